Context: an optimization exercise on an open-source flow, tuned for small area, a short achievable clock period and few clock cycles. The choices shown serve that exercise and are no tape-out recipe.
RTL that was checked went through simulation tests only; none was proved equivalent to the original.
Runs are listed by start time; runs that overlapped did not see each other's results, and the first one shown may already differ from the original design.
Some runs may be left out. An edit can pass the tests and still lose a function that they never use.
No functional check of the RTL was part of runs 3 to 7 and 11.
No activity file was given, so power comes from the tool's default toggle rates.

`config.mk`:
```
export PLATFORM = sky130hd
export DESIGN_NAME = bkosc
export DESIGN_NICKNAME = bkosc
export VERILOG_FILES = /design/flow/design.v
export SDC_FILE = /design/flow/constraint.sdc
export NUM_CORES = 4
export LEC_CHECK = 0
export CAP_MARGIN = 20
export CORE_MARGIN = 2
export CORE_UTILIZATION = 40
export PLACE_DENSITY = 0.6
export SLEW_MARGIN = 20
```
`constraint.sdc`:
```
create_clock -name core_clock -period 15.0 [get_ports {clk}]
set_input_delay 3.0000 -clock core_clock [delete_from_list [all_inputs] [get_ports {clk}]]
set_output_delay 3.0000 -clock core_clock [all_outputs]
set_load 0.01 [all_outputs]
```
`design.v`:
```
module bkosc (
    input  wire        clk,
    input  wire        rst,
    input  wire        cmd_valid,
    output wire        cmd_ready,
    input  wire [31:0] cmd_data,
    output wire        rsp_valid,
    input  wire        rsp_ready,
    output wire [31:0] rsp_data,
    output wire        pls_valid,
    input  wire        pls_ready,
    output wire [2:0]  pls_chan,
    output wire [31:0] pls_time,
    output wire [31:0] pls_delta
);
    localparam OP_SET_ATTR = 4'h1, OP_GET_ATTR = 4'h2, OP_SET_PTR = 4'h3, OP_GET_PTR = 4'h4,
               OP_RUN = 4'h5, OP_END = 4'h6, OP_RESET = 4'h7, OP_ATTACH = 4'h8,
               OP_DETACH = 4'h9, OP_NOTIFY = 4'hA, OP_REPLY = 4'hB;
    localparam [31:0] ST_OK = 32'd0, ST_INV_ATTR = -32'sd2, ST_INV_VALUE = -32'sd3,
                      ST_INV_STATE = -32'sd4, ST_INV_NCH = -32'sd5;
    localparam [2:0] WF_SQUARE = 3'd1, WF_TRIANGLE = 3'd2, WF_NOISE = 3'd3,
                     WF_SAWTOOTH = 3'd4;    
    localparam [2:0] S_HDR = 3'd0, S_OP1 = 3'd1, S_OP2 = 3'd2, S_EXEC = 3'd3,
                     S_RUN = 3'd4, S_RSP0 = 3'd5, S_RSP1 = 3'd6;
    reg [2:0]  state;
    reg [31:0] hdr, w1, w2;
    reg [31:0] rsp0, rsp1;
    reg        rsp_two;
    reg        attached;
    reg [3:0]  nch;
    reg [2:0]  waveform;
    reg [4:0]  phase;
    reg [3:0]  duty;
    reg [30:0] period;
    reg [14:0] volume [0:7];
    reg [32:0] time_q;
    reg signed [15:0] last [0:7];
    reg [14:0] lfsr;
    reg [32:0] end_t;
    reg        run_is_end;
    reg [2:0]  ch;
    reg [32:0] s_time;
    reg [4:0]  s_phase;
    reg [14:0] s_lfsr;
    wire [3:0]  op  = hdr[31:28];
    wire [7:0]  key = hdr[27:20];
    wire        rsv_bad = (hdr[19:0] != 20'd0);
    function [1:0] op_words(input [3:0] o);
        case (o)
            OP_SET_ATTR, OP_SET_PTR, OP_ATTACH, OP_NOTIFY, OP_REPLY: op_words = 2'd1;
            OP_RUN, OP_END: op_words = 2'd2;
            default: op_words = 2'd0;
        endcase
    endfunction
    function [5:0] phase_count(input [2:0] wf);
        case (wf)
            WF_SQUARE:   phase_count = 6'd16;
            WF_TRIANGLE: phase_count = 6'd32;
            WF_NOISE:    phase_count = 6'd8;
            WF_SAWTOOTH: phase_count = 6'd7;
            default:     phase_count = 6'd32;
        endcase
    endfunction
    reg signed [15:0] tri_amp, saw_amp, sine_amp, amp;
    always @(*) begin
        case (phase)
            5'd0,  5'd31: tri_amp = -16'sd32767;
            5'd1,  5'd30: tri_amp = -16'sd28398;
            5'd2,  5'd29: tri_amp = -16'sd24029;
            5'd3,  5'd28: tri_amp = -16'sd19660;
            5'd4,  5'd27: tri_amp = -16'sd15291;
            5'd5,  5'd26: tri_amp = -16'sd10922;
            5'd6,  5'd25: tri_amp = -16'sd6553;
            5'd7,  5'd24: tri_amp = -16'sd2184;
            5'd8,  5'd23: tri_amp =  16'sd2184;
            5'd9,  5'd22: tri_amp =  16'sd6553;
            5'd10, 5'd21: tri_amp =  16'sd10922;
            5'd11, 5'd20: tri_amp =  16'sd15291;
            5'd12, 5'd19: tri_amp =  16'sd19660;
            5'd13, 5'd18: tri_amp =  16'sd24029;
            5'd14, 5'd17: tri_amp =  16'sd28398;
            default:      tri_amp =  16'sd32767;
        endcase
    end
    always @(*) begin
        case (phase)
            5'd0:    saw_amp = -16'sd32767;
            5'd1:    saw_amp = -16'sd21844;
            5'd2:    saw_amp = -16'sd10922;
            5'd3:    saw_amp =  16'sd0;
            5'd4:    saw_amp =  16'sd10922;
            5'd5:    saw_amp =  16'sd21844;
            default: saw_amp =  16'sd32767;
        endcase
    end
    always @(*) begin
        case (phase)
            5'd0:  sine_amp =  16'sd0;
            5'd1:  sine_amp =  16'sd6393;
            5'd2:  sine_amp =  16'sd12539;
            5'd3:  sine_amp =  16'sd18204;
            5'd4:  sine_amp =  16'sd23170;
            5'd5:  sine_amp =  16'sd27245;
            5'd6:  sine_amp =  16'sd30273;
            5'd7:  sine_amp =  16'sd32137;
            5'd8:  sine_amp =  16'sd32767;
            5'd9:  sine_amp =  16'sd32137;
            5'd10: sine_amp =  16'sd30273;
            5'd11: sine_amp =  16'sd27245;
            5'd12: sine_amp =  16'sd23170;
            5'd13: sine_amp =  16'sd18204;
            5'd14: sine_amp =  16'sd12539;
            5'd15: sine_amp =  16'sd6393;
            5'd16: sine_amp =  16'sd0;
            5'd17: sine_amp = -16'sd6393;
            5'd18: sine_amp = -16'sd12539;
            5'd19: sine_amp = -16'sd18204;
            5'd20: sine_amp = -16'sd23170;
            5'd21: sine_amp = -16'sd27245;
            5'd22: sine_amp = -16'sd30273;
            5'd23: sine_amp = -16'sd32137;
            5'd24: sine_amp = -16'sd32767;
            5'd25: sine_amp = -16'sd32137;
            5'd26: sine_amp = -16'sd30273;
            5'd27: sine_amp = -16'sd27245;
            5'd28: sine_amp = -16'sd23170;
            5'd29: sine_amp = -16'sd18204;
            5'd30: sine_amp = -16'sd12539;
            default: sine_amp = -16'sd6393;
        endcase
    end
    always @(*) begin
        case (waveform)
            WF_SQUARE:   amp = ({1'b0, phase} < {2'b0, duty}) ? 16'sd32767 : -16'sd32767;
            WF_TRIANGLE: amp = tri_amp;
            WF_NOISE:    amp = lfsr[0] ? 16'sd32767 : -16'sd32767;
            WF_SAWTOOTH: amp = saw_amp;
            default:     amp = sine_amp;
        endcase
    end
    wire signed [31:0] prod  = amp * $signed({1'b0, volume[ch]});
    wire signed [15:0] level = prod[30:15];
    wire signed [16:0] delta = {level[15], level} - {last[ch][15], last[ch]};
    wire               step_due = (time_q < end_t);
    wire [5:0]  pc         = phase_count(waveform);
    wire [4:0]  phase_next = ({1'b0, phase} + 6'd1 == pc) ? 5'd0 : phase + 5'd1;
    wire [14:0] lfsr_next  = {lfsr[0] ^ lfsr[1], lfsr[14:1]};
    wire [63:0] opnd64  = {w2, w1};
    wire        time_ok = (opnd64 <= 64'h0000_0001_0000_0000);
    wire signed [31:0] val = w1;
    reg [31:0] clamped;
    always @(*) begin
        clamped = 32'd0;
        case (key)
            8'h02: clamped = (val < 1) ? 32'd1 : (val > 15) ? 32'd15 : val;
            8'h03: clamped = (val < 1) ? 32'd1 : val;
            8'h04: clamped = (val < 0) ? 32'd0 :
                             (val > $signed({26'd0, pc} - 32'd1)) ? ({26'd0, pc} - 32'd1) : val;
            default: clamped = (val < 0) ? 32'd0 : (val > 32767) ? 32'd32767 : val;
        endcase
    end
    reg hdr_bad;
    always @(*) begin
        case (op)
            OP_SET_ATTR, OP_GET_ATTR: hdr_bad = rsv_bad;
            OP_RUN, OP_END, OP_RESET, OP_ATTACH, OP_DETACH:
                hdr_bad = rsv_bad || (key != 8'd0);
            default: hdr_bad = 1'b1;    
        endcase
    end
    wire set_key_ok = (key == 8'h01) || (key == 8'h02) || (key == 8'h03) || (key == 8'h04) ||
                      (key == 8'h06) || (key[7:3] == 5'b00010);
    wire get_key_ok = set_key_ok || (key == 8'h05) || (key == 8'h07) || (key == 8'h08);
    reg [31:0] get_val;
    always @(*) begin
        case (key)
            8'h01: get_val = {29'd0, waveform};
            8'h02: get_val = {28'd0, duty};
            8'h03: get_val = {1'b0, period};
            8'h04: get_val = {27'd0, phase};
            8'h05: get_val = {26'd0, pc};
            8'h06: get_val = {17'd0, volume[0]};
            8'h07: get_val = {31'd0, attached};
            8'h08: get_val = {28'd0, nch};
            default: get_val = {17'd0, volume[key[2:0]]};
        endcase
    end
    assign cmd_ready = (state == S_HDR) || (state == S_OP1) || (state == S_OP2);
    assign rsp_valid = (state == S_RSP0) || (state == S_RSP1);
    assign rsp_data  = (state == S_RSP1) ? rsp1 : rsp0;
    assign pls_valid = (state == S_RUN) && step_due && (delta != 17'd0);
    assign pls_chan  = ch;
    assign pls_time  = time_q[31:0];
    assign pls_delta = {{15{delta[16]}}, delta};
    integer i;
    task clear_time;
        begin
            time_q <= 33'd0;
            phase  <= 5'd0;
            lfsr   <= 15'h0001;
            for (i = 0; i < 8; i = i + 1) last[i] <= 16'sd0;
        end
    endtask
    task respond(input [31:0] st, input two, input [31:0] v);
        begin
            rsp0    <= st;
            rsp1    <= v;
            rsp_two <= two;
            state   <= S_RSP0;
        end
    endtask
    always @(posedge clk) begin
        if (rst) begin
            state      <= S_HDR;
            hdr        <= 32'd0;
            w1         <= 32'd0;
            w2         <= 32'd0;
            rsp0       <= 32'd0;
            rsp1       <= 32'd0;
            rsp_two    <= 1'b0;
            attached   <= 1'b0;
            nch        <= 4'd0;
            waveform   <= WF_SQUARE;
            duty       <= 4'd4;
            period     <= 31'h100000;
            end_t      <= 33'd0;
            run_is_end <= 1'b0;
            ch         <= 3'd0;
            s_time     <= 33'd0;
            s_phase    <= 5'd0;
            s_lfsr     <= 15'h0001;
            for (i = 0; i < 8; i = i + 1) volume[i] <= 15'd0;
            clear_time;
        end else begin
            case (state)
                S_HDR: if (cmd_valid) begin
                    hdr <= cmd_data;
                    w1  <= 32'd0;
                    w2  <= 32'd0;
                    state <= (op_words(cmd_data[31:28]) == 2'd0) ? S_EXEC : S_OP1;
                end
                S_OP1: if (cmd_valid) begin
                    w1 <= cmd_data;
                    state <= (op_words(op) == 2'd2) ? S_OP2 : S_EXEC;
                end
                S_OP2: if (cmd_valid) begin
                    w2 <= cmd_data;
                    state <= S_EXEC;
                end
                S_EXEC: begin
                    if (hdr_bad) begin
                        respond(ST_INV_STATE, (op == OP_GET_ATTR) || (op == OP_GET_PTR), 32'd0);
                    end else begin
                        case (op)
                            OP_SET_ATTR: begin
                                if (!set_key_ok)
                                    respond(ST_INV_ATTR, 1'b0, 32'd0);
                                else if (key == 8'h01) begin
                                    if (val < 1 || val > 5)
                                        respond(ST_INV_VALUE, 1'b0, 32'd0);
                                    else begin
                                        if (val[2:0] != waveform) begin
                                            waveform <= val[2:0];
                                            phase    <= 5'd0;
                                        end
                                        respond(ST_OK, 1'b0, 32'd0);
                                    end
                                end else begin
                                    case (key)
                                        8'h02: duty   <= clamped[3:0];
                                        8'h03: period <= clamped[30:0];
                                        8'h04: phase  <= clamped[4:0];
                                        8'h06: for (i = 0; i < 8; i = i + 1) volume[i] <= clamped[14:0];
                                        default: volume[key[2:0]] <= clamped[14:0];
                                    endcase
                                    respond(ST_OK, 1'b0, 32'd0);
                                end
                            end
                            OP_GET_ATTR: begin
                                if (!get_key_ok)
                                    respond(ST_INV_ATTR, 1'b1, 32'd0);
                                else
                                    respond(ST_OK, 1'b1, get_val);
                            end
                            OP_RUN, OP_END: begin
                                if (!attached)
                                    respond(ST_INV_STATE, 1'b0, 32'd0);
                                else if (!time_ok)
                                    respond(ST_INV_VALUE, 1'b0, 32'd0);
                                else if (time_q < {w2[0], w1}) begin
                                    end_t      <= {w2[0], w1};
                                    run_is_end <= (op == OP_END);
                                    ch         <= 3'd0;
                                    s_time     <= time_q;
                                    s_phase    <= phase;
                                    s_lfsr     <= lfsr;
                                    state      <= S_RUN;
                                end else begin
                                    if (op == OP_END)
                                        time_q <= time_q - {w2[0], w1[31:20], 20'd0};
                                    respond(ST_OK, 1'b0, 32'd0);
                                end
                            end
                            OP_RESET: begin
                                clear_time;
                                respond(ST_OK, 1'b0, 32'd0);
                            end
                            OP_ATTACH: begin
                                if (attached)
                                    respond(ST_INV_STATE, 1'b0, 32'd0);
                                else if (val < 1 || val > 8)
                                    respond(ST_INV_NCH, 1'b0, 32'd0);
                                else begin
                                    attached <= 1'b1;
                                    nch      <= val[3:0];
                                    clear_time;
                                    respond(ST_OK, 1'b0, 32'd0);
                                end
                            end
                            default: begin  
                                if (!attached)
                                    respond(ST_INV_STATE, 1'b0, 32'd0);
                                else begin
                                    attached <= 1'b0;
                                    nch      <= 4'd0;
                                    clear_time;
                                    respond(ST_OK, 1'b0, 32'd0);
                                end
                            end
                        endcase
                    end
                end
                S_RUN: begin
                    if (step_due) begin
                        if (delta == 17'd0 || pls_ready) begin
                            last[ch] <= level;
                            time_q   <= time_q + {2'b0, period};
                            phase    <= phase_next;
                            if (waveform == WF_NOISE) lfsr <= lfsr_next;
                        end
                    end else if ({1'b0, ch} + 4'd1 < nch) begin
                        ch     <= ch + 3'd1;
                        time_q <= s_time;
                        phase  <= s_phase;
                        lfsr   <= s_lfsr;
                    end else begin
                        if (run_is_end)
                            time_q <= time_q - {end_t[32:20], 20'd0};
                        respond(ST_OK, 1'b0, 32'd0);
                    end
                end
                S_RSP0: if (rsp_ready) state <= rsp_two ? S_RSP1 : S_HDR;
                S_RSP1: if (rsp_ready) state <= S_HDR;
                default: state <= S_HDR;
            endcase
        end
    end
endmodule
```
`run.sh`:
```
#!/bin/bash
# synth_recipe.tcl (not shown) runs the flow's synth.tcl, then flattens the netlist and writes it again
# the make line also repeats each setting of config.mk as NAME=value (left out here)
make -C /OpenROAD-flow-scripts/flow DESIGN_CONFIG=/design/flow/config.mk WORK_HOME=/design/flow/orfs CLKGATE_MAP_FILE= SYNTH_SCRIPT=/design/flow/synth_recipe.tcl finish
```
==> results.yml, run 1 <==
timing:
  finalHoldViolCount: 0
  rsz0062_at_grt: "false"
  finalCritPeriodShare: 0.952
  relSlewSlack: 0.266
  setup_viol: 0
  clock.fmax_mhz: 70.0
  tightest_slew_ns: 1.10
  slew_viol_final: 0
  fin_crit_ns: 14.28
  finalSetupTns_ns: 0
  fin_skew_ns: 0.0351
  whs_ns: 0.451
cts:
  hold_buffers: 0
  clk_path_buf_depth: 3
  clk_latency_ns: 0.63
  cts.htree.levels: 3
  clk_pin_slew_ns: 0.06
  root_buffer: "clkbuf_16"
  cts_buffers: 66
  cts_tree: "built"
  cts.sinks: 600
cells_and_area:
  multiInputGateArea_sq_mm: 0.0250
  drive_gt1_frac: 0.0997
  area_growth_pct: 11.9
  final_nets: 5148
  seqCellArea_sq_mm: 0.0145
  antenna_cells: 0
  fin_area_sq_mm: 0.0474
  nFillCells: 10300
setup_path:
  arrival_ns: 11.28
  crit_fanout: 9
  critPathSlowestCell: "fa_1"
  cp_slowest_stage_delay_ns: 0.59
  reg2reg_depth: 50
  crit_type: "register to output port"
  worstSetupEndpointType: "output port"
  start_kind: "register"
  cp_common_cell: "fa_1"
  required_ns: 12.00
run_status:
  outcome: "finished clean"
floorplan:
  coreArea_sq_mm: 0.105
  rows: 119
  die_height_um: 329
  start_util: 0.402
  io_pins: 139
  fp.dieArea_sq_mm: 0.108
  chipWidth_um: 329
drt:
  drtPass1Iterations: 5
  ant_nets: 0
  drc: 0
  drt-vias-per-instance: 5.61
  routed_wl_mm: 129
  num_vias: 34200
  dr.first_iter.drc_count: 2793
  wl_per_cell_um: 21.2
run:
  drv_cap: 0
placement:
  dpl.hpwl_mm: 92.2
  place.gp.congestion: 0.930
  port_buffers: 138
  place_area_sq_mm: 0.0448
logic_synthesis:
  syn_avg_cell_area_sq_um: 9.08
  syn_inst: 4660
  ys.flop_type: "dfxtp_1"
  yosys_warnings: 1
  synth_cell_types: 108
  synth_edf_count: 248
  seq_area_frac_synth: 0.343
  synth_nets: 5151
  netlist_area_sq_mm: 0.0423
  synthArstFlopShare: 0
  ys_ff_latch: 600
grt:
  grt_max_degree: 155
  first_global_vias: 33600
  antenna_found_initial: 1
  gr-total-overflow: 0
  grt_pass1_wl_mm: 199
  grt_use_total: 0.237
worst_hold_path:
  worstHoldPathType: "register to register"
  hold_path_depth: 2
[worst max-delay path, delay by kind of cell (launching register included)]
family	cells	cell delay, ns
fa+ha+maj	9	3.96
compound gates	13	2.91
simple gates	12	2.43
xor+xnor	1	0.17
buf+inv	8	0.80
flops	1	0.33
[per-stage QoR]
stage          setup WS, ns  utilization  std cells
2_1_floorplan         0.674            -       4660
3_3_place_gp          0.446        0.426       5965
3_5_place_dp          0.190        0.426       5965
6_report              0.717        0.451       6097
4_1_cts              0.0536        0.448       6086
5_1_grt               0.120        0.451       6097
[per-layer routing]
metal	vias to the layer above	global-route usage	wire length [um]
met1	16900	0.331	56500
met5	-	0	11
met4	2	0.0799	3940
met2	1206	0.380	60000
met3	210	0.0314	8770
li1	15900	-	-
[what timing repair did]
item | in CTS | in global routing
pin swaps | 5 | 7
setup buffers | 4 | 11
gates resized for setup | 42 | 41
setup endpoints to repair | 1 | 2
[flip-flops by register name, indices dropped and copies added (netlist names), 4 cells and up, named ones only]
signal and cells:
duty 4, end_t 33, hdr 32, last 128
lfsr 15, nch 4, period 31, phase 5
rsp0 4, rsp1 31, s_lfsr 15, s_phase 5
s_time 33, sine_amp 16, time_q 33, tri_amp 9
volume 120, w1 32, w2 32
[placed cells by master (no fill, tap or decap), types with 17 or more instances in the layout]
master	synthesis	layout
nand2_1	598	586
nor2_1	565	556
inv_1	449	449
dfxtp_1	352	344
a21oi_1	341	332
edfxtp_1	248	248
fa_1	244	242
ha_1	210	199
nand3_1	157	157
clkdlybuf4s50_1	0	136
o21ai_0	133	126
buf_4	61	105
mux4_2	92	92
a21o_1	84	81
mux2i_1	75	73
xnor2_1	69	69
clkbuf_16	0	67
nor3_1	45	44
a211oi_1	41	40
nand2b_1	41	39
a22oi_1	41	39
nor2b_1	39	37
xor2_1	32	32
mux2_2	29	29
and2_1	32	27
o21bai_1	25	25
nor4_1	26	24
nand4_1	24	24
o211ai_1	22	22
and3_1	21	21
o31ai_1	22	21
o21a_1	20	18
o21ai_1	14	17
a221oi_1	17	17
[Yosys cell counts (10+ instances only)]
cell type    n  share of area
nand2_1    598          0.053
nor2_1     565          0.050
inv_1      449          0.040
dfxtp_1    352           0.17
a21oi_1    341          0.040
edfxtp_1   248           0.18
fa_1       244           0.12
ha_1       210          0.062
clkbuf_1   205          0.018
nand3_1    157          0.019
o21ai_0    133          0.016
mux4_2      92          0.049
a21o_1      84          0.015
mux2i_1     75          0.018
xnor2_1     69          0.014
buf_4       61          0.011
nor3_1      45         0.0053
a211oi_1    41         0.0073
a22oi_1     41         0.0073
nand2b_1    41         0.0061
nor2b_1     39         0.0058
and2_1      32         0.0047
xor2_1      32         0.0066
mux2_2      29         0.0077
nor4_1      26         0.0038
o21bai_1    25         0.0044
buf_1       24         0.0021
nand4_1     24         0.0035
o211ai_1    22         0.0039
o31ai_1     22         0.0039
and3_1      21         0.0031
o21a_1      20         0.0035
buf_2       19         0.0022
a221oi_1    17         0.0035
a31oi_1     16         0.0024
o22ai_1     15         0.0022
o21ai_1     14         0.0017
or3_1       13         0.0019
o31a_1      10         0.0021
or2_2       10         0.0015
[path summary, 6_finish.rpt]
kind | start | end | slack, ns
worst max-delay path | duty[3]$_SDFFE_PP0P_ | pls_valid | 0.72
worst min-delay path | s_lfsr[6]$_SDFFE_PP0P_ | s_lfsr[6]$_SDFFE_PP0P_ | 0.45
worst max register to register | duty[3]$_SDFFE_PP0P_ | sine_amp[2]$_DFF_P_ | 1.82
worst min register to register | s_lfsr[6]$_SDFFE_PP0P_ | s_lfsr[6]$_SDFFE_PP0P_ | 0.45
[cell type report]
cell class,instances,share of cell area
multi-input combinational,3288,0.528
sequential,600,0.306
timing repair buffer,248,0.0478
clock buffer,92,0.0395
tap,1391,0.0367
inverter,453,0.0359
clock inverter,25,0.00589
[logic make-up (layout without fill, tap and decap cells)]
group | Yosys count | in the layout | synth area share
fa+ha+maj | 454 | 454 | 0.178
compound gates | 908 | 908 | 0.138
mux | 199 | 199 | 0.0756
xor+xnor | 104 | 104 | 0.0224
flops | 600 | 600 | 0.343
simple gates | 1622 | 1622 | 0.168
other cells | 1 | 1 | 0.0000886
buf+inv | 772 | 818 | 0.0760
Testbench counts, summed over its fixed seeds: cycles 64,917.
Power of run 1 is not shown: default switching activity piles up to over one toggle a cycle in this logic, so the estimate is an artifact.
==> run 2: changes to the inputs <==
==> design.v (replaced) <==
module bkosc (
    input  wire        clk,
    input  wire        rst,
    input  wire        cmd_valid,
    output wire        cmd_ready,
    input  wire [31:0] cmd_data,
    output wire        rsp_valid,
    input  wire        rsp_ready,
    output wire [31:0] rsp_data,
    output wire        pls_valid,
    input  wire        pls_ready,
    output wire [2:0]  pls_chan,
    output wire [31:0] pls_time,
    output wire [31:0] pls_delta
);
    localparam OP_SET_ATTR = 4'h1, OP_GET_ATTR = 4'h2, OP_GET_PTR = 4'h4,
               OP_RUN = 4'h5, OP_END = 4'h6, OP_RESET = 4'h7, OP_ATTACH = 4'h8,
               OP_DETACH = 4'h9;
    localparam [2:0] WF_SQUARE = 3'd1, WF_TRIANGLE = 3'd2, WF_NOISE = 3'd3,
                     WF_SAWTOOTH = 3'd4;    
    localparam [2:0] C_OK = 3'd0, C_ATTR = 3'd6, C_VALUE = 3'd5, C_STATE = 3'd4, C_NCH = 3'd3;
    reg        attached;
    reg [3:0]  nch;
    reg [2:0]  waveform;
    reg [3:0]  duty;
    reg [30:0] period;
    reg [14:0] volume [0:7];
    reg signed [15:0] last [0:7];
    reg [32:0] g_t;         
    reg [4:0]  g_p;         
    reg [14:0] g_l;         
    reg        sl_full;
    reg [1:0]  sl_cnt;
    reg [3:0]  sl_op;
    reg [7:0]  sl_key;
    reg        sl_rsv;
    reg [31:0] sl_w1;
    reg        sl_w2b0;     
    reg        sl_w2hi;     
    localparam [1:0] R_IDLE = 2'd0, R_GEN = 2'd1, R_FIN = 2'd2;
    reg [1:0]  r_st;
    reg        fin_first;
    reg        g_tail;
    reg        g_final;
    reg [2:0]  g_ch;
    reg [33:0] g_q;         
    reg [32:0] t0;
    reg [33:0] q0;
    reg [4:0]  p0;
    reg [14:0] l0;
    reg        is_end;
    reg [12:0] end_hi;
    reg        m_v;
    reg [2:0]  m_ch;
    reg [31:0] m_t;
    reg        m_s;
    reg [14:0] m_hi;
    reg        m_lonz;
    reg        o_v;
    reg [2:0]  o_ch;
    reg [31:0] o_t;
    reg [16:0] o_d;
    reg        r_v;
    reg [31:0] r_d;
    reg        r_two;
    reg        r_zero;
    reg [4:0]  r_key;
    assign rsp_valid = r_v;
    assign rsp_data  = r_d;
    assign pls_valid = o_v;
    assign pls_chan  = o_ch;
    assign pls_time  = o_t;
    assign pls_delta = {{15{o_d[16]}}, o_d};
    wire stall = o_v & ~pls_ready;
    wire exec  = sl_full & (r_st == R_IDLE) & ~r_v;
    assign cmd_ready = ~sl_full | exec;
    function [1:0] op_words(input [3:0] o);
        case (o)
            4'h1, 4'h3, 4'h8, 4'hA, 4'hB: op_words = 2'd1;
            4'h5, 4'h6: op_words = 2'd2;
            default: op_words = 2'd0;
        endcase
    endfunction
    wire [5:0] pc = (waveform == WF_SQUARE)   ? 6'd16 :
                    (waveform == WF_NOISE)    ? 6'd8  :
                    (waveform == WF_SAWTOOTH) ? 6'd7  : 6'd32;
    wire [22:0] s_seq;
    assign s_seq[14:0] = g_l;
    genvar gi;
    generate for (gi = 0; gi < 8; gi = gi + 1) begin : g_lx
        assign s_seq[15 + gi] = s_seq[gi] ^ s_seq[gi + 1];
    end endgenerate
    reg [3:0] nk;
    always @(*) begin
        if      (s_seq[1] != s_seq[0]) nk = 4'd1;
        else if (s_seq[2] != s_seq[0]) nk = 4'd2;
        else if (s_seq[3] != s_seq[0]) nk = 4'd3;
        else if (s_seq[4] != s_seq[0]) nk = 4'd4;
        else if (s_seq[5] != s_seq[0]) nk = 4'd5;
        else if (s_seq[6] != s_seq[0]) nk = 4'd6;
        else if (s_seq[7] != s_seq[0]) nk = 4'd7;
        else                           nk = 4'd8;
    end
    reg [3:0] kc;
    always @(*) begin
        case (waveform)
            WF_SQUARE:   kc = (g_p[3:0] < duty) ? (duty - g_p[3:0]) : (4'd0 - g_p[3:0]);
            WF_TRIANGLE: kc = (g_p[3:0] == 4'hf) ? 4'd2 : 4'd1;
            WF_NOISE:    kc = nk;
            default:     kc = 4'd1;
        endcase
    end
    wire [3:0] k = g_tail ? 4'd1 : kc;
    wire [35:0] pp0 = k[0] ? {5'd0, period}        : 36'd0;
    wire [35:0] pp1 = k[1] ? {4'd0, period, 1'b0}  : 36'd0;
    wire [35:0] pp2 = k[2] ? {3'd0, period, 2'b0}  : 36'd0;
    wire [35:0] pp3 = k[3] ? {2'd0, period, 3'b0}  : 36'd0;
    wire [35:0] ka1 = pp0 ^ pp1 ^ pp2;
    wire [35:0] kb1 = {(pp0[34:0] & pp1[34:0]) | (pp0[34:0] & pp2[34:0]) | (pp1[34:0] & pp2[34:0]), 1'b0};
    wire [35:0] ka2 = ka1 ^ kb1 ^ pp3;
    wire [35:0] kb2 = {(ka1[34:0] & kb1[34:0]) | (ka1[34:0] & pp3[34:0]) | (kb1[34:0] & pp3[34:0]), 1'b0};
    wire [35:0] tx  = {3'd0, g_t};
    wire [35:0] ta  = tx ^ ka2 ^ kb2;
    wire [35:0] tb  = {(tx[34:0] & ka2[34:0]) | (tx[34:0] & kb2[34:0]) | (ka2[34:0] & kb2[34:0]), 1'b0};
    wire [35:0] t_n = ta + tb;
    wire [35:0] qx  = {{2{g_q[33]}}, g_q};
    wire [35:0] qa  = qx ^ ka2 ^ kb2;
    wire [35:0] qb  = {(qx[34:0] & ka2[34:0]) | (qx[34:0] & kb2[34:0]) | (ka2[34:0] & kb2[34:0]), 1'b0};
    wire [35:0] q_n = qa + qb;
    wire        ex_n = q_n[35];    
    wire [4:0] p_sum = g_p + {1'b0, k};
    reg  [4:0] p_n;
    always @(*) begin
        case (waveform)
            WF_SQUARE:   p_n = {1'b0, p_sum[3:0]};
            WF_NOISE:    p_n = {2'b0, p_sum[2:0]};
            WF_SAWTOOTH: p_n = (g_p == 5'd6) ? 5'd0 : p_sum;
            default:     p_n = p_sum;
        endcase
    end
    reg [14:0] l_n;
    always @(*) begin
        if (waveform != WF_NOISE) l_n = g_l;
        else case (k)
            4'd1: l_n = s_seq[15:1];
            4'd2: l_n = s_seq[16:2];
            4'd3: l_n = s_seq[17:3];
            4'd4: l_n = s_seq[18:4];
            4'd5: l_n = s_seq[19:5];
            4'd6: l_n = s_seq[20:6];
            4'd7: l_n = s_seq[21:7];
            default: l_n = s_seq[22:8];
        endcase
    end
    reg        a_s;
    reg [14:0] a_m;
    wire [3:0] tri_i = g_p[4] ? ~g_p[3:0] : g_p[3:0];
    wire [2:0] tri_j = tri_i[3] ? tri_i[2:0] : ~tri_i[2:0];
    wire [3:0] sin_i = g_p[3] ? (4'd0 - g_p[3:0]) : g_p[3:0];
    reg  [14:0] tri_m, sin_m, saw_m;
    always @(*) begin
        case (tri_j)
            3'd0: tri_m = 15'd2184;
            3'd1: tri_m = 15'd6553;
            3'd2: tri_m = 15'd10922;
            3'd3: tri_m = 15'd15291;
            3'd4: tri_m = 15'd19660;
            3'd5: tri_m = 15'd24029;
            3'd6: tri_m = 15'd28398;
            default: tri_m = 15'd32767;
        endcase
        case (sin_i)
            4'd0: sin_m = 15'd0;
            4'd1: sin_m = 15'd6393;
            4'd2: sin_m = 15'd12539;
            4'd3: sin_m = 15'd18204;
            4'd4: sin_m = 15'd23170;
            4'd5: sin_m = 15'd27245;
            4'd6: sin_m = 15'd30273;
            4'd7: sin_m = 15'd32137;
            default: sin_m = 15'd32767;
        endcase
        case (g_p[2:0])
            3'd0, 3'd6: saw_m = 15'd32767;
            3'd1, 3'd5: saw_m = 15'd21844;
            3'd2, 3'd4: saw_m = 15'd10922;
            default:    saw_m = 15'd0;
        endcase
        case (waveform)
            WF_SQUARE:   begin a_s = ~(g_p[3:0] < duty); a_m = 15'd32767; end
            WF_TRIANGLE: begin a_s = ~tri_i[3];         a_m = tri_m;     end
            WF_NOISE:    begin a_s = ~g_l[0];           a_m = 15'd32767; end
            WF_SAWTOOTH: begin a_s = (g_p[2:0] < 3'd3); a_m = saw_m;     end
            default:     begin a_s = g_p[4];            a_m = sin_m;     end
        endcase
    end
    wire [14:0] mm_a = a_m;
    wire [14:0] mm_b = volume[g_ch];
    wire mm_n1 = (mm_a[0] & mm_b[13]) ^ (mm_a[1] & mm_b[12]);
    wire mm_n2 = (mm_a[0] & mm_b[13]) & (mm_a[1] & mm_b[12]);
    wire mm_n3 = (mm_a[0] & mm_b[14]) ^ (mm_a[1] & mm_b[13]) ^ (mm_a[2] & mm_b[12]);
    wire mm_n4 = ((mm_a[0] & mm_b[14]) & (mm_a[1] & mm_b[13])) | ((mm_a[0] & mm_b[14]) & (mm_a[2] & mm_b[12])) | ((mm_a[1] & mm_b[13]) & (mm_a[2] & mm_b[12]));
    wire mm_n5 = (mm_a[3] & mm_b[11]) ^ (mm_a[4] & mm_b[10]);
    wire mm_n6 = (mm_a[3] & mm_b[11]) & (mm_a[4] & mm_b[10]);
    wire mm_n7 = (mm_a[1] & mm_b[14]) ^ (mm_a[2] & mm_b[13]) ^ (mm_a[3] & mm_b[12]);
    wire mm_n8 = ((mm_a[1] & mm_b[14]) & (mm_a[2] & mm_b[13])) | ((mm_a[1] & mm_b[14]) & (mm_a[3] & mm_b[12])) | ((mm_a[2] & mm_b[13]) & (mm_a[3] & mm_b[12]));
    wire mm_n9 = (mm_a[4] & mm_b[11]) ^ (mm_a[5] & mm_b[10]);
    wire mm_n10 = (mm_a[4] & mm_b[11]) & (mm_a[5] & mm_b[10]);
    wire mm_n11 = (mm_a[2] & mm_b[14]) ^ (mm_a[3] & mm_b[13]) ^ (mm_a[4] & mm_b[12]);
    wire mm_n12 = ((mm_a[2] & mm_b[14]) & (mm_a[3] & mm_b[13])) | ((mm_a[2] & mm_b[14]) & (mm_a[4] & mm_b[12])) | ((mm_a[3] & mm_b[13]) & (mm_a[4] & mm_b[12]));
    wire mm_n13 = (mm_a[0] & mm_b[9]) ^ (mm_a[1] & mm_b[8]);
    wire mm_n14 = (mm_a[0] & mm_b[9]) & (mm_a[1] & mm_b[8]);
    wire mm_n15 = (mm_a[0] & mm_b[10]) ^ (mm_a[1] & mm_b[9]) ^ (mm_a[2] & mm_b[8]);
    wire mm_n16 = ((mm_a[0] & mm_b[10]) & (mm_a[1] & mm_b[9])) | ((mm_a[0] & mm_b[10]) & (mm_a[2] & mm_b[8])) | ((mm_a[1] & mm_b[9]) & (mm_a[2] & mm_b[8]));
    wire mm_n17 = (mm_a[3] & mm_b[7]) ^ (mm_a[4] & mm_b[6]);
    wire mm_n18 = (mm_a[3] & mm_b[7]) & (mm_a[4] & mm_b[6]);
    wire mm_n19 = (mm_a[0] & mm_b[11]) ^ (mm_a[1] & mm_b[10]) ^ (mm_a[2] & mm_b[9]);
    wire mm_n20 = ((mm_a[0] & mm_b[11]) & (mm_a[1] & mm_b[10])) | ((mm_a[0] & mm_b[11]) & (mm_a[2] & mm_b[9])) | ((mm_a[1] & mm_b[10]) & (mm_a[2] & mm_b[9]));
    wire mm_n21 = (mm_a[3] & mm_b[8]) ^ (mm_a[4] & mm_b[7]) ^ (mm_a[5] & mm_b[6]);
    wire mm_n22 = ((mm_a[3] & mm_b[8]) & (mm_a[4] & mm_b[7])) | ((mm_a[3] & mm_b[8]) & (mm_a[5] & mm_b[6])) | ((mm_a[4] & mm_b[7]) & (mm_a[5] & mm_b[6]));
    wire mm_n23 = (mm_a[6] & mm_b[5]) ^ (mm_a[7] & mm_b[4]);
    wire mm_n24 = (mm_a[6] & mm_b[5]) & (mm_a[7] & mm_b[4]);
    wire mm_n25 = (mm_a[0] & mm_b[12]) ^ (mm_a[1] & mm_b[11]) ^ (mm_a[2] & mm_b[10]);
    wire mm_n26 = ((mm_a[0] & mm_b[12]) & (mm_a[1] & mm_b[11])) | ((mm_a[0] & mm_b[12]) & (mm_a[2] & mm_b[10])) | ((mm_a[1] & mm_b[11]) & (mm_a[2] & mm_b[10]));
    wire mm_n27 = (mm_a[3] & mm_b[9]) ^ (mm_a[4] & mm_b[8]) ^ (mm_a[5] & mm_b[7]);
    wire mm_n28 = ((mm_a[3] & mm_b[9]) & (mm_a[4] & mm_b[8])) | ((mm_a[3] & mm_b[9]) & (mm_a[5] & mm_b[7])) | ((mm_a[4] & mm_b[8]) & (mm_a[5] & mm_b[7]));
    wire mm_n29 = (mm_a[6] & mm_b[6]) ^ (mm_a[7] & mm_b[5]) ^ (mm_a[8] & mm_b[4]);
    wire mm_n30 = ((mm_a[6] & mm_b[6]) & (mm_a[7] & mm_b[5])) | ((mm_a[6] & mm_b[6]) & (mm_a[8] & mm_b[4])) | ((mm_a[7] & mm_b[5]) & (mm_a[8] & mm_b[4]));
    wire mm_n31 = (mm_a[9] & mm_b[3]) ^ (mm_a[10] & mm_b[2]);
    wire mm_n32 = (mm_a[9] & mm_b[3]) & (mm_a[10] & mm_b[2]);
    wire mm_n33 = mm_n1 ^ (mm_a[2] & mm_b[11]) ^ (mm_a[3] & mm_b[10]);
    wire mm_n34 = (mm_n1 & (mm_a[2] & mm_b[11])) | (mm_n1 & (mm_a[3] & mm_b[10])) | ((mm_a[2] & mm_b[11]) & (mm_a[3] & mm_b[10]));
    wire mm_n35 = (mm_a[4] & mm_b[9]) ^ (mm_a[5] & mm_b[8]) ^ (mm_a[6] & mm_b[7]);
    wire mm_n36 = ((mm_a[4] & mm_b[9]) & (mm_a[5] & mm_b[8])) | ((mm_a[4] & mm_b[9]) & (mm_a[6] & mm_b[7])) | ((mm_a[5] & mm_b[8]) & (mm_a[6] & mm_b[7]));
    wire mm_n37 = (mm_a[7] & mm_b[6]) ^ (mm_a[8] & mm_b[5]) ^ (mm_a[9] & mm_b[4]);
    wire mm_n38 = ((mm_a[7] & mm_b[6]) & (mm_a[8] & mm_b[5])) | ((mm_a[7] & mm_b[6]) & (mm_a[9] & mm_b[4])) | ((mm_a[8] & mm_b[5]) & (mm_a[9] & mm_b[4]));
    wire mm_n39 = (mm_a[10] & mm_b[3]) ^ (mm_a[11] & mm_b[2]) ^ (mm_a[12] & mm_b[1]);
    wire mm_n40 = ((mm_a[10] & mm_b[3]) & (mm_a[11] & mm_b[2])) | ((mm_a[10] & mm_b[3]) & (mm_a[12] & mm_b[1])) | ((mm_a[11] & mm_b[2]) & (mm_a[12] & mm_b[1]));
    wire mm_n41 = mm_n2 ^ mm_n3 ^ mm_n5;
    wire mm_n42 = (mm_n2 & mm_n3) | (mm_n2 & mm_n5) | (mm_n3 & mm_n5);
    wire mm_n43 = (mm_a[5] & mm_b[9]) ^ (mm_a[6] & mm_b[8]) ^ (mm_a[7] & mm_b[7]);
    wire mm_n44 = ((mm_a[5] & mm_b[9]) & (mm_a[6] & mm_b[8])) | ((mm_a[5] & mm_b[9]) & (mm_a[7] & mm_b[7])) | ((mm_a[6] & mm_b[8]) & (mm_a[7] & mm_b[7]));
    wire mm_n45 = (mm_a[8] & mm_b[6]) ^ (mm_a[9] & mm_b[5]) ^ (mm_a[10] & mm_b[4]);
    wire mm_n46 = ((mm_a[8] & mm_b[6]) & (mm_a[9] & mm_b[5])) | ((mm_a[8] & mm_b[6]) & (mm_a[10] & mm_b[4])) | ((mm_a[9] & mm_b[5]) & (mm_a[10] & mm_b[4]));
    wire mm_n47 = (mm_a[11] & mm_b[3]) ^ (mm_a[12] & mm_b[2]) ^ (mm_a[13] & mm_b[1]);
    wire mm_n48 = ((mm_a[11] & mm_b[3]) & (mm_a[12] & mm_b[2])) | ((mm_a[11] & mm_b[3]) & (mm_a[13] & mm_b[1])) | ((mm_a[12] & mm_b[2]) & (mm_a[13] & mm_b[1]));
    wire mm_n49 = mm_n4 ^ mm_n6 ^ mm_n7;
    wire mm_n50 = (mm_n4 & mm_n6) | (mm_n4 & mm_n7) | (mm_n6 & mm_n7);
    wire mm_n51 = mm_n9 ^ (mm_a[6] & mm_b[9]) ^ (mm_a[7] & mm_b[8]);
    wire mm_n52 = (mm_n9 & (mm_a[6] & mm_b[9])) | (mm_n9 & (mm_a[7] & mm_b[8])) | ((mm_a[6] & mm_b[9]) & (mm_a[7] & mm_b[8]));
    wire mm_n53 = (mm_a[8] & mm_b[7]) ^ (mm_a[9] & mm_b[6]) ^ (mm_a[10] & mm_b[5]);
    wire mm_n54 = ((mm_a[8] & mm_b[7]) & (mm_a[9] & mm_b[6])) | ((mm_a[8] & mm_b[7]) & (mm_a[10] & mm_b[5])) | ((mm_a[9] & mm_b[6]) & (mm_a[10] & mm_b[5]));
    wire mm_n55 = (mm_a[11] & mm_b[4]) ^ (mm_a[12] & mm_b[3]) ^ (mm_a[13] & mm_b[2]);
    wire mm_n56 = ((mm_a[11] & mm_b[4]) & (mm_a[12] & mm_b[3])) | ((mm_a[11] & mm_b[4]) & (mm_a[13] & mm_b[2])) | ((mm_a[12] & mm_b[3]) & (mm_a[13] & mm_b[2]));
    wire mm_n57 = mm_n8 ^ mm_n10 ^ mm_n11;
    wire mm_n58 = (mm_n8 & mm_n10) | (mm_n8 & mm_n11) | (mm_n10 & mm_n11);
    wire mm_n59 = (mm_a[5] & mm_b[11]) ^ (mm_a[6] & mm_b[10]) ^ (mm_a[7] & mm_b[9]);
    wire mm_n60 = ((mm_a[5] & mm_b[11]) & (mm_a[6] & mm_b[10])) | ((mm_a[5] & mm_b[11]) & (mm_a[7] & mm_b[9])) | ((mm_a[6] & mm_b[10]) & (mm_a[7] & mm_b[9]));
    wire mm_n61 = (mm_a[8] & mm_b[8]) ^ (mm_a[9] & mm_b[7]) ^ (mm_a[10] & mm_b[6]);
    wire mm_n62 = ((mm_a[8] & mm_b[8]) & (mm_a[9] & mm_b[7])) | ((mm_a[8] & mm_b[8]) & (mm_a[10] & mm_b[6])) | ((mm_a[9] & mm_b[7]) & (mm_a[10] & mm_b[6]));
    wire mm_n63 = (mm_a[11] & mm_b[5]) ^ (mm_a[12] & mm_b[4]) ^ (mm_a[13] & mm_b[3]);
    wire mm_n64 = ((mm_a[11] & mm_b[5]) & (mm_a[12] & mm_b[4])) | ((mm_a[11] & mm_b[5]) & (mm_a[13] & mm_b[3])) | ((mm_a[12] & mm_b[4]) & (mm_a[13] & mm_b[3]));
    wire mm_n65 = mm_n12 ^ (mm_a[3] & mm_b[14]) ^ (mm_a[4] & mm_b[13]);
    wire mm_n66 = (mm_n12 & (mm_a[3] & mm_b[14])) | (mm_n12 & (mm_a[4] & mm_b[13])) | ((mm_a[3] & mm_b[14]) & (mm_a[4] & mm_b[13]));
    wire mm_n67 = (mm_a[5] & mm_b[12]) ^ (mm_a[6] & mm_b[11]) ^ (mm_a[7] & mm_b[10]);
    wire mm_n68 = ((mm_a[5] & mm_b[12]) & (mm_a[6] & mm_b[11])) | ((mm_a[5] & mm_b[12]) & (mm_a[7] & mm_b[10])) | ((mm_a[6] & mm_b[11]) & (mm_a[7] & mm_b[10]));
    wire mm_n69 = (mm_a[8] & mm_b[9]) ^ (mm_a[9] & mm_b[8]) ^ (mm_a[10] & mm_b[7]);
    wire mm_n70 = ((mm_a[8] & mm_b[9]) & (mm_a[9] & mm_b[8])) | ((mm_a[8] & mm_b[9]) & (mm_a[10] & mm_b[7])) | ((mm_a[9] & mm_b[8]) & (mm_a[10] & mm_b[7]));
    wire mm_n71 = (mm_a[11] & mm_b[6]) ^ (mm_a[12] & mm_b[5]) ^ (mm_a[13] & mm_b[4]);
    wire mm_n72 = ((mm_a[11] & mm_b[6]) & (mm_a[12] & mm_b[5])) | ((mm_a[11] & mm_b[6]) & (mm_a[13] & mm_b[4])) | ((mm_a[12] & mm_b[5]) & (mm_a[13] & mm_b[4]));
    wire mm_n73 = (mm_a[4] & mm_b[14]) ^ (mm_a[5] & mm_b[13]) ^ (mm_a[6] & mm_b[12]);
    wire mm_n74 = ((mm_a[4] & mm_b[14]) & (mm_a[5] & mm_b[13])) | ((mm_a[4] & mm_b[14]) & (mm_a[6] & mm_b[12])) | ((mm_a[5] & mm_b[13]) & (mm_a[6] & mm_b[12]));
    wire mm_n75 = (mm_a[7] & mm_b[11]) ^ (mm_a[8] & mm_b[10]) ^ (mm_a[9] & mm_b[9]);
    wire mm_n76 = ((mm_a[7] & mm_b[11]) & (mm_a[8] & mm_b[10])) | ((mm_a[7] & mm_b[11]) & (mm_a[9] & mm_b[9])) | ((mm_a[8] & mm_b[10]) & (mm_a[9] & mm_b[9]));
    wire mm_n77 = (mm_a[10] & mm_b[8]) ^ (mm_a[11] & mm_b[7]) ^ (mm_a[12] & mm_b[6]);
    wire mm_n78 = ((mm_a[10] & mm_b[8]) & (mm_a[11] & mm_b[7])) | ((mm_a[10] & mm_b[8]) & (mm_a[12] & mm_b[6])) | ((mm_a[11] & mm_b[7]) & (mm_a[12] & mm_b[6]));
    wire mm_n79 = (mm_a[5] & mm_b[14]) ^ (mm_a[6] & mm_b[13]) ^ (mm_a[7] & mm_b[12]);
    wire mm_n80 = ((mm_a[5] & mm_b[14]) & (mm_a[6] & mm_b[13])) | ((mm_a[5] & mm_b[14]) & (mm_a[7] & mm_b[12])) | ((mm_a[6] & mm_b[13]) & (mm_a[7] & mm_b[12]));
    wire mm_n81 = (mm_a[8] & mm_b[11]) ^ (mm_a[9] & mm_b[10]) ^ (mm_a[10] & mm_b[9]);
    wire mm_n82 = ((mm_a[8] & mm_b[11]) & (mm_a[9] & mm_b[10])) | ((mm_a[8] & mm_b[11]) & (mm_a[10] & mm_b[9])) | ((mm_a[9] & mm_b[10]) & (mm_a[10] & mm_b[9]));
    wire mm_n83 = (mm_a[6] & mm_b[14]) ^ (mm_a[7] & mm_b[13]) ^ (mm_a[8] & mm_b[12]);
    wire mm_n84 = ((mm_a[6] & mm_b[14]) & (mm_a[7] & mm_b[13])) | ((mm_a[6] & mm_b[14]) & (mm_a[8] & mm_b[12])) | ((mm_a[7] & mm_b[13]) & (mm_a[8] & mm_b[12]));
    wire mm_n85 = (mm_a[0] & mm_b[6]) ^ (mm_a[1] & mm_b[5]);
    wire mm_n86 = (mm_a[0] & mm_b[6]) & (mm_a[1] & mm_b[5]);
    wire mm_n87 = (mm_a[0] & mm_b[7]) ^ (mm_a[1] & mm_b[6]) ^ (mm_a[2] & mm_b[5]);
    wire mm_n88 = ((mm_a[0] & mm_b[7]) & (mm_a[1] & mm_b[6])) | ((mm_a[0] & mm_b[7]) & (mm_a[2] & mm_b[5])) | ((mm_a[1] & mm_b[6]) & (mm_a[2] & mm_b[5]));
    wire mm_n89 = (mm_a[3] & mm_b[4]) ^ (mm_a[4] & mm_b[3]);
    wire mm_n90 = (mm_a[3] & mm_b[4]) & (mm_a[4] & mm_b[3]);
    wire mm_n91 = (mm_a[0] & mm_b[8]) ^ (mm_a[1] & mm_b[7]) ^ (mm_a[2] & mm_b[6]);
    wire mm_n92 = ((mm_a[0] & mm_b[8]) & (mm_a[1] & mm_b[7])) | ((mm_a[0] & mm_b[8]) & (mm_a[2] & mm_b[6])) | ((mm_a[1] & mm_b[7]) & (mm_a[2] & mm_b[6]));
    wire mm_n93 = (mm_a[3] & mm_b[5]) ^ (mm_a[4] & mm_b[4]) ^ (mm_a[5] & mm_b[3]);
    wire mm_n94 = ((mm_a[3] & mm_b[5]) & (mm_a[4] & mm_b[4])) | ((mm_a[3] & mm_b[5]) & (mm_a[5] & mm_b[3])) | ((mm_a[4] & mm_b[4]) & (mm_a[5] & mm_b[3]));
    wire mm_n95 = (mm_a[6] & mm_b[2]) ^ (mm_a[7] & mm_b[1]);
    wire mm_n96 = (mm_a[6] & mm_b[2]) & (mm_a[7] & mm_b[1]);
    wire mm_n97 = mm_n13 ^ (mm_a[2] & mm_b[7]) ^ (mm_a[3] & mm_b[6]);
    wire mm_n98 = (mm_n13 & (mm_a[2] & mm_b[7])) | (mm_n13 & (mm_a[3] & mm_b[6])) | ((mm_a[2] & mm_b[7]) & (mm_a[3] & mm_b[6]));
    wire mm_n99 = (mm_a[4] & mm_b[5]) ^ (mm_a[5] & mm_b[4]) ^ (mm_a[6] & mm_b[3]);
    wire mm_n100 = ((mm_a[4] & mm_b[5]) & (mm_a[5] & mm_b[4])) | ((mm_a[4] & mm_b[5]) & (mm_a[6] & mm_b[3])) | ((mm_a[5] & mm_b[4]) & (mm_a[6] & mm_b[3]));
    wire mm_n101 = (mm_a[7] & mm_b[2]) ^ (mm_a[8] & mm_b[1]) ^ (mm_a[9] & mm_b[0]);
    wire mm_n102 = ((mm_a[7] & mm_b[2]) & (mm_a[8] & mm_b[1])) | ((mm_a[7] & mm_b[2]) & (mm_a[9] & mm_b[0])) | ((mm_a[8] & mm_b[1]) & (mm_a[9] & mm_b[0]));
    wire mm_n103 = mm_n14 ^ mm_n15 ^ mm_n17;
    wire mm_n104 = (mm_n14 & mm_n15) | (mm_n14 & mm_n17) | (mm_n15 & mm_n17);
    wire mm_n105 = (mm_a[5] & mm_b[5]) ^ (mm_a[6] & mm_b[4]) ^ (mm_a[7] & mm_b[3]);
    wire mm_n106 = ((mm_a[5] & mm_b[5]) & (mm_a[6] & mm_b[4])) | ((mm_a[5] & mm_b[5]) & (mm_a[7] & mm_b[3])) | ((mm_a[6] & mm_b[4]) & (mm_a[7] & mm_b[3]));
    wire mm_n107 = (mm_a[8] & mm_b[2]) ^ (mm_a[9] & mm_b[1]) ^ (mm_a[10] & mm_b[0]);
    wire mm_n108 = ((mm_a[8] & mm_b[2]) & (mm_a[9] & mm_b[1])) | ((mm_a[8] & mm_b[2]) & (mm_a[10] & mm_b[0])) | ((mm_a[9] & mm_b[1]) & (mm_a[10] & mm_b[0]));
    wire mm_n109 = mm_n16 ^ mm_n18 ^ mm_n19;
    wire mm_n110 = (mm_n16 & mm_n18) | (mm_n16 & mm_n19) | (mm_n18 & mm_n19);
    wire mm_n111 = mm_n21 ^ mm_n23 ^ (mm_a[8] & mm_b[3]);
    wire mm_n112 = (mm_n21 & mm_n23) | (mm_n21 & (mm_a[8] & mm_b[3])) | (mm_n23 & (mm_a[8] & mm_b[3]));
    wire mm_n113 = (mm_a[9] & mm_b[2]) ^ (mm_a[10] & mm_b[1]) ^ (mm_a[11] & mm_b[0]);
    wire mm_n114 = ((mm_a[9] & mm_b[2]) & (mm_a[10] & mm_b[1])) | ((mm_a[9] & mm_b[2]) & (mm_a[11] & mm_b[0])) | ((mm_a[10] & mm_b[1]) & (mm_a[11] & mm_b[0]));
    wire mm_n115 = mm_n20 ^ mm_n22 ^ mm_n24;
    wire mm_n116 = (mm_n20 & mm_n22) | (mm_n20 & mm_n24) | (mm_n22 & mm_n24);
    wire mm_n117 = mm_n25 ^ mm_n27 ^ mm_n29;
    wire mm_n118 = (mm_n25 & mm_n27) | (mm_n25 & mm_n29) | (mm_n27 & mm_n29);
    wire mm_n119 = mm_n31 ^ (mm_a[11] & mm_b[1]) ^ (mm_a[12] & mm_b[0]);
    wire mm_n120 = (mm_n31 & (mm_a[11] & mm_b[1])) | (mm_n31 & (mm_a[12] & mm_b[0])) | ((mm_a[11] & mm_b[1]) & (mm_a[12] & mm_b[0]));
    wire mm_n121 = mm_n26 ^ mm_n28 ^ mm_n30;
    wire mm_n122 = (mm_n26 & mm_n28) | (mm_n26 & mm_n30) | (mm_n28 & mm_n30);
    wire mm_n123 = mm_n32 ^ mm_n33 ^ mm_n35;
    wire mm_n124 = (mm_n32 & mm_n33) | (mm_n32 & mm_n35) | (mm_n33 & mm_n35);
    wire mm_n125 = mm_n37 ^ mm_n39 ^ (mm_a[13] & mm_b[0]);
    wire mm_n126 = (mm_n37 & mm_n39) | (mm_n37 & (mm_a[13] & mm_b[0])) | (mm_n39 & (mm_a[13] & mm_b[0]));
    wire mm_n127 = mm_n34 ^ mm_n36 ^ mm_n38;
    wire mm_n128 = (mm_n34 & mm_n36) | (mm_n34 & mm_n38) | (mm_n36 & mm_n38);
    wire mm_n129 = mm_n40 ^ mm_n41 ^ mm_n43;
    wire mm_n130 = (mm_n40 & mm_n41) | (mm_n40 & mm_n43) | (mm_n41 & mm_n43);
    wire mm_n131 = mm_n45 ^ mm_n47 ^ (mm_a[14] & mm_b[0]);
    wire mm_n132 = (mm_n45 & mm_n47) | (mm_n45 & (mm_a[14] & mm_b[0])) | (mm_n47 & (mm_a[14] & mm_b[0]));
    wire mm_n133 = mm_n42 ^ mm_n44 ^ mm_n46;
    wire mm_n134 = (mm_n42 & mm_n44) | (mm_n42 & mm_n46) | (mm_n44 & mm_n46);
    wire mm_n135 = mm_n48 ^ mm_n49 ^ mm_n51;
    wire mm_n136 = (mm_n48 & mm_n49) | (mm_n48 & mm_n51) | (mm_n49 & mm_n51);
    wire mm_n137 = mm_n53 ^ mm_n55 ^ (mm_a[14] & mm_b[1]);
    wire mm_n138 = (mm_n53 & mm_n55) | (mm_n53 & (mm_a[14] & mm_b[1])) | (mm_n55 & (mm_a[14] & mm_b[1]));
    wire mm_n139 = mm_n50 ^ mm_n52 ^ mm_n54;
    wire mm_n140 = (mm_n50 & mm_n52) | (mm_n50 & mm_n54) | (mm_n52 & mm_n54);
    wire mm_n141 = mm_n56 ^ mm_n57 ^ mm_n59;
    wire mm_n142 = (mm_n56 & mm_n57) | (mm_n56 & mm_n59) | (mm_n57 & mm_n59);
    wire mm_n143 = mm_n61 ^ mm_n63 ^ (mm_a[14] & mm_b[2]);
    wire mm_n144 = (mm_n61 & mm_n63) | (mm_n61 & (mm_a[14] & mm_b[2])) | (mm_n63 & (mm_a[14] & mm_b[2]));
    wire mm_n145 = mm_n58 ^ mm_n60 ^ mm_n62;
    wire mm_n146 = (mm_n58 & mm_n60) | (mm_n58 & mm_n62) | (mm_n60 & mm_n62);
    wire mm_n147 = mm_n64 ^ mm_n65 ^ mm_n67;
    wire mm_n148 = (mm_n64 & mm_n65) | (mm_n64 & mm_n67) | (mm_n65 & mm_n67);
    wire mm_n149 = mm_n69 ^ mm_n71 ^ (mm_a[14] & mm_b[3]);
    wire mm_n150 = (mm_n69 & mm_n71) | (mm_n69 & (mm_a[14] & mm_b[3])) | (mm_n71 & (mm_a[14] & mm_b[3]));
    wire mm_n151 = mm_n66 ^ mm_n68 ^ mm_n70;
    wire mm_n152 = (mm_n66 & mm_n68) | (mm_n66 & mm_n70) | (mm_n68 & mm_n70);
    wire mm_n153 = mm_n72 ^ mm_n73 ^ mm_n75;
    wire mm_n154 = (mm_n72 & mm_n73) | (mm_n72 & mm_n75) | (mm_n73 & mm_n75);
    wire mm_n155 = mm_n77 ^ (mm_a[13] & mm_b[5]) ^ (mm_a[14] & mm_b[4]);
    wire mm_n156 = (mm_n77 & (mm_a[13] & mm_b[5])) | (mm_n77 & (mm_a[14] & mm_b[4])) | ((mm_a[13] & mm_b[5]) & (mm_a[14] & mm_b[4]));
    wire mm_n157 = mm_n74 ^ mm_n76 ^ mm_n78;
    wire mm_n158 = (mm_n74 & mm_n76) | (mm_n74 & mm_n78) | (mm_n76 & mm_n78);
    wire mm_n159 = mm_n79 ^ mm_n81 ^ (mm_a[11] & mm_b[8]);
    wire mm_n160 = (mm_n79 & mm_n81) | (mm_n79 & (mm_a[11] & mm_b[8])) | (mm_n81 & (mm_a[11] & mm_b[8]));
    wire mm_n161 = (mm_a[12] & mm_b[7]) ^ (mm_a[13] & mm_b[6]) ^ (mm_a[14] & mm_b[5]);
    wire mm_n162 = ((mm_a[12] & mm_b[7]) & (mm_a[13] & mm_b[6])) | ((mm_a[12] & mm_b[7]) & (mm_a[14] & mm_b[5])) | ((mm_a[13] & mm_b[6]) & (mm_a[14] & mm_b[5]));
    wire mm_n163 = mm_n80 ^ mm_n82 ^ mm_n83;
    wire mm_n164 = (mm_n80 & mm_n82) | (mm_n80 & mm_n83) | (mm_n82 & mm_n83);
    wire mm_n165 = (mm_a[9] & mm_b[11]) ^ (mm_a[10] & mm_b[10]) ^ (mm_a[11] & mm_b[9]);
    wire mm_n166 = ((mm_a[9] & mm_b[11]) & (mm_a[10] & mm_b[10])) | ((mm_a[9] & mm_b[11]) & (mm_a[11] & mm_b[9])) | ((mm_a[10] & mm_b[10]) & (mm_a[11] & mm_b[9]));
    wire mm_n167 = (mm_a[12] & mm_b[8]) ^ (mm_a[13] & mm_b[7]) ^ (mm_a[14] & mm_b[6]);
    wire mm_n168 = ((mm_a[12] & mm_b[8]) & (mm_a[13] & mm_b[7])) | ((mm_a[12] & mm_b[8]) & (mm_a[14] & mm_b[6])) | ((mm_a[13] & mm_b[7]) & (mm_a[14] & mm_b[6]));
    wire mm_n169 = mm_n84 ^ (mm_a[7] & mm_b[14]) ^ (mm_a[8] & mm_b[13]);
    wire mm_n170 = (mm_n84 & (mm_a[7] & mm_b[14])) | (mm_n84 & (mm_a[8] & mm_b[13])) | ((mm_a[7] & mm_b[14]) & (mm_a[8] & mm_b[13]));
    wire mm_n171 = (mm_a[9] & mm_b[12]) ^ (mm_a[10] & mm_b[11]) ^ (mm_a[11] & mm_b[10]);
    wire mm_n172 = ((mm_a[9] & mm_b[12]) & (mm_a[10] & mm_b[11])) | ((mm_a[9] & mm_b[12]) & (mm_a[11] & mm_b[10])) | ((mm_a[10] & mm_b[11]) & (mm_a[11] & mm_b[10]));
    wire mm_n173 = (mm_a[12] & mm_b[9]) ^ (mm_a[13] & mm_b[8]) ^ (mm_a[14] & mm_b[7]);
    wire mm_n174 = ((mm_a[12] & mm_b[9]) & (mm_a[13] & mm_b[8])) | ((mm_a[12] & mm_b[9]) & (mm_a[14] & mm_b[7])) | ((mm_a[13] & mm_b[8]) & (mm_a[14] & mm_b[7]));
    wire mm_n175 = (mm_a[8] & mm_b[14]) ^ (mm_a[9] & mm_b[13]) ^ (mm_a[10] & mm_b[12]);
    wire mm_n176 = ((mm_a[8] & mm_b[14]) & (mm_a[9] & mm_b[13])) | ((mm_a[8] & mm_b[14]) & (mm_a[10] & mm_b[12])) | ((mm_a[9] & mm_b[13]) & (mm_a[10] & mm_b[12]));
    wire mm_n177 = (mm_a[11] & mm_b[11]) ^ (mm_a[12] & mm_b[10]) ^ (mm_a[13] & mm_b[9]);
    wire mm_n178 = ((mm_a[11] & mm_b[11]) & (mm_a[12] & mm_b[10])) | ((mm_a[11] & mm_b[11]) & (mm_a[13] & mm_b[9])) | ((mm_a[12] & mm_b[10]) & (mm_a[13] & mm_b[9]));
    wire mm_n179 = (mm_a[9] & mm_b[14]) ^ (mm_a[10] & mm_b[13]) ^ (mm_a[11] & mm_b[12]);
    wire mm_n180 = ((mm_a[9] & mm_b[14]) & (mm_a[10] & mm_b[13])) | ((mm_a[9] & mm_b[14]) & (mm_a[11] & mm_b[12])) | ((mm_a[10] & mm_b[13]) & (mm_a[11] & mm_b[12]));
    wire mm_n181 = (mm_a[0] & mm_b[4]) ^ (mm_a[1] & mm_b[3]);
    wire mm_n182 = (mm_a[0] & mm_b[4]) & (mm_a[1] & mm_b[3]);
    wire mm_n183 = (mm_a[0] & mm_b[5]) ^ (mm_a[1] & mm_b[4]) ^ (mm_a[2] & mm_b[3]);
    wire mm_n184 = ((mm_a[0] & mm_b[5]) & (mm_a[1] & mm_b[4])) | ((mm_a[0] & mm_b[5]) & (mm_a[2] & mm_b[3])) | ((mm_a[1] & mm_b[4]) & (mm_a[2] & mm_b[3]));
    wire mm_n185 = (mm_a[3] & mm_b[2]) ^ (mm_a[4] & mm_b[1]);
    wire mm_n186 = (mm_a[3] & mm_b[2]) & (mm_a[4] & mm_b[1]);
    wire mm_n187 = mm_n85 ^ (mm_a[2] & mm_b[4]) ^ (mm_a[3] & mm_b[3]);
    wire mm_n188 = (mm_n85 & (mm_a[2] & mm_b[4])) | (mm_n85 & (mm_a[3] & mm_b[3])) | ((mm_a[2] & mm_b[4]) & (mm_a[3] & mm_b[3]));
    wire mm_n189 = (mm_a[4] & mm_b[2]) ^ (mm_a[5] & mm_b[1]) ^ (mm_a[6] & mm_b[0]);
    wire mm_n190 = ((mm_a[4] & mm_b[2]) & (mm_a[5] & mm_b[1])) | ((mm_a[4] & mm_b[2]) & (mm_a[6] & mm_b[0])) | ((mm_a[5] & mm_b[1]) & (mm_a[6] & mm_b[0]));
    wire mm_n191 = mm_n86 ^ mm_n87 ^ mm_n89;
    wire mm_n192 = (mm_n86 & mm_n87) | (mm_n86 & mm_n89) | (mm_n87 & mm_n89);
    wire mm_n193 = (mm_a[5] & mm_b[2]) ^ (mm_a[6] & mm_b[1]) ^ (mm_a[7] & mm_b[0]);
    wire mm_n194 = ((mm_a[5] & mm_b[2]) & (mm_a[6] & mm_b[1])) | ((mm_a[5] & mm_b[2]) & (mm_a[7] & mm_b[0])) | ((mm_a[6] & mm_b[1]) & (mm_a[7] & mm_b[0]));
    wire mm_n195 = mm_n88 ^ mm_n90 ^ mm_n91;
    wire mm_n196 = (mm_n88 & mm_n90) | (mm_n88 & mm_n91) | (mm_n90 & mm_n91);
    wire mm_n197 = mm_n93 ^ mm_n95 ^ (mm_a[8] & mm_b[0]);
    wire mm_n198 = (mm_n93 & mm_n95) | (mm_n93 & (mm_a[8] & mm_b[0])) | (mm_n95 & (mm_a[8] & mm_b[0]));
    wire mm_n199 = mm_n92 ^ mm_n94 ^ mm_n96;
    wire mm_n200 = (mm_n92 & mm_n94) | (mm_n92 & mm_n96) | (mm_n94 & mm_n96);
    wire mm_n201 = mm_n97 ^ mm_n99 ^ mm_n101;
    wire mm_n202 = (mm_n97 & mm_n99) | (mm_n97 & mm_n101) | (mm_n99 & mm_n101);
    wire mm_n203 = mm_n98 ^ mm_n100 ^ mm_n102;
    wire mm_n204 = (mm_n98 & mm_n100) | (mm_n98 & mm_n102) | (mm_n100 & mm_n102);
    wire mm_n205 = mm_n103 ^ mm_n105 ^ mm_n107;
    wire mm_n206 = (mm_n103 & mm_n105) | (mm_n103 & mm_n107) | (mm_n105 & mm_n107);
    wire mm_n207 = mm_n104 ^ mm_n106 ^ mm_n108;
    wire mm_n208 = (mm_n104 & mm_n106) | (mm_n104 & mm_n108) | (mm_n106 & mm_n108);
    wire mm_n209 = mm_n109 ^ mm_n111 ^ mm_n113;
    wire mm_n210 = (mm_n109 & mm_n111) | (mm_n109 & mm_n113) | (mm_n111 & mm_n113);
    wire mm_n211 = mm_n110 ^ mm_n112 ^ mm_n114;
    wire mm_n212 = (mm_n110 & mm_n112) | (mm_n110 & mm_n114) | (mm_n112 & mm_n114);
    wire mm_n213 = mm_n115 ^ mm_n117 ^ mm_n119;
    wire mm_n214 = (mm_n115 & mm_n117) | (mm_n115 & mm_n119) | (mm_n117 & mm_n119);
    wire mm_n215 = mm_n116 ^ mm_n118 ^ mm_n120;
    wire mm_n216 = (mm_n116 & mm_n118) | (mm_n116 & mm_n120) | (mm_n118 & mm_n120);
    wire mm_n217 = mm_n121 ^ mm_n123 ^ mm_n125;
    wire mm_n218 = (mm_n121 & mm_n123) | (mm_n121 & mm_n125) | (mm_n123 & mm_n125);
    wire mm_n219 = mm_n122 ^ mm_n124 ^ mm_n126;
    wire mm_n220 = (mm_n122 & mm_n124) | (mm_n122 & mm_n126) | (mm_n124 & mm_n126);
    wire mm_n221 = mm_n127 ^ mm_n129 ^ mm_n131;
    wire mm_n222 = (mm_n127 & mm_n129) | (mm_n127 & mm_n131) | (mm_n129 & mm_n131);
    wire mm_n223 = mm_n128 ^ mm_n130 ^ mm_n132;
    wire mm_n224 = (mm_n128 & mm_n130) | (mm_n128 & mm_n132) | (mm_n130 & mm_n132);
    wire mm_n225 = mm_n133 ^ mm_n135 ^ mm_n137;
    wire mm_n226 = (mm_n133 & mm_n135) | (mm_n133 & mm_n137) | (mm_n135 & mm_n137);
    wire mm_n227 = mm_n134 ^ mm_n136 ^ mm_n138;
    wire mm_n228 = (mm_n134 & mm_n136) | (mm_n134 & mm_n138) | (mm_n136 & mm_n138);
    wire mm_n229 = mm_n139 ^ mm_n141 ^ mm_n143;
    wire mm_n230 = (mm_n139 & mm_n141) | (mm_n139 & mm_n143) | (mm_n141 & mm_n143);
    wire mm_n231 = mm_n140 ^ mm_n142 ^ mm_n144;
    wire mm_n232 = (mm_n140 & mm_n142) | (mm_n140 & mm_n144) | (mm_n142 & mm_n144);
    wire mm_n233 = mm_n145 ^ mm_n147 ^ mm_n149;
    wire mm_n234 = (mm_n145 & mm_n147) | (mm_n145 & mm_n149) | (mm_n147 & mm_n149);
    wire mm_n235 = mm_n146 ^ mm_n148 ^ mm_n150;
    wire mm_n236 = (mm_n146 & mm_n148) | (mm_n146 & mm_n150) | (mm_n148 & mm_n150);
    wire mm_n237 = mm_n151 ^ mm_n153 ^ mm_n155;
    wire mm_n238 = (mm_n151 & mm_n153) | (mm_n151 & mm_n155) | (mm_n153 & mm_n155);
    wire mm_n239 = mm_n152 ^ mm_n154 ^ mm_n156;
    wire mm_n240 = (mm_n152 & mm_n154) | (mm_n152 & mm_n156) | (mm_n154 & mm_n156);
    wire mm_n241 = mm_n157 ^ mm_n159 ^ mm_n161;
    wire mm_n242 = (mm_n157 & mm_n159) | (mm_n157 & mm_n161) | (mm_n159 & mm_n161);
    wire mm_n243 = mm_n158 ^ mm_n160 ^ mm_n162;
    wire mm_n244 = (mm_n158 & mm_n160) | (mm_n158 & mm_n162) | (mm_n160 & mm_n162);
    wire mm_n245 = mm_n163 ^ mm_n165 ^ mm_n167;
    wire mm_n246 = (mm_n163 & mm_n165) | (mm_n163 & mm_n167) | (mm_n165 & mm_n167);
    wire mm_n247 = mm_n164 ^ mm_n166 ^ mm_n168;
    wire mm_n248 = (mm_n164 & mm_n166) | (mm_n164 & mm_n168) | (mm_n166 & mm_n168);
    wire mm_n249 = mm_n169 ^ mm_n171 ^ mm_n173;
    wire mm_n250 = (mm_n169 & mm_n171) | (mm_n169 & mm_n173) | (mm_n171 & mm_n173);
    wire mm_n251 = mm_n170 ^ mm_n172 ^ mm_n174;
    wire mm_n252 = (mm_n170 & mm_n172) | (mm_n170 & mm_n174) | (mm_n172 & mm_n174);
    wire mm_n253 = mm_n175 ^ mm_n177 ^ (mm_a[14] & mm_b[8]);
    wire mm_n254 = (mm_n175 & mm_n177) | (mm_n175 & (mm_a[14] & mm_b[8])) | (mm_n177 & (mm_a[14] & mm_b[8]));
    wire mm_n255 = mm_n176 ^ mm_n178 ^ mm_n179;
    wire mm_n256 = (mm_n176 & mm_n178) | (mm_n176 & mm_n179) | (mm_n178 & mm_n179);
    wire mm_n257 = (mm_a[12] & mm_b[11]) ^ (mm_a[13] & mm_b[10]) ^ (mm_a[14] & mm_b[9]);
    wire mm_n258 = ((mm_a[12] & mm_b[11]) & (mm_a[13] & mm_b[10])) | ((mm_a[12] & mm_b[11]) & (mm_a[14] & mm_b[9])) | ((mm_a[13] & mm_b[10]) & (mm_a[14] & mm_b[9]));
    wire mm_n259 = mm_n180 ^ (mm_a[10] & mm_b[14]) ^ (mm_a[11] & mm_b[13]);
    wire mm_n260 = (mm_n180 & (mm_a[10] & mm_b[14])) | (mm_n180 & (mm_a[11] & mm_b[13])) | ((mm_a[10] & mm_b[14]) & (mm_a[11] & mm_b[13]));
    wire mm_n261 = (mm_a[12] & mm_b[12]) ^ (mm_a[13] & mm_b[11]) ^ (mm_a[14] & mm_b[10]);
    wire mm_n262 = ((mm_a[12] & mm_b[12]) & (mm_a[13] & mm_b[11])) | ((mm_a[12] & mm_b[12]) & (mm_a[14] & mm_b[10])) | ((mm_a[13] & mm_b[11]) & (mm_a[14] & mm_b[10]));
    wire mm_n263 = (mm_a[11] & mm_b[14]) ^ (mm_a[12] & mm_b[13]) ^ (mm_a[13] & mm_b[12]);
    wire mm_n264 = ((mm_a[11] & mm_b[14]) & (mm_a[12] & mm_b[13])) | ((mm_a[11] & mm_b[14]) & (mm_a[13] & mm_b[12])) | ((mm_a[12] & mm_b[13]) & (mm_a[13] & mm_b[12]));
    wire mm_n265 = (mm_a[0] & mm_b[3]) ^ (mm_a[1] & mm_b[2]);
    wire mm_n266 = (mm_a[0] & mm_b[3]) & (mm_a[1] & mm_b[2]);
    wire mm_n267 = mm_n181 ^ (mm_a[2] & mm_b[2]) ^ (mm_a[3] & mm_b[1]);
    wire mm_n268 = (mm_n181 & (mm_a[2] & mm_b[2])) | (mm_n181 & (mm_a[3] & mm_b[1])) | ((mm_a[2] & mm_b[2]) & (mm_a[3] & mm_b[1]));
    wire mm_n269 = mm_n182 ^ mm_n183 ^ mm_n185;
    wire mm_n270 = (mm_n182 & mm_n183) | (mm_n182 & mm_n185) | (mm_n183 & mm_n185);
    wire mm_n271 = mm_n184 ^ mm_n186 ^ mm_n187;
    wire mm_n272 = (mm_n184 & mm_n186) | (mm_n184 & mm_n187) | (mm_n186 & mm_n187);
    wire mm_n273 = mm_n188 ^ mm_n190 ^ mm_n191;
    wire mm_n274 = (mm_n188 & mm_n190) | (mm_n188 & mm_n191) | (mm_n190 & mm_n191);
    wire mm_n275 = mm_n192 ^ mm_n194 ^ mm_n195;
    wire mm_n276 = (mm_n192 & mm_n194) | (mm_n192 & mm_n195) | (mm_n194 & mm_n195);
    wire mm_n277 = mm_n196 ^ mm_n198 ^ mm_n199;
    wire mm_n278 = (mm_n196 & mm_n198) | (mm_n196 & mm_n199) | (mm_n198 & mm_n199);
    wire mm_n279 = mm_n200 ^ mm_n202 ^ mm_n203;
    wire mm_n280 = (mm_n200 & mm_n202) | (mm_n200 & mm_n203) | (mm_n202 & mm_n203);
    wire mm_n281 = mm_n204 ^ mm_n206 ^ mm_n207;
    wire mm_n282 = (mm_n204 & mm_n206) | (mm_n204 & mm_n207) | (mm_n206 & mm_n207);
    wire mm_n283 = mm_n208 ^ mm_n210 ^ mm_n211;
    wire mm_n284 = (mm_n208 & mm_n210) | (mm_n208 & mm_n211) | (mm_n210 & mm_n211);
    wire mm_n285 = mm_n212 ^ mm_n214 ^ mm_n215;
    wire mm_n286 = (mm_n212 & mm_n214) | (mm_n212 & mm_n215) | (mm_n214 & mm_n215);
    wire mm_n287 = mm_n216 ^ mm_n218 ^ mm_n219;
    wire mm_n288 = (mm_n216 & mm_n218) | (mm_n216 & mm_n219) | (mm_n218 & mm_n219);
    wire mm_n289 = mm_n220 ^ mm_n222 ^ mm_n223;
    wire mm_n290 = (mm_n220 & mm_n222) | (mm_n220 & mm_n223) | (mm_n222 & mm_n223);
    wire mm_n291 = mm_n224 ^ mm_n226 ^ mm_n227;
    wire mm_n292 = (mm_n224 & mm_n226) | (mm_n224 & mm_n227) | (mm_n226 & mm_n227);
    wire mm_n293 = mm_n228 ^ mm_n230 ^ mm_n231;
    wire mm_n294 = (mm_n228 & mm_n230) | (mm_n228 & mm_n231) | (mm_n230 & mm_n231);
    wire mm_n295 = mm_n232 ^ mm_n234 ^ mm_n235;
    wire mm_n296 = (mm_n232 & mm_n234) | (mm_n232 & mm_n235) | (mm_n234 & mm_n235);
    wire mm_n297 = mm_n236 ^ mm_n238 ^ mm_n239;
    wire mm_n298 = (mm_n236 & mm_n238) | (mm_n236 & mm_n239) | (mm_n238 & mm_n239);
    wire mm_n299 = mm_n240 ^ mm_n242 ^ mm_n243;
    wire mm_n300 = (mm_n240 & mm_n242) | (mm_n240 & mm_n243) | (mm_n242 & mm_n243);
    wire mm_n301 = mm_n244 ^ mm_n246 ^ mm_n247;
    wire mm_n302 = (mm_n244 & mm_n246) | (mm_n244 & mm_n247) | (mm_n246 & mm_n247);
    wire mm_n303 = mm_n248 ^ mm_n250 ^ mm_n251;
    wire mm_n304 = (mm_n248 & mm_n250) | (mm_n248 & mm_n251) | (mm_n250 & mm_n251);
    wire mm_n305 = mm_n252 ^ mm_n254 ^ mm_n255;
    wire mm_n306 = (mm_n252 & mm_n254) | (mm_n252 & mm_n255) | (mm_n254 & mm_n255);
    wire mm_n307 = mm_n256 ^ mm_n258 ^ mm_n259;
    wire mm_n308 = (mm_n256 & mm_n258) | (mm_n256 & mm_n259) | (mm_n258 & mm_n259);
    wire mm_n309 = mm_n260 ^ mm_n262 ^ mm_n263;
    wire mm_n310 = (mm_n260 & mm_n262) | (mm_n260 & mm_n263) | (mm_n262 & mm_n263);
    wire mm_n311 = mm_n264 ^ (mm_a[12] & mm_b[14]) ^ (mm_a[13] & mm_b[13]);
    wire mm_n312 = (mm_n264 & (mm_a[12] & mm_b[14])) | (mm_n264 & (mm_a[13] & mm_b[13])) | ((mm_a[12] & mm_b[14]) & (mm_a[13] & mm_b[13]));
    wire mm_n313 = (mm_a[0] & mm_b[2]) ^ (mm_a[1] & mm_b[1]);
    wire mm_n314 = (mm_a[0] & mm_b[2]) & (mm_a[1] & mm_b[1]);
    wire mm_n315 = mm_n265 ^ (mm_a[2] & mm_b[1]) ^ (mm_a[3] & mm_b[0]);
    wire mm_n316 = (mm_n265 & (mm_a[2] & mm_b[1])) | (mm_n265 & (mm_a[3] & mm_b[0])) | ((mm_a[2] & mm_b[1]) & (mm_a[3] & mm_b[0]));
    wire mm_n317 = mm_n266 ^ mm_n267 ^ (mm_a[4] & mm_b[0]);
    wire mm_n318 = (mm_n266 & mm_n267) | (mm_n266 & (mm_a[4] & mm_b[0])) | (mm_n267 & (mm_a[4] & mm_b[0]));
    wire mm_n319 = mm_n268 ^ mm_n269 ^ (mm_a[5] & mm_b[0]);
    wire mm_n320 = (mm_n268 & mm_n269) | (mm_n268 & (mm_a[5] & mm_b[0])) | (mm_n269 & (mm_a[5] & mm_b[0]));
    wire mm_n321 = mm_n270 ^ mm_n271 ^ mm_n189;
    wire mm_n322 = (mm_n270 & mm_n271) | (mm_n270 & mm_n189) | (mm_n271 & mm_n189);
    wire mm_n323 = mm_n272 ^ mm_n273 ^ mm_n193;
    wire mm_n324 = (mm_n272 & mm_n273) | (mm_n272 & mm_n193) | (mm_n273 & mm_n193);
    wire mm_n325 = mm_n274 ^ mm_n275 ^ mm_n197;
    wire mm_n326 = (mm_n274 & mm_n275) | (mm_n274 & mm_n197) | (mm_n275 & mm_n197);
    wire mm_n327 = mm_n276 ^ mm_n277 ^ mm_n201;
    wire mm_n328 = (mm_n276 & mm_n277) | (mm_n276 & mm_n201) | (mm_n277 & mm_n201);
    wire mm_n329 = mm_n278 ^ mm_n279 ^ mm_n205;
    wire mm_n330 = (mm_n278 & mm_n279) | (mm_n278 & mm_n205) | (mm_n279 & mm_n205);
    wire mm_n331 = mm_n280 ^ mm_n281 ^ mm_n209;
    wire mm_n332 = (mm_n280 & mm_n281) | (mm_n280 & mm_n209) | (mm_n281 & mm_n209);
    wire mm_n333 = mm_n282 ^ mm_n283 ^ mm_n213;
    wire mm_n334 = (mm_n282 & mm_n283) | (mm_n282 & mm_n213) | (mm_n283 & mm_n213);
    wire mm_n335 = mm_n284 ^ mm_n285 ^ mm_n217;
    wire mm_n336 = (mm_n284 & mm_n285) | (mm_n284 & mm_n217) | (mm_n285 & mm_n217);
    wire mm_n337 = mm_n286 ^ mm_n287 ^ mm_n221;
    wire mm_n338 = (mm_n286 & mm_n287) | (mm_n286 & mm_n221) | (mm_n287 & mm_n221);
    wire mm_n339 = mm_n288 ^ mm_n289 ^ mm_n225;
    wire mm_n340 = (mm_n288 & mm_n289) | (mm_n288 & mm_n225) | (mm_n289 & mm_n225);
    wire mm_n341 = mm_n290 ^ mm_n291 ^ mm_n229;
    wire mm_n342 = (mm_n290 & mm_n291) | (mm_n290 & mm_n229) | (mm_n291 & mm_n229);
    wire mm_n343 = mm_n292 ^ mm_n293 ^ mm_n233;
    wire mm_n344 = (mm_n292 & mm_n293) | (mm_n292 & mm_n233) | (mm_n293 & mm_n233);
    wire mm_n345 = mm_n294 ^ mm_n295 ^ mm_n237;
    wire mm_n346 = (mm_n294 & mm_n295) | (mm_n294 & mm_n237) | (mm_n295 & mm_n237);
    wire mm_n347 = mm_n296 ^ mm_n297 ^ mm_n241;
    wire mm_n348 = (mm_n296 & mm_n297) | (mm_n296 & mm_n241) | (mm_n297 & mm_n241);
    wire mm_n349 = mm_n298 ^ mm_n299 ^ mm_n245;
    wire mm_n350 = (mm_n298 & mm_n299) | (mm_n298 & mm_n245) | (mm_n299 & mm_n245);
    wire mm_n351 = mm_n300 ^ mm_n301 ^ mm_n249;
    wire mm_n352 = (mm_n300 & mm_n301) | (mm_n300 & mm_n249) | (mm_n301 & mm_n249);
    wire mm_n353 = mm_n302 ^ mm_n303 ^ mm_n253;
    wire mm_n354 = (mm_n302 & mm_n303) | (mm_n302 & mm_n253) | (mm_n303 & mm_n253);
    wire mm_n355 = mm_n304 ^ mm_n305 ^ mm_n257;
    wire mm_n356 = (mm_n304 & mm_n305) | (mm_n304 & mm_n257) | (mm_n305 & mm_n257);
    wire mm_n357 = mm_n306 ^ mm_n307 ^ mm_n261;
    wire mm_n358 = (mm_n306 & mm_n307) | (mm_n306 & mm_n261) | (mm_n307 & mm_n261);
    wire mm_n359 = mm_n308 ^ mm_n309 ^ (mm_a[14] & mm_b[11]);
    wire mm_n360 = (mm_n308 & mm_n309) | (mm_n308 & (mm_a[14] & mm_b[11])) | (mm_n309 & (mm_a[14] & mm_b[11]));
    wire mm_n361 = mm_n310 ^ mm_n311 ^ (mm_a[14] & mm_b[12]);
    wire mm_n362 = (mm_n310 & mm_n311) | (mm_n310 & (mm_a[14] & mm_b[12])) | (mm_n311 & (mm_a[14] & mm_b[12]));
    wire mm_n363 = mm_n312 ^ (mm_a[13] & mm_b[14]) ^ (mm_a[14] & mm_b[13]);
    wire mm_n364 = (mm_n312 & (mm_a[13] & mm_b[14])) | (mm_n312 & (mm_a[14] & mm_b[13])) | ((mm_a[13] & mm_b[14]) & (mm_a[14] & mm_b[13]));
    wire [29:0] mm_x = {1'b0, mm_n364, mm_n362, mm_n360, mm_n358, mm_n356, mm_n354, mm_n352, mm_n350, mm_n348, mm_n346, mm_n344, mm_n342, mm_n340, mm_n338, mm_n336, mm_n334, mm_n332, mm_n330, mm_n328, mm_n326, mm_n324, mm_n322, mm_n320, mm_n318, mm_n316, mm_n314, mm_n313, (mm_a[0] & mm_b[1]), (mm_a[0] & mm_b[0])};
    wire [29:0] mm_y = {1'b0, (mm_a[14] & mm_b[14]), mm_n363, mm_n361, mm_n359, mm_n357, mm_n355, mm_n353, mm_n351, mm_n349, mm_n347, mm_n345, mm_n343, mm_n341, mm_n339, mm_n337, mm_n335, mm_n333, mm_n331, mm_n329, mm_n327, mm_n325, mm_n323, mm_n321, mm_n319, mm_n317, mm_n315, (mm_a[2] & mm_b[0]), (mm_a[1] & mm_b[0]), 1'b0};
    wire [29:0] prod = mm_x + mm_y;
    wire [15:0] m_level = m_s ? (~{1'b0, m_hi} + {15'd0, ~m_lonz}) : {1'b0, m_hi};
    wire [16:0] m_delta = {m_level[15], m_level} - {last[m_ch][15], last[m_ch]};
    wire [3:0] op  = sl_op;
    wire [7:0] key = sl_key;
    wire signed [31:0] val = sl_w1;
    reg hdr_bad;
    always @(*) begin
        case (op)
            OP_SET_ATTR, OP_GET_ATTR: hdr_bad = sl_rsv;
            OP_RUN, OP_END, OP_RESET, OP_ATTACH, OP_DETACH:
                hdr_bad = sl_rsv || (key != 8'd0);
            default: hdr_bad = 1'b1;
        endcase
    end
    wire set_key_ok = (key == 8'h01) || (key == 8'h02) || (key == 8'h03) || (key == 8'h04) ||
                      (key == 8'h06) || (key[7:3] == 5'b00010);
    wire get_key_ok = set_key_ok || (key == 8'h05) || (key == 8'h07) || (key == 8'h08);
    wire val_neg = val[31];
    wire val_lt1 = val_neg | (val == 32'd0);
    wire [3:0]  duty_c  = val_lt1 ? 4'd1 : (val > 32'sd15) ? 4'd15 : val[3:0];
    wire [30:0] per_c   = val_lt1 ? 31'd1 : val[30:0];
    wire [4:0]  pcm1    = pc[4:0] - 5'd1;
    wire [4:0]  phase_c = val_neg ? 5'd0 : (val > $signed({27'd0, pcm1})) ? pcm1 : val[4:0];
    wire [14:0] vol_c   = val_neg ? 15'd0 : (val > 32'sd32767) ? 15'd32767 : val[14:0];
    wire [32:0] endv    = {sl_w2b0, sl_w1};
    wire        time_ok = ~sl_w2hi & (~sl_w2b0 | (sl_w1 == 32'd0));
    wire [33:0] q_start = {1'b0, g_t} - {1'b0, endv};
    wire        has_steps = q_start[33];
    reg [31:0] get_val;
    always @(*) begin
        case (r_key)
            5'h01: get_val = {29'd0, waveform};
            5'h02: get_val = {28'd0, duty};
            5'h03: get_val = {1'b0, period};
            5'h04: get_val = {27'd0, g_p};
            5'h05: get_val = {26'd0, pc};
            5'h06: get_val = {17'd0, volume[0]};
            5'h07: get_val = {31'd0, attached};
            5'h08: get_val = {28'd0, nch};
            default: get_val = {17'd0, volume[r_key[2:0]]};
        endcase
    end
    wire [12:0] adj_hi = (r_st == R_IDLE) ? {sl_w2b0, sl_w1[31:20]} : end_hi;
    wire [12:0] t_adj  = g_t[32:20] - adj_hi;
    integer i;
    always @(posedge clk) begin
        if (rst) begin
            sl_full  <= 1'b0;
            sl_cnt   <= 2'd0;
            r_st     <= R_IDLE;
            m_v      <= 1'b0;
            o_v      <= 1'b0;
            r_v      <= 1'b0;
            r_two    <= 1'b0;
            attached <= 1'b0;
            nch      <= 4'd0;
            waveform <= WF_SQUARE;
            duty     <= 4'd4;
            period   <= 31'h100000;
            g_t      <= 33'd0;
            g_p      <= 5'd0;
            g_l      <= 15'h0001;
            for (i = 0; i < 8; i = i + 1) begin
                volume[i] <= 15'd0;
                last[i]   <= 16'sd0;
            end
        end else begin
            if (exec) sl_full <= 1'b0;
            if (cmd_valid && (~sl_full | exec)) begin
                case (sl_cnt)
                    2'd0: begin
                        sl_op  <= cmd_data[31:28];
                        sl_key <= cmd_data[27:20];
                        sl_rsv <= (cmd_data[19:0] != 20'd0);
                        if (op_words(cmd_data[31:28]) == 2'd0) sl_full <= 1'b1;
                        else sl_cnt <= 2'd1;
                    end
                    2'd1: begin
                        sl_w1   <= cmd_data;
                        sl_w2b0 <= 1'b0;
                        sl_w2hi <= 1'b0;
                        if (op_words(sl_op) == 2'd2) sl_cnt <= 2'd2;
                        else begin sl_cnt <= 2'd0; sl_full <= 1'b1; end
                    end
                    default: begin
                        sl_w2b0 <= cmd_data[0];
                        sl_w2hi <= (cmd_data[31:1] != 31'd0);
                        sl_cnt  <= 2'd0;
                        sl_full <= 1'b1;
                    end
                endcase
            end
            if (r_v && rsp_ready) begin
                if (r_two) begin
                    r_two <= 1'b0;
                    r_d   <= r_zero ? 32'd0 : get_val;
                end else
                    r_v <= 1'b0;
            end
            if (!stall) begin
                o_v  <= m_v && (m_delta != 17'd0);
                o_ch <= m_ch;
                o_t  <= m_t;
                o_d  <= m_delta;
                if (m_v) last[m_ch] <= m_level;
                m_v    <= (r_st == R_GEN) && !g_tail;
                m_ch   <= g_ch;
                m_t    <= g_t[31:0];
                m_s    <= a_s;
                m_hi   <= prod[29:15];
                m_lonz <= (prod[14:0] != 15'd0);
            end
            if (r_st == R_GEN && !stall) begin
                if (ex_n) begin
                    g_t <= t_n[32:0];
                    g_q <= q_n[33:0];
                    g_p <= p_n;
                    g_l <= l_n;
                end else if (!g_final) begin
                    g_ch    <= g_ch + 3'd1;
                    g_final <= ({1'b0, g_ch} + 4'd2 == nch);
                    g_tail  <= 1'b0;
                    g_t     <= t0;
                    g_q     <= q0;
                    g_p     <= p0;
                    g_l     <= l0;
                end else if (k == 4'd1) begin
                    g_t       <= t_n[32:0];
                    g_p       <= p_n;
                    g_l       <= l_n;
                    r_st      <= R_FIN;
                    fin_first <= 1'b1;
                end else
                    g_tail <= 1'b1;
            end
            if (r_st == R_FIN) begin
                fin_first <= 1'b0;
                if (fin_first) begin
                    if (is_end) g_t[32:20] <= t_adj;
                end else if (!m_v && (!o_v || pls_ready)) begin
                    r_st  <= R_IDLE;
                    r_v   <= 1'b1;
                    r_d   <= 32'd0;
                    r_two <= 1'b0;
                end
            end
            if (exec) begin
                r_two  <= (op == OP_GET_ATTR) || (op == OP_GET_PTR);
                r_key  <= {key[4], key[3:0]};
                r_zero <= 1'b1;
                r_v    <= 1'b1;
                r_d    <= {{29{1'b1}}, C_STATE};
                if (!hdr_bad) begin
                    case (op)
                        OP_SET_ATTR: begin
                            if (!set_key_ok)
                                r_d <= {{29{1'b1}}, C_ATTR};
                            else if (key == 8'h01) begin
                                if (val < 1 || val > 5)
                                    r_d <= {{29{1'b1}}, C_VALUE};
                                else begin
                                    if (val[2:0] != waveform) begin
                                        waveform <= val[2:0];
                                        g_p      <= 5'd0;
                                    end
                                    r_d <= 32'd0;
                                end
                            end else begin
                                case (key)
                                    8'h02: duty   <= duty_c;
                                    8'h03: period <= per_c;
                                    8'h04: g_p    <= phase_c;
                                    8'h06: for (i = 0; i < 8; i = i + 1) volume[i] <= vol_c;
                                    default: volume[key[2:0]] <= vol_c;
                                endcase
                                r_d <= 32'd0;
                            end
                        end
                        OP_GET_ATTR: begin
                            if (!get_key_ok)
                                r_d <= {{29{1'b1}}, C_ATTR};
                            else begin
                                r_d    <= 32'd0;
                                r_zero <= 1'b0;
                            end
                        end
                        OP_RUN, OP_END: begin
                            if (!attached)
                                r_d <= {{29{1'b1}}, C_STATE};
                            else if (!time_ok)
                                r_d <= {{29{1'b1}}, C_VALUE};
                            else if (has_steps) begin
                                r_v     <= 1'b0;
                                r_st    <= R_GEN;
                                is_end  <= (op == OP_END);
                                end_hi  <= {sl_w2b0, sl_w1[31:20]};
                                g_ch    <= 3'd0;
                                g_final <= (nch == 4'd1);
                                g_tail  <= 1'b0;
                                g_q     <= q_start;
                                q0      <= q_start;
                                t0      <= g_t;
                                p0      <= g_p;
                                l0      <= g_l;
                            end else begin
                                if (op == OP_END) g_t[32:20] <= t_adj;
                                r_d <= 32'd0;
                            end
                        end
                        OP_RESET: begin
                            g_t <= 33'd0;
                            g_p <= 5'd0;
                            g_l <= 15'h0001;
                            for (i = 0; i < 8; i = i + 1) last[i] <= 16'sd0;
                            r_d <= 32'd0;
                        end
                        OP_ATTACH: begin
                            if (attached)
                                r_d <= {{29{1'b1}}, C_STATE};
                            else if (val < 1 || val > 8)
                                r_d <= {{29{1'b1}}, C_NCH};
                            else begin
                                attached <= 1'b1;
                                nch      <= val[3:0];
                                g_t <= 33'd0;
                                g_p <= 5'd0;
                                g_l <= 15'h0001;
                                for (i = 0; i < 8; i = i + 1) last[i] <= 16'sd0;
                                r_d <= 32'd0;
                            end
                        end
                        default: begin  
                            if (!attached)
                                r_d <= {{29{1'b1}}, C_STATE};
                            else begin
                                attached <= 1'b0;
                                nch      <= 4'd0;
                                g_t <= 33'd0;
                                g_p <= 5'd0;
                                g_l <= 15'h0001;
                                for (i = 0; i < 8; i = i + 1) last[i] <= 16'sd0;
                                r_d <= 32'd0;
                            end
                        end
                    endcase
                end
            end
        end
    end
endmodule
==> run 2 against run 1 <==
- final area grew 15%
- clock-buffer cell count grew 4
- largest cell class unchanged
- highest routed layer is now met4
- maximum frequency grew 55%
- area after synthesis grew 16%
- non-clock buffer count shrank 33
- critical path depth shrank 17
- still clean on timing, DRC and antenna
==> results.yml, run 2 <==
run_status:
  outcome: "finished clean"
logic_synthesis:
  netlist_top_cells_area: "edfxtp_1 (32%), fa_1 (12%), dfxtp_1 (6.6%)"
  netlist_area_sq_mm: 0.0489
  syn_avg_cell_area_sq_um: 10.2
  synth_area_leader_cell: "edfxtp_1"
  seq_area_frac_synth: 0.391
  ys_ff_latch: 691
  synth_common_cells: "edfxtp_1 (529), nor2_1 (510), nand2_1 (426)"
  ys.flop_type: "edfxtp_1"
  synth_cell_types: 113
  syn_inst: 4786
  yosys_warnings: 1
  synth_edf_count: 529
  synthArstFlopShare: 0
  synth_nets: 5316
  synth_top_area_share: 0.325
  yosysMostFrequentCell: "edfxtp_1"
floorplan:
  rows: 128
  chipWidth_um: 354
  start_util: 0.402
  die_height_um: 354
  fp.dieArea_sq_mm: 0.125
  io_pins: 139
  coreArea_sq_mm: 0.122
timing:
  finalCritPeriodShare: 0.614
  clock.fmax_mhz: 109
  rsz0062_at_grt: "false"
  fin_skew_ns: 0.0442
  finalHoldViolCount: 0
  tightest_slew_ns: 1.16
  finalSetupTns_ns: 0
  setup_viol: 0
  slew_viol_final: 0
  fin_crit_ns: 9.21
  relSlewSlack: 0.225
drt:
  drt-vias-per-instance: 5.79
  drtPass1Iterations: 9
  wl_per_cell_um: 23.3
  ant_nets: 0
  dr.first_iter.drc_count: 3371
  drc: 0
  num_vias: 37800
  routed_wl_mm: 152
worst_hold_path:
  hold_path.startpoint: "m_t[0]$_DFFE_PP_"
  hold_path_end: "o_t[0]$_DFFE_PP_"
  hold_path_depth: 0
  worstHoldPathType: "register to register"
power_and_ir_drop:
  p_seq_frac: 0.263
  p_per_area_mw_per_mm2: 169
  switchingPower_mw: 3.59
  p_comb_frac: 0.523
  switching_share: 0.391
  irDropWorstVdd_mv: 0.239
  internal_power_mw: 5.59
  clockPowerShare: 0.214
  p_leak_nw: 21.7
cells_and_area:
  antenna_cells: 0
  drive_gt1_frac: 0.0875
  area_growth_pct: 11.5
  layout_commonest_cell: "edfxtp_1"
  final_cell_mix: "edfxtp_1 (529), nor2_1 (503), nand2_1 (426)"
  top_register: "last"
  largest_register_ffs: 128
  final_nets: 5358
  utilization: 0.448
  reg_top3: "last (128), volume (120), g_q (34)"
cts:
  root_buffer: "clkbuf_16"
  cts.sinks: 691
  cts_buffers: 78
  clk_path_buf_depth: 3
  cts_tree: "built"
  clk_pin_slew_ns: 0.07
  cts.htree.levels: 3
  post_cts_resized: 0
  hold_buffers: 0
  clk_latency_ns: 0.68
  post_cts_buffers: 0
setup_path:
  crit_fanout: 44
  required_ns: 15.60
  arrival_ns: 9.82
  r2r_start: "g_p[0]$_SDFF_PP0_"
  reg2reg_depth: 26
  worstSetupEndpointType: "register"
  crit_type: "register to register"
  cp-startpoint: "g_p[0]$_SDFF_PP0_"
  start_kind: "register"
  r2r_setup_slack_ns: 5.79
run:
  drv_cap: 0
grt:
  grt_use_met3: 0.0369
  grt_pass1_wl_mm: 231
  grt_use_total: 0.239
  first_global_vias: 37000
  met2_usage: 0.384
  gr-total-overflow: 0
  gr-usage-met1: 0.332
  grt_max_degree: 83
  grt.busiest_layer: "met2"
  antenna_found_initial: 0
placement:
  place.gp.congestion: 0.931
  dpl.hpwl_mm: 110
  port_buffers: 138
==> run 2: power groups by stage <==
stage	logic [mW]	clock network [mW]	registers, mW
floorplan	3.70	0	2.45
global placement	4.78	0	2.45
detailed placement	4.81	0	2.46
CTS	4.84	1.99	2.42
global route	5.45	2.06	2.43
finish	4.80	1.97	2.42
==> run 2: cells by family after synthesis <==
logic type               count (synthesis)  synth area share
XOR/XNOR                               171            0.0306
multiplexers                           185            0.0620
adder cells (fa/ha/maj)                494             0.171
flip-flops                             691             0.391
AO/OA/AOI/OAI                         1051             0.142
buffers and inverters                  666            0.0542
AND/OR/NAND/NOR                       1528             0.148
==> run 2: layout make-up <==
cell class,instances,area (sq um)
Clock inverter,48,503
Tap cell,1625,2030
Inverter,413,1560
Timing Repair Buffer,215,1960
Clock buffer,96,2100
Sequential cell,691,19100
Fill cell,11400,67100
Multi-Input combinational cell,3429,27200
==> run 2: how the worst max path moves through the flow <==
stage | endpoint | cells past startpoint | slack, ns
finish | register | 26 | 5.79
global route | register | 26 | 5.28
CTS | register | 26 | 5.86
detailed placement | register | 26 | 5.90
global placement | register | 25 | 6.02
floorplan | last[4][0]$_SDFFCE_PN0P_ | 8 | 4.88
==> run 2: per-stage QoR <==
step                cells  total power, mW  hold WS, ns  instance area, sq um  worst slack (ns)
floorplan            4786             6.15        0.400                 48900              4.88
global placement     6373             7.24        0.401                 51900              6.02
detailed placement   6373             7.26        0.405                 51900              5.90
CTS                  6517             9.24        0.419                 54500              5.86
global route         6517             9.94        0.421                 54500              5.28
finish               6517             9.19        0.417                 54500              5.79
==> run 2: per-layer routing <==
layer | share of wire | vias to the layer above
li1 | - | 17200
met1 | 0.43 | 18800
met2 | 0.46 | 1522
met3 | 0.072 | 240
met4 | 0.032 | 0
met5 | 0 | -
==> run 2: worst max-delay path: stages, from the launching register on <==
cell and delay [ns]:
dfxtp_1 0.80, ha_1 0.30, inv_1 0.06, fa_1 0.40, a21o_1 0.21, a21o_1 0.21, nand2b_1 0.08, a21oi_1 0.09
nor3_4 0.80, inv_4 0.45, nand2_1 0.22, fa_1 0.43, fa_1 0.60, inv_1 0.09, maj3_1 0.36, ha_1 0.36
o211ai_1 0.24, o211ai_1 0.14, a31o_2 0.32, o2111ai_1 0.37, nand4_1 0.19, nand3_2 0.51, nand2b_1 0.17, nor2_2 0.90
nand2_1 0.25, or4_1 0.45, o21ai_0 0.08
Testbench counts for the RTL of run 2, summed over its fixed seeds: cycles 49,233.
==> run 3: changes to the inputs <==
--- a/design.v
+++ b/design.v
@@ -19,5 +19,5 @@
     localparam [2:0] WF_SQUARE = 3'd1, WF_TRIANGLE = 3'd2, WF_NOISE = 3'd3,
                      WF_SAWTOOTH = 3'd4;    
-    localparam [2:0] C_OK = 3'd0, C_ATTR = 3'd6, C_VALUE = 3'd5, C_STATE = 3'd4, C_NCH = 3'd3;
+    localparam [2:0] C_ATTR = 3'd6, C_VALUE = 3'd5, C_STATE = 3'd4, C_NCH = 3'd3;
     reg        attached;
     reg [3:0]  nch;
@@ -40,15 +40,19 @@
     localparam [1:0] R_IDLE = 2'd0, R_GEN = 2'd1, R_FIN = 2'd2;
     reg [1:0]  r_st;
-    reg        fin_first;
+    reg        run_rsp;     
     reg        g_tail;
     reg        g_final;
     reg [2:0]  g_ch;
-    reg [33:0] g_q;         
+    reg [3:0]  g_k;         
+    reg        g_as;        
+    reg [14:0] g_am;
+    reg [32:0] end_r;
+    reg        is_end;
     reg [32:0] t0;
-    reg [33:0] q0;
     reg [4:0]  p0;
     reg [14:0] l0;
-    reg        is_end;
-    reg [12:0] end_hi;
+    reg [3:0]  k0;
+    reg        as0;
+    reg [14:0] am0;
     reg        m_v;
     reg [2:0]  m_ch;
@@ -73,5 +77,5 @@
     assign pls_delta = {{15{o_d[16]}}, o_d};
     wire stall = o_v & ~pls_ready;
-    wire exec  = sl_full & (r_st == R_IDLE) & ~r_v;
+    wire exec  = sl_full & (r_st == R_IDLE) & ~r_v & ~run_rsp;
     assign cmd_ready = ~sl_full | exec;
     function [1:0] op_words(input [3:0] o);
@@ -85,49 +89,35 @@
                     (waveform == WF_NOISE)    ? 6'd8  :
                     (waveform == WF_SAWTOOTH) ? 6'd7  : 6'd32;
-    wire [22:0] s_seq;
-    assign s_seq[14:0] = g_l;
-    genvar gi;
-    generate for (gi = 0; gi < 8; gi = gi + 1) begin : g_lx
-        assign s_seq[15 + gi] = s_seq[gi] ^ s_seq[gi + 1];
-    end endgenerate
-    reg [3:0] nk;
-    always @(*) begin
-        if      (s_seq[1] != s_seq[0]) nk = 4'd1;
-        else if (s_seq[2] != s_seq[0]) nk = 4'd2;
-        else if (s_seq[3] != s_seq[0]) nk = 4'd3;
-        else if (s_seq[4] != s_seq[0]) nk = 4'd4;
-        else if (s_seq[5] != s_seq[0]) nk = 4'd5;
-        else if (s_seq[6] != s_seq[0]) nk = 4'd6;
-        else if (s_seq[7] != s_seq[0]) nk = 4'd7;
-        else                           nk = 4'd8;
-    end
-    reg [3:0] kc;
+    wire [3:0] op  = sl_op;
+    wire [7:0] key = sl_key;
+    wire signed [31:0] val = sl_w1;
+    reg hdr_bad;
     always @(*) begin
-        case (waveform)
-            WF_SQUARE:   kc = (g_p[3:0] < duty) ? (duty - g_p[3:0]) : (4'd0 - g_p[3:0]);
-            WF_TRIANGLE: kc = (g_p[3:0] == 4'hf) ? 4'd2 : 4'd1;
-            WF_NOISE:    kc = nk;
-            default:     kc = 4'd1;
+        case (op)
+            OP_SET_ATTR, OP_GET_ATTR: hdr_bad = sl_rsv;
+            OP_RUN, OP_END, OP_RESET, OP_ATTACH, OP_DETACH:
+                hdr_bad = sl_rsv || (key != 8'd0);
+            default: hdr_bad = 1'b1;
         endcase
     end
-    wire [3:0] k = g_tail ? 4'd1 : kc;
-    wire [35:0] pp0 = k[0] ? {5'd0, period}        : 36'd0;
-    wire [35:0] pp1 = k[1] ? {4'd0, period, 1'b0}  : 36'd0;
-    wire [35:0] pp2 = k[2] ? {3'd0, period, 2'b0}  : 36'd0;
-    wire [35:0] pp3 = k[3] ? {2'd0, period, 3'b0}  : 36'd0;
-    wire [35:0] ka1 = pp0 ^ pp1 ^ pp2;
-    wire [35:0] kb1 = {(pp0[34:0] & pp1[34:0]) | (pp0[34:0] & pp2[34:0]) | (pp1[34:0] & pp2[34:0]), 1'b0};
-    wire [35:0] ka2 = ka1 ^ kb1 ^ pp3;
-    wire [35:0] kb2 = {(ka1[34:0] & kb1[34:0]) | (ka1[34:0] & pp3[34:0]) | (kb1[34:0] & pp3[34:0]), 1'b0};
-    wire [35:0] tx  = {3'd0, g_t};
-    wire [35:0] ta  = tx ^ ka2 ^ kb2;
-    wire [35:0] tb  = {(tx[34:0] & ka2[34:0]) | (tx[34:0] & kb2[34:0]) | (ka2[34:0] & kb2[34:0]), 1'b0};
-    wire [35:0] t_n = ta + tb;
-    wire [35:0] qx  = {{2{g_q[33]}}, g_q};
-    wire [35:0] qa  = qx ^ ka2 ^ kb2;
-    wire [35:0] qb  = {(qx[34:0] & ka2[34:0]) | (qx[34:0] & kb2[34:0]) | (ka2[34:0] & kb2[34:0]), 1'b0};
-    wire [35:0] q_n = qa + qb;
-    wire        ex_n = q_n[35];    
-    wire [4:0] p_sum = g_p + {1'b0, k};
+    wire set_key_ok = (key == 8'h01) || (key == 8'h02) || (key == 8'h03) || (key == 8'h04) ||
+                      (key == 8'h06) || (key[7:3] == 5'b00010);
+    wire get_key_ok = set_key_ok || (key == 8'h05) || (key == 8'h07) || (key == 8'h08);
+    wire val_neg = val[31];
+    wire val_lt1 = val_neg | (val == 32'd0);
+    wire [3:0]  duty_c  = val_lt1 ? 4'd1 : (val > 32'sd15) ? 4'd15 : val[3:0];
+    wire [30:0] per_c   = val_lt1 ? 31'd1 : val[30:0];
+    wire [4:0]  pcm1    = pc[4:0] - 5'd1;
+    wire [4:0]  phase_c = val_neg ? 5'd0 : (val > $signed({27'd0, pcm1})) ? pcm1 : val[4:0];
+    wire [14:0] vol_c   = val_neg ? 15'd0 : (val > 32'sd32767) ? 15'd32767 : val[14:0];
+    wire [32:0] endv    = {sl_w2b0, sl_w1};
+    wire        time_ok = ~sl_w2hi & (~sl_w2b0 | (sl_w1 == 32'd0));
+    wire        has_steps = (g_t < endv);
+    wire        run_cmd   = ~hdr_bad & ((op == OP_RUN) | (op == OP_END));
+    wire        run_start = exec & run_cmd & attached & time_ok & has_steps;
+    wire gen_on   = (r_st == R_GEN) & ~stall;
+    wire gen_step = gen_on | run_start;
+    wire [3:0] k_eff = ((r_st == R_GEN) | exec) ? g_k : 4'd0;
+    wire [4:0] p_sum = g_p + {1'b0, k_eff};
     reg  [4:0] p_n;
     always @(*) begin
@@ -135,12 +125,19 @@
             WF_SQUARE:   p_n = {1'b0, p_sum[3:0]};
             WF_NOISE:    p_n = {2'b0, p_sum[2:0]};
-            WF_SAWTOOTH: p_n = (g_p == 5'd6) ? 5'd0 : p_sum;
+            WF_SAWTOOTH: p_n = (k_eff != 4'd0 && g_p == 5'd6) ? 5'd0 : p_sum;
             default:     p_n = p_sum;
         endcase
     end
+    wire [22:0] s_seq;
+    assign s_seq[14:0] = g_l;
+    genvar gi;
+    generate for (gi = 0; gi < 8; gi = gi + 1) begin : g_lx
+        assign s_seq[15 + gi] = s_seq[gi] ^ s_seq[gi + 1];
+    end endgenerate
     reg [14:0] l_n;
     always @(*) begin
         if (waveform != WF_NOISE) l_n = g_l;
-        else case (k)
+        else case (k_eff)
+            4'd0: l_n = g_l;
             4'd1: l_n = s_seq[15:1];
             4'd2: l_n = s_seq[16:2];
@@ -153,9 +150,34 @@
         endcase
     end
-    reg        a_s;
-    reg [14:0] a_m;
-    wire [3:0] tri_i = g_p[4] ? ~g_p[3:0] : g_p[3:0];
+    wire [22:0] s_nx;
+    assign s_nx[14:0] = l_n;
+    generate for (gi = 0; gi < 8; gi = gi + 1) begin : g_lnx
+        assign s_nx[15 + gi] = s_nx[gi] ^ s_nx[gi + 1];
+    end endgenerate
+    reg [3:0] nk;
+    always @(*) begin
+        if      (s_nx[1] != s_nx[0]) nk = 4'd1;
+        else if (s_nx[2] != s_nx[0]) nk = 4'd2;
+        else if (s_nx[3] != s_nx[0]) nk = 4'd3;
+        else if (s_nx[4] != s_nx[0]) nk = 4'd4;
+        else if (s_nx[5] != s_nx[0]) nk = 4'd5;
+        else if (s_nx[6] != s_nx[0]) nk = 4'd6;
+        else if (s_nx[7] != s_nx[0]) nk = 4'd7;
+        else                         nk = 4'd8;
+    end
+    reg [3:0] k_n;
+    always @(*) begin
+        case (waveform)
+            WF_SQUARE:   k_n = (p_n[3:0] < duty) ? (duty - p_n[3:0]) : (4'd0 - p_n[3:0]);
+            WF_TRIANGLE: k_n = (p_n[3:0] == 4'hf) ? 4'd2 : 4'd1;
+            WF_NOISE:    k_n = nk;
+            default:     k_n = 4'd1;
+        endcase
+    end
+    reg        as_n;
+    reg [14:0] am_n;
+    wire [3:0] tri_i = p_n[4] ? ~p_n[3:0] : p_n[3:0];
     wire [2:0] tri_j = tri_i[3] ? tri_i[2:0] : ~tri_i[2:0];
-    wire [3:0] sin_i = g_p[3] ? (4'd0 - g_p[3:0]) : g_p[3:0];
+    wire [3:0] sin_i = p_n[3] ? (4'd0 - p_n[3:0]) : p_n[3:0];
     reg  [14:0] tri_m, sin_m, saw_m;
     always @(*) begin
@@ -181,5 +203,5 @@
             default: sin_m = 15'd32767;
         endcase
-        case (g_p[2:0])
+        case (p_n[2:0])
             3'd0, 3'd6: saw_m = 15'd32767;
             3'd1, 3'd5: saw_m = 15'd21844;
@@ -188,12 +210,29 @@
         endcase
         case (waveform)
-            WF_SQUARE:   begin a_s = ~(g_p[3:0] < duty); a_m = 15'd32767; end
-            WF_TRIANGLE: begin a_s = ~tri_i[3];         a_m = tri_m;     end
-            WF_NOISE:    begin a_s = ~g_l[0];           a_m = 15'd32767; end
-            WF_SAWTOOTH: begin a_s = (g_p[2:0] < 3'd3); a_m = saw_m;     end
-            default:     begin a_s = g_p[4];            a_m = sin_m;     end
+            WF_SQUARE:   begin as_n = ~(p_n[3:0] < duty); am_n = 15'd32767; end
+            WF_TRIANGLE: begin as_n = ~tri_i[3];          am_n = tri_m;     end
+            WF_NOISE:    begin as_n = ~l_n[0];            am_n = 15'd32767; end
+            WF_SAWTOOTH: begin as_n = (p_n[2:0] < 3'd3);  am_n = saw_m;     end
+            default:     begin as_n = p_n[4];             am_n = sin_m;     end
         endcase
     end
-    wire [14:0] mm_a = a_m;
+    wire [35:0] pp0 = g_k[0] ? {5'd0, period}        : 36'd0;
+    wire [35:0] pp1 = g_k[1] ? {4'd0, period, 1'b0}  : 36'd0;
+    wire [35:0] pp2 = g_k[2] ? {3'd0, period, 2'b0}  : 36'd0;
+    wire [35:0] pp3 = g_k[3] ? {2'd0, period, 3'b0}  : 36'd0;
+    wire [35:0] tx  = {3'd0, g_t};
+    wire [35:0] ne  = ~{3'd0, (r_st == R_GEN) ? end_r : endv};
+    wire [35:0] a1 = pp0 ^ pp1 ^ pp2;
+    wire [35:0] b1 = {(pp0[34:0] & pp1[34:0]) | (pp0[34:0] & pp2[34:0]) | (pp1[34:0] & pp2[34:0]), 1'b0};
+    wire [35:0] a2 = pp3 ^ tx ^ a1;
+    wire [35:0] b2 = {(pp3[34:0] & tx[34:0]) | (pp3[34:0] & a1[34:0]) | (tx[34:0] & a1[34:0]), 1'b0};
+    wire [35:0] a3 = a2 ^ b2 ^ b1;
+    wire [35:0] b3 = {(a2[34:0] & b2[34:0]) | (a2[34:0] & b1[34:0]) | (b2[34:0] & b1[34:0]), 1'b0};
+    wire [35:0] t_n = a3 + b3;
+    wire [35:0] a4 = a3 ^ b3 ^ ne;
+    wire [35:0] b4 = {(a3[34:0] & b3[34:0]) | (a3[34:0] & ne[34:0]) | (b3[34:0] & ne[34:0]), 1'b1};
+    wire [35:0] d_n = a4 + b4;
+    wire        ex_n = d_n[35];
+    wire [14:0] mm_a = g_am;
     wire [14:0] mm_b = volume[g_ch];
     wire mm_n1 = (mm_a[0] & mm_b[13]) ^ (mm_a[1] & mm_b[12]);
@@ -566,30 +605,4 @@
     wire [15:0] m_level = m_s ? (~{1'b0, m_hi} + {15'd0, ~m_lonz}) : {1'b0, m_hi};
     wire [16:0] m_delta = {m_level[15], m_level} - {last[m_ch][15], last[m_ch]};
-    wire [3:0] op  = sl_op;
-    wire [7:0] key = sl_key;
-    wire signed [31:0] val = sl_w1;
-    reg hdr_bad;
-    always @(*) begin
-        case (op)
-            OP_SET_ATTR, OP_GET_ATTR: hdr_bad = sl_rsv;
-            OP_RUN, OP_END, OP_RESET, OP_ATTACH, OP_DETACH:
-                hdr_bad = sl_rsv || (key != 8'd0);
-            default: hdr_bad = 1'b1;
-        endcase
-    end
-    wire set_key_ok = (key == 8'h01) || (key == 8'h02) || (key == 8'h03) || (key == 8'h04) ||
-                      (key == 8'h06) || (key[7:3] == 5'b00010);
-    wire get_key_ok = set_key_ok || (key == 8'h05) || (key == 8'h07) || (key == 8'h08);
-    wire val_neg = val[31];
-    wire val_lt1 = val_neg | (val == 32'd0);
-    wire [3:0]  duty_c  = val_lt1 ? 4'd1 : (val > 32'sd15) ? 4'd15 : val[3:0];
-    wire [30:0] per_c   = val_lt1 ? 31'd1 : val[30:0];
-    wire [4:0]  pcm1    = pc[4:0] - 5'd1;
-    wire [4:0]  phase_c = val_neg ? 5'd0 : (val > $signed({27'd0, pcm1})) ? pcm1 : val[4:0];
-    wire [14:0] vol_c   = val_neg ? 15'd0 : (val > 32'sd32767) ? 15'd32767 : val[14:0];
-    wire [32:0] endv    = {sl_w2b0, sl_w1};
-    wire        time_ok = ~sl_w2hi & (~sl_w2b0 | (sl_w1 == 32'd0));
-    wire [33:0] q_start = {1'b0, g_t} - {1'b0, endv};
-    wire        has_steps = q_start[33];
     reg [31:0] get_val;
     always @(*) begin
@@ -606,6 +619,8 @@
         endcase
     end
-    wire [12:0] adj_hi = (r_st == R_IDLE) ? {sl_w2b0, sl_w1[31:20]} : end_hi;
+    wire [12:0] adj_hi = (r_st == R_IDLE) ? {sl_w2b0, sl_w1[31:20]} : end_r[32:20];
     wire [12:0] t_adj  = g_t[32:20] - adj_hi;
+    wire fin_eff = (r_st == R_GEN) ? g_final : (nch == 4'd1);
+    wire no_more = (r_st != R_GEN) | (g_final & g_tail);
     integer i;
     always @(posedge clk) begin
@@ -614,4 +629,7 @@
             sl_cnt   <= 2'd0;
             r_st     <= R_IDLE;
+            run_rsp  <= 1'b0;
+            g_tail   <= 1'b0;
+            g_ch     <= 3'd0;
             m_v      <= 1'b0;
             o_v      <= 1'b0;
@@ -663,4 +681,10 @@
                     r_v <= 1'b0;
             end
+            if (run_rsp && no_more && !m_v && (!o_v || pls_ready)) begin
+                run_rsp <= 1'b0;
+                r_v     <= 1'b1;
+                r_d     <= 32'd0;
+                r_two   <= 1'b0;
+            end
             if (!stall) begin
                 o_v  <= m_v && (m_delta != 17'd0);
@@ -669,44 +693,55 @@
                 o_d  <= m_delta;
                 if (m_v) last[m_ch] <= m_level;
-                m_v    <= (r_st == R_GEN) && !g_tail;
+                m_v    <= gen_step && !g_tail;
                 m_ch   <= g_ch;
                 m_t    <= g_t[31:0];
-                m_s    <= a_s;
+                m_s    <= g_as;
                 m_hi   <= prod[29:15];
                 m_lonz <= (prod[14:0] != 15'd0);
             end
-            if (r_st == R_GEN && !stall) begin
+            if (r_st != R_GEN) begin
+                g_k  <= k_n;
+                g_as <= as_n;
+                g_am <= am_n;
+            end
+            if (gen_step) begin
                 if (ex_n) begin
-                    g_t <= t_n[32:0];
-                    g_q <= q_n[33:0];
-                    g_p <= p_n;
-                    g_l <= l_n;
-                end else if (!g_final) begin
+                    g_t  <= t_n[32:0];
+                    g_p  <= p_n;
+                    g_l  <= l_n;
+                    g_k  <= g_tail ? 4'd1 : k_n;
+                    g_as <= as_n;
+                    g_am <= am_n;
+                end else if (!fin_eff) begin
                     g_ch    <= g_ch + 3'd1;
                     g_final <= ({1'b0, g_ch} + 4'd2 == nch);
                     g_tail  <= 1'b0;
-                    g_t     <= t0;
-                    g_q     <= q0;
-                    g_p     <= p0;
-                    g_l     <= l0;
-                end else if (k == 4'd1) begin
-                    g_t       <= t_n[32:0];
-                    g_p       <= p_n;
-                    g_l       <= l_n;
-                    r_st      <= R_FIN;
-                    fin_first <= 1'b1;
-                end else
+                    if (r_st == R_GEN) begin
+                        g_t  <= t0;
+                        g_p  <= p0;
+                        g_l  <= l0;
+                        g_k  <= k0;
+                        g_as <= as0;
+                        g_am <= am0;
+                    end else begin
+                        g_k  <= g_k;
+                        g_as <= g_as;
+                        g_am <= g_am;
+                    end
+                end else if (g_k == 4'd1) begin
+                    g_t  <= t_n[32:0];
+                    g_p  <= p_n;
+                    g_l  <= l_n;
+                    g_ch   <= 3'd0;
+                    g_tail <= 1'b0;
+                    r_st   <= R_FIN;
+                end else begin
                     g_tail <= 1'b1;
+                    g_k    <= 4'd1;
+                end
             end
             if (r_st == R_FIN) begin
-                fin_first <= 1'b0;
-                if (fin_first) begin
-                    if (is_end) g_t[32:20] <= t_adj;
-                end else if (!m_v && (!o_v || pls_ready)) begin
-                    r_st  <= R_IDLE;
-                    r_v   <= 1'b1;
-                    r_d   <= 32'd0;
-                    r_two <= 1'b0;
-                end
+                r_st <= R_IDLE;
+                if (is_end) g_t[32:20] <= t_adj;
             end
             if (exec) begin
@@ -757,15 +792,17 @@
                             else if (has_steps) begin
                                 r_v     <= 1'b0;
-                                r_st    <= R_GEN;
+                                run_rsp <= 1'b1;
+                                if (!(ex_n == 1'b0 && nch == 4'd1 && g_k == 4'd1))
+                                    r_st <= R_GEN;
                                 is_end  <= (op == OP_END);
-                                end_hi  <= {sl_w2b0, sl_w1[31:20]};
-                                g_ch    <= 3'd0;
-                                g_final <= (nch == 4'd1);
-                                g_tail  <= 1'b0;
-                                g_q     <= q_start;
-                                q0      <= q_start;
+                                end_r   <= endv;
+                                if (!(ex_n == 1'b0 && nch != 4'd1))
+                                    g_final <= (nch == 4'd1);
                                 t0      <= g_t;
                                 p0      <= g_p;
                                 l0      <= g_l;
+                                k0      <= g_k;
+                                as0     <= g_as;
+                                am0     <= g_am;
                             end else begin
                                 if (op == OP_END) g_t[32:20] <= t_adj;
--- a/config.mk
+++ b/config.mk
@@ -6,4 +6,5 @@
 export NUM_CORES = 4
 export LEC_CHECK = 0
+export ABC_CLOCK_PERIOD_IN_PS = 4000
 export CAP_MARGIN = 20
 export CORE_MARGIN = 2
==> run 3 against run 2 <==
- highest routed layer is now met5
- still clean
- utilization is 0.44 points higher
- combinational power is 38% lower
- clock-buffer cell count is 8 higher
- global-route usage is 0.43 points lower
- first-iteration DRC count is 15% higher
- clock skew is 0.011 ns lower
==> results.yml, run 3 <==
run_status:
  outcome: "finished clean"
cts:
  cts_tree: "built"
  root_buffer: "clkbuf_16"
  clk_latency_ns: 0.66
  post_cts_resized: 0
  cts_buffers: 76
  post_cts_buffers: 0
  clk_pin_slew_ns: 0.07
  clk_path_buf_depth: 3
  hold_buffers: 0
  cts.sinks: 684
  cts.htree.levels: 3
floorplan:
  rows: 125
  start_util: 0.405
  die_height_um: 347
  chipWidth_um: 347
  io_pins: 139
  fp.dieArea_sq_mm: 0.121
  coreArea_sq_mm: 0.117
timing:
  relSlewSlack: 0.218
  setup_viol: 0
  finalCritPeriodShare: 0.502
  rsz0062_at_grt: "false"
  finalHoldViolCount: 0
  finalSetupTns_ns: 0
  clock.fmax_mhz: 133
  fin_skew_ns: 0.0332
  tightest_slew_ns: 1.16
  slew_viol_final: 0
  fin_crit_ns: 7.52
logic_synthesis:
  syn_inst: 4585
  syn_avg_cell_area_sq_um: 10.3
  ys.flop_type: "edfxtp_1"
  yosysMostFrequentCell: "edfxtp_1"
  synth_top_area_share: 0.329
  ys_ff_latch: 684
  synth_edf_count: 517
  seq_area_frac_synth: 0.400
  netlist_top_cells_area: "edfxtp_1 (33%), fa_1 (13%), dfxtp_1 (7.1%)"
  synth_area_leader_cell: "edfxtp_1"
  synth_cell_types: 100
  yosys_warnings: 1
  synth_nets: 5124
  netlist_area_sq_mm: 0.0471
  synth_common_cells: "edfxtp_1 (517), nor2_1 (502), inv_1 (461)"
  synthArstFlopShare: 0
worst_hold_path:
  hold_path.startpoint: "m_t[20]$_DFFE_PP_"
  hold_path_end: "o_t[20]$_DFFE_PP_"
  worstHoldPathType: "register to register"
  hold_path_depth: 0
setup_path:
  required_ns: 15.39
  worstSetupPathDepth: 19
  r2r_setup_slack_ns: 7.48
  r2r_end: "g_am[12]$_DFFE_PP_"
  crit_chain: "buf_4 -> nand2_1 -> fa_1 -> inv_1 -> fa_1 -> inv_1 -> fa_1 -> fa_1 -> inv_1 -> ha_1 -> a22o_1 -> o41ai_1 -> a211oi_1 -> nor4b_1 -> nor3_4 -> buf_4 -> a21oi_1 -> a211oi_1 -> a211o_1"
  reg2reg_depth: 19
  crit_fanout: 71
  r2r_start: "g_k[0]$_DFFE_PP_"
  cp_common_cell: "fa_1"
  worstSetupEndpointType: "register"
  crit_type: "register to register"
  start_kind: "register"
  critical_path.top_delay_family: "compound AO/OA/AOI/OAI gates"
  arrival_ns: 7.91
  critPathSlowestCell: "a21oi_1"
  critPathBufInv: 5
  cp_slowest_stage_delay_ns: 0.79
drt:
  drc: 0
  routed_wl_mm: 143
  drtPass1Iterations: 7
  ant_nets: 0
  drt-vias-per-instance: 5.80
  dr.first_iter.drc_count: 3871
  num_vias: 36000
  wl_per_cell_um: 23.0
cells_and_area:
  layout_commonest_cell: "edfxtp_1"
  instances_no_fill: 6212
  largest_register_ffs: 128
  top_register: "last"
  final_nets: 5160
  area_growth_pct: 11.9
  reg_top3: "last (128), volume (120)"
  final_cell_mix: "edfxtp_1 (517), nor2_1 (499), inv_1 (461)"
  drive_gt1_frac: 0.0843
  fin_area_sq_mm: 0.0527
grt:
  first_global_vias: 34800
  grt_use_total: 0.235
  grt_max_degree: 78
  grt_pass1_wl_mm: 218
  antenna_found_initial: 1
  gr-total-overflow: 0
placement:
  dpl.hpwl_mm: 103
  place.gp.congestion: 0.935
  dp.cells: 6066
  place_area_sq_mm: 0.0500
  port_buffers: 138
power_and_ir_drop:
  irDropWorstVdd_mv: 0.218
  p_leak_nw: 20.8
  p_per_area_mw_per_mm2: 138
run:
  drv_cap: 0
run 3: changes by cell type after synthesis, moves of 31 or more:
cell / delta
and2_1: +31
xnor2_1: -48
o21ai_0: -31
a31oi_1: +55
a21oi_1: -93
inv_1: +50
a22oi_1: -63
nand3_1: -57
run 3: cell families (layout without fill, tap and decap cells):
kind of cell / after synthesis / count (layout) / share of synthesized area
AOI/OAI and AO/OA: 860 / 860 / 0.120
other: 0 / 3 / 0
DFF: 684 / 684 / 0.400
adders and majority gates: 502 / 502 / 0.180
and+or+nand+nor: 1522 / 1522 / 0.152
xor gates and xnor gates: 114 / 114 / 0.0212
buffers and inverters: 714 / 814 / 0.0596
muxes: 189 / 189 / 0.0659
run 3: layout make-up:
type,instances,area (sq um)
multi-input cells,3187,25600
inverters,464,1740
repair buffers,208,1920
flip-flops and latches,684,18900
well taps,1524,1910
clock inverters,38,544
fillers,10800,63800
diodes,3,7.51
clock buffers,104,2160
run 3: report_power, final:
group          leakage (nW)  total [mW]  internal (mW)  switching, mW
Combinational          13.1        2.97           1.27           1.71
Clock                  1.30        2.02           1.20          0.819
Sequential             6.36        2.30           2.23         0.0609
run 3: how the worst max path moves through the flow:
stage | from | end
CTS | g_k[0]$_DFFE_PP_ | g_am[4]$_DFFE_PP_
detailed placement | g_k[0]$_DFFE_PP_ | g_am[11]$_DFFE_PP_
floorplan | rst | last[4][0]$_SDFFCE_PN0P_
global placement | g_k[0]$_DFFE_PP_ | g_am[11]$_DFFE_PP_
finish | g_k[0]$_DFFE_PP_ | g_am[12]$_DFFE_PP_
global route | g_k[0]$_DFFE_PP_ | g_am[5]$_DFFE_PP_
run 3: through the flow:
| step | total power [mW] | hold WS [ns] | util | setup WS [ns] |
|---|---|---|---|---|
| 3_3_place_gp | 5.28 | 0.403 | 0.429 | 7.72 |
| 5_1_grt | 7.77 | 0.415 | 0.453 | 7.27 |
| 2_1_floorplan | 4.54 | 0.400 | - | 5.29 |
| 4_1_cts | 7.32 | 0.420 | 0.452 | 7.52 |
| 6_report | 7.29 | 0.414 | 0.453 | 7.48 |
| 3_5_place_dp | 5.30 | 0.405 | 0.429 | 7.53 |
run 3: routing by layer:
metal / GRT usage / routed length, um
met5: 0 / 35
met4: 0.0612 / 3680
met3: 0.0336 / 11800
met2: 0.366 / 64300
met1: 0.341 / 63100
==> run 4: changes to the inputs <==
==> flow/run.sh (new file) <==
#!/bin/bash
# Standard ORFS layout, with timing repair aimed at a setup margin below the clock
# period (the SDC and its 15 ns clock are unchanged).
set -euo pipefail
bash standard.sh SETUP_SLACK_MARGIN=${FLOW_SETUP_MARGIN:-10} finish > standard_flow.log 2>&1
==> standard.sh (new file) <==
#!/bin/bash
# synth_recipe.tcl (not shown) runs the flow's synth.tcl, then flattens the netlist and writes it again
# the make line also repeats each setting of config.mk as NAME=value (left out here)
make -C /OpenROAD-flow-scripts/flow DESIGN_CONFIG=/design/flow/config.mk WORK_HOME=/design/flow/orfs CLKGATE_MAP_FILE= SYNTH_SCRIPT=/design/flow/synth_recipe.tcl "${@:-finish}"
removed: run.sh
==> run 4 against run 3 <==
- clock power up 2%
- synthesized cell count unchanged
- cell count up 3.7%
- sequential power about the same
- via count up 4.6%
- setup slack better by 1.1 ns
- total power up 21%
- non-clock buffer count up 219
- combinational power up 51%
- critical path depth up 4
- largest cell class unchanged
- largest power group unchanged
==> results.yml, run 4 <==
cts:
  clk_latency_ns: 0.66
  cts.sinks: 684
  cts.htree.levels: 3
  root_buffer: "clkbuf_16"
  clk_pin_slew_ns: 0.06
  cts_tree: "built"
  cts_buffers: 77
  clk_path_buf_depth: 3
grt:
  gr-total-overflow: 0
  antenna_found_initial: 3
  grt_use_total: 0.249
  grt_pass1_wl_mm: 230
  grt_max_degree: 57
  first_global_vias: 36700
cells_and_area:
  drive_gt1_frac: 0.191
  largest_register_ffs: 128
  layout_commonest_cell: "edfxtp_1"
  final_nets: 5389
  area_growth_pct: 22.9
  final_cell_mix: "edfxtp_1 (517), nor2_1 (484), inv_1 (440)"
  top_register: "last"
  reg_top3: "last (128), volume (120)"
  utilization: 0.497
  antenna_cells: 0
timing:
  relSlewSlack: 0.126
  finalSetupTns_ns: 0
  setup_viol: 0
  finalCritPeriodShare: 0.425
  tightest_slew_ns: 1.30
  finalHoldViolCount: 0
  slew_viol_final: 0
  fin_crit_ns: 6.38
  rsz0062_at_grt: "true"
  clock.fmax_mhz: 157
  fin_skew_ns: 0.0275
power_and_ir_drop:
  p_per_area_mw_per_mm2: 152
  irDropWorstVdd_mv: 0.297
  p_leak_nw: 22.7
worst_hold_path:
  worstHoldPathType: "register to register"
  hold_path.startpoint: "m_t[1]$_DFFE_PP_"
floorplan:
  die_height_um: 347
  io_pins: 139
  rows: 125
  start_util: 0.405
  coreArea_sq_mm: 0.117
  chipWidth_um: 347
  fp.dieArea_sq_mm: 0.121
setup_path:
  cp_common_cell: "fa_1"
  crit_fanout: 6
  worstSetupEndpointType: "register"
  crit_type: "register to register"
  arrival_ns: 6.76
  required_ns: 15.38
  critPathSlowestCell: "fa_1"
  critPathBufInv: 5
  start_kind: "register"
  critical_path.top_delay_family: "adder cells"
  cp_slowest_stage_delay_ns: 0.55
  crit_chain: "buf_12 -> buf_12 -> mux4_2 -> mux2_4 -> nand2_2 -> fa_1 -> fa_2 -> inv_2 -> fa_2 -> inv_2 -> fa_1 -> fa_1 -> inv_1 -> fa_1 -> ha_4 -> a21oi_4 -> o21ai_4 -> a21oi_4 -> o211ai_1 -> a41o_1 -> a21o_1 -> a21oi_2 -> xnor2_2"
run:
  drv_cap: 0
logic_synthesis:
  ys.flop_type: "edfxtp_1"
  netlist_area_sq_mm: 0.0471
  netlist_top_cells_area: "edfxtp_1 (33%), fa_1 (13%), dfxtp_1 (7.1%)"
  syn_avg_cell_area_sq_um: 10.3
  yosys_warnings: 1
  yosysMostFrequentCell: "edfxtp_1"
  synth_area_leader_cell: "edfxtp_1"
  synth_nets: 5124
  synthArstFlopShare: 0
  synth_cell_types: 100
  ys_ff_latch: 684
  synth_common_cells: "edfxtp_1 (517), nor2_1 (502), inv_1 (461)"
  synth_top_area_share: 0.329
  synth_edf_count: 517
  syn_inst: 4585
  seq_area_frac_synth: 0.400
drt:
  drc: 0
  wl_per_cell_um: 23.9
  drt-vias-per-instance: 5.85
  drtPass1Iterations: 8
  num_vias: 37700
  dr.first_iter.drc_count: 3831
  routed_wl_mm: 154
  ant_nets: 0
placement:
  dpl.hpwl_mm: 104
  port_buffers: 138
  place.gp.congestion: 0.911
run_status:
  outcome: "finished clean"
==> run 4: changes by cell type in the layout (fill, tap and decap cells not counted), moves of 31 or more <==
cell	previous run	this run
buf_4	70	168
fa_2	0	32
buf_12	0	33
a21oi_1	179	148
buf_6	0	57
fa_1	295	263
nand2_1	442	396
==> run 4: final timing paths <==
| kind | cells after the start | slack (ns) | to |
|---|---|---|---|
| hold / removal | 0 | 0.41 | o_t[1]$_DFFE_PP_ |
| hold reg to reg | 0 | 0.41 | o_t[1]$_DFFE_PP_ |
| setup / recovery | 23 | 8.62 | m_hi[10]$_DFFE_PP_ |
| setup reg to reg | 23 | 8.62 | m_hi[10]$_DFFE_PP_ |
==> run 4: cells by family after synthesis <==
group	count (synthesis)	share of synthesized area
adder cells (fa/ha/maj)	502	0.180
AO/OA/AOI/OAI	860	0.120
flip-flops	684	0.400
buffers and inverters	714	0.0596
XOR/XNOR	114	0.0212
multiplexers	189	0.0659
AND/OR/NAND/NOR	1522	0.152
==> run 4: layout make-up <==
cell class / count / area [sq um]
Clock buffer: 102 / 2160
Clock inverter: 42 / 611
Fill cell: 10400 / 58600
Inverter: 464 / 1740
Multi-Input combinational cell: 3196 / 27900
Sequential cell: 684 / 18900
Tap cell: 1524 / 1910
Timing Repair Buffer: 427 / 4700
==> run 4: power breakdown <==
| group | internal (mW) | switching [mW] |
|---|---|---|
| Combinational | 2.16 | 2.32 |
| Clock | 1.25 | 0.814 |
| Sequential | 2.23 | 0.0578 |
==> run 4: repair_timing <==
item,CTS,global route
hold buffers,0,0
setup endpoints to repair,448,205
setup buffers,141,52
pin swaps,101,128
gates cloned,26,4
gates resized for setup,250,184
==> run 4: metal layers <==
metal | vias up | global-route usage | routed length [um]
met5 | - | 0 | 0
met4 | 0 | 0.0807 | 5290
met3 | 339 | 0.0453 | 13500
met2 | 1826 | 0.394 | 70400
met1 | 18800 | 0.345 | 64400
li1 | 16700 | - | -
==> run 4: per-stage QoR <==
step	setup WS, ns	std cells	hold WS (ns)	total power, mW	instance area (sq um)
finish	8.62	6439	0.409	8.83	57900
global route	8.41	6439	0.426	9.34	57900
CTS	8.69	6382	0.414	8.38	56500
detailed placement	7.92	6071	0.405	5.80	50800
global placement	8.03	6071	0.401	5.77	50800
floorplan	8.78	4585	0.400	5.00	48400
==> run 5: changes to the inputs <==
--- a/design.v
+++ b/design.v
@@ -53,4 +53,6 @@
     reg [14:0] l0;
     reg [3:0]  k0;
+    reg [35:0] kps, kpc;    
+    reg [35:0] k0p;         
     reg        as0;
     reg [14:0] am0;
@@ -59,6 +61,8 @@
     reg [31:0] m_t;
     reg        m_s;
-    reg [14:0] m_hi;
-    reg        m_lonz;
+    reg [14:0] m_xh, m_yh;   
+    reg        m_c15;        
+    reg        m_lonz;       
+    reg [14:0] vol_cur;      
     reg        o_v;
     reg [2:0]  o_ch;
@@ -70,4 +74,9 @@
     reg        r_zero;
     reg [4:0]  r_key;
+    reg        q_v;         
+    reg [2:0]  q_code;
+    reg        q_two;
+    reg        q_zero;
+    reg [4:0]  q_key;
     assign rsp_valid = r_v;
     assign rsp_data  = r_d;
@@ -76,6 +85,6 @@
     assign pls_time  = o_t;
     assign pls_delta = {{15{o_d[16]}}, o_d};
-    wire stall = o_v & ~pls_ready;
-    wire exec  = sl_full & (r_st == R_IDLE) & ~r_v & ~run_rsp;
+    wire stall = (o_v & ~pls_ready) | (r_v & run_rsp);
+    wire exec  = sl_full & (r_st == R_IDLE) & ~run_rsp & ~q_v & ~(r_v & r_two);
     assign cmd_ready = ~sl_full | exec;
     function [1:0] op_words(input [3:0] o);
@@ -217,23 +226,24 @@
         endcase
     end
-    wire [35:0] pp0 = g_k[0] ? {5'd0, period}        : 36'd0;
-    wire [35:0] pp1 = g_k[1] ? {4'd0, period, 1'b0}  : 36'd0;
-    wire [35:0] pp2 = g_k[2] ? {3'd0, period, 2'b0}  : 36'd0;
-    wire [35:0] pp3 = g_k[3] ? {2'd0, period, 3'b0}  : 36'd0;
     wire [35:0] tx  = {3'd0, g_t};
     wire [35:0] ne  = ~{3'd0, (r_st == R_GEN) ? end_r : endv};
-    wire [35:0] a1 = pp0 ^ pp1 ^ pp2;
-    wire [35:0] b1 = {(pp0[34:0] & pp1[34:0]) | (pp0[34:0] & pp2[34:0]) | (pp1[34:0] & pp2[34:0]), 1'b0};
-    wire [35:0] a2 = pp3 ^ tx ^ a1;
-    wire [35:0] b2 = {(pp3[34:0] & tx[34:0]) | (pp3[34:0] & a1[34:0]) | (tx[34:0] & a1[34:0]), 1'b0};
-    wire [35:0] a3 = a2 ^ b2 ^ b1;
-    wire [35:0] b3 = {(a2[34:0] & b2[34:0]) | (a2[34:0] & b1[34:0]) | (b2[34:0] & b1[34:0]), 1'b0};
-    wire [35:0] t_n = a3 + b3;
-    wire [35:0] a4 = a3 ^ b3 ^ ne;
-    wire [35:0] b4 = {(a3[34:0] & b3[34:0]) | (a3[34:0] & ne[34:0]) | (b3[34:0] & ne[34:0]), 1'b1};
-    wire [35:0] d_n = a4 + b4;
+    wire [35:0] a1 = tx ^ kps ^ kpc;
+    wire [35:0] b1 = {(tx[34:0] & kps[34:0]) | (tx[34:0] & kpc[34:0]) | (kps[34:0] & kpc[34:0]), 1'b0};
+    wire [35:0] t_n = a1 + b1;
+    wire [35:0] a2 = a1 ^ b1 ^ ne;
+    wire [35:0] b2 = {(a1[34:0] & b1[34:0]) | (a1[34:0] & ne[34:0]) | (b1[34:0] & ne[34:0]), 1'b1};
+    wire [35:0] d_n = a2 + b2;
     wire        ex_n = d_n[35];
+    wire [3:0]  kn_eff = g_tail ? 4'd1 : k_n;
+    wire [35:0] qq0 = kn_eff[0] ? {5'd0, period}        : 36'd0;
+    wire [35:0] qq1 = kn_eff[1] ? {4'd0, period, 1'b0}  : 36'd0;
+    wire [35:0] qq2 = kn_eff[2] ? {3'd0, period, 2'b0}  : 36'd0;
+    wire [35:0] qq3 = kn_eff[3] ? {2'd0, period, 3'b0}  : 36'd0;
+    wire [35:0] c1a = qq0 ^ qq1 ^ qq2;
+    wire [35:0] c1b = {(qq0[34:0] & qq1[34:0]) | (qq0[34:0] & qq2[34:0]) | (qq1[34:0] & qq2[34:0]), 1'b0};
+    wire [35:0] kns = c1a ^ c1b ^ qq3;
+    wire [35:0] knc = {(c1a[34:0] & c1b[34:0]) | (c1a[34:0] & qq3[34:0]) | (c1b[34:0] & qq3[34:0]), 1'b0};
     wire [14:0] mm_a = g_am;
-    wire [14:0] mm_b = volume[g_ch];
+    wire [14:0] mm_b = vol_cur;
     wire mm_n1 = (mm_a[0] & mm_b[13]) ^ (mm_a[1] & mm_b[12]);
     wire mm_n2 = (mm_a[0] & mm_b[13]) & (mm_a[1] & mm_b[12]);
@@ -602,5 +612,6 @@
     wire [29:0] mm_x = {1'b0, mm_n364, mm_n362, mm_n360, mm_n358, mm_n356, mm_n354, mm_n352, mm_n350, mm_n348, mm_n346, mm_n344, mm_n342, mm_n340, mm_n338, mm_n336, mm_n334, mm_n332, mm_n330, mm_n328, mm_n326, mm_n324, mm_n322, mm_n320, mm_n318, mm_n316, mm_n314, mm_n313, (mm_a[0] & mm_b[1]), (mm_a[0] & mm_b[0])};
     wire [29:0] mm_y = {1'b0, (mm_a[14] & mm_b[14]), mm_n363, mm_n361, mm_n359, mm_n357, mm_n355, mm_n353, mm_n351, mm_n349, mm_n347, mm_n345, mm_n343, mm_n341, mm_n339, mm_n337, mm_n335, mm_n333, mm_n331, mm_n329, mm_n327, mm_n325, mm_n323, mm_n321, mm_n319, mm_n317, mm_n315, (mm_a[2] & mm_b[0]), (mm_a[1] & mm_b[0]), 1'b0};
-    wire [29:0] prod = mm_x + mm_y;
+    wire [15:0] prod_lo = {1'b0, mm_x[14:0]} + {1'b0, mm_y[14:0]};
+    wire [14:0] m_hi    = m_xh + m_yh + {14'd0, m_c15};
     wire [15:0] m_level = m_s ? (~{1'b0, m_hi} + {15'd0, ~m_lonz}) : {1'b0, m_hi};
     wire [16:0] m_delta = {m_level[15], m_level} - {last[m_ch][15], last[m_ch]};
@@ -622,4 +633,30 @@
     wire [12:0] t_adj  = g_t[32:20] - adj_hi;
     wire fin_eff = (r_st == R_GEN) ? g_final : (nch == 4'd1);
+    reg [2:0] e_code;
+    reg       e_resp;
+    always @(*) begin
+        e_resp = 1'b1;
+        e_code = C_STATE;
+        if (!hdr_bad) begin
+            case (op)
+                OP_SET_ATTR:
+                    e_code = !set_key_ok ? C_ATTR :
+                             (key == 8'h01 && (val < 1 || val > 5)) ? C_VALUE : 3'd0;
+                OP_GET_ATTR: e_code = get_key_ok ? 3'd0 : C_ATTR;
+                OP_RUN, OP_END: begin
+                    e_code = !attached ? C_STATE : !time_ok ? C_VALUE : 3'd0;
+                    if (attached && time_ok && has_steps) e_resp = 1'b0;
+                end
+                OP_RESET: e_code = 3'd0;
+                OP_ATTACH: e_code = attached ? C_STATE : (val < 1 || val > 8) ? C_NCH : 3'd0;
+                default: e_code = attached ? 3'd0 : C_STATE;
+            endcase
+        end
+    end
+    wire       e_two  = (op == OP_GET_ATTR) || (op == OP_GET_PTR);
+    wire       e_zero = hdr_bad || (op != OP_GET_ATTR) || !get_key_ok;
+    wire [31:0] e_word = {{29{e_code != 3'd0}}, e_code};
+    wire [31:0] q_word = {{29{q_code != 3'd0}}, q_code};
+    wire       head_free = ~r_v | (rsp_ready & ~r_two);
     wire no_more = (r_st != R_GEN) | (g_final & g_tail);
     integer i;
@@ -636,4 +673,5 @@
             r_v      <= 1'b0;
             r_two    <= 1'b0;
+            q_v      <= 1'b0;
             attached <= 1'b0;
             nch      <= 4'd0;
@@ -674,16 +712,34 @@
                 endcase
             end
-            if (r_v && rsp_ready) begin
-                if (r_two) begin
-                    r_two <= 1'b0;
-                    r_d   <= r_zero ? 32'd0 : get_val;
+            if (r_v && rsp_ready && r_two) begin
+                r_two <= 1'b0;
+                r_d   <= r_zero ? 32'd0 : get_val;
+            end else if (head_free) begin
+                if (q_v) begin
+                    q_v    <= 1'b0;
+                    r_v    <= 1'b1;
+                    r_d    <= q_word;
+                    r_two  <= q_two;
+                    r_zero <= q_zero;
+                    r_key  <= q_key;
+                end else if (exec && e_resp) begin
+                    r_v    <= 1'b1;
+                    r_d    <= e_word;
+                    r_two  <= e_two;
+                    r_zero <= e_zero;
+                    r_key  <= {key[4], key[3:0]};
+                end else if (run_rsp && no_more && !m_v && (!o_v || pls_ready)) begin
+                    run_rsp <= 1'b0;
+                    r_v     <= 1'b1;
+                    r_d     <= 32'd0;
+                    r_two   <= 1'b0;
                 end else
                     r_v <= 1'b0;
-            end
-            if (run_rsp && no_more && !m_v && (!o_v || pls_ready)) begin
-                run_rsp <= 1'b0;
-                r_v     <= 1'b1;
-                r_d     <= 32'd0;
-                r_two   <= 1'b0;
+            end else if (exec && e_resp) begin
+                q_v    <= 1'b1;
+                q_code <= e_code;
+                q_two  <= e_two;
+                q_zero <= e_zero;
+                q_key  <= {key[4], key[3:0]};
             end
             if (!stall) begin
@@ -697,12 +753,18 @@
                 m_t    <= g_t[31:0];
                 m_s    <= g_as;
-                m_hi   <= prod[29:15];
-                m_lonz <= (prod[14:0] != 15'd0);
+                m_xh   <= mm_x[29:15];
+                m_yh   <= mm_y[29:15];
+                m_c15  <= prod_lo[15];
+                m_lonz <= (prod_lo[14:0] != 15'd0);
             end
             if (r_st != R_GEN) begin
                 g_k  <= k_n;
+                kps  <= kns;
+                kpc  <= knc;
                 g_as <= as_n;
                 g_am <= am_n;
             end
+            if (r_st != R_GEN) vol_cur <= volume[0];
+            if (gen_step && !ex_n && !fin_eff) vol_cur <= volume[g_ch + 3'd1];
             if (gen_step) begin
                 if (ex_n) begin
@@ -710,5 +772,7 @@
                     g_p  <= p_n;
                     g_l  <= l_n;
-                    g_k  <= g_tail ? 4'd1 : k_n;
+                    g_k  <= kn_eff;
+                    kps  <= kns;
+                    kpc  <= knc;
                     g_as <= as_n;
                     g_am <= am_n;
@@ -722,8 +786,12 @@
                         g_l  <= l0;
                         g_k  <= k0;
+                        kps  <= k0p;
+                        kpc  <= 36'd0;
                         g_as <= as0;
                         g_am <= am0;
                     end else begin
                         g_k  <= g_k;
+                        kps  <= kps;
+                        kpc  <= kpc;
                         g_as <= g_as;
                         g_am <= g_am;
@@ -739,4 +807,6 @@
                     g_tail <= 1'b1;
                     g_k    <= 4'd1;
+                    kps    <= {5'd0, period};
+                    kpc    <= 36'd0;
                 end
             end
@@ -745,51 +815,24 @@
                 if (is_end) g_t[32:20] <= t_adj;
             end
-            if (exec) begin
-                r_two  <= (op == OP_GET_ATTR) || (op == OP_GET_PTR);
-                r_key  <= {key[4], key[3:0]};
-                r_zero <= 1'b1;
-                r_v    <= 1'b1;
-                r_d    <= {{29{1'b1}}, C_STATE};
-                if (!hdr_bad) begin
-                    case (op)
-                        OP_SET_ATTR: begin
-                            if (!set_key_ok)
-                                r_d <= {{29{1'b1}}, C_ATTR};
-                            else if (key == 8'h01) begin
-                                if (val < 1 || val > 5)
-                                    r_d <= {{29{1'b1}}, C_VALUE};
-                                else begin
-                                    if (val[2:0] != waveform) begin
-                                        waveform <= val[2:0];
-                                        g_p      <= 5'd0;
-                                    end
-                                    r_d <= 32'd0;
+            if (exec && !hdr_bad) begin
+                case (op)
+                    OP_SET_ATTR: begin
+                        if (set_key_ok) begin
+                            case (key)
+                                8'h01: if (val >= 1 && val <= 5 && val[2:0] != waveform) begin
+                                    waveform <= val[2:0];
+                                    g_p      <= 5'd0;
                                 end
-                            end else begin
-                                case (key)
-                                    8'h02: duty   <= duty_c;
-                                    8'h03: period <= per_c;
-                                    8'h04: g_p    <= phase_c;
-                                    8'h06: for (i = 0; i < 8; i = i + 1) volume[i] <= vol_c;
-                                    default: volume[key[2:0]] <= vol_c;
-                                endcase
-                                r_d <= 32'd0;
-                            end
+                                8'h02: duty   <= duty_c;
+                                8'h03: period <= per_c;
+                                8'h04: g_p    <= phase_c;
+                                8'h06: for (i = 0; i < 8; i = i + 1) volume[i] <= vol_c;
+                                default: volume[key[2:0]] <= vol_c;
+                            endcase
                         end
-                        OP_GET_ATTR: begin
-                            if (!get_key_ok)
-                                r_d <= {{29{1'b1}}, C_ATTR};
-                            else begin
-                                r_d    <= 32'd0;
-                                r_zero <= 1'b0;
-                            end
-                        end
-                        OP_RUN, OP_END: begin
-                            if (!attached)
-                                r_d <= {{29{1'b1}}, C_STATE};
-                            else if (!time_ok)
-                                r_d <= {{29{1'b1}}, C_VALUE};
-                            else if (has_steps) begin
-                                r_v     <= 1'b0;
+                    end
+                    OP_RUN, OP_END: begin
+                        if (attached && time_ok) begin
+                            if (has_steps) begin
                                 run_rsp <= 1'b1;
                                 if (!(ex_n == 1'b0 && nch == 4'd1 && g_k == 4'd1))
@@ -803,48 +846,39 @@
                                 l0      <= g_l;
                                 k0      <= g_k;
+                                k0p     <= kps + kpc;
                                 as0     <= g_as;
                                 am0     <= g_am;
-                            end else begin
-                                if (op == OP_END) g_t[32:20] <= t_adj;
-                                r_d <= 32'd0;
-                            end
+                            end else if (op == OP_END)
+                                g_t[32:20] <= t_adj;
                         end
-                        OP_RESET: begin
+                    end
+                    OP_RESET: begin
+                        g_t <= 33'd0;
+                        g_p <= 5'd0;
+                        g_l <= 15'h0001;
+                        for (i = 0; i < 8; i = i + 1) last[i] <= 16'sd0;
+                    end
+                    OP_ATTACH: begin
+                        if (!attached && val >= 1 && val <= 8) begin
+                            attached <= 1'b1;
+                            nch      <= val[3:0];
                             g_t <= 33'd0;
                             g_p <= 5'd0;
                             g_l <= 15'h0001;
                             for (i = 0; i < 8; i = i + 1) last[i] <= 16'sd0;
-                            r_d <= 32'd0;
                         end
-                        OP_ATTACH: begin
-                            if (attached)
-                                r_d <= {{29{1'b1}}, C_STATE};
-                            else if (val < 1 || val > 8)
-                                r_d <= {{29{1'b1}}, C_NCH};
-                            else begin
-                                attached <= 1'b1;
-                                nch      <= val[3:0];
-                                g_t <= 33'd0;
-                                g_p <= 5'd0;
-                                g_l <= 15'h0001;
-                                for (i = 0; i < 8; i = i + 1) last[i] <= 16'sd0;
-                                r_d <= 32'd0;
-                            end
-                        end
-                        default: begin  
-                            if (!attached)
-                                r_d <= {{29{1'b1}}, C_STATE};
-                            else begin
-                                attached <= 1'b0;
-                                nch      <= 4'd0;
-                                g_t <= 33'd0;
-                                g_p <= 5'd0;
-                                g_l <= 15'h0001;
-                                for (i = 0; i < 8; i = i + 1) last[i] <= 16'sd0;
-                                r_d <= 32'd0;
-                            end
+                    end
+                    OP_DETACH: begin
+                        if (attached) begin
+                            attached <= 1'b0;
+                            nch      <= 4'd0;
+                            g_t <= 33'd0;
+                            g_p <= 5'd0;
+                            g_l <= 15'h0001;
+                            for (i = 0; i < 8; i = i + 1) last[i] <= 16'sd0;
                         end
-                    endcase
-                end
+                    end
+                    default: ;
+                endcase
             end
         end
==> flow/run.sh (replaced) <==
#!/bin/bash
# Standard ORFS layout, with timing repair aimed at a setup margin below the clock
# period (the SDC and its 15 ns clock are unchanged).
set -euo pipefail
bash standard.sh SETUP_SLACK_MARGIN=${FLOW_SETUP_MARGIN:-11} finish > standard_flow.log 2>&1
==> run 5 against run 4 <==
- the layout now fails its checks (max-capacitance violations, max-slew violations)
- via count grew 25%
- sequential power up 19%
- utilization grew 3.5 points
- die area grew 18%
- critical path depth rose by 6
- critical endpoint is now kps[30]$_DFFE_PP_
- area after synthesis up 18%
- setup slack better by 0.17 ns
- first-iteration DRC count up 46%
- worst hold slack gained 0.0052 ns
- clock skew grew 0.023 ns
- global-route usage is 2.3 points higher
- final area increased by 27%
==> results.yml, run 5 <==
placement:
  place.gp.congestion: 0.922
  dp.cells: 7103
  dpl.hpwl_mm: 125
  port_buffers: 138
grt:
  gr-total-overflow: 0
  met2_usage: 0.421
  grt_max_degree: 69
  antenna_found_initial: 9
  gr-usage-met1: 0.372
  grt_pass1_wl_mm: 291
  grt_use_met3: 0.0598
  grt_use_total: 0.272
  grt.busiest_layer: "met2"
  first_global_vias: 44800
logic_synthesis:
  synth_cell_types: 105
  synth_area_leader_cell: "edfxtp_1"
  synth_common_cells: "edfxtp_1 (664), nor2_1 (552), inv_1 (527)"
  ys.flop_type: "edfxtp_1"
  yosys_warnings: 1
  seq_area_frac_synth: 0.417
  synth_top_area_share: 0.358
  netlist_top_cells_area: "edfxtp_1 (36%), fa_1 (11%), dfxtp_1 (5.9%)"
  syn_avg_cell_area_sq_um: 10.3
  synth_edf_count: 664
  synth_nets: 5967
  synthArstFlopShare: 0
  yosysMostFrequentCell: "edfxtp_1"
  ys_ff_latch: 829
  syn_inst: 5390
  netlist_area_sq_mm: 0.0557
floorplan:
  fp.dieArea_sq_mm: 0.142
  coreArea_sq_mm: 0.138
  start_util: 0.404
  rows: 136
  chipWidth_um: 377
  io_pins: 139
  die_height_um: 377
cells_and_area:
  nFillCells: 11700
  area_growth_pct: 31.7
  utilization: 0.532
  largest_register_ffs: 128
  drive_gt1_frac: 0.299
  final_nets: 6521
  top_register: "last"
  final_cell_mix: "edfxtp_1 (664), inv_1 (475), nor2_1 (441)"
  reg_top3: "last (128), volume (120)"
  layout_commonest_cell: "edfxtp_1"
  instances_no_fill: 7821
cts:
  root_buffer: "clkbuf_16"
  cts_tree: "built"
  cts.htree.levels: 3
  cts.sinks: 829
  clk_pin_slew_ns: 0.07
  clk_latency_ns: 0.75
  cts_buffers: 95
  hold_buffers: 0
  clk_path_buf_depth: 3
setup_path:
  reg2reg_depth: 29
  cp-endpoint: "kps[30]$_DFFE_PP_"
  required_ns: 15.47
  crit_fanout: 8
  cp-startpoint: "q_v$_SDFFE_PP0P_"
  cp_slowest_stage_delay_ns: 0.57
  r2r_setup_slack_ns: 8.79
  crit_type: "register to register"
  r2r_end: "kps[30]$_DFFE_PP_"
  worstSetupEndpointType: "register"
  start_kind: "register"
  cp_common_cell: "fa_2"
  critPathSlowestCell: "or4_4"
  arrival_ns: 6.68
  r2r_start: "q_v$_SDFFE_PP0P_"
drt:
  dr.first_iter.drc_count: 5598
  routed_wl_mm: 206
  drtPass1Iterations: 10
  drc: 0
  ant_nets: 0
  num_vias: 47000
  wl_per_cell_um: 26.3
  drt-vias-per-instance: 6.01
timing:
  whs_ns: 0.415
  relSlewSlack: -0.140
  clock.fmax_mhz: 161
  rsz0062_at_grt: "true"
  finalHoldViolCount: 0
  finalCritPeriodShare: 0.414
  finalSetupTns_ns: 0
  setup_viol: 0
  fin_crit_ns: 6.21
  tightest_slew_ns: 1.71
  slew_viol_final: 16
  fin_skew_ns: 0.0509
run:
  drv_cap: 2
power_and_ir_drop:
  p_per_area_mw_per_mm2: 125
  irDropWorstVdd_mv: 0.169
  p_leak_nw: 28.7
run_status:
  outcome: "failed layout checks"
  failed_checks: "max-capacitance violations, max-slew violations"
worst_hold_path:
  worstHoldPathType: "register to register"
run 5: cell count changes in the layout (fill, tap and decap cells not counted), sizes merged, moves of 30 or more:
cell           previous run  this run
ha                      207       238
clkbuf                  105       135
nor2                    503       557
o21ai                   198       273
a21oi                   189       287
and2                    124       237
buf                     284       663
edfxtp                  517       664
nand3                    83       128
mux2i                    54       115
inv                     466       534
a211oi                   31        66
a31oi                    86        46
clkdlybuf4s50           136        25
run 5: stage by stage:
step                      setup WS [ns]  cell area, sq um  power (mW)
after floorplan                    8.45             57300        4.72
after global placement             8.01             59800        5.43
after detailed placement           7.88             59800        5.47
after CTS                          9.04             68600        8.50
after global routing               8.56             73400        9.59
final                              8.79             73400        9.17
run 5: cells by family after synthesis:
kind of cell / Yosys count / share of synthesized area
buf+inv: 823 / 0.0583
xor+xnor: 140 / 0.0220
compound gates: 1137 / 0.134
mux: 240 / 0.0645
flops: 829 / 0.417
simple gates: 1681 / 0.142
fa+ha+maj: 540 / 0.162
run 5: report_power, final:
group	switching [mW]	internal [mW]	leakage [nW]	total (mW)
sequential	0.0679	2.66	7.82	2.73
combinational	2.25	1.68	19.2	3.92
clock	1.05	1.47	1.63	2.51
total	3.36	5.81	28.7	9.17
run 5: area by class of cell:
type	count	area, sq um	area share
flip-flops and latches	829	23300	0.318
repair inverters	1	5.00	0.0000682
well taps	1794	2240	0.0306
diodes	1	2.50	0.0000341
inverters	534	2050	0.0279
repair buffers	720	8040	0.110
clock buffers	118	2570	0.0350
multi-input cells	3763	34300	0.468
clock inverters	61	769	0.0105
run 5: timing repair:
action / CTS / global route
gates resized for setup: 944 / 683
setup endpoints to repair: 1258 / 851
setup buffers: 302 / 169
pin swaps: 156 / 249
cloned: 45 / 22
run 5: worst max-delay path: cells and delay by family, from the launching register on:
kind / cells / cell delay [ns]
AOI/OAI and AO/OA: 11 / 1.79
xor gates and xnor gates: 1 / 0.16
adders and majority gates: 5 / 1.71
buffers and inverters: 5 / 0.55
DFF: 1 / 0.33
muxes: 2 / 0.35
and+or+nand+nor: 5 / 1.02
run 5: how the worst min path moves through the flow:
stage | endpoint | startpoint | slack, ns | cells past startpoint
5_1_grt | o_t[10]$_DFFE_PP_ | m_t[10]$_DFFE_PP_ | 0.42 | 0
4_1_cts | o_t[5]$_DFFE_PP_ | m_t[5]$_DFFE_PP_ | 0.41 | 0
6_report | o_t[24]$_DFFE_PP_ | m_t[24]$_DFFE_PP_ | 0.41 | 0
3_3_place_gp | o_t[30]$_DFFE_PP_ | m_t[30]$_DFFE_PP_ | 0.40 | 0
3_5_place_dp | o_t[9]$_DFFE_PP_ | m_t[9]$_DFFE_PP_ | 0.40 | 0
2_1_floorplan | o_t[0]$_DFFE_PP_ | m_t[0]$_DFFE_PP_ | 0.40 | 0
run 5: routing by layer:
metal,vias up,wire length (um)
met2,2737,92100
met3,530,22500
met5,-,12
met1,23400,81200
met4,2,9780
li1,20300,-
==> run 6: changes to the inputs <==
--- a/design.v
+++ b/design.v
@@ -69,14 +69,12 @@
     reg [31:0] o_t;
     reg [16:0] o_d;
+    reg        s_v;
+    reg [2:0]  s_ch;
+    reg [31:0] s_t;
+    reg [16:0] s_d;
     reg        r_v;
     reg [31:0] r_d;
-    reg        r_two;
-    reg        r_zero;
-    reg [4:0]  r_key;
     reg        q_v;         
-    reg [2:0]  q_code;
-    reg        q_two;
-    reg        q_zero;
-    reg [4:0]  q_key;
+    reg [31:0] q_d;
     assign rsp_valid = r_v;
     assign rsp_data  = r_d;
@@ -85,6 +83,8 @@
     assign pls_time  = o_t;
     assign pls_delta = {{15{o_d[16]}}, o_d};
-    wire stall = (o_v & ~pls_ready) | (r_v & run_rsp);
-    wire exec  = sl_full & (r_st == R_IDLE) & ~run_rsp & ~q_v & ~(r_v & r_two);
+    wire stall = s_v | (r_v & run_rsp);
+    wire o_load = ~o_v | pls_ready;
+    wire e_two = (sl_op == OP_GET_ATTR) || (sl_op == OP_GET_PTR);
+    wire exec  = sl_full & (r_st == R_IDLE) & ~run_rsp & ~q_v & ~(r_v & e_two);
     assign cmd_ready = ~sl_full | exec;
     function [1:0] op_words(input [3:0] o);
@@ -159,24 +159,26 @@
         endcase
     end
-    wire [22:0] s_nx;
-    assign s_nx[14:0] = l_n;
-    generate for (gi = 0; gi < 8; gi = gi + 1) begin : g_lnx
-        assign s_nx[15 + gi] = s_nx[gi] ^ s_nx[gi + 1];
-    end endgenerate
-    reg [3:0] nk;
+    reg [3:0] rl [0:8];
+    integer ri;
     always @(*) begin
-        if      (s_nx[1] != s_nx[0]) nk = 4'd1;
-        else if (s_nx[2] != s_nx[0]) nk = 4'd2;
-        else if (s_nx[3] != s_nx[0]) nk = 4'd3;
-        else if (s_nx[4] != s_nx[0]) nk = 4'd4;
-        else if (s_nx[5] != s_nx[0]) nk = 4'd5;
-        else if (s_nx[6] != s_nx[0]) nk = 4'd6;
-        else if (s_nx[7] != s_nx[0]) nk = 4'd7;
-        else                         nk = 4'd8;
+        for (ri = 0; ri <= 8; ri = ri + 1) begin
+            if      (s_seq[ri + 1] != s_seq[ri]) rl[ri] = 4'd1;
+            else if (s_seq[ri + 2] != s_seq[ri]) rl[ri] = 4'd2;
+            else if (s_seq[ri + 3] != s_seq[ri]) rl[ri] = 4'd3;
+            else if (s_seq[ri + 4] != s_seq[ri]) rl[ri] = 4'd4;
+            else if (s_seq[ri + 5] != s_seq[ri]) rl[ri] = 4'd5;
+            else if (s_seq[ri + 6] != s_seq[ri]) rl[ri] = 4'd6;
+            else if (s_seq[ri + 7] != s_seq[ri]) rl[ri] = 4'd7;
+            else                                 rl[ri] = 4'd8;
+        end
     end
+    wire [3:0] nk = (k_eff > 4'd8) ? 4'd8 : rl[k_eff];
+    wire       sq_lo  = (g_p[3:0] < duty);
+    wire [3:0] sq_k   = (k_eff == 4'd0) ? (sq_lo ? (duty - g_p[3:0]) : (4'd0 - g_p[3:0]))
+                                        : (sq_lo ? (4'd0 - duty) : duty);
     reg [3:0] k_n;
     always @(*) begin
         case (waveform)
-            WF_SQUARE:   k_n = (p_n[3:0] < duty) ? (duty - p_n[3:0]) : (4'd0 - p_n[3:0]);
+            WF_SQUARE:   k_n = sq_k;
             WF_TRIANGLE: k_n = (p_n[3:0] == 4'hf) ? 4'd2 : 4'd1;
             WF_NOISE:    k_n = nk;
@@ -618,5 +620,5 @@
     reg [31:0] get_val;
     always @(*) begin
-        case (r_key)
+        case ({key[4], key[3:0]})
             5'h01: get_val = {29'd0, waveform};
             5'h02: get_val = {28'd0, duty};
@@ -627,5 +629,5 @@
             5'h07: get_val = {31'd0, attached};
             5'h08: get_val = {28'd0, nch};
-            default: get_val = {17'd0, volume[r_key[2:0]]};
+            default: get_val = {17'd0, volume[key[2:0]]};
         endcase
     end
@@ -654,9 +656,12 @@
         end
     end
-    wire       e_two  = (op == OP_GET_ATTR) || (op == OP_GET_PTR);
     wire       e_zero = hdr_bad || (op != OP_GET_ATTR) || !get_key_ok;
     wire [31:0] e_word = {{29{e_code != 3'd0}}, e_code};
-    wire [31:0] q_word = {{29{q_code != 3'd0}}, q_code};
-    wire       head_free = ~r_v | (rsp_ready & ~r_two);
+    wire        take   = r_v & rsp_ready;
+    wire        run_w  = run_rsp & no_more & ~m_v & ~s_v & o_load;
+    wire        w_one  = (exec & e_resp) | run_w;
+    wire        w_two  = exec & e_two;
+    wire [31:0] w1_d   = exec ? e_word : 32'd0;
+    wire [31:0] w2_d   = e_zero ? 32'd0 : get_val;
     wire no_more = (r_st != R_GEN) | (g_final & g_tail);
     integer i;
@@ -671,6 +676,6 @@
             m_v      <= 1'b0;
             o_v      <= 1'b0;
+            s_v      <= 1'b0;
             r_v      <= 1'b0;
-            r_two    <= 1'b0;
             q_v      <= 1'b0;
             attached <= 1'b0;
@@ -712,40 +717,44 @@
                 endcase
             end
-            if (r_v && rsp_ready && r_two) begin
-                r_two <= 1'b0;
-                r_d   <= r_zero ? 32'd0 : get_val;
-            end else if (head_free) begin
-                if (q_v) begin
-                    q_v    <= 1'b0;
-                    r_v    <= 1'b1;
-                    r_d    <= q_word;
-                    r_two  <= q_two;
-                    r_zero <= q_zero;
-                    r_key  <= q_key;
-                end else if (exec && e_resp) begin
-                    r_v    <= 1'b1;
-                    r_d    <= e_word;
-                    r_two  <= e_two;
-                    r_zero <= e_zero;
-                    r_key  <= {key[4], key[3:0]};
-                end else if (run_rsp && no_more && !m_v && (!o_v || pls_ready)) begin
-                    run_rsp <= 1'b0;
-                    r_v     <= 1'b1;
-                    r_d     <= 32'd0;
-                    r_two   <= 1'b0;
-                end else
-                    r_v <= 1'b0;
-            end else if (exec && e_resp) begin
-                q_v    <= 1'b1;
-                q_code <= e_code;
-                q_two  <= e_two;
-                q_zero <= e_zero;
-                q_key  <= {key[4], key[3:0]};
+            if (!r_v) begin
+                r_v <= w_one;
+                r_d <= w1_d;
+                q_v <= w_two;
+                q_d <= w2_d;
+            end else if (!q_v) begin
+                if (take) begin
+                    r_v <= w_one;
+                    r_d <= w1_d;
+                end else begin
+                    q_v <= w_one;
+                    q_d <= w1_d;
+                end
+            end else if (take) begin
+                r_d <= q_d;
+                q_v <= 1'b0;
+            end
+            if (run_w) run_rsp <= 1'b0;
+            if (o_load) begin
+                if (s_v) begin
+                    o_v  <= 1'b1;
+                    o_ch <= s_ch;
+                    o_t  <= s_t;
+                    o_d  <= s_d;
+                end else begin
+                    o_v  <= m_v && !stall && (m_delta != 17'd0);
+                    o_ch <= m_ch;
+                    o_t  <= m_t;
+                    o_d  <= m_delta;
+                end
+            end
+            if (s_v) begin
+                if (o_load) s_v <= 1'b0;
+            end else begin
+                s_v  <= m_v && !stall && (m_delta != 17'd0) && !o_load;
+                s_ch <= m_ch;
+                s_t  <= m_t;
+                s_d  <= m_delta;
             end
             if (!stall) begin
-                o_v  <= m_v && (m_delta != 17'd0);
-                o_ch <= m_ch;
-                o_t  <= m_t;
-                o_d  <= m_delta;
                 if (m_v) last[m_ch] <= m_level;
                 m_v    <= gen_step && !g_tail;
==> flow/run.sh (replaced) <==
#!/bin/bash
# Standard ORFS layout, with timing repair aimed at a setup margin below the clock
# period (the SDC and its 15 ns clock are unchanged).
set -euo pipefail
bash standard.sh SETUP_SLACK_MARGIN=${FLOW_SETUP_MARGIN:-10} finish > standard_flow.log 2>&1
==> run 6 against run 5 <==
- the run now finishes clean
- final area shrank 5.2%
- maximum frequency grew 6.2%
- combinational power shrank 12%
- area after synthesis grew 6.3%
- cell count grew 1.1%
- utilization shrank 6.0 points
- clock power grew 2%
- setup slack gained 0.36 ns
- clock skew grew 0.016 ns
- critical endpoint is now kps[6]$_DFFE_PP_
==> results.yml, run 6 <==
run_status:
  outcome: "finished clean"
power_and_ir_drop:
  switching_share: 0.347
  p_per_area_mw_per_mm2: 130
  switchingPower_mw: 3.15
  p_comb_frac: 0.379
  p_seq_frac: 0.337
  irDropWorstVdd_mv: 0.139
  clockPowerShare: 0.284
  internal_power_mw: 5.92
  p_leak_nw: 27.6
cells_and_area:
  final_cell_mix: "edfxtp_1 (732), nor2_1 (548), inv_1 (490)"
  area_growth_pct: 17.4
  reg_top3: "last (128), volume (120)"
  largest_register_ffs: 128
  drive_gt1_frac: 0.159
  layout_commonest_cell: "edfxtp_1"
  final_nets: 6469
  instances_no_fill: 7908
  top_register: "last"
logic_synthesis:
  synthArstFlopShare: 0
  yosysMostFrequentCell: "edfxtp_1"
  synth_area_leader_cell: "edfxtp_1"
  synth_edf_count: 732
  seq_area_frac_synth: 0.427
  ys.flop_type: "edfxtp_1"
  synth_nets: 6242
  netlist_area_sq_mm: 0.0592
  synth_cell_types: 99
  ys_ff_latch: 897
  netlist_top_cells_area: "edfxtp_1 (37%), fa_1 (10%), dfxtp_1 (5.6%)"
  yosys_warnings: 2
  syn_avg_cell_area_sq_um: 10.5
  synth_top_area_share: 0.371
  synth_common_cells: "edfxtp_1 (732), nor2_1 (558), inv_1 (496)"
  syn_inst: 5660
placement:
  port_buffers: 138
  dp.cells: 7518
  dpl.hpwl_mm: 134
  place.gp.congestion: 0.959
grt:
  antenna_found_initial: 10
  gr-total-overflow: 0
  grt_pass1_wl_mm: 294
  grt_use_total: 0.254
  grt_max_degree: 64
  first_global_vias: 45600
timing:
  relSlewSlack: 0.188
  clock.fmax_mhz: 171
  whs_ns: 0.468
  setup_viol: 0
  finalSetupTns_ns: 0
  rsz0062_at_grt: "true"
  fin_skew_ns: 0.0666
  finalCritPeriodShare: 0.390
  finalHoldViolCount: 0
  fin_crit_ns: 5.85
  tightest_slew_ns: 1.22
  slew_viol_final: 0
floorplan:
  fp.dieArea_sq_mm: 0.151
  rows: 141
  chipWidth_um: 389
  start_util: 0.402
  io_pins: 139
  die_height_um: 389
  coreArea_sq_mm: 0.147
setup_path:
  critPathSlowestCell: "fa_2"
  crit_fanout: 8
  arrival_ns: 6.28
  critPathBufInv: 4
  critical_path.top_delay_family: "compound AO/OA/AOI/OAI gates"
  cp_slowest_stage_delay_ns: 0.53
  crit_type: "register to register"
  cp_common_cell: "buf_6"
  required_ns: 15.44
  worstSetupEndpointType: "register"
  start_kind: "register"
drt:
  dr.first_iter.drc_count: 5415
  num_vias: 46900
  drtPass1Iterations: 8
  drc: 0
  ant_nets: 0
  wl_per_cell_um: 24.9
  drt-vias-per-instance: 5.93
  routed_wl_mm: 197
cts:
  clk_pin_slew_ns: 0.06
  cts.htree.levels: 3
  cts.sinks: 897
  clk_path_buf_depth: 3
  cts_tree: "built"
  root_buffer: "clkbuf_16"
  clk_latency_ns: 0.75
  cts_buffers: 99
run:
  drv_cap: 0
worst_hold_path:
  worstHoldPathType: "register to register"
## run 6: layer usage
metal	part of all wire	global-route usage	wire length [um]	up-vias
met5	0.00040	0	78	-
met4	0.037	0.0864	7360	12
met3	0.098	0.0499	19300	433
met2	0.44	0.388	86700	2442
met1	0.42	0.362	83800	23300
li1	-	-	-	20700
## run 6: final cells by class
class	instances	area [sq um]
fillers	13400	77800
flip-flops and latches	897	25300
multi-input cells	3938	32200
repair buffers	451	4240
well taps	1930	2410
clock buffers	143	2900
diodes	5	12.5
inverters	500	1890
clock inverters	44	544
## run 6: power groups by stage
| stage | Combinational, mW | Clock [mW] | Sequential [mW] |
|---|---|---|---|
| floorplan | 1.93 | 0 | 3.09 |
| global placement | 2.81 | 0 | 3.11 |
| detailed placement | 2.86 | 0 | 3.11 |
| CTS | 3.21 | 2.61 | 3.05 |
| global route | 3.76 | 2.70 | 3.06 |
| finish | 3.44 | 2.57 | 3.05 |
## run 6: kinds of logic after synthesis
family / count (synthesis) / synth area share
mux: 248 / 0.0631
xor+xnor: 146 / 0.0216
simple gates: 1709 / 0.138
compound gates: 1286 / 0.142
buf+inv: 829 / 0.0543
fa+ha+maj: 545 / 0.153
flops: 897 / 0.427
## run 6: worst paths after layout
path                                               start  slack [ns]  cells past startpoint                        to
worst min register to register  last[7][10]$_SDFFE_PP0P_        0.47                      2  last[7][10]$_SDFFE_PP0P_
worst max-delay path                  sl_op[1]$_DFFE_PP_        9.15                     27          kps[6]$_DFFE_PP_
worst min-delay path            last[7][10]$_SDFFE_PP0P_        0.47                      2  last[7][10]$_SDFFE_PP0P_
worst max register to register        sl_op[1]$_DFFE_PP_        9.15                     27          kps[6]$_DFFE_PP_
## run 6: timing repair
action                     CTS  global route
cloned                       8             4
setup endpoints to repair  545           357
hold endpoints to repair     0             0
gates resized for setup    186           122
hold buffers                 0             0
pin swaps                  110            95
setup buffers              137            48
## run 6: stage by stage
step                      area (sq um)  utilization  setup slack (ns)  total power, mW
after global routing             69500        0.472              9.06             9.52
after global placement           63000        0.428              8.42             5.92
after floorplan                  59700            -              9.40             5.02
after detailed placement         63000        0.428              8.24             5.98
final                            69500        0.472              9.15             9.06
after CTS                        68600        0.465              9.37             8.87
## run 6: tightest hold or removal path, delay by kind of cell (launching register included)
kind | cells | cell delay, ns
AOI/OAI and AO/OA | 1 | 0.06
DFF | 1 | 0.32
and+or+nand+nor | 1 | 0.06
==> run 7: changes to the inputs <==
==> flow/run.sh (replaced) <==
#!/bin/bash
# Standard ORFS layout, with timing repair aimed at a setup margin below the clock
# period (the SDC and its 15 ns clock are unchanged).
set -euo pipefail
bash standard.sh SETUP_SLACK_MARGIN=${FLOW_SETUP_MARGIN:-9} finish > standard_flow.log 2>&1
==> run 7 against run 6 <==
- combinational power is 15% lower
- global-route usage is 1.2 points lower
- clock power is 3% lower
- sequential share of layout area grew 1.5 points
- setup slack got worse by 0.11 ns
- area after synthesis did not move
- utilization is 1.9 points lower
- maximum frequency decreased by 1.8%
- highest routed layer unchanged
- still clean
- first-iteration DRC count fell by 8.5%
- sequential power about the same
- register-to-register slack gained 0.05 ns
- worst hold slack lost 0.010 ns
==> results.yml, run 7 <==
run_status:
  outcome: "finished clean"
logic_synthesis:
  synth_fa_ha_area_frac: 0.153
  synthSimpleGateAreaFrac: 0.138
  seq_area_frac_synth: 0.427
  synth_top_area_share: 0.371
  synthMuxAreaShare: 0.0631
  synth_edf_count: 732
  synth_nets: 6242
  synth_common_cells: "edfxtp_1 (732), nor2_1 (558), inv_1 (496)"
  netlist_top_cells_area: "edfxtp_1 (37%), fa_1 (10%), dfxtp_1 (5.6%)"
  synth_area_leader_cell: "edfxtp_1"
  yosys_warnings: 2
  synth_compound_area_frac: 0.142
  synth_comb_area_leader: "adder cells"
  syn_inst: 5660
  ys_ff_latch: 897
  ys.flop_type: "edfxtp_1"
  yosysMostFrequentCell: "edfxtp_1"
  synthXorXnorAreaFrac: 0.0216
  synth_cell_types: 99
  synthArstFlopShare: 0
  syn_avg_cell_area_sq_um: 10.5
  netlist_area_sq_mm: 0.0592
drt:
  num_vias: 45500
  dr.first_iter.drc_count: 4953
  routed_wl_mm: 186
  drtPass1Iterations: 6
  drt-vias-per-instance: 5.88
  drc: 0
  ant_nets: 0
  wl_per_cell_um: 24.1
cells_and_area:
  largest_register_ffs: 128
  instances_no_fill: 7739
  top_register: "last"
  area_growth_pct: 12.7
  layout_commonest_cell: "edfxtp_1"
  drive_gt1_frac: 0.104
  final_nets: 6304
  multiInputGateArea_sq_mm: 0.0312
  seqCellArea_sq_mm: 0.0253
  final_cell_mix: "edfxtp_1 (732), nor2_1 (551), inv_1 (496)"
  nFillCells: 13700
  reg_top3: "last (128), volume (120)"
timing:
  finalSetupTns_ns: 0
  clock.fmax_mhz: 168
  rsz0062_at_grt: "true"
  fin_ws_ns: 9.04
  fin_crit_ns: 5.96
  finalHoldViolCount: 0
  slew_viol_final: 0
  fin_skew_ns: 0.0586
  setup_viol: 0
  tightest_slew_ns: 1.22
  finalCritPeriodShare: 0.397
  whs_ns: 0.457
  relSlewSlack: 0.184
setup_path:
  required_ns: 12.00
  arrival_ns: 2.96
  reg2reg_depth: 27
  cp_slowest_stage_delay_ns: 0.61
  critical_path.top_delay_family: "simple AND/OR/NAND/NOR gates"
  crit_type: "register to output port"
  crit_chain: "xnor2_2 -> nor4_4 -> nand2b_1 -> nand2_1 -> clkdlybuf4s50_1"
  r2r_start: "sl_op[1]$_DFFE_PP_"
  cp-startpoint: "sl_op[1]$_DFFE_PP_"
  worstSetupEndpointType: "output port"
  worstSetupPathDepth: 5
  start_kind: "register"
  crit_fanout: 5
  critPathBufInv: 1
  critPathSlowestCell: "clkdlybuf4s50_1"
cts:
  hold_buffers: 0
  clk_pin_slew_ns: 0.06
  cts_tree: "built"
  root_buffer: "clkbuf_16"
  cts.sinks: 897
  cts.htree.levels: 3
  clk_latency_ns: 0.74
  cts_buffers: 97
  clk_path_buf_depth: 3
floorplan:
  chipWidth_um: 389
  die_height_um: 389
  fp.dieArea_sq_mm: 0.151
  coreArea_sq_mm: 0.147
  start_util: 0.402
  rows: 141
  io_pins: 139
placement:
  dpl.hpwl_mm: 133
  pre_cts_ws_ns: 8.19
  dp.cells: 7506
  place.gp.congestion: 0.909
  port_buffers: 138
grt:
  grt_max_degree: 114
  gr-total-overflow: 0
  grt_pass1_wl_mm: 282
  first_global_vias: 44300
  antenna_found_initial: 14
  grt_use_total: 0.242
power_and_ir_drop:
  p_per_area_mw_per_mm2: 127
  switching_share: 0.345
  clockPowerShare: 0.294
  total_power_mw: 8.49
  p_seq_frac: 0.361
  irDropWorstVdd_mv: 0.144
  switchingPower_mw: 2.93
  p_leak_nw: 26.5
  internal_power_mw: 5.56
  p_comb_frac: 0.345
worst_hold_path:
  worstHoldPathType: "register to register"
  hold_path_depth: 0
  hold_path.startpoint: "g_l[4]$_SDFF_PP0_"
run:
  drv_cap: 0
[run 7: cell counts after synthesis]
No cell type changed its count.
[run 7: layer usage]
metal | GRT usage | wire length (um) | vias to the layer above
li1 | - | - | 20400
met3 | 0.0409 | 16600 | 313
met5 | 0 | 118 | -
met2 | 0.374 | 82800 | 2094
met4 | 0.0664 | 5330 | 18
met1 | 0.351 | 81500 | 22800
[run 7: per-stage QoR]
step | utilization | instance area [sq um]
3_5_place_dp | 0.426 | 62700
4_1_cts | 0.449 | 66100
2_1_floorplan | - | 59300
5_1_grt | 0.453 | 66700
6_report | 0.453 | 66700
3_3_place_gp | 0.426 | 62700
[run 7: final timing paths]
| path | end | slack, ns |
|---|---|---|
| max reg2reg | kps[20]$_DFFE_PP_ | 9.20 |
| min | l0[4]$_DFFE_PP_ | 0.46 |
| min reg2reg | l0[4]$_DFFE_PP_ | 0.46 |
| max | cmd_ready | 9.04 |
[run 7: power groups by stage]
stage | logic [mW] | clock network, mW | registers [mW]
floorplan | 1.92 | 0 | 3.09
global placement | 2.83 | 0 | 3.11
detailed placement | 2.87 | 0 | 3.11
CTS | 2.90 | 2.54 | 3.06
global route | 3.28 | 2.63 | 3.08
finish | 2.93 | 2.50 | 3.06
[run 7: layout make-up]
| class | instances | area share |
|---|---|---|
| well taps | 1930 | 0.0362 |
| repair buffers | 291 | 0.0392 |
| flip-flops and latches | 897 | 0.379 |
| inverters | 500 | 0.0282 |
| clock inverters | 54 | 0.00852 |
| clock buffers | 129 | 0.0408 |
| diodes | 3 | 0.000113 |
| multi-input cells | 3935 | 0.468 |
[run 7: what timing repair did]
item                                    4_1_cts  5_1_grt
gates resized for setup                      17       55
setup buffers                                 4       39
endpoints found under the setup margin      130      155
pin swaps                                     0       32
gates cloned                                  0        2
[run 7: logic make-up after synthesis]
logic type                 count (synthesis)
and+or+nand+nor                         1709
DFF                                      897
adders and majority gates                545
AOI/OAI and AO/OA                       1286
xor gates and xnor gates                 146
muxes                                    248
buffers and inverters                    829
==> run 8: changes to the inputs <==
--- a/design.v
+++ b/design.v
@@ -53,6 +53,4 @@
     reg [14:0] l0;
     reg [3:0]  k0;
-    reg [35:0] kps, kpc;    
-    reg [35:0] k0p;         
     reg        as0;
     reg [14:0] am0;
@@ -69,12 +67,14 @@
     reg [31:0] o_t;
     reg [16:0] o_d;
-    reg        s_v;
-    reg [2:0]  s_ch;
-    reg [31:0] s_t;
-    reg [16:0] s_d;
     reg        r_v;
     reg [31:0] r_d;
+    reg        r_two;
+    reg        r_zero;
+    reg [4:0]  r_key;
     reg        q_v;         
-    reg [31:0] q_d;
+    reg [2:0]  q_code;
+    reg        q_two;
+    reg        q_zero;
+    reg [4:0]  q_key;
     assign rsp_valid = r_v;
     assign rsp_data  = r_d;
@@ -83,8 +83,6 @@
     assign pls_time  = o_t;
     assign pls_delta = {{15{o_d[16]}}, o_d};
-    wire stall = s_v | (r_v & run_rsp);
-    wire o_load = ~o_v | pls_ready;
-    wire e_two = (sl_op == OP_GET_ATTR) || (sl_op == OP_GET_PTR);
-    wire exec  = sl_full & (r_st == R_IDLE) & ~run_rsp & ~q_v & ~(r_v & e_two);
+    wire stall = (o_v & ~pls_ready) | (r_v & run_rsp);
+    wire exec  = sl_full & (r_st == R_IDLE) & ~run_rsp & ~q_v & ~(r_v & r_two);
     assign cmd_ready = ~sl_full | exec;
     function [1:0] op_words(input [3:0] o);
@@ -159,26 +157,24 @@
         endcase
     end
-    reg [3:0] rl [0:8];
-    integer ri;
+    wire [22:0] s_nx;
+    assign s_nx[14:0] = l_n;
+    generate for (gi = 0; gi < 8; gi = gi + 1) begin : g_lnx
+        assign s_nx[15 + gi] = s_nx[gi] ^ s_nx[gi + 1];
+    end endgenerate
+    reg [3:0] nk;
     always @(*) begin
-        for (ri = 0; ri <= 8; ri = ri + 1) begin
-            if      (s_seq[ri + 1] != s_seq[ri]) rl[ri] = 4'd1;
-            else if (s_seq[ri + 2] != s_seq[ri]) rl[ri] = 4'd2;
-            else if (s_seq[ri + 3] != s_seq[ri]) rl[ri] = 4'd3;
-            else if (s_seq[ri + 4] != s_seq[ri]) rl[ri] = 4'd4;
-            else if (s_seq[ri + 5] != s_seq[ri]) rl[ri] = 4'd5;
-            else if (s_seq[ri + 6] != s_seq[ri]) rl[ri] = 4'd6;
-            else if (s_seq[ri + 7] != s_seq[ri]) rl[ri] = 4'd7;
-            else                                 rl[ri] = 4'd8;
-        end
+        if      (s_nx[1] != s_nx[0]) nk = 4'd1;
+        else if (s_nx[2] != s_nx[0]) nk = 4'd2;
+        else if (s_nx[3] != s_nx[0]) nk = 4'd3;
+        else if (s_nx[4] != s_nx[0]) nk = 4'd4;
+        else if (s_nx[5] != s_nx[0]) nk = 4'd5;
+        else if (s_nx[6] != s_nx[0]) nk = 4'd6;
+        else if (s_nx[7] != s_nx[0]) nk = 4'd7;
+        else                         nk = 4'd8;
     end
-    wire [3:0] nk = (k_eff > 4'd8) ? 4'd8 : rl[k_eff];
-    wire       sq_lo  = (g_p[3:0] < duty);
-    wire [3:0] sq_k   = (k_eff == 4'd0) ? (sq_lo ? (duty - g_p[3:0]) : (4'd0 - g_p[3:0]))
-                                        : (sq_lo ? (4'd0 - duty) : duty);
     reg [3:0] k_n;
     always @(*) begin
         case (waveform)
-            WF_SQUARE:   k_n = sq_k;
+            WF_SQUARE:   k_n = (p_n[3:0] < duty) ? (duty - p_n[3:0]) : (4'd0 - p_n[3:0]);
             WF_TRIANGLE: k_n = (p_n[3:0] == 4'hf) ? 4'd2 : 4'd1;
             WF_NOISE:    k_n = nk;
@@ -228,22 +224,21 @@
         endcase
     end
+    wire [35:0] pp0 = g_k[0] ? {5'd0, period}        : 36'd0;
+    wire [35:0] pp1 = g_k[1] ? {4'd0, period, 1'b0}  : 36'd0;
+    wire [35:0] pp2 = g_k[2] ? {3'd0, period, 2'b0}  : 36'd0;
+    wire [35:0] pp3 = g_k[3] ? {2'd0, period, 3'b0}  : 36'd0;
     wire [35:0] tx  = {3'd0, g_t};
     wire [35:0] ne  = ~{3'd0, (r_st == R_GEN) ? end_r : endv};
-    wire [35:0] a1 = tx ^ kps ^ kpc;
-    wire [35:0] b1 = {(tx[34:0] & kps[34:0]) | (tx[34:0] & kpc[34:0]) | (kps[34:0] & kpc[34:0]), 1'b0};
-    wire [35:0] t_n = a1 + b1;
-    wire [35:0] a2 = a1 ^ b1 ^ ne;
-    wire [35:0] b2 = {(a1[34:0] & b1[34:0]) | (a1[34:0] & ne[34:0]) | (b1[34:0] & ne[34:0]), 1'b1};
-    wire [35:0] d_n = a2 + b2;
+    wire [35:0] a1 = pp0 ^ pp1 ^ pp2;
+    wire [35:0] b1 = {(pp0[34:0] & pp1[34:0]) | (pp0[34:0] & pp2[34:0]) | (pp1[34:0] & pp2[34:0]), 1'b0};
+    wire [35:0] a2 = pp3 ^ tx ^ a1;
+    wire [35:0] b2 = {(pp3[34:0] & tx[34:0]) | (pp3[34:0] & a1[34:0]) | (tx[34:0] & a1[34:0]), 1'b0};
+    wire [35:0] a3 = a2 ^ b2 ^ b1;
+    wire [35:0] b3 = {(a2[34:0] & b2[34:0]) | (a2[34:0] & b1[34:0]) | (b2[34:0] & b1[34:0]), 1'b0};
+    wire [35:0] t_n = a3 + b3;
+    wire [35:0] a4 = a3 ^ b3 ^ ne;
+    wire [35:0] b4 = {(a3[34:0] & b3[34:0]) | (a3[34:0] & ne[34:0]) | (b3[34:0] & ne[34:0]), 1'b1};
+    wire [35:0] d_n = a4 + b4;
     wire        ex_n = d_n[35];
-    wire [3:0]  kn_eff = g_tail ? 4'd1 : k_n;
-    wire [35:0] qq0 = kn_eff[0] ? {5'd0, period}        : 36'd0;
-    wire [35:0] qq1 = kn_eff[1] ? {4'd0, period, 1'b0}  : 36'd0;
-    wire [35:0] qq2 = kn_eff[2] ? {3'd0, period, 2'b0}  : 36'd0;
-    wire [35:0] qq3 = kn_eff[3] ? {2'd0, period, 3'b0}  : 36'd0;
-    wire [35:0] c1a = qq0 ^ qq1 ^ qq2;
-    wire [35:0] c1b = {(qq0[34:0] & qq1[34:0]) | (qq0[34:0] & qq2[34:0]) | (qq1[34:0] & qq2[34:0]), 1'b0};
-    wire [35:0] kns = c1a ^ c1b ^ qq3;
-    wire [35:0] knc = {(c1a[34:0] & c1b[34:0]) | (c1a[34:0] & qq3[34:0]) | (c1b[34:0] & qq3[34:0]), 1'b0};
     wire [14:0] mm_a = g_am;
     wire [14:0] mm_b = vol_cur;
@@ -620,5 +615,5 @@
     reg [31:0] get_val;
     always @(*) begin
-        case ({key[4], key[3:0]})
+        case (r_key)
             5'h01: get_val = {29'd0, waveform};
             5'h02: get_val = {28'd0, duty};
@@ -629,5 +624,5 @@
             5'h07: get_val = {31'd0, attached};
             5'h08: get_val = {28'd0, nch};
-            default: get_val = {17'd0, volume[key[2:0]]};
+            default: get_val = {17'd0, volume[r_key[2:0]]};
         endcase
     end
@@ -656,12 +651,9 @@
         end
     end
+    wire       e_two  = (op == OP_GET_ATTR) || (op == OP_GET_PTR);
     wire       e_zero = hdr_bad || (op != OP_GET_ATTR) || !get_key_ok;
     wire [31:0] e_word = {{29{e_code != 3'd0}}, e_code};
-    wire        take   = r_v & rsp_ready;
-    wire        run_w  = run_rsp & no_more & ~m_v & ~s_v & o_load;
-    wire        w_one  = (exec & e_resp) | run_w;
-    wire        w_two  = exec & e_two;
-    wire [31:0] w1_d   = exec ? e_word : 32'd0;
-    wire [31:0] w2_d   = e_zero ? 32'd0 : get_val;
+    wire [31:0] q_word = {{29{q_code != 3'd0}}, q_code};
+    wire       head_free = ~r_v | (rsp_ready & ~r_two);
     wire no_more = (r_st != R_GEN) | (g_final & g_tail);
     integer i;
@@ -676,6 +668,6 @@
             m_v      <= 1'b0;
             o_v      <= 1'b0;
-            s_v      <= 1'b0;
             r_v      <= 1'b0;
+            r_two    <= 1'b0;
             q_v      <= 1'b0;
             attached <= 1'b0;
@@ -717,44 +709,40 @@
                 endcase
             end
-            if (!r_v) begin
-                r_v <= w_one;
-                r_d <= w1_d;
-                q_v <= w_two;
-                q_d <= w2_d;
-            end else if (!q_v) begin
-                if (take) begin
-                    r_v <= w_one;
-                    r_d <= w1_d;
-                end else begin
-                    q_v <= w_one;
-                    q_d <= w1_d;
-                end
-            end else if (take) begin
-                r_d <= q_d;
-                q_v <= 1'b0;
-            end
-            if (run_w) run_rsp <= 1'b0;
-            if (o_load) begin
-                if (s_v) begin
-                    o_v  <= 1'b1;
-                    o_ch <= s_ch;
-                    o_t  <= s_t;
-                    o_d  <= s_d;
-                end else begin
-                    o_v  <= m_v && !stall && (m_delta != 17'd0);
-                    o_ch <= m_ch;
-                    o_t  <= m_t;
-                    o_d  <= m_delta;
-                end
-            end
-            if (s_v) begin
-                if (o_load) s_v <= 1'b0;
-            end else begin
-                s_v  <= m_v && !stall && (m_delta != 17'd0) && !o_load;
-                s_ch <= m_ch;
-                s_t  <= m_t;
-                s_d  <= m_delta;
+            if (r_v && rsp_ready && r_two) begin
+                r_two <= 1'b0;
+                r_d   <= r_zero ? 32'd0 : get_val;
+            end else if (head_free) begin
+                if (q_v) begin
+                    q_v    <= 1'b0;
+                    r_v    <= 1'b1;
+                    r_d    <= q_word;
+                    r_two  <= q_two;
+                    r_zero <= q_zero;
+                    r_key  <= q_key;
+                end else if (exec && e_resp) begin
+                    r_v    <= 1'b1;
+                    r_d    <= e_word;
+                    r_two  <= e_two;
+                    r_zero <= e_zero;
+                    r_key  <= {key[4], key[3:0]};
+                end else if (run_rsp && no_more && !m_v && (!o_v || pls_ready)) begin
+                    run_rsp <= 1'b0;
+                    r_v     <= 1'b1;
+                    r_d     <= 32'd0;
+                    r_two   <= 1'b0;
+                end else
+                    r_v <= 1'b0;
+            end else if (exec && e_resp) begin
+                q_v    <= 1'b1;
+                q_code <= e_code;
+                q_two  <= e_two;
+                q_zero <= e_zero;
+                q_key  <= {key[4], key[3:0]};
             end
             if (!stall) begin
+                o_v  <= m_v && (m_delta != 17'd0);
+                o_ch <= m_ch;
+                o_t  <= m_t;
+                o_d  <= m_delta;
                 if (m_v) last[m_ch] <= m_level;
                 m_v    <= gen_step && !g_tail;
@@ -769,6 +757,4 @@
             if (r_st != R_GEN) begin
                 g_k  <= k_n;
-                kps  <= kns;
-                kpc  <= knc;
                 g_as <= as_n;
                 g_am <= am_n;
@@ -781,7 +767,5 @@
                     g_p  <= p_n;
                     g_l  <= l_n;
-                    g_k  <= kn_eff;
-                    kps  <= kns;
-                    kpc  <= knc;
+                    g_k  <= g_tail ? 4'd1 : k_n;
                     g_as <= as_n;
                     g_am <= am_n;
@@ -795,12 +779,8 @@
                         g_l  <= l0;
                         g_k  <= k0;
-                        kps  <= k0p;
-                        kpc  <= 36'd0;
                         g_as <= as0;
                         g_am <= am0;
                     end else begin
                         g_k  <= g_k;
-                        kps  <= kps;
-                        kpc  <= kpc;
                         g_as <= g_as;
                         g_am <= g_am;
@@ -816,6 +796,4 @@
                     g_tail <= 1'b1;
                     g_k    <= 4'd1;
-                    kps    <= {5'd0, period};
-                    kpc    <= 36'd0;
                 end
             end
@@ -855,5 +833,4 @@
                                 l0      <= g_l;
                                 k0      <= g_k;
-                                k0p     <= kps + kpc;
                                 as0     <= g_as;
                                 am0     <= g_am;
==> flow/run.sh (replaced) <==
#!/bin/bash
# Standard ORFS layout, with timing repair aimed at a setup margin below the clock
# period (the SDC and its 15 ns clock are unchanged).
set -euo pipefail
bash standard.sh SETUP_SLACK_MARGIN=${FLOW_SETUP_MARGIN:-10} finish > standard_flow.log 2>&1
==> run 8 against run 7 <==
- still clean on timing, DRC and antenna
- cell count down 15%
- die area shrank 18%
- total power down 7.5%
- sequential power fell by 22%
- setup slack gained 0.21 ns
- clock power fell by 16%
- first-iteration DRC count down 30%
- worst hold slack got worse by 0.043 ns
- clock skew shrank 0.015 ns
- synthesized cell count down 18%
- via count down 18%
- global-route usage up 0.92 points
- critical path type is now register to register
- largest cell class unchanged
- largest power group is now combinational cells
- highest routed layer unchanged
==> results.yml, run 8 <==
run_status:
  outcome: "finished clean"
setup_path:
  start_kind: "register"
  critical_path.top_delay_family: "adder cells"
  r2r_setup_slack_ns: 9.25
  required_ns: 15.42
  worstSetupEndpointType: "register"
  arrival_ns: 6.17
  critPathSlowestCell: "fa_1"
  crit_fanout: 6
  critPathBufInv: 9
  crit_type: "register to register"
  cp_slowest_stage_delay_ns: 0.55
logic_synthesis:
  synth_edf_count: 556
  synth_top_area_share: 0.346
  synthMuxAreaShare: 0.0647
  syn_avg_cell_area_sq_um: 10.5
  seq_area_frac_synth: 0.415
  synthSimpleGateAreaFrac: 0.144
  synth_fa_ha_area_frac: 0.177
  synth_comb_area_leader: "adder cells"
  syn_inst: 4616
  netlist_top_cells_area: "edfxtp_1 (35%), fa_1 (12%), dfxtp_1 (6.8%)"
  yosysMostFrequentCell: "edfxtp_1"
  ys.flop_type: "edfxtp_1"
  synth_compound_area_frac: 0.120
  synth_nets: 5156
  synth_cell_types: 100
  ys_ff_latch: 721
  synth_common_cells: "edfxtp_1 (556), inv_1 (471), nor2_1 (468)"
  yosys_warnings: 1
  synthArstFlopShare: 0
  synth_area_leader_cell: "edfxtp_1"
  netlist_area_sq_mm: 0.0482
  synthXorXnorAreaFrac: 0.0221
cells_and_area:
  final_nets: 5414
  layout_commonest_cell: "edfxtp_1"
  top_register: "last"
  reg_top3: "last (128), volume (120)"
  final_cell_mix: "edfxtp_1 (556), inv_1 (446), nor2_1 (427)"
  drive_gt1_frac: 0.194
  largest_register_ffs: 128
  area_growth_pct: 22.7
  nFillCells: 10800
  antenna_cells: 0
floorplan:
  io_pins: 139
  die_height_um: 351
  coreArea_sq_mm: 0.120
  chipWidth_um: 351
  fp.dieArea_sq_mm: 0.123
  rows: 127
  start_util: 0.403
grt:
  gr-total-overflow: 0
  met2_usage: 0.405
  grt.busiest_layer: "met2"
  grt_use_total: 0.252
  gr-usage-met1: 0.342
  grt_max_degree: 85
  first_global_vias: 37700
  antenna_found_initial: 3
  grt_pass1_wl_mm: 235
  grt_use_met3: 0.0372
timing:
  slew_viol_final: 0
  finalSetupTns_ns: 0
  clock.fmax_mhz: 174
  relSlewSlack: 0.173
  setup_viol: 0
  fin_skew_ns: 0.0437
  whs_ns: 0.415
  rsz0062_at_grt: "true"
  tightest_slew_ns: 1.23
  fin_crit_ns: 5.75
  finalHoldViolCount: 0
  finalCritPeriodShare: 0.383
worst_hold_path:
  worstHoldPathType: "register to register"
drt:
  routed_wl_mm: 156
  drt-vias-per-instance: 5.71
  ant_nets: 0
  dr.first_iter.drc_count: 3445
  drtPass1Iterations: 6
  wl_per_cell_um: 23.8
  drc: 0
  num_vias: 37400
power_and_ir_drop:
  p_per_area_mw_per_mm2: 133
  p_leak_nw: 23.0
  irDropWorstVdd_mv: 0.150
placement:
  place.gp.congestion: 0.911
  port_buffers: 138
  dpl.hpwl_mm: 103
cts:
  clk_latency_ns: 0.70
  hold_buffers: 0
  cts_tree: "built"
  cts.htree.levels: 3
  cts_buffers: 83
  clk_pin_slew_ns: 0.06
  root_buffer: "clkbuf_16"
  cts.sinks: 721
  clk_path_buf_depth: 3
run:
  drv_cap: 0
-- run 8: path summary, 6_finish.rpt --
path | start | to | cells past startpoint
setup / recovery | g_k[2]$_DFFE_PP_ | g_final$_DFFE_PN_ | 25
hold / removal | m_t[17]$_DFFE_PP_ | o_t[17]$_DFFE_PP_ | 0
setup reg to reg | g_k[2]$_DFFE_PP_ | g_final$_DFFE_PN_ | 25
hold reg to reg | m_t[17]$_DFFE_PP_ | o_t[17]$_DFFE_PP_ | 0
-- run 8: kinds of logic (layout without fill, tap and decap cells) --
family                   Yosys count  after routing
XOR/XNOR                         121            121
flip-flops                       721            721
multiplexers                     193            193
AO/OA/AOI/OAI                    884            886
AND/OR/NAND/NOR                 1473           1484
buffers and inverters            721           1037
adder cells (fa/ha/maj)          503            503
-- run 8: layout make-up --
class,instances,area [sq um],area share
inverters,474,1790,0.0302
repair buffers,407,4350,0.0734
clock inverters,37,443,0.00748
flip-flops and latches,721,20000,0.338
well taps,1612,2020,0.0341
multi-input cells,3187,28200,0.476
clock buffers,119,2380,0.0403
-- run 8: power breakdown --
group / total, mW / leakage (nW) / switching [mW] / internal [mW]
clock network: 2.09 / 1.37 / 0.898 / 1.20
registers: 2.39 / 6.73 / 0.0562 / 2.33
logic: 3.37 / 14.9 / 1.90 / 1.47
total: 7.85 / 23.0 / 2.85 / 5.00
-- run 8: per-layer routing --
layer | share of wire | routed length (um)
met1 | 0.42 | 65500
met2 | 0.47 | 72600
met3 | 0.074 | 11500
met4 | 0.040 | 6290
met5 | 0.00015 | 23
-- run 8: repair_timing --
item | in CTS | in global routing
gates resized for setup | 333 | 130
gates cloned | 27 | 3
setup buffers | 154 | 36
endpoints found under the setup margin | 363 | 326
pin swaps | 135 | 79
-- run 8: through the flow --
| stage | power [mW] | setup WS (ns) | cell area, sq um | instances | util |
|---|---|---|---|---|---|
| finish | 7.85 | 9.25 | 59200 | 6557 | 0.494 |
| global route | 8.30 | 9.07 | 59200 | 6557 | 0.494 |
| CTS | 7.60 | 9.32 | 58100 | 6516 | 0.485 |
| detailed placement | 4.82 | 7.90 | 51800 | 6179 | 0.433 |
| global placement | 4.77 | 7.99 | 51800 | 6179 | 0.433 |
| floorplan | 4.14 | 8.22 | 49300 | 4616 | - |
Testbench counts for the RTL of run 8, summed over its fixed seeds: cycles 48,118.
==> run 9: changes to the inputs <==
--- a/design.v
+++ b/design.v
@@ -27,4 +27,5 @@
     reg [14:0] volume [0:7];
     reg signed [15:0] last [0:7];
+    reg [7:0]  lz;          
     reg [32:0] g_t;         
     reg [4:0]  g_p;         
@@ -612,5 +613,6 @@
     wire [14:0] m_hi    = m_xh + m_yh + {14'd0, m_c15};
     wire [15:0] m_level = m_s ? (~{1'b0, m_hi} + {15'd0, ~m_lonz}) : {1'b0, m_hi};
-    wire [16:0] m_delta = {m_level[15], m_level} - {last[m_ch][15], last[m_ch]};
+    wire [15:0] m_last  = lz[m_ch] ? 16'd0 : last[m_ch];
+    wire [16:0] m_delta = {m_level[15], m_level} - {m_last[15], m_last};
     reg [31:0] get_val;
     always @(*) begin
@@ -665,4 +667,5 @@
             run_rsp  <= 1'b0;
             g_tail   <= 1'b0;
+            lz       <= 8'hff;
             g_ch     <= 3'd0;
             m_v      <= 1'b0;
@@ -681,5 +684,4 @@
             for (i = 0; i < 8; i = i + 1) begin
                 volume[i] <= 15'd0;
-                last[i]   <= 16'sd0;
             end
         end else begin
@@ -745,5 +747,8 @@
                 o_t  <= m_t;
                 o_d  <= m_delta;
-                if (m_v) last[m_ch] <= m_level;
+                if (m_v) begin
+                    last[m_ch] <= m_level;
+                    lz[m_ch]   <= 1'b0;
+                end
                 m_v    <= gen_step && !g_tail;
                 m_ch   <= g_ch;
@@ -761,4 +766,14 @@
             end
             if (r_st != R_GEN) vol_cur <= volume[0];
+            if (r_st == R_IDLE) begin
+                is_end <= (op == OP_END);
+                end_r  <= endv;
+                t0     <= g_t;
+                p0     <= g_p;
+                l0     <= g_l;
+                k0     <= g_k;
+                as0    <= g_as;
+                am0    <= g_am;
+            end
             if (gen_step && !ex_n && !fin_eff) vol_cur <= volume[g_ch + 3'd1];
             if (gen_step) begin
@@ -825,14 +840,6 @@
                                 if (!(ex_n == 1'b0 && nch == 4'd1 && g_k == 4'd1))
                                     r_st <= R_GEN;
-                                is_end  <= (op == OP_END);
-                                end_r   <= endv;
                                 if (!(ex_n == 1'b0 && nch != 4'd1))
                                     g_final <= (nch == 4'd1);
-                                t0      <= g_t;
-                                p0      <= g_p;
-                                l0      <= g_l;
-                                k0      <= g_k;
-                                as0     <= g_as;
-                                am0     <= g_am;
                             end else if (op == OP_END)
                                 g_t[32:20] <= t_adj;
@@ -843,5 +850,5 @@
                         g_p <= 5'd0;
                         g_l <= 15'h0001;
-                        for (i = 0; i < 8; i = i + 1) last[i] <= 16'sd0;
+                        lz <= 8'hff;
                     end
                     OP_ATTACH: begin
@@ -852,5 +859,5 @@
                             g_p <= 5'd0;
                             g_l <= 15'h0001;
-                            for (i = 0; i < 8; i = i + 1) last[i] <= 16'sd0;
+                            lz <= 8'hff;
                         end
                     end
@@ -862,5 +869,5 @@
                             g_p <= 5'd0;
                             g_l <= 15'h0001;
-                            for (i = 0; i < 8; i = i + 1) last[i] <= 16'sd0;
+                            lz <= 8'hff;
                         end
                     end
==> run 9 against run 8 <==
- still clean on timing, DRC and antenna
- clock power about the same
- non-clock buffer count is 13 higher
- die area shrank 0.39%
- cell count fell by 3.4%
- sequential cell count rose by 8
- largest cell class unchanged
- highest routed layer is now met4
==> results.yml, run 9 <==
run_status:
  outcome: "finished clean"
setup_path:
  start_kind: "register"
  crit_fanout: 5
  required_ns: 15.40
  worstSetupEndpointType: "register"
  crit_type: "register to register"
  arrival_ns: 6.41
power_and_ir_drop:
  p_seq_frac: 0.327
  p_comb_frac: 0.413
  clockPowerShare: 0.260
  switching_share: 0.324
  irDropWorstVdd_mv: 0.217
  p_per_area_mw_per_mm2: 135
  internal_power_mw: 5.37
  p_leak_nw: 22.7
  switchingPower_mw: 2.57
logic_synthesis:
  synth_top_area_share: 0.377
  ys.flop_type: "edfxtp_1"
  netlist_area_sq_mm: 0.0481
  ys_ff_latch: 729
  yosys_warnings: 1
  yosysMostFrequentCell: "edfxtp_1"
  synth_cell_types: 94
  netlist_top_cells_area: "edfxtp_1 (38%), fa_1 (12%), ha_1 (5.4%)"
  syn_inst: 4401
  synthArstFlopShare: 0
  seq_area_frac_synth: 0.429
  synth_nets: 4944
  syn_avg_cell_area_sq_um: 10.9
  synth_common_cells: "edfxtp_1 (604), inv_1 (448), nand2_1 (362)"
  synth_area_leader_cell: "edfxtp_1"
  synth_edf_count: 604
cells_and_area:
  final_nets: 5205
  largest_register_ffs: 128
  drive_gt1_frac: 0.196
  top_register: "last"
  antenna_cells: 0
  area_growth_pct: 22.1
  seqCellArea_sq_mm: 0.0207
  nFillCells: 10600
  final_cell_mix: "edfxtp_1 (604), inv_1 (437), nand2_1 (328)"
  reg_top3: "last (128), volume (120)"
  multiInputGateArea_sq_mm: 0.0270
  layout_commonest_cell: "edfxtp_1"
  fin_area_sq_mm: 0.0587
placement:
  dpl.hpwl_mm: 98.9
  port_buffers: 138
  place.gp.congestion: 0.934
  place_area_sq_mm: 0.0515
floorplan:
  coreArea_sq_mm: 0.119
  io_pins: 139
  fp.dieArea_sq_mm: 0.123
  die_height_um: 351
  chipWidth_um: 351
  start_util: 0.402
  rows: 127
grt:
  antenna_found_initial: 1
  first_global_vias: 36700
  grt_use_total: 0.244
  gr-total-overflow: 0
  grt_max_degree: 68
  grt_pass1_wl_mm: 227
timing:
  finalCritPeriodShare: 0.401
  slew_viol_final: 0
  rsz0062_at_grt: "true"
  finalSetupTns_ns: 0
  fin_crit_ns: 6.01
  tightest_slew_ns: 1.16
  fin_skew_ns: 0.0373
  clock.fmax_mhz: 166
  relSlewSlack: 0.221
  finalHoldViolCount: 0
  setup_viol: 0
  whs_ns: 0.413
drt:
  num_vias: 36300
  ant_nets: 0
  drt-vias-per-instance: 5.73
  wl_per_cell_um: 23.7
  routed_wl_mm: 150
  drc: 0
  drtPass1Iterations: 8
  dr.first_iter.drc_count: 3515
cts:
  cts.htree.levels: 3
  cts_buffers: 81
  cts.sinks: 729
  hold_buffers: 0
  cts_tree: "built"
  root_buffer: "clkbuf_16"
  clk_pin_slew_ns: 0.06
  clk_path_buf_depth: 3
  clk_latency_ns: 0.68
run:
  drv_cap: 0
worst_hold_path:
  worstHoldPathType: "register to register"
==> run 9: cells by family after synthesis <==
group                      count (synthesis)  synth area share
and+or+nand+nor                         1301             0.131
AOI/OAI and AO/OA                        858             0.117
DFF                                      729             0.429
buffers and inverters                    699            0.0571
adders and majority gates                506             0.178
muxes                                    197            0.0666
xor gates and xnor gates                 111            0.0202
==> run 9: repair_timing <==
| item | CTS | global route |
|---|---|---|
| pin swaps | 103 | 71 |
| gates cloned | 25 | 1 |
| setup endpoints to repair | 266 | 309 |
| setup buffers | 162 | 26 |
| resized for setup | 311 | 164 |
==> run 9: final cells by class <==
cell class,instances,area share
clock buffers,103,0.0379
repair buffers,420,0.0783
well taps,1612,0.0344
flip-flops and latches,729,0.352
multi-input cells,2979,0.460
clock inverters,42,0.00853
inverters,451,0.0289
==> run 9: power groups by stage <==
stage,clock network [mW],registers (mW),logic (mW)
2_1_floorplan,0,2.64,1.57
3_3_place_gp,0,2.65,2.13
3_5_place_dp,0,2.65,2.16
4_1_cts,2.10,2.60,2.99
5_1_grt,2.17,2.61,3.59
6_report,2.07,2.60,3.28
==> run 9: path summary, 6_finish.rpt <==
| check | startpoint | end | slack (ns) | cells past startpoint |
|---|---|---|---|---|
| min reg2reg | m_t[4]$_DFFE_PP_ | o_t[4]$_DFFE_PP_ | 0.41 | 0 |
| min | m_t[4]$_DFFE_PP_ | o_t[4]$_DFFE_PP_ | 0.41 | 0 |
| max reg2reg | g_k[1]$_DFFE_PP_ | g_k[1]$_DFFE_PP_ | 8.99 | 24 |
| max | g_k[1]$_DFFE_PP_ | g_k[1]$_DFFE_PP_ | 8.99 | 24 |
==> run 9: per-stage QoR <==
step                utilization  power [mW]  instances  setup slack (ns)
global route              0.491        8.36       6336              8.83
detailed placement        0.431        4.81       5977              8.06
finish                    0.491        7.94       6336              8.99
floorplan                     -        4.20       4401              8.35
global placement          0.431        4.77       5977              8.16
CTS                       0.482        7.68       6309              9.15
==> run 9: per-layer routing <==
metal | wire length [um] | GRT usage | part of all wire
met5 | 0 | 0 | 0
met1 | 62000 | 0.322 | 0.41
met2 | 70200 | 0.395 | 0.47
met4 | 6440 | 0.102 | 0.043
met3 | 11400 | 0.0425 | 0.076
==> run 9: worst max-delay path, stage by stage (launching register included) <==
cell and delay [ns]:
edfxtp_1 0.42, buf_12 0.17, buf_12 0.14, nand2_2 0.06, fa_1 0.48, inv_1 0.05, fa_1 0.49, inv_2 0.04
fa_2 0.53, inv_2 0.05, fa_1 0.46, ha_1 0.31, nand2_1 0.05, or3_4 0.39, a2111oi_4 0.51, o31ai_4 0.15
buf_4 0.17, a21oi_4 0.19, nor2_4 0.10, buf_12 0.14, buf_8 0.12, nand2_8 0.06, nor2_4 0.07, buf_12 0.20
a2111o_1 0.40
Testbench counts for the RTL of run 9, summed over its fixed seeds: cycles 48,118.
==> run 10: changes to the inputs <==
--- a/config.mk
+++ b/config.mk
@@ -7,7 +7,7 @@
 export LEC_CHECK = 0
 export ABC_CLOCK_PERIOD_IN_PS = 4000
-export CAP_MARGIN = 20
+export CAP_MARGIN = 0
 export CORE_MARGIN = 2
-export CORE_UTILIZATION = 40
-export PLACE_DENSITY = 0.6
-export SLEW_MARGIN = 20
+export CORE_UTILIZATION = 50
+export PLACE_DENSITY = 0.65
+export SLEW_MARGIN = 0
==> run 10 against run 9 <==
- non-clock buffer count grew 50
- total power grew 3.3%
- highest routed layer is now met5
- sequential power is essentially flat
- synthesized cell count is the same
- clock power shrank 4%
- critical endpoint is now g_p[2]$_SDFF_PP0_
- clock skew grew 0.0060 ns
- still clean on timing, DRC and antenna
- sequential cell count is the same
- combinational power grew 11%
- via count grew 0.92%
- maximum frequency grew 1.2%
==> results.yml, run 10 <==
cts:
  cts_buffers: 80
  hold_buffers: 0
  clk_pin_slew_ns: 0.06
  root_buffer: "clkbuf_16"
  clk_latency_ns: 0.69
  cts.htree.levels: 3
  cts.sinks: 729
  cts_tree: "built"
  clk_path_buf_depth: 3
cells_and_area:
  final_nets: 5251
  instances_no_fill: 6033
  fin_area_sq_mm: 0.0585
  drive_gt1_frac: 0.203
  layout_commonest_cell: "edfxtp_1"
  reg_top3: "last (128), volume (120)"
  nFillCells: 7476
  top_register: "last"
  utilization: 0.615
  seqCellArea_sq_mm: 0.0207
  antenna_cells: 0
  multiInputGateArea_sq_mm: 0.0270
  largest_register_ffs: 128
  area_growth_pct: 21.8
  final_cell_mix: "edfxtp_1 (604), inv_1 (433), nand2_1 (324)"
setup_path:
  crit_type: "register to register"
  crit_fanout: 8
  required_ns: 15.58
  worstSetupEndpointType: "register"
  start_kind: "register"
  reg2reg_depth: 22
  arrival_ns: 6.52
timing:
  finalCritPeriodShare: 0.396
  rsz0062_at_grt: "true"
  setup_viol: 0
  fin_ws_ns: 9.06
  finalHoldViolCount: 0
  tightest_slew_ns: 1.23
  slew_viol_final: 0
  relSlewSlack: 0.174
  fin_skew_ns: 0.0433
  finalSetupTns_ns: 0
  clock.fmax_mhz: 168
  fin_crit_ns: 5.94
  whs_ns: 0.418
power_and_ir_drop:
  irDropWorstVdd_mv: 0.229
  clockPowerShare: 0.242
  internal_power_mw: 5.50
  switchingPower_mw: 2.71
  total_power_mw: 8.21
  p_seq_frac: 0.316
  p_comb_frac: 0.442
  p_per_area_mw_per_mm2: 140
  switching_share: 0.330
  p_leak_nw: 22.9
logic_synthesis:
  synth_top_area_share: 0.377
  synthArstFlopShare: 0
  synth_cell_types: 94
  synth_nets: 4944
  syn_avg_cell_area_sq_um: 10.9
  netlist_top_cells_area: "edfxtp_1 (38%), fa_1 (12%), ha_1 (5.4%)"
  synth_area_leader_cell: "edfxtp_1"
  synth_common_cells: "edfxtp_1 (604), inv_1 (448), nand2_1 (362)"
  syn_inst: 4401
  ys_ff_latch: 729
  ys.flop_type: "edfxtp_1"
  synth_edf_count: 604
  seq_area_frac_synth: 0.429
  netlist_area_sq_mm: 0.0481
  yosysMostFrequentCell: "edfxtp_1"
  yosys_warnings: 1
placement:
  place.gp.congestion: 0.909
  place_area_sq_mm: 0.0510
  port_buffers: 138
  dpl.hpwl_mm: 96.4
  dp.cells: 5622
  pre_cts_ws_ns: 8.02
drt:
  drc: 0
  drtPass1Iterations: 8
  dr.first_iter.drc_count: 3726
  wl_per_cell_um: 24.5
  num_vias: 36600
  routed_wl_mm: 148
  ant_nets: 0
  drt-vias-per-instance: 6.07
grt:
  gr-total-overflow: 0
  grt_use_total: 0.299
  grt.busiest_layer: "met2"
  gr-usage-met1: 0.397
  grt_use_met3: 0.0538
  met2_usage: 0.472
  grt_pass1_wl_mm: 223
  grt_max_degree: 84
  first_global_vias: 36500
  antenna_found_initial: 1
floorplan:
  die_height_um: 314
  coreArea_sq_mm: 0.0952
  start_util: 0.505
  rows: 113
  chipWidth_um: 314
  io_pins: 139
  fp.dieArea_sq_mm: 0.0986
run:
  drv_cap: 0
run_status:
  outcome: "finished clean"
worst_hold_path:
  worstHoldPathType: "register to register"
  hold_path_depth: 0
[run 10: power groups by stage]
stage	Combinational, mW	Sequential (mW)	Clock (mW)
floorplan	1.57	2.64	0
detailed placement	2.17	2.65	0
finish	3.63	2.60	1.98
global placement	2.12	2.64	0
global route	3.95	2.60	2.08
CTS	3.13	2.60	2.01
[run 10: path summary, 6_finish.rpt]
check | start | endpoint | slack (ns)
setup / recovery | g_k[1]$_DFFE_PP_ | g_p[2]$_SDFF_PP0_ | 9.06
hold / removal | m_t[7]$_DFFE_PP_ | o_t[7]$_DFFE_PP_ | 0.42
setup reg to reg | g_k[1]$_DFFE_PP_ | g_p[2]$_SDFF_PP0_ | 9.06
hold reg to reg | m_t[7]$_DFFE_PP_ | o_t[7]$_DFFE_PP_ | 0.42
[run 10: what timing repair did]
action                                  in CTS  in global routing
setup buffers                              207                 39
cloned                                      22                  1
gates resized for setup                    348                161
endpoints found under the setup margin     387                376
pin swaps                                  133                 58
[run 10: cell families after synthesis]
kind of cell / count (synthesis) / synth area share
AOI/OAI and AO/OA: 858 / 0.117
xor gates and xnor gates: 111 / 0.0202
adders and majority gates: 506 / 0.178
buffers and inverters: 699 / 0.0571
DFF: 729 / 0.429
muxes: 197 / 0.0666
and+or+nand+nor: 1301 / 0.131
[run 10: worst max-delay path, cell delays in order, from the launching register on]
cell	delay [ns]
edfxtp_1	0.48
buf_12	0.19
nand2_2	0.07
fa_1	0.50
inv_1	0.05
fa_1	0.47
inv_1	0.06
fa_2	0.53
inv_2	0.05
fa_1	0.46
ha_1	0.30
nand2_1	0.05
or3_4	0.39
a2111oi_4	0.46
o31ai_4	0.15
buf_4	0.17
a21oi_4	0.18
or2_4	0.21
or3_4	0.26
buf_6	0.14
nor2_1	0.03
or4_1	0.51
a21oi_1	0.13
[run 10: cell type report]
class                   count  area share
flip-flops and latches    729       0.353
inverters                 451      0.0290
well taps                1265      0.0270
repair buffers            470      0.0864
clock inverters            37     0.00703
clock buffers             105      0.0368
multi-input cells        2976       0.461
[run 10: layer usage]
metal	vias to the layer above	part of all wire
met2	1802	0.46
met5	-	0.000081
met4	2	0.056
li1	16200	-
met3	399	0.085
met1	18200	0.40
==> run 11: changes to the inputs <==
--- a/design.v
+++ b/design.v
@@ -54,4 +54,6 @@
     reg [14:0] l0;
     reg [3:0]  k0;
+    reg [35:0] kp;          
+    reg [35:0] k0p;         
     reg        as0;
     reg [14:0] am0;
@@ -126,6 +128,49 @@
     wire gen_on   = (r_st == R_GEN) & ~stall;
     wire gen_step = gen_on | run_start;
-    wire [3:0] k_eff = ((r_st == R_GEN) | exec) ? g_k : 4'd0;
-    wire [4:0] p_sum = g_p + {1'b0, k_eff};
+    function [15:0] amp_of(input [4:0] p, input lb, input [2:0] wf, input [3:0] d);
+        reg [3:0] ti, si;
+        reg [2:0] tj;
+        reg [14:0] tm, sm, wm;
+        begin
+            ti = p[4] ? ~p[3:0] : p[3:0];
+            tj = ti[3] ? ti[2:0] : ~ti[2:0];
+            si = p[3] ? (4'd0 - p[3:0]) : p[3:0];
+            case (tj)
+                3'd0: tm = 15'd2184;
+                3'd1: tm = 15'd6553;
+                3'd2: tm = 15'd10922;
+                3'd3: tm = 15'd15291;
+                3'd4: tm = 15'd19660;
+                3'd5: tm = 15'd24029;
+                3'd6: tm = 15'd28398;
+                default: tm = 15'd32767;
+            endcase
+            case (si)
+                4'd0: sm = 15'd0;
+                4'd1: sm = 15'd6393;
+                4'd2: sm = 15'd12539;
+                4'd3: sm = 15'd18204;
+                4'd4: sm = 15'd23170;
+                4'd5: sm = 15'd27245;
+                4'd6: sm = 15'd30273;
+                4'd7: sm = 15'd32137;
+                default: sm = 15'd32767;
+            endcase
+            case (p[2:0])
+                3'd0, 3'd6: wm = 15'd32767;
+                3'd1, 3'd5: wm = 15'd21844;
+                3'd2, 3'd4: wm = 15'd10922;
+                default:    wm = 15'd0;
+            endcase
+            case (wf)
+                WF_SQUARE:   amp_of = {~(p[3:0] < d), 15'd32767};
+                WF_TRIANGLE: amp_of = {~ti[3], tm};
+                WF_NOISE:    amp_of = {~lb, 15'd32767};
+                WF_SAWTOOTH: amp_of = {(p[2:0] < 3'd3), wm};
+                default:     amp_of = {p[4], sm};
+            endcase
+        end
+    endfunction
+    wire [4:0] p_sum = g_p + {1'b0, g_k};
     reg  [4:0] p_n;
     always @(*) begin
@@ -133,5 +178,5 @@
             WF_SQUARE:   p_n = {1'b0, p_sum[3:0]};
             WF_NOISE:    p_n = {2'b0, p_sum[2:0]};
-            WF_SAWTOOTH: p_n = (k_eff != 4'd0 && g_p == 5'd6) ? 5'd0 : p_sum;
+            WF_SAWTOOTH: p_n = (g_p == 5'd6) ? 5'd0 : p_sum;
             default:     p_n = p_sum;
         endcase
@@ -146,6 +191,5 @@
     always @(*) begin
         if (waveform != WF_NOISE) l_n = g_l;
-        else case (k_eff)
-            4'd0: l_n = g_l;
+        else case (g_k)
             4'd1: l_n = s_seq[15:1];
             4'd2: l_n = s_seq[16:2];
@@ -158,88 +202,56 @@
         endcase
     end
-    wire [22:0] s_nx;
-    assign s_nx[14:0] = l_n;
-    generate for (gi = 0; gi < 8; gi = gi + 1) begin : g_lnx
-        assign s_nx[15 + gi] = s_nx[gi] ^ s_nx[gi + 1];
-    end endgenerate
-    reg [3:0] nk;
+    reg [3:0] rl [0:8];
+    integer ri;
     always @(*) begin
-        if      (s_nx[1] != s_nx[0]) nk = 4'd1;
-        else if (s_nx[2] != s_nx[0]) nk = 4'd2;
-        else if (s_nx[3] != s_nx[0]) nk = 4'd3;
-        else if (s_nx[4] != s_nx[0]) nk = 4'd4;
-        else if (s_nx[5] != s_nx[0]) nk = 4'd5;
-        else if (s_nx[6] != s_nx[0]) nk = 4'd6;
-        else if (s_nx[7] != s_nx[0]) nk = 4'd7;
-        else                         nk = 4'd8;
+        for (ri = 0; ri <= 8; ri = ri + 1) begin
+            if      (s_seq[ri + 1] != s_seq[ri]) rl[ri] = 4'd1;
+            else if (s_seq[ri + 2] != s_seq[ri]) rl[ri] = 4'd2;
+            else if (s_seq[ri + 3] != s_seq[ri]) rl[ri] = 4'd3;
+            else if (s_seq[ri + 4] != s_seq[ri]) rl[ri] = 4'd4;
+            else if (s_seq[ri + 5] != s_seq[ri]) rl[ri] = 4'd5;
+            else if (s_seq[ri + 6] != s_seq[ri]) rl[ri] = 4'd6;
+            else if (s_seq[ri + 7] != s_seq[ri]) rl[ri] = 4'd7;
+            else                                 rl[ri] = 4'd8;
+        end
     end
-    reg [3:0] k_n;
+    wire [3:0] nk = (g_k > 4'd8) ? 4'd8 : rl[g_k];
+    wire       sq_lo = (g_p[3:0] < duty);
+    reg [3:0] k_n, k_i;
     always @(*) begin
         case (waveform)
-            WF_SQUARE:   k_n = (p_n[3:0] < duty) ? (duty - p_n[3:0]) : (4'd0 - p_n[3:0]);
+            WF_SQUARE:   k_n = sq_lo ? (4'd0 - duty) : duty;
             WF_TRIANGLE: k_n = (p_n[3:0] == 4'hf) ? 4'd2 : 4'd1;
             WF_NOISE:    k_n = nk;
             default:     k_n = 4'd1;
         endcase
-    end
-    reg        as_n;
-    reg [14:0] am_n;
-    wire [3:0] tri_i = p_n[4] ? ~p_n[3:0] : p_n[3:0];
-    wire [2:0] tri_j = tri_i[3] ? tri_i[2:0] : ~tri_i[2:0];
-    wire [3:0] sin_i = p_n[3] ? (4'd0 - p_n[3:0]) : p_n[3:0];
-    reg  [14:0] tri_m, sin_m, saw_m;
-    always @(*) begin
-        case (tri_j)
-            3'd0: tri_m = 15'd2184;
-            3'd1: tri_m = 15'd6553;
-            3'd2: tri_m = 15'd10922;
-            3'd3: tri_m = 15'd15291;
-            3'd4: tri_m = 15'd19660;
-            3'd5: tri_m = 15'd24029;
-            3'd6: tri_m = 15'd28398;
-            default: tri_m = 15'd32767;
-        endcase
-        case (sin_i)
-            4'd0: sin_m = 15'd0;
-            4'd1: sin_m = 15'd6393;
-            4'd2: sin_m = 15'd12539;
-            4'd3: sin_m = 15'd18204;
-            4'd4: sin_m = 15'd23170;
-            4'd5: sin_m = 15'd27245;
-            4'd6: sin_m = 15'd30273;
-            4'd7: sin_m = 15'd32137;
-            default: sin_m = 15'd32767;
-        endcase
-        case (p_n[2:0])
-            3'd0, 3'd6: saw_m = 15'd32767;
-            3'd1, 3'd5: saw_m = 15'd21844;
-            3'd2, 3'd4: saw_m = 15'd10922;
-            default:    saw_m = 15'd0;
-        endcase
         case (waveform)
-            WF_SQUARE:   begin as_n = ~(p_n[3:0] < duty); am_n = 15'd32767; end
-            WF_TRIANGLE: begin as_n = ~tri_i[3];          am_n = tri_m;     end
-            WF_NOISE:    begin as_n = ~l_n[0];            am_n = 15'd32767; end
-            WF_SAWTOOTH: begin as_n = (p_n[2:0] < 3'd3);  am_n = saw_m;     end
-            default:     begin as_n = p_n[4];             am_n = sin_m;     end
+            WF_SQUARE:   k_i = sq_lo ? (duty - g_p[3:0]) : (4'd0 - g_p[3:0]);
+            WF_TRIANGLE: k_i = (g_p[3:0] == 4'hf) ? 4'd2 : 4'd1;
+            WF_NOISE:    k_i = rl[0];
+            default:     k_i = 4'd1;
         endcase
     end
-    wire [35:0] pp0 = g_k[0] ? {5'd0, period}        : 36'd0;
-    wire [35:0] pp1 = g_k[1] ? {4'd0, period, 1'b0}  : 36'd0;
-    wire [35:0] pp2 = g_k[2] ? {3'd0, period, 2'b0}  : 36'd0;
-    wire [35:0] pp3 = g_k[3] ? {2'd0, period, 3'b0}  : 36'd0;
+    wire [15:0] amp_n = amp_of(p_n, l_n[0], waveform, duty);
+    wire [15:0] amp_i = amp_of(g_p, g_l[0], waveform, duty);
+    wire        as_n = amp_n[15];
+    wire [14:0] am_n = amp_n[14:0];
+    wire [35:0] t_n = {3'd0, g_t} + kp;
     wire [35:0] tx  = {3'd0, g_t};
     wire [35:0] ne  = ~{3'd0, (r_st == R_GEN) ? end_r : endv};
-    wire [35:0] a1 = pp0 ^ pp1 ^ pp2;
-    wire [35:0] b1 = {(pp0[34:0] & pp1[34:0]) | (pp0[34:0] & pp2[34:0]) | (pp1[34:0] & pp2[34:0]), 1'b0};
-    wire [35:0] a2 = pp3 ^ tx ^ a1;
-    wire [35:0] b2 = {(pp3[34:0] & tx[34:0]) | (pp3[34:0] & a1[34:0]) | (tx[34:0] & a1[34:0]), 1'b0};
-    wire [35:0] a3 = a2 ^ b2 ^ b1;
-    wire [35:0] b3 = {(a2[34:0] & b2[34:0]) | (a2[34:0] & b1[34:0]) | (b2[34:0] & b1[34:0]), 1'b0};
-    wire [35:0] t_n = a3 + b3;
-    wire [35:0] a4 = a3 ^ b3 ^ ne;
-    wire [35:0] b4 = {(a3[34:0] & b3[34:0]) | (a3[34:0] & ne[34:0]) | (b3[34:0] & ne[34:0]), 1'b1};
-    wire [35:0] d_n = a4 + b4;
+    wire [35:0] a1 = tx ^ kp ^ ne;
+    wire [35:0] b1 = {(tx[34:0] & kp[34:0]) | (tx[34:0] & ne[34:0]) | (kp[34:0] & ne[34:0]), 1'b1};
+    wire [35:0] d_n = a1 + b1;
     wire        ex_n = d_n[35];
+    wire [3:0]  kn_eff = ((r_st == R_GEN) | exec) ? (g_tail ? 4'd1 : k_n) : k_i;
+    wire [35:0] qq0 = kn_eff[0] ? {5'd0, period}        : 36'd0;
+    wire [35:0] qq1 = kn_eff[1] ? {4'd0, period, 1'b0}  : 36'd0;
+    wire [35:0] qq2 = kn_eff[2] ? {3'd0, period, 2'b0}  : 36'd0;
+    wire [35:0] qq3 = kn_eff[3] ? {2'd0, period, 3'b0}  : 36'd0;
+    wire [35:0] c1a = qq0 ^ qq1 ^ qq2;
+    wire [35:0] c1b = {(qq0[34:0] & qq1[34:0]) | (qq0[34:0] & qq2[34:0]) | (qq1[34:0] & qq2[34:0]), 1'b0};
+    wire [35:0] kns = c1a ^ c1b ^ qq3;
+    wire [35:0] knc = {(c1a[34:0] & c1b[34:0]) | (c1a[34:0] & qq3[34:0]) | (c1b[34:0] & qq3[34:0]), 1'b0};
+    wire [35:0] kp_n = kns + knc;
     wire [14:0] mm_a = g_am;
     wire [14:0] mm_b = vol_cur;
@@ -761,7 +773,8 @@
             end
             if (r_st != R_GEN) begin
-                g_k  <= k_n;
-                g_as <= as_n;
-                g_am <= am_n;
+                g_k  <= k_i;
+                kp   <= kp_n;
+                g_as <= amp_i[15];
+                g_am <= amp_i[14:0];
             end
             if (r_st != R_GEN) vol_cur <= volume[0];
@@ -773,4 +786,5 @@
                 l0     <= g_l;
                 k0     <= g_k;
+                k0p    <= kp;
                 as0    <= g_as;
                 am0    <= g_am;
@@ -782,5 +796,6 @@
                     g_p  <= p_n;
                     g_l  <= l_n;
-                    g_k  <= g_tail ? 4'd1 : k_n;
+                    g_k  <= kn_eff;
+                    kp   <= kp_n;
                     g_as <= as_n;
                     g_am <= am_n;
@@ -794,8 +809,10 @@
                         g_l  <= l0;
                         g_k  <= k0;
+                        kp   <= k0p;
                         g_as <= as0;
                         g_am <= am0;
                     end else begin
                         g_k  <= g_k;
+                        kp   <= kp;
                         g_as <= g_as;
                         g_am <= g_am;
@@ -811,4 +828,5 @@
                     g_tail <= 1'b1;
                     g_k    <= 4'd1;
+                    kp     <= {5'd0, period};
                 end
             end
--- a/config.mk
+++ b/config.mk
@@ -7,7 +7,7 @@
 export LEC_CHECK = 0
 export ABC_CLOCK_PERIOD_IN_PS = 4000
-export CAP_MARGIN = 0
+export CAP_MARGIN = 20
 export CORE_MARGIN = 2
-export CORE_UTILIZATION = 50
-export PLACE_DENSITY = 0.65
-export SLEW_MARGIN = 0
+export CORE_UTILIZATION = 40
+export PLACE_DENSITY = 0.6
+export SLEW_MARGIN = 20
==> run 11 against run 10 <==
- cell count increased by 21%
- utilization decreased by 13 points
- largest cell class unchanged
- clock-buffer cell count increased by 13
- wire length increased by 19%
- critical endpoint is now kp[5]$_DFFE_PP_
- combinational power decreased by 23%
- sequential share of layout area decreased by 0.28 points
- still clean on timing, DRC and antenna
- critical path type unchanged
- sequential power increased by 8.8%
- non-clock buffer count increased by 37
- largest power group is now sequential cells
- setup slack got worse by 0.18 ns
==> results.yml, run 11 <==
run_status:
  outcome: "finished clean"
logic_synthesis:
  syn_avg_cell_area_sq_um: 10.5
  yosysMostFrequentCell: "edfxtp_1"
  synth_common_cells: "edfxtp_1 (676), nand2_1 (503), inv_1 (437)"
  synth_nets: 5685
  syn_inst: 5127
  synth_edf_count: 676
  synthArstFlopShare: 0
  ys.flop_type: "edfxtp_1"
  synth_area_leader_cell: "edfxtp_1"
  ys_ff_latch: 801
  seq_area_frac_synth: 0.424
  netlist_area_sq_mm: 0.0537
  yosys_warnings: 2
  synth_top_area_share: 0.378
  synth_cell_types: 99
  netlist_top_cells_area: "edfxtp_1 (38%), fa_1 (10%), ha_1 (5.9%)"
setup_path:
  crit_type: "register to register"
  cp_common_cell: "buf_6"
  cp_slowest_stage_delay_ns: 0.54
  worstSetupEndpointType: "register"
  critPathSlowestCell: "or4_4"
  required_ns: 15.41
  crit_fanout: 6
  arrival_ns: 6.53
  start_kind: "register"
  critical_path.top_delay_family: "buffers and inverters"
  critPathBufInv: 14
power_and_ir_drop:
  irDropWorstVdd_mv: 0.168
  p_leak_nw: 25.3
  p_per_area_mw_per_mm2: 123
timing:
  finalSetupTns_ns: 0
  fin_ws_ns: 8.88
  fin_crit_ns: 6.12
  clock.fmax_mhz: 163
  finalCritPeriodShare: 0.408
  relSlewSlack: 0.249
  fin_skew_ns: 0.0666
  slew_viol_final: 0
  setup_viol: 0
  rsz0062_at_grt: "true"
  tightest_slew_ns: 1.13
  finalHoldViolCount: 0
drt:
  dr.first_iter.drc_count: 3985
  routed_wl_mm: 176
  wl_per_cell_um: 24.1
  drc: 0
  ant_nets: 0
  num_vias: 42600
  drt-vias-per-instance: 5.84
  drtPass1Iterations: 9
floorplan:
  chipWidth_um: 371
  io_pins: 139
  die_height_um: 371
  rows: 134
  coreArea_sq_mm: 0.133
  start_util: 0.403
  fp.dieArea_sq_mm: 0.137
cts:
  cts.sinks: 801
  clk_path_buf_depth: 3
  root_buffer: "clkbuf_16"
  clk_pin_slew_ns: 0.06
  hold_buffers: 0
  cts_tree: "built"
  clk_latency_ns: 0.74
  cts.htree.levels: 3
  cts_buffers: 92
run:
  drv_cap: 0
placement:
  pre_cts_ws_ns: 7.79
  place.gp.congestion: 0.922
  port_buffers: 138
  dp.cells: 6830
  dpl.hpwl_mm: 117
cells_and_area:
  drive_gt1_frac: 0.190
  area_growth_pct: 21.6
  top_register: "last"
  nFillCells: 12000
  final_cell_mix: "edfxtp_1 (676), nand2_1 (468), inv_1 (412)"
  reg_top3: "last (128), volume (120)"
  final_nets: 6002
  layout_commonest_cell: "edfxtp_1"
  instances_no_fill: 7293
  largest_register_ffs: 128
grt:
  grt_use_total: 0.252
  grt_pass1_wl_mm: 264
  grt_max_degree: 68
  gr-total-overflow: 0
  antenna_found_initial: 2
  first_global_vias: 42100
worst_hold_path:
  worstHoldPathType: "register to register"
[run 11: worst register-to-register path, delay by kind of cell (launching register included)]
kind / cells / cell delay, ns
compound gates: 6 / 0.89
mux: 1 / 0.23
fa+ha+maj: 4 / 1.43
buf+inv: 14 / 1.61
simple gates: 5 / 1.15
xor+xnor: 1 / 0.14
flops: 1 / 0.36
[run 11: layout make-up]
type	count	area [sq um]	area share
Timing Repair Buffer	507	5000	0.0766
Inverter	438	1690	0.0259
Tap cell	1768	2210	0.0338
Antenna cell	1	2.50	0.0000383
Clock buffer	118	2470	0.0378
Clock inverter	56	757	0.0116
Sequential cell	801	22900	0.350
Multi-Input combinational cell	3602	30300	0.464
Timing Repair inverter	2	10.0	0.000153
[run 11: per-layer routing]
metal / up-vias / GRT usage / share of wire
met3: 382 / 0.0435 / 0.077
li1: 19100 / - / -
met2: 1812 / 0.410 / 0.47
met4: 4 / 0.121 / 0.053
met1: 21300 / 0.327 / 0.40
met5: - / 0 / 0.00014
[run 11: kinds of logic after synthesis]
logic type / synth area share
multiplexers: 0.0601
AO/OA/AOI/OAI: 0.143
XOR/XNOR: 0.0235
buffers and inverters: 0.0529
AND/OR/NAND/NOR: 0.138
flip-flops: 0.424
adder cells (fa/ha/maj): 0.159
[run 11: per-stage QoR]
| stage | hold slack (ns) | util | cell area (sq um) | total power [mW] |
|---|---|---|---|---|
| 2_1_floorplan | 0.400 | - | 54500 | 4.44 |
| 3_3_place_gp | 0.402 | 0.431 | 57500 | 5.02 |
| 3_5_place_dp | 0.405 | 0.431 | 57500 | 5.06 |
| 4_1_cts | 0.415 | 0.479 | 63900 | 7.82 |
| 5_1_grt | 0.423 | 0.490 | 65400 | 8.48 |
| 6_report | 0.412 | 0.490 | 65400 | 8.05 |
[run 11: timing repair]
item                       4_1_cts  5_1_grt
cloned                          15        5
resized for setup              336      154
pin swaps                      106      127
setup endpoints to repair      362      302
setup buffers                  193       75
[run 11: final timing paths]
path | slack, ns | cells past startpoint | from | to
max | 8.88 | 31 | g_l[11]$_SDFF_PP0_ | kp[5]$_DFFE_PP_
min | 0.41 | 0 | m_t[17]$_DFFE_PP_ | o_t[17]$_DFFE_PP_
max reg2reg | 8.88 | 31 | g_l[11]$_SDFF_PP0_ | kp[5]$_DFFE_PP_
min reg2reg | 0.41 | 0 | m_t[17]$_DFFE_PP_ | o_t[17]$_DFFE_PP_
[run 11: where the power goes]
group          internal (mW)  switching, mW
logic                   1.22           1.59
registers               2.77         0.0628
clock network           1.42          0.991
total                   5.41           2.64
==> run 12: changes to the inputs <==
==> design.v: back to that of run 9 <==
==> flow/run.sh (replaced) <==
#!/bin/bash
# Standard ORFS layout, with timing repair aimed at a setup margin below the clock
# period (the SDC and its 15 ns clock are unchanged).
set -euo pipefail
bash standard.sh SETUP_SLACK_MARGIN=${FLOW_SETUP_MARGIN:-9} finish > standard_flow.log 2>&1
--- a/config.mk
+++ b/config.mk
@@ -7,7 +7,7 @@
 export LEC_CHECK = 0
 export ABC_CLOCK_PERIOD_IN_PS = 4000
-export CAP_MARGIN = 20
+export CAP_MARGIN = 0
 export CORE_MARGIN = 2
-export CORE_UTILIZATION = 40
-export PLACE_DENSITY = 0.6
-export SLEW_MARGIN = 20
+export CORE_UTILIZATION = 50
+export PLACE_DENSITY = 0.65
+export SLEW_MARGIN = 0
==> run 12 against run 11 <==
- clock-buffer cell count fell by 14
- sequential cell count fell by 72
- largest power group unchanged
- first-iteration DRC count is 6.3% lower
- via count fell by 16%
- setup slack gained 0.10 ns
- final area down 16%
- wire length fell by 18%
==> results.yml, run 12 <==
logic_synthesis:
  syn_inst: 4401
  synth_edf_count: 604
  yosysMostFrequentCell: "edfxtp_1"
  seq_area_frac_synth: 0.429
  yosys_warnings: 1
  syn_avg_cell_area_sq_um: 10.9
  netlist_area_sq_mm: 0.0481
  synthArstFlopShare: 0
  synth_common_cells: "edfxtp_1 (604), inv_1 (448), nand2_1 (362)"
  ys_ff_latch: 729
  netlist_top_cells_area: "edfxtp_1 (38%), fa_1 (12%), ha_1 (5.4%)"
  synth_nets: 4944
  synth_area_leader_cell: "edfxtp_1"
  synth_top_area_share: 0.377
  synth_cell_types: 94
  ys.flop_type: "edfxtp_1"
timing:
  setup_viol: 0
  rsz0062_at_grt: "true"
  finalHoldViolCount: 0
  fin_skew_ns: 0.0325
  finalSetupTns_ns: 0
  fin_crit_ns: 6.02
  finalCritPeriodShare: 0.401
  relSlewSlack: 0.222
  tightest_slew_ns: 1.17
  slew_viol_final: 0
  whs_ns: 0.418
  clock.fmax_mhz: 166
setup_path:
  r2r_start: "g_k[0]$_DFFE_PP_"
  r2r_end: "g_t[30]$_SDFF_PP0_"
  required_ns: 15.53
  arrival_ns: 6.54
  start_kind: "register"
  r2r_setup_slack_ns: 8.98
  crit_fanout: 7
  worstSetupEndpointType: "register"
  crit_type: "register to register"
  reg2reg_depth: 24
drt:
  drtPass1Iterations: 6
  dr.first_iter.drc_count: 3732
  num_vias: 35800
  wl_per_cell_um: 24.7
  routed_wl_mm: 144
  drt-vias-per-instance: 6.14
  drc: 0
  ant_nets: 0
cts:
  root_buffer: "clkbuf_16"
  cts_buffers: 80
  clk_path_buf_depth: 3
  clk_pin_slew_ns: 0.06
  cts.sinks: 729
  clk_latency_ns: 0.67
  cts.htree.levels: 3
  cts_tree: "built"
placement:
  dpl.hpwl_mm: 96.3
  place.gp.congestion: 0.936
  port_buffers: 138
cells_and_area:
  largest_register_ffs: 128
  layout_commonest_cell: "edfxtp_1"
  antenna_cells: 0
  drive_gt1_frac: 0.125
  final_cell_mix: "edfxtp_1 (604), inv_1 (435), nand2_1 (349)"
  reg_top3: "last (128), volume (120)"
  final_nets: 5047
  nFillCells: 7906
  top_register: "last"
  area_growth_pct: 14.4
floorplan:
  die_height_um: 314
  start_util: 0.505
  io_pins: 139
  chipWidth_um: 314
  coreArea_sq_mm: 0.0952
  fp.dieArea_sq_mm: 0.0986
  rows: 113
power_and_ir_drop:
  total_power_mw: 6.95
  irDropWorstVdd_mv: 0.115
  p_leak_nw: 21.5
  p_per_area_mw_per_mm2: 126
grt:
  antenna_found_initial: 1
  gr-total-overflow: 0
  first_global_vias: 34800
  grt_use_total: 0.282
  grt_max_degree: 64
  grt_pass1_wl_mm: 211
worst_hold_path:
  hold_path.startpoint: "m_t[6]$_DFFE_PP_"
  hold_path_end: "o_t[6]$_DFFE_PP_"
  worstHoldPathType: "register to register"
  hold_path_depth: 0
run:
  drv_cap: 0
run_status:
  outcome: "finished clean"
run 12: critical path: stages, from the launching register on:
cell and delay (ns):
edfxtp_1 0.38, buf_6 0.14, buf_12 0.13, buf_16 0.14
nand2_2 0.07, fa_1 0.54, inv_1 0.05, fa_1 0.48
inv_1 0.06, fa_2 0.57, inv_1 0.07, fa_1 0.47
ha_1 0.30, o21a_1 0.11, o211ai_1 0.11, a2111oi_4 0.38
o31ai_2 0.11, buf_4 0.17, and3_4 0.21, or2_4 0.31
or3_4 0.49, buf_8 0.20, o221a_4 0.26, o21ai_2 0.05
a21oi_1 0.07
run 12: worst max path at each step:
stage	to	startpoint	depth (start not counted)
after global placement	g_t[31]$_SDFF_PP0_	g_k[0]$_DFFE_PP_	20
after CTS	g_k[0]$_DFFE_PP_	g_k[2]$_DFFE_PP_	21
after global routing	g_t[30]$_SDFF_PP0_	g_k[1]$_DFFE_PP_	23
after detailed placement	g_t[31]$_SDFF_PP0_	g_k[0]$_DFFE_PP_	20
after floorplan	last[6][0]$_DFFE_PP_	pls_ready	5
final	g_t[30]$_SDFF_PP0_	g_k[0]$_DFFE_PP_	24
run 12: metrics by stage:
stage	setup WS, ns	instances	cell area (sq um)	util
6_report	8.98	5835	55000	0.578
5_1_grt	8.85	5835	55000	0.578
4_1_cts	9.00	5782	53700	0.565
3_5_place_dp	7.63	5622	50600	0.532
3_3_place_gp	7.68	5622	50600	0.532
2_1_floorplan	8.33	4401	48200	-
run 12: per-layer routing:
layer	up-vias	wire (um)	global-route usage
met5	-	0	0
met4	0	8070	0.137
met3	414	12200	0.0455
met2	1734	67300	0.459
met1	17900	56600	0.371
li1	15800	-	-
run 12: timing repair:
item | in CTS | in global routing
resized for setup | 48 | 142
pin swaps | 7 | 63
endpoints found under the setup margin | 130 | 117
setup buffers | 5 | 37
cloned | 7 | 16
hold buffers | 0 | 0
run 12: report_power, final:
part	internal, mW	switching [mW]
registers	2.54	0.0676
logic	0.921	1.34
clock network	1.22	0.858
total	4.68	2.27
run 12: area by class of cell:
type / instances / area [sq um] / area share
Multi-Input combinational cell: 2981 / 25600 / 0.465
Sequential cell: 729 / 20600 / 0.375
Timing Repair Buffer: 261 / 2740 / 0.0499
Clock buffer: 104 / 2190 / 0.0399
Inverter: 451 / 1690 / 0.0308
Tap cell: 1265 / 1580 / 0.0288
Clock inverter: 44 / 568 / 0.0103
run 12: cells by family after synthesis:
kind of cell	Yosys count	share of synthesized area
AND/OR/NAND/NOR	1301	0.131
AO/OA/AOI/OAI	858	0.117
flip-flops	729	0.429
buffers and inverters	699	0.0571
adder cells (fa/ha/maj)	506	0.178
multiplexers	197	0.0666
XOR/XNOR	111	0.0202
Testbench counts for the RTL of run 12, summed over its fixed seeds: cycles 48,118.
==> run 13: changes to the inputs <==
==> flow/run.sh (replaced) <==
#!/bin/bash
# Standard ORFS layout, with timing repair aimed at a setup margin below the clock
# period (the SDC and its 15 ns clock are unchanged).
set -euo pipefail
bash standard.sh SETUP_SLACK_MARGIN=${FLOW_SETUP_MARGIN:-8} finish > standard_flow.log 2>&1
==> run 13 against run 12 <==
- still clean
- maximum frequency fell by 9.6%
- sequential power is essentially flat
- cell count down 1.1%
- clock skew rose by 0.013 ns
- sequential cell count stayed put
- highest routed layer unchanged
==> results.yml, run 13 <==
run_status:
  outcome: "finished clean"
logic_synthesis:
  syn_inst: 4401
  syn_avg_cell_area_sq_um: 10.9
  ys_ff_latch: 729
  synthArstFlopShare: 0
  netlist_area_sq_mm: 0.0481
  yosysMostFrequentCell: "edfxtp_1"
  synth_area_leader_cell: "edfxtp_1"
  synth_nets: 4944
  netlist_top_cells_area: "edfxtp_1 (38%), fa_1 (12%), ha_1 (5.4%)"
  synth_edf_count: 604
  yosys_warnings: 1
  ys.flop_type: "edfxtp_1"
  synth_cell_types: 94
  synth_common_cells: "edfxtp_1 (604), inv_1 (448), nand2_1 (362)"
  seq_area_frac_synth: 0.429
  synth_top_area_share: 0.377
timing:
  fin_crit_ns: 6.66
  fin_ws_ns: 8.34
  finalCritPeriodShare: 0.444
  finalSetupTns_ns: 0
  finalHoldViolCount: 0
  tightest_slew_ns: 1.27
  rsz0062_at_grt: "false"
  whs_ns: 0.410
  clock.fmax_mhz: 150
  slew_viol_final: 0
  relSlewSlack: 0.150
  fin_skew_ns: 0.0452
  setup_viol: 0
power_and_ir_drop:
  switching_share: 0.327
  p_leak_nw: 20.9
  internal_power_mw: 4.56
  p_comb_frac: 0.318
  p_per_area_mw_per_mm2: 127
  p_seq_frac: 0.385
  irDropWorstVdd_mv: 0.135
  switchingPower_mw: 2.22
  clockPowerShare: 0.297
cells_and_area:
  reg_top3: "last (128), volume (120)"
  final_nets: 4981
  final_cell_mix: "edfxtp_1 (604), inv_1 (448), nand2_1 (361)"
  nFillCells: 8092
  utilization: 0.561
  layout_commonest_cell: "edfxtp_1"
  area_growth_pct: 11.1
  largest_register_ffs: 128
  antenna_cells: 0
  fin_area_sq_mm: 0.0534
  top_register: "last"
  drive_gt1_frac: 0.0901
floorplan:
  io_pins: 139
  chipWidth_um: 314
  die_height_um: 314
  coreArea_sq_mm: 0.0952
  rows: 113
  start_util: 0.505
  fp.dieArea_sq_mm: 0.0986
grt:
  grt_max_degree: 70
  first_global_vias: 35100
  grt_pass1_wl_mm: 211
  grt_use_total: 0.280
  antenna_found_initial: 2
  gr-total-overflow: 0
placement:
  pre_cts_ws_ns: 7.37
  port_buffers: 138
  dpl.hpwl_mm: 96.9
  place_area_sq_mm: 0.0506
  place.gp.congestion: 0.920
setup_path:
  crit_type: "register to register"
  crit_fanout: 54
  start_kind: "register"
  worstSetupEndpointType: "register"
  arrival_ns: 7.17
  required_ns: 15.52
drt:
  wl_per_cell_um: 23.9
  num_vias: 35000
  drt-vias-per-instance: 6.07
  drc: 0
  routed_wl_mm: 138
  drtPass1Iterations: 6
  dr.first_iter.drc_count: 3388
  ant_nets: 0
run:
  drv_cap: 0
cts:
  clk_path_buf_depth: 3
  cts.htree.levels: 3
  cts_tree: "built"
  post_cts_buffers: 0
  cts.sinks: 729
  cts_buffers: 80
  root_buffer: "clkbuf_16"
  clk_pin_slew_ns: 0.06
  clk_latency_ns: 0.68
worst_hold_path:
  worstHoldPathType: "register to register"
run 13: path summary, 6_finish.rpt:
path                     start  slack [ns]  depth (start not counted)                 end
max reg2reg   g_k[0]$_DFFE_PP_        8.34                         20  g_t[31]$_SDFF_PP0_
max           g_k[0]$_DFFE_PP_        8.34                         20  g_t[31]$_SDFF_PP0_
min reg2reg  m_t[15]$_DFFE_PP_        0.41                          0   o_t[15]$_DFFE_PP_
min          m_t[15]$_DFFE_PP_        0.41                          0   o_t[15]$_DFFE_PP_
run 13: layer usage:
layer | part of all wire | track usage | vias up | wire (um)
li1 | - | - | 15700 | -
met1 | 0.40 | 0.366 | 17500 | 55400
met2 | 0.48 | 0.463 | 1519 | 65500
met3 | 0.074 | 0.0447 | 334 | 10100
met4 | 0.049 | 0.123 | 0 | 6730
met5 | 0 | 0 | - | 0
run 13: power by group through the flow:
stage          Combinational (mW)  Clock (mW)  Sequential [mW]
2_1_floorplan                1.56           0             2.64
3_3_place_gp                 2.12           0             2.65
3_5_place_dp                 2.15           0             2.65
4_1_cts                      2.17        2.05             2.61
5_1_grt                      2.44        2.12             2.62
6_report                     2.15        2.02             2.61
run 13: per-stage QoR:
stage,total power [mW],instances
after floorplan,4.19,4401
after global placement,4.77,5620
after detailed placement,4.80,5620
after CTS,6.82,5771
after global routing,7.18,5771
final,6.78,5771
run 13: kinds of logic (layout without fill, tap and decap cells):
family          Yosys count  count (layout)  share of synthesized area
compound gates          858             859                      0.117
xor+xnor                111             111                     0.0202
fa+ha+maj               506             506                      0.178
buf+inv                 699             803                     0.0571
flops                   729             729                      0.429
mux                     197             197                     0.0666
simple gates           1301            1301                      0.131
run 13: final cells by class:
cell class,instances,area [sq um],share of cell area
Multi-Input combinational cell,2974,24900,0.466
Sequential cell,729,20600,0.387
Clock buffer,97,2150,0.0403
Timing Repair Buffer,202,1870,0.0350
Inverter,451,1690,0.0317
Tap cell,1265,1580,0.0297
Clock inverter,53,541,0.0101
run 13: worst max-delay path, stage by stage, from the launching register on:
cell and delay [ns]:
edfxtp_1 0.35, buf_6 0.40, nand2_1 0.15, fa_1 0.56
inv_1 0.05, fa_1 0.47, inv_1 0.06, fa_1 0.51
fa_1 0.52, inv_1 0.04, ha_1 0.30, nand3_1 0.07
or3_1 0.38, a2111oi_2 0.37, o31ai_1 0.23, and3_1 0.27
or2_2 0.43, or3_4 0.66, o221a_2 0.38, o221ai_1 0.16
a21oi_1 0.06
run 13: repair_timing:
item                                    CTS  global route
gates resized for setup                   8             7
pin swaps                                 1             1
endpoints found under the setup margin   85           102
hold buffers                              0             0
cloned                                    1             0
==> run 14: changes to the inputs <==
==> flow/run.sh (replaced) <==
#!/bin/bash
# Standard ORFS layout, with timing repair aimed at a setup margin below the clock
# period (the SDC and its 15 ns clock are unchanged).
set -euo pipefail
bash standard.sh SETUP_SLACK_MARGIN=${FLOW_SETUP_MARGIN:-9} finish > standard_flow.log 2>&1
--- a/config.mk
+++ b/config.mk
@@ -9,5 +9,5 @@
 export CAP_MARGIN = 0
 export CORE_MARGIN = 2
-export CORE_UTILIZATION = 50
-export PLACE_DENSITY = 0.65
+export CORE_UTILIZATION = 60
+export PLACE_DENSITY = 0.75
 export SLEW_MARGIN = 0
==> run 14 against run 13 <==
- critical path depth up 2
- combinational power up 6%
- first-iteration DRC count grew 28%
- die area shrank 16%
- still clean on timing, DRC and antenna
- critical path type unchanged
- clock-buffer cell count down 3
- sequential cell count unchanged
==> results.yml, run 14 <==
cells_and_area:
  final_cell_mix: "edfxtp_1 (604), inv_1 (436), nand2_1 (354)"
  area_growth_pct: 13.2
  utilization: 0.688
  nFillCells: 5700
  top_register: "last"
  layout_commonest_cell: "edfxtp_1"
  fin_area_sq_mm: 0.0544
  antenna_cells: 0
  reg_top3: "last (128), volume (120)"
  drive_gt1_frac: 0.120
  final_nets: 5040
  largest_register_ffs: 128
timing:
  slew_viol_final: 0
  clock.fmax_mhz: 165
  relSlewSlack: 0.196
  fin_skew_ns: 0.0389
  whs_ns: 0.418
  finalCritPeriodShare: 0.403
  fin_crit_ns: 6.05
  finalSetupTns_ns: 0
  tightest_slew_ns: 1.21
  setup_viol: 0
  finalHoldViolCount: 0
  rsz0062_at_grt: "true"
cts:
  cts.htree.levels: 3
  cts_buffers: 77
  clk_latency_ns: 0.66
  clk_path_buf_depth: 3
  cts_tree: "built"
  clk_pin_slew_ns: 0.07
  root_buffer: "clkbuf_16"
  cts.sinks: 729
placement:
  place.gp.congestion: 0.934
  port_buffers: 138
  dpl.hpwl_mm: 93.0
  place_area_sq_mm: 0.0504
drt:
  dr.first_iter.drc_count: 4333
  drtPass1Iterations: 8
  num_vias: 36000
  routed_wl_mm: 136
  drc: 0
  drt-vias-per-instance: 6.41
  wl_per_cell_um: 24.2
  ant_nets: 0
logic_synthesis:
  synth_top_area_share: 0.377
  synth_edf_count: 604
  synth_common_cells: "edfxtp_1 (604), inv_1 (448), nand2_1 (362)"
  synthArstFlopShare: 0
  yosysMostFrequentCell: "edfxtp_1"
  ys.flop_type: "edfxtp_1"
  netlist_area_sq_mm: 0.0481
  netlist_top_cells_area: "edfxtp_1 (38%), fa_1 (12%), ha_1 (5.4%)"
  synth_nets: 4944
  seq_area_frac_synth: 0.429
  syn_avg_cell_area_sq_um: 10.9
  synth_area_leader_cell: "edfxtp_1"
  yosys_warnings: 1
  syn_inst: 4401
  ys_ff_latch: 729
  synth_cell_types: 94
floorplan:
  chipWidth_um: 287
  fp.dieArea_sq_mm: 0.0824
  start_util: 0.607
  coreArea_sq_mm: 0.0791
  io_pins: 139
  die_height_um: 287
  rows: 103
grt:
  gr-total-overflow: 0
  antenna_found_initial: 1
  grt_max_degree: 65
  first_global_vias: 35400
  grt_pass1_wl_mm: 204
  grt_use_total: 0.324
setup_path:
  critPathSlowestCell: "fa_1"
  crit_fanout: 8
  crit_chain: "buf_12 -> buf_16 -> nand2_1 -> fa_1 -> inv_1 -> fa_1 -> inv_1 -> fa_2 -> fa_1 -> inv_1 -> ha_1 -> nand2_1 -> a2111o_1 -> a31oi_4 -> o31ai_4 -> and3_4 -> or2_4 -> or3_4 -> buf_12 -> o221a_4 -> o221ai_4 -> a21oi_2"
  arrival_ns: 6.60
  crit_type: "register to register"
  worstSetupEndpointType: "register"
  r2r_end: "g_t[31]$_SDFF_PP0_"
  r2r_start: "g_k[0]$_DFFE_PP_"
  r2r_setup_slack_ns: 8.95
  start_kind: "register"
  reg2reg_depth: 22
  required_ns: 15.55
  cp_slowest_stage_delay_ns: 0.56
power_and_ir_drop:
  irDropWorstVdd_mv: 0.122
  p_leak_nw: 21.4
  p_per_area_mw_per_mm2: 126
worst_hold_path:
  hold_path_end: "o_t[2]$_DFFE_PP_"
  hold_path_depth: 0
  worstHoldPathType: "register to register"
  hold_path.startpoint: "m_t[2]$_DFFE_PP_"
run:
  drv_cap: 0
run_status:
  outcome: "finished clean"
[run 14: cell counts after synthesis]
No cell type changed its count.
[run 14: cells by family (layout without fill, tap and decap cells)]
logic type	count (synthesis)	after routing	synth area share
and+or+nand+nor	1301	1303	0.131
AOI/OAI and AO/OA	858	859	0.117
DFF	729	729	0.429
buffers and inverters	699	854	0.0571
adders and majority gates	506	506	0.178
muxes	197	197	0.0666
xor gates and xnor gates	111	111	0.0202
[run 14: worst max-delay path, delay by kind of cell (launching register included)]
family          cells  cell delay (ns)
buf+inv             6             0.62
simple gates        5             1.12
compound gates      6             1.20
fa+ha+maj           5             2.43
flops               1             0.53
[run 14: what timing repair did]
action / CTS / global route
gates resized for setup: 52 / 110
pin swaps: 5 / 75
cloned: 5 / 7
hold buffers: 0 / 0
setup buffers: 8 / 39
endpoints found under the setup margin: 124 / 113
[run 14: metal layers]
layer  up-vias  wire [um]  part of all wire  GRT usage
li1      15800          -                 -          -
met1     17600      51900              0.38      0.431
met2      2166      63100              0.46      0.518
met3       415      13600              0.10     0.0589
met4         2       7360             0.054      0.155
met5         -         11          0.000081          0
[run 14: stage by stage]
step / instances / power (mW) / setup slack, ns
finish: 5609 / 6.88 / 8.95
global route: 5609 / 7.23 / 8.81
CTS: 5563 / 6.86 / 8.98
detailed placement: 5409 / 4.83 / 7.94
global placement: 5409 / 4.77 / 8.09
floorplan: 4401 / 4.19 / 8.33
[run 14: cell type report]
cell class | instances | area (sq um) | area share
Clock inverter | 47 | 561 | 0.0103
Multi-Input combinational cell | 2976 | 25500 | 0.468
Sequential cell | 729 | 20600 | 0.379
Tap cell | 1050 | 1310 | 0.0241
Clock buffer | 94 | 2080 | 0.0383
Timing Repair Buffer | 262 | 2650 | 0.0487
Inverter | 451 | 1700 | 0.0312
[run 14: how the worst max path moves through the flow]
stage | slack, ns | cells past startpoint | startpoint | endpoint
2_1_floorplan | 8.33 | 5 | pls_ready | last[6][0]$_DFFE_PP_
3_3_place_gp | 8.09 | 20 | g_k[0]$_DFFE_PP_ | g_am[3]$_DFFE_PP_
3_5_place_dp | 7.94 | 20 | g_k[0]$_DFFE_PP_ | g_am[0]$_DFFE_PP_
4_1_cts | 8.98 | 21 | g_k[0]$_DFFE_PP_ | g_k[0]$_DFFE_PP_
5_1_grt | 8.81 | 22 | g_k[0]$_DFFE_PP_ | g_t[31]$_SDFF_PP0_
6_report | 8.95 | 22 | g_k[0]$_DFFE_PP_ | g_t[31]$_SDFF_PP0_
[run 14: power breakdown]
| part | total (mW) | switching [mW] | internal (mW) |
|---|---|---|---|
| Clock | 2.00 | 0.845 | 1.16 |
| Combinational | 2.27 | 1.37 | 0.899 |
| Sequential | 2.61 | 0.0643 | 2.54 |
==> run 15: changes to the inputs <==
==> flow/run.sh (replaced) <==
#!/bin/bash
# Standard ORFS layout, with timing repair aimed at a setup margin below the clock
# period (the SDC and its 15 ns clock are unchanged).
set -euo pipefail
bash standard.sh SETUP_SLACK_MARGIN=${FLOW_SETUP_MARGIN:-9.5} finish > standard_flow.log 2>&1
--- a/config.mk
+++ b/config.mk
@@ -9,5 +9,5 @@
 export CAP_MARGIN = 0
 export CORE_MARGIN = 2
-export CORE_UTILIZATION = 60
-export PLACE_DENSITY = 0.75
+export CORE_UTILIZATION = 50
+export PLACE_DENSITY = 0.65
 export SLEW_MARGIN = 0
==> run 15 against run 14 <==
- via count rose by 0.48%
- final area is 2.8% higher
- register-to-register slack gained 0.14 ns
- area after synthesis unchanged
- still clean on timing, DRC and antenna
- sequential power about the same
- wire length up 5.4%
- maximum frequency increased by 2.4%
- critical endpoint is now g_k[1]$_DFFE_PP_
- combinational power rose by 9.7%
- setup slack gained 0.14 ns
- largest cell class unchanged
- sequential share of layout area decreased by 1.0 points
- clock power barely moved
==> results.yml, run 15 <==
logic_synthesis:
  synthArstFlopShare: 0
  ys_ff_latch: 729
  seq_area_frac_synth: 0.429
  synth_nets: 4944
  yosys_warnings: 1
  syn_avg_cell_area_sq_um: 10.9
  ys.flop_type: "edfxtp_1"
  synth_common_cells: "edfxtp_1 (604), inv_1 (448), nand2_1 (362)"
  synth_edf_count: 604
  synth_cell_types: 94
  synth_top_area_share: 0.377
  yosysMostFrequentCell: "edfxtp_1"
  netlist_area_sq_mm: 0.0481
  synth_area_leader_cell: "edfxtp_1"
  syn_inst: 4401
  netlist_top_cells_area: "edfxtp_1 (38%), fa_1 (12%), ha_1 (5.4%)"
grt:
  grt_pass1_wl_mm: 216
  gr-total-overflow: 0
  met2_usage: 0.462
  first_global_vias: 35300
  gr-usage-met1: 0.388
  grt_use_met3: 0.0482
  grt.busiest_layer: "met2"
  antenna_found_initial: 3
  grt_max_degree: 84
  grt_use_total: 0.289
placement:
  place.gp.congestion: 0.932
  port_buffers: 138
  dpl.hpwl_mm: 97.2
setup_path:
  start_kind: "register"
  reg2reg_depth: 22
  r2r_start: "g_k[0]$_DFFE_PP_"
  crit_fanout: 25
  crit_type: "register to register"
  arrival_ns: 6.31
  worstSetupEndpointType: "register"
  required_ns: 15.41
  cp-startpoint: "g_k[0]$_DFFE_PP_"
timing:
  fin_crit_ns: 5.90
  finalSetupTns_ns: 0
  slew_viol_final: 0
  whs_ns: 0.419
  clock.fmax_mhz: 169
  fin_skew_ns: 0.0201
  rsz0062_at_grt: "true"
  relSlewSlack: 0.161
  finalCritPeriodShare: 0.394
  finalHoldViolCount: 0
  tightest_slew_ns: 1.25
  setup_viol: 0
cells_and_area:
  area_growth_pct: 16.5
  layout_commonest_cell: "edfxtp_1"
  reg_top3: "last (128), volume (120)"
  final_nets: 5127
  top_register: "last"
  largest_register_ffs: 128
  final_cell_mix: "edfxtp_1 (604), inv_1 (442), nand2_1 (350)"
  antenna_cells: 0
  drive_gt1_frac: 0.145
power_and_ir_drop:
  p_comb_frac: 0.350
  p_leak_nw: 22.0
  total_power_mw: 7.11
  switching_share: 0.328
  p_per_area_mw_per_mm2: 127
  clockPowerShare: 0.285
  switchingPower_mw: 2.33
  internal_power_mw: 4.78
  p_seq_frac: 0.365
  irDropWorstVdd_mv: 0.157
drt:
  drt-vias-per-instance: 6.11
  dr.first_iter.drc_count: 3960
  num_vias: 36100
  ant_nets: 0
  drc: 0
  routed_wl_mm: 143
  wl_per_cell_um: 24.2
  drtPass1Iterations: 6
floorplan:
  rows: 113
  fp.dieArea_sq_mm: 0.0986
  coreArea_sq_mm: 0.0952
  io_pins: 139
  start_util: 0.505
  chipWidth_um: 314
  die_height_um: 314
cts:
  clk_path_buf_depth: 3
  root_buffer: "clkbuf_16"
  cts_tree: "built"
  cts_buffers: 80
  cts.htree.levels: 3
  clk_latency_ns: 0.67
  hold_buffers: 0
  cts.sinks: 729
  clk_pin_slew_ns: 0.07
run_status:
  outcome: "finished clean"
worst_hold_path:
  worstHoldPathType: "register to register"
  hold_path.startpoint: "m_t[16]$_DFFE_PP_"
  hold_path_depth: 0
run:
  drv_cap: 0
## run 15: cell types whose count changed in the layout (fill, tap and decap cells not counted), moves of 6 or more
cell and delta:
buf_4 +64, buf_6 +11, inv_2 -6, o221ai_2 +7, o21ai_0 -14, inv_1 +6, o22ai_1 -9, o21ai_1 +11
buf_12 +13, o22ai_2 +8
## run 15: final timing paths
| kind | endpoint | slack (ns) |
|---|---|---|
| worst max-delay path | g_k[1]$_DFFE_PP_ | 9.10 |
| worst max register to register | g_k[1]$_DFFE_PP_ | 9.10 |
| worst min register to register | o_t[16]$_DFFE_PP_ | 0.42 |
| worst min-delay path | o_t[16]$_DFFE_PP_ | 0.42 |
## run 15: power groups by stage
stage / Clock (mW) / Sequential (mW) / Combinational [mW]
2_1_floorplan: 0 / 2.64 / 1.56
3_3_place_gp: 0 / 2.65 / 2.12
3_5_place_dp: 0 / 2.65 / 2.15
4_1_cts: 2.05 / 2.61 / 2.32
5_1_grt: 2.12 / 2.61 / 2.76
6_report: 2.02 / 2.60 / 2.49
## run 15: kinds of logic after synthesis
| kind of cell | synth area share |
|---|---|
| AOI/OAI and AO/OA | 0.117 |
| xor gates and xnor gates | 0.0202 |
| adders and majority gates | 0.178 |
| buffers and inverters | 0.0571 |
| DFF | 0.429 |
| muxes | 0.0666 |
| and+or+nand+nor | 0.131 |
## run 15: per-layer routing
metal / routed length (um) / vias up
li1: - / 16000
met1: 57400 / 18100
met2: 67300 / 1755
met3: 11900 / 351
met4: 6770 / 4
met5: 25 / -
## run 15: area by class of cell
class / count / area (sq um)
clock buffer: 99 / 2210
clock inverter: 49 / 489
fill: 7740 / 39200
inverter: 451 / 1700
multi-input combinational: 2977 / 25900
sequential: 729 / 20700
tap: 1265 / 1580
timing repair buffer: 345 / 3460
## run 15: worst max-delay path: stages, from the launching register on
cell and delay [ns]:
edfxtp_1 0.36, buf_4 0.13, buf_12 0.14, buf_4 0.13, nand2_1 0.09, fa_1 0.55
inv_1 0.05, fa_1 0.47, inv_1 0.05, fa_1 0.47, fa_1 0.56, inv_1 0.07
ha_4 0.28, nand4_1 0.20, a2111oi_4 0.47, o31ai_4 0.19, a21oi_4 0.23, nor2_2 0.07
buf_12 0.17, a21oi_4 0.28, o21a_4 0.21, a2111oi_4 0.05, a2111o_1 0.37
## run 15: metrics by stage
step                      area [sq um]  setup WS [ns]  utilization  instances
after global routing             56000           8.98        0.588       5915
final                            56000           9.10        0.588       5915
after floorplan                  48500           8.35            -       4401
after global placement           50900           7.65        0.535       5622
after detailed placement         50900           7.54        0.535       5622
after CTS                        55000           9.14        0.578       5844
## run 15: what timing repair did
action	4_1_cts	5_1_grt
setup buffers	65	67
pin swaps	45	48
resized for setup	120	86
endpoints found under the hold margin	0	0
endpoints found under the setup margin	133	167
gates cloned	9	3

==> static timing again, ports no longer ideal <==
The results above use ideal ports. As a check the final layouts listed here were re-extracted and re-timed, cells and wires unchanged.
Step 1, drivers: a clkbuf_16 drives clk and a buf_2 each remaining input, both assumed.
Step 2 also shifts input and output timing later by t, the mid clock arrival at the registers, as if the neighbouring blocks saw the same clock.
a / b / c = ideal ports / drivers / drivers and shift; a / b = the first two.
run	t, ns	slack for setup (ns)	worst hold slack (ns)	slew at the worst register clock pin (ns)
run 1	0.685	0.717 / 0.649 / 1.334	0.451 / 0.451 / 0.451	0.07 / 0.07
run 2	0.736	5.789 / 5.789 / 5.789	0.417 / 0.417 / 0.417	0.07 / 0.07
run 3	0.714	7.477 / 7.477 / 7.477	0.414 / 0.414 / 0.414	0.07 / 0.07
run 4	0.714	8.619 / 8.619 / 8.619	0.409 / 0.409 / 0.409	0.06 / 0.06
run 5	0.795	8.789 / 8.789 / 8.789	0.415 / 0.415 / 0.415	0.07 / 0.07
run 6	0.797	9.153 / 9.153 / 9.153	0.468 / 0.468 / 0.468	0.07 / 0.07
run 7	0.778	9.044 / 8.974 / 8.504	0.457 / 0.457 / 0.457	0.07 / 0.07
run 8	0.757	9.250 / 9.250 / 9.247	0.415 / 0.415 / 0.415	0.06 / 0.06
run 9	0.733	8.990 / 8.990 / 8.615	0.413 / 0.413 / 0.413	0.07 / 0.07
run 10	0.739	9.064 / 9.064 / 8.452	0.418 / 0.418 / 0.418	0.07 / 0.07
run 11	0.785	8.882 / 8.882 / 8.882	0.412 / 0.412 / 0.412	0.07 / 0.07
run 12	0.729	8.984 / 8.984 / 8.574	0.418 / 0.418 / 0.418	0.07 / 0.07
run 13	0.725	8.343 / 8.343 / 8.083	0.410 / 0.410 / 0.410	0.07 / 0.07
run 14	0.712	8.953 / 8.953 / 8.404	0.418 / 0.418 / 0.418	0.07 / 0.07
run 15	0.728	9.097 / 9.097 / 8.546	0.419 / 0.419 / 0.419	0.07 / 0.07
The setup slack of run 10, which loses most, moves by 0.000 ns with the drivers and by -0.612 ns with both steps.
